From an optimization exercise on the open Yosys and OpenROAD flow, aimed at small area, a short achievable clock period and few clock cycles; shortcuts taken in it are not production practice. In this exercise RTL edits were held to simulation tests only and were not proved equivalent to the original. Order is by start time. A run may have started before the one above it ended, and the first run may already hold edits. Some runs may be left out. An edit can pass the tests and still lose a function that they never use. Power and IR drop assume default switching activity.

[design.v]
module bse_keybuild (
    input  wire       clk,
    input  wire       rst,
    input  wire       in_valid,
    output wire       in_ready,
    input  wire [7:0] in_data,
    input  wire       in_last,
    input  wire [7:0] tf_num,
    input  wire [7:0] tf_den,
    output wire       out_valid,
    input  wire       out_ready,
    output wire [7:0] out_data,
    output wire       out_last
);
    localparam S_IN   = 2'd0;
    localparam S_SORT = 2'd1;
    localparam S_CALC = 2'd2;
    localparam S_EMIT = 2'd3;
    reg [1:0]  state;
    wire [256*12-1:0] freq_flat;     
    reg [11:0] total;
    reg [8:0]  m_cnt;            
    reg [7:0]  num_r, den_r;
    wire [256*8-1:0] ord_flat;      
    reg [7:0]  scan_idx;
    reg [8:0]  rank;             
    reg [11:0] best_f;
    reg [7:0]  best_v;
    reg [11:0] cum;
    reg [8:0]  k2;               
    reg        k2_done;
    reg [8:0]  k_r;
    reg [3:0]  bs_r;
    reg [4:0]  bl_r;
    reg [8:0]  fld;              
    reg        fld_done;
    reg [31:0] acc;              
    reg [5:0]  acc_n;
    wire in_fire = (state == S_IN) && in_valid;
    assign in_ready = (state == S_IN);
    wire [11:0] scan_f   = freq_flat[12*scan_idx +: 12];
    wire        take     = (scan_f > best_f);
    wire [11:0] sel_f    = take ? scan_f   : best_f;
    wire [7:0]  sel_v    = take ? scan_idx : best_v;
    wire        scan_end = (scan_idx == 8'd255);
    wire [11:0] cum_next = cum + sel_f;
    wire [19:0] lhs      = cum * den_r;
    wire [19:0] rhs      = total * num_r;
    wire        reached  = (lhs >= rhs);
    wire        select   = (state == S_SORT) && scan_end;    
    genvar g;
    generate
        for (g = 0; g < 256; g = g + 1) begin : g_tab
            reg [11:0] f;
            reg [7:0]  o;
            always @(posedge clk) begin
                if (rst)
                    f <= 12'd0;
                else if (in_fire && in_data == g)
                    f <= f + 12'd1;
                else if (select && sel_v == g)
                    f <= 12'd0;              
            end
            always @(posedge clk) begin
                if (select && rank[7:0] == g)
                    o <= sel_v;
            end
            assign freq_flat[12*g +: 12] = f;
            assign ord_flat[8*g +: 8]    = o;
        end
    endgenerate
    wire [11:0] in_f = freq_flat[12*in_data +: 12];
    reg [3:0]  bs_c;
    reg [9:0]  slots_c;          
    reg [8:0]  k4_c;
    reg [8:0]  k_c;
    reg [8:0]  r_c;
    reg [3:0]  lr_c;
    wire [8:0] k2_eff = k2_done ? k2 : m_cnt;
    always @(*) begin
        if      (k2_eff <= 9'd3)   bs_c = 4'd2;
        else if (k2_eff <= 9'd7)   bs_c = 4'd3;
        else if (k2_eff <= 9'd15)  bs_c = 4'd4;
        else if (k2_eff <= 9'd31)  bs_c = 4'd5;
        else if (k2_eff <= 9'd63)  bs_c = 4'd6;
        else if (k2_eff <= 9'd127) bs_c = 4'd7;
        else if (k2_eff <= 9'd255) bs_c = 4'd8;
        else                   bs_c = 4'd9;
        slots_c = (10'd1 << bs_c) - 10'd1;
        k4_c    = (slots_c < {1'b0, m_cnt}) ? slots_c[8:0] : m_cnt;
        k_c  = (m_cnt - k4_c == 9'd1) ? m_cnt : k4_c;
        r_c  = m_cnt - k_c;
        if      (r_c <= 9'd2)   lr_c = 4'd1;
        else if (r_c <= 9'd4)   lr_c = 4'd2;
        else if (r_c <= 9'd8)   lr_c = 4'd3;
        else if (r_c <= 9'd16)  lr_c = 4'd4;
        else if (r_c <= 9'd32)  lr_c = 4'd5;
        else if (r_c <= 9'd64)  lr_c = 4'd6;
        else if (r_c <= 9'd128) lr_c = 4'd7;
        else                    lr_c = 4'd8;
    end
    wire        pop       = out_valid && out_ready;
    wire [31:0] acc_pop   = pop ? (acc << 8) : acc;
    wire [5:0]  n_pop     = pop ? ((acc_n >= 6'd8) ? acc_n - 6'd8 : 6'd0) : acc_n;
    wire        push      = (state == S_EMIT) && !fld_done && (n_pop < 6'd8);
    wire [8:0]  ent       = fld - 9'd4;
    wire        ent_short = (ent < k_r);
    wire [8:0]  ent_j     = ent - k_r;
    wire [4:0]  lx_w      = bl_r - {1'b0, bs_r};
    wire [15:0] esc_hi    = ((16'd1 << bs_r) - 16'd1) << lx_w;
    wire [15:0] cw        = ent_short ? {7'd0, ent} : (esc_hi | {7'd0, ent_j});
    wire [4:0]  cw_w      = ent_short ? {1'b0, bs_r} : bl_r;
    reg  [23:0] f_val;
    reg  [4:0]  f_w;
    always @(*) begin
        case (fld)
            9'd0:    begin f_val = {16'd0, m_cnt[7:0]};    f_w = 5'd8; end
            9'd1:    begin f_val = {16'd0, k_r[7:0]};      f_w = 5'd8; end
            9'd2:    begin f_val = {20'd0, bs_r};          f_w = 5'd8; end
            9'd3:    begin f_val = {19'd0, bl_r};          f_w = 5'd8; end
            default: begin f_val = ({16'd0, ord_flat[8*ent[7:0] +: 8]} << cw_w) | {8'd0, cw}; f_w = 5'd8 + cw_w; end
        endcase
    end
    wire [5:0]  f_w6      = {1'b0, f_w};
    wire [31:0] f_placed  = ({f_val, 8'd0} << (6'd24 - f_w6)) >> n_pop;
    wire [31:0] acc_next  = push ? (acc_pop | f_placed) : acc_pop;
    wire [5:0]  n_next    = push ? (n_pop + f_w6) : n_pop;
    wire        last_fld  = (fld == m_cnt + 9'd3);
    assign out_valid = (state == S_EMIT) && ((acc_n >= 6'd8) || (fld_done && acc_n != 6'd0));
    assign out_data  = acc[31:24];
    assign out_last  = fld_done && (acc_n <= 6'd8);
    always @(posedge clk) begin
        if (rst) begin
            state    <= S_IN;
            total    <= 12'd0;
            m_cnt    <= 9'd0;
            num_r    <= 8'd0;
            den_r    <= 8'd0;
            scan_idx <= 8'd0;
            rank     <= 9'd0;
            best_f   <= 12'd0;
            best_v   <= 8'd0;
            cum      <= 12'd0;
            k2       <= 9'd0;
            k2_done  <= 1'b0;
            k_r      <= 9'd0;
            bs_r     <= 4'd0;
            bl_r     <= 5'd0;
            fld      <= 9'd0;
            fld_done <= 1'b0;
            acc      <= 32'd0;
            acc_n    <= 6'd0;
        end else begin
            case (state)
                S_IN: if (in_fire) begin
                    if (in_f == 12'd0)
                        m_cnt <= m_cnt + 9'd1;
                    total <= total + 12'd1;
                    if (in_last) begin
                        num_r    <= tf_num;
                        den_r    <= tf_den;
                        state    <= S_SORT;
                        scan_idx <= 8'd0;
                        rank     <= 9'd0;
                        best_f   <= 12'd0;
                        best_v   <= 8'd0;
                        cum      <= 12'd0;
                        k2_done  <= 1'b0;
                    end
                end
                S_SORT: begin
                    if (!k2_done && rank != 9'd0 && reached) begin
                        k2      <= rank;
                        k2_done <= 1'b1;
                    end
                    scan_idx <= scan_idx + 8'd1;
                    if (scan_end) begin
                        cum            <= cum_next;
                        rank           <= rank + 9'd1;
                        best_f         <= 12'd0;
                        best_v         <= 8'd0;
                        if (rank + 9'd1 == m_cnt)
                            state <= S_CALC;
                    end else begin
                        best_f <= sel_f;
                        best_v <= sel_v;
                    end
                end
                S_CALC: begin
                    k_r      <= k_c;
                    bs_r     <= bs_c;
                    bl_r     <= (r_c == 9'd0) ? 5'd0 : ({1'b0, bs_c} + {1'b0, lr_c});
                    fld      <= 9'd0;
                    fld_done <= 1'b0;
                    acc      <= 32'd0;
                    acc_n    <= 6'd0;
                    state    <= S_EMIT;
                end
                S_EMIT: begin
                    acc   <= acc_next;
                    acc_n <= n_next;
                    if (push) begin
                        fld <= fld + 9'd1;
                        if (last_fld)
                            fld_done <= 1'b1;
                    end
                    if (pop && out_last) begin
                        state <= S_IN;
                        total <= 12'd0;
                        m_cnt <= 9'd0;
                    end
                end
            endcase
        end
    end
endmodule
[run.sh]
#!/bin/bash
# synth_recipe.tcl (not shown) runs the flow's synth.tcl, then flattens the netlist and writes it again
# the make line also repeats each setting of config.mk as NAME=value (left out here)
make -C /OpenROAD-flow-scripts/flow DESIGN_CONFIG=/design/flow/config.mk WORK_HOME=/design/flow/orfs CLKGATE_MAP_FILE= SYNTH_SCRIPT=/design/flow/synth_recipe.tcl finish
[config.mk]
export PLATFORM = sky130hd
export DESIGN_NAME = bse_keybuild
export DESIGN_NICKNAME = bse_keybuild
export VERILOG_FILES = /design/flow/design.v
export SDC_FILE = /design/flow/constraint.sdc
export NUM_CORES = 8
export LEC_CHECK = 0
export CAP_MARGIN = 20
export CORE_MARGIN = 2
export CORE_UTILIZATION = 30
export PLACE_DENSITY = 0.45
export SLEW_MARGIN = 20
[constraint.sdc]
create_clock -name core_clock -period 11.0 [get_ports {clk}]
set_input_delay 2.2000 -clock core_clock [delete_from_list [all_inputs] [get_ports {clk}]]
set_output_delay 2.2000 -clock core_clock [all_outputs]
set_load 0.01 [all_outputs]
==> metrics.yaml, run 1 <==
outcome: "no timing/DRC/antenna violations"
worst_slew_pin_slew_ps: 1294
crit_path_top_delay_cell: "nand2_1"
vdd_drop_max_mv: 0.1490
grt-ovfl-total: 0
multi_input_area_um2: 150900
clk_latency_ps: 1160
ios: 40
path_cells: "buf_4 > buf_12 > mux4_2 > mux4_2 > mux4_2 > mux4_2 > ha_1 > nor2b_1 > o21ai_0 > nand2b_1 > a21oi_1 > nor3_1 > a2111oi_0 > nor2_4 > mux2i_1 > inv_8 > nor2_1 > nand2_1 > buf_4 > o21ai_0 > o21ai_0 > a21oi_1 > nor2_1"
synth-compound-area-share_pct: 16.33
synth_area_um2: 285500
cp-startpoint: "scan_idx[0]"
finalSetupTns_ps: 0
slew_violations: 0
die_area_um2: 959500
tritoncts: "done"
place.gp.congestion: 0.9297
wire_per_inst_um: 27.76
clock_skew_ps: 164.8
async_reset_ff_share_pct: 0
hp-class: "reg2reg"
antenna_found_initial: 151
drv_cap: 0
r2r_cells: 23
fillers: 96442
muxShareOfSynthArea_pct: 12.87
hold_viol: 0
start_util_pct: 30.06
stdcell_area_um2: 321500
viasPerCell: 5.940
drt_iter0_markers: 29921
ctsResizeCount: 0
totalWireLength_um: 1183000
path_common_cell: "mux4_2"
worst-setup-path-type: "reg2reg"
grt_pass1_wl_um: 1693000
grt_pass1_vias: 232000
ys_ff_latch: 5282
utilization_pct: 33.86
final_common_cell: "nor2_1"
fin_crit_sh_pct: 90.30
synth_comb_area_leader: "simple AND/OR/NAND/NOR gates"
grt_max_degree: 203
die_h_um: 979.5
max_stage_delay_ps: 740
cp.arrival_ps: 10900
synth-adder-area-share_pct: 2.838
synth_ff_type: "dfxtp_1"
setup_viol: 0
cp_data_required_time_ps: 11960
post-route-min-period_ps: 9933
rows: 358
cts_max_level: 6
place.detailed.hpwl_um: 802500
hold_buffers: 0
route.detailed.drc: 0
synth.distinct_cells: 109
cts_buffer_depth: 5
cts_inserted_buffers: 669
cts.sinks: 5282
p_leak_nw: 107.4
max_clock_freq_mhz: 100.7
yosys_warnings: 1
syn_avg_cell_area_um2: 9.484
drive_gt1_share_pct: 11.01
num_vias: 253286
area_growth_pct: 12.61
syn_inst: 30103
synth_edf_count: 2048
coreArea_um2: 949600
grt_usage_pct: 23.67
cts_setup_buffers: 0
layout_common_cells: "nor2_1 (4398), dfxtp_1 (3224), a21oi_1 (3135), o21ai_0 (2649), nand2_1 (2253)"
startpoint_type: "flip-flop"
drtAntennaViolNets: 0
die_w_um: 979.5
drtPass1Iterations: 7
synth_xor_xnor_area_share_pct: 0.4326
synth-seq-area-share_pct: 44.22
clkTransAtPathRegs_ps: 60
place_area_um2: 299900
yosys.area_share.simple_pct: 20.09
end_kind: "flip-flop"
fin_nets: 29993
rsz0062_at_grt: "no"
min_from: "acc[31]"
regArea_um2: 126300
cp_max_fo: 60
slew_headroom_pct: 11.53
cts-root-buf: "clkbuf_16"
r2r-start: "scan_idx[0]"
portBuffers: 39
holdPathStages: 2
power_density_nw_per_um2: 139.7
final timing paths:
| path | to | slack, ps |
|---|---|---|
| hold / removal | acc[31] | 470 |
| hold reg to reg | acc[31] | 470 |
| setup / recovery | g_tab[28].f[3] | 1070 |
| setup reg to reg | g_tab[28].f[3] | 1070 |
critical path: cells and delay by family (launching register included):
family | cells | cell delay (ps)
AND/OR/NAND/NOR | 7 | 1740
adder cells (fa/ha/maj) | 1 | 300
buffers and inverters | 4 | 1540
flip-flops | 1 | 730
AO/OA/AOI/OAI | 6 | 2170
multiplexers | 5 | 3080
cells by family (layout without fill, tap and decap cells):
kind of cell    after synthesis  count (layout)
flops                      5282            5282
simple gates              11879           11879
xor+xnor                    141             141
mux                        1737            1737
compound gates             8136            8136
buf+inv                    2355            2126
other cells                   1             165
fa+ha+maj                   572             572
metal layers:
| layer | vias to the layer above | global-route usage (%) | wire, µm |
|---|---|---|---|
| met3 | 2209 | 4.814 | 101600 |
| met2 | 11671 | 35.62 | 522800 |
| li1 | 112412 | - | - |
| met1 | 126952 | 32.21 | 499500 |
| met5 | - | 0 | 325 |
| met4 | 42 | 12.19 | 59250 |
stage by stage:
stage / instances / hold slack, ps / worst slack [ps] / total power [W]
after global placement: 41318 / 443.2 / 1366 / 0.02336
final: 42638 / 466.9 / 1067 / 0.04490
after global routing: 42527 / 498.4 / 654.9 / 0.04624
after detailed placement: 41320 / 452.3 / 1230 / 0.02334
after floorplan: 30104 / 425.9 / 219.8 / 0.02227
after CTS: 42474 / 470.2 / 1157 / 0.04536
state kept, by name, indices dropped and copies added, names as in the netlist, 4 cells and up:
name / flops
total: 12
cum: 12
acc_n: 6
best_v: 8
den_r: 8
best_f: 12
num_r: 8
acc: 32
bl_r: 5
g_tab.f: 3072
g_tab.o: 2048
fld: 9
k_r: 9
rank: 9
scan_idx: 8
k2: 7
bs_r: 4
m_cnt: 9
final cells by class:
cell class / instances / share of cell area (%)
Timing Repair Buffer: 562 / 1.644
Multi-Input combinational cell: 22467 / 46.95
Inverter: 410 / 0.4993
Clock inverter: 235 / 0.7530
Clock buffer: 919 / 5.850
Tap cell: 12600 / 4.903
Sequential cell: 5282 / 39.28
Antenna cell: 163 / 0.1269
cell usage after synthesis (166+ instances only):
cell / number / area, µm²
nand2_1: 2298 / 8626
inv_1: 400 / 1501
nor3_1: 740 / 3704
nand4b_1: 194 / 1699
or4_1: 272 / 2042
mux4_2: 1543 / 34750
edfxtp_1: 2048 / 61500
nor2_1: 4462 / 16750
a31oi_1: 567 / 3547
mux2i_1: 166 / 1662
a22oi_1: 488 / 3664
a21o_1: 174 / 1306
nand3b_1: 604 / 4534
o21ai_0: 2654 / 13280
nand3_1: 806 / 4034
nand4_1: 211 / 1320
and3_1: 1331 / 8327
dfxtp_1: 3234 / 64740
a311oi_1: 355 / 3109
a21oi_1: 3140 / 15720
clkbuf_1: 1638 / 6148
nor4_1: 429 / 2684
buf_1: 177 / 664.4
ha_1: 446 / 5580
and2_1: 287 / 1795
report_power, final:
group	internal [W]	leakage (nW)	switching, W
logic	0.000851	53.2	0.00181
clock network	0.0129	10.4	0.00903
registers	0.0202	43.8	0.0000857
total	0.0340	107	0.0109
Testbench counts, summed over its fixed seeds: cycles 1,791,975.
==> run 2: changes to the inputs <==
==> design.v (replaced) <==
module bse_keybuild (
    input  wire       clk,
    input  wire       rst,
    input  wire       in_valid,
    output wire       in_ready,
    input  wire [7:0] in_data,
    input  wire       in_last,
    input  wire [7:0] tf_num,
    input  wire [7:0] tf_den,
    output wire       out_valid,
    input  wire       out_ready,
    output wire [7:0] out_data,
    output wire       out_last
);
    localparam PH_IN   = 3'd0;
    localparam PH_P1I  = 3'd1;
    localparam PH_P1   = 3'd2;
    localparam PH_CALC = 3'd3;
    localparam PH_P2   = 3'd4;
    reg [2:0]  ph;
    reg        in_ready_r;
    reg [7:0]  byte_r;
    reg        vld_r;
    reg [7:0]  num_r, den_r;
    wire       fire = in_valid && in_ready_r;
    assign in_ready = in_ready_r;
    reg [11:0] total;
    reg [8:0]  m_cnt;
    reg        newval_r;
    wire [255:0] cand;           
    wire [255:0] grp;            
    wire [255:0] fbit;           
    wire [255:0] dec;            
    reg  [3:0]  sb;              
    reg         srch_busy;
    reg  [11:0] lvl;             
    wire        any_hit = |(cand & fbit);
    reg  [7:0]  idx_r;           
    wire [7:0]  dsel = (ph == PH_IN) ? byte_r : idx_r;
    reg         cnt_en;          
    reg         step_p1;         
    reg         step_p2;         
    reg         cand_init;
    reg  [1:0]  cand_init_mode;  
    reg         grp_load;        
    reg         clr_flags;       
    reg         grp_clr;
    wire [15:0] dec_hi, dec_lo;
    genvar g;
    generate
        for (g = 0; g < 16; g = g + 1) begin : g_pd
            assign dec_hi[g] = (dsel[7:4] == g);
            assign dec_lo[g] = (dsel[3:0] == g);
        end
        for (g = 0; g < 256; g = g + 1) begin : g_tab
            reg [11:0] f;
            reg        c;
            reg        q;
            wire       d = dec_hi[g >> 4] & dec_lo[g & 15];
            always @(posedge clk) begin
                if (rst || (step_p2 && d))
                    f <= 12'd0;
                else if (cnt_en && d)
                    f <= f + 12'd1;
            end
            always @(posedge clk) begin
                if (rst || clr_flags)
                    c <= 1'b0;
                else if (cand_init)
                    c <= (cand_init_mode == 2'd0) ? 1'b1 :
                         (cand_init_mode == 2'd1) ? ~q : ~c;
                else if (srch_busy)
                    c <= c & (fbit[g] | ~any_hit);
                else if (step_p1 && d)
                    c <= 1'b0;
                else if (cnt_en && d)
                    c <= 1'b1;
            end
            always @(posedge clk) begin
                if (rst || clr_flags || grp_clr)
                    q <= 1'b0;
                else if (grp_load)
                    q <= c;
                else if ((step_p1 || step_p2) && d)
                    q <= step_p1;
            end
            assign cand[g] = c;
            assign grp[g]  = q;
            assign fbit[g] = f[sb];
            assign dec[g]  = d;
        end
    endgenerate
    wire newval = |(dec & ~cand);
    wire [255:0] pmask = (ph == PH_P1) ? cand : grp;
    reg  [7:0]   pe_idx;
    reg          pe_vld;
    integer k;
    always @(*) begin
        pe_idx = 8'd0;
        pe_vld = 1'b0;
        for (k = 255; k >= 0; k = k - 1)
            if (pmask[k]) begin
                pe_idx = k;
                pe_vld = 1'b1;
            end
    end
    function [3:0] msb12;
        input [11:0] x;
        integer j;
        begin
            msb12 = 4'd0;
            for (j = 0; j < 12; j = j + 1)
                if (x[j]) msb12 = j;
        end
    endfunction
    reg  [1:0]  th_st;           
    reg  [3:0]  th_k;
    reg  [19:0] th_x;
    reg  [7:0]  th_r;
    reg  [11:0] thr;
    reg         thr_ok;
    wire [8:0]  th_t   = {th_r, th_x[11]};
    wire        th_ge  = (th_t >= {1'b0, den_r});
    wire [8:0]  th_sub = th_t - {1'b0, den_r};
    wire [19:0] th_x_sum = th_x + {12'd0, den_r} - 20'd1;
    reg  [1:0]  sub;             
    reg  [11:0] lcur;
    reg  [11:0] cum;
    reg  [8:0]  rank;
    reg  [8:0]  k2;
    wire [11:0] cum_n = cum + lcur;
    reg  [8:0]  k_r;
    reg  [3:0]  bs_r;
    reg  [4:0]  bl_r;
    reg  [2:0]  hdr;             
    reg  [8:0]  ecnt;            
    reg  [14:0] cw;              
    reg [3:0]  bs_c;
    reg [9:0]  slots_c;
    reg [8:0]  k4_c;
    reg [8:0]  k_c;
    reg [8:0]  r_c;
    reg [3:0]  lr_c;
    always @(*) begin
        if      (k2 <= 9'd3)   bs_c = 4'd2;
        else if (k2 <= 9'd7)   bs_c = 4'd3;
        else if (k2 <= 9'd15)  bs_c = 4'd4;
        else if (k2 <= 9'd31)  bs_c = 4'd5;
        else if (k2 <= 9'd63)  bs_c = 4'd6;
        else if (k2 <= 9'd127) bs_c = 4'd7;
        else if (k2 <= 9'd255) bs_c = 4'd8;
        else                   bs_c = 4'd9;
        slots_c = (10'd1 << bs_c) - 10'd1;
        k4_c    = (slots_c < {1'b0, m_cnt}) ? slots_c[8:0] : m_cnt;
        k_c  = (m_cnt - k4_c == 9'd1) ? m_cnt : k4_c;
        r_c  = m_cnt - k_c;
        if      (r_c <= 9'd2)   lr_c = 4'd1;
        else if (r_c <= 9'd4)   lr_c = 4'd2;
        else if (r_c <= 9'd8)   lr_c = 4'd3;
        else if (r_c <= 9'd16)  lr_c = 4'd4;
        else if (r_c <= 9'd32)  lr_c = 4'd5;
        else if (r_c <= 9'd64)  lr_c = 4'd6;
        else if (r_c <= 9'd128) lr_c = 4'd7;
        else                    lr_c = 4'd8;
    end
    reg  [28:0] fq0, fq1;        
    reg         fq_wp, fq_rp;
    reg  [1:0]  fq_n;
    wire [28:0] fq_head = fq_rp ? fq1 : fq0;
    reg         fq_push;
    reg  [28:0] fq_in;
    wire        fq_pop;
    wire        e_short = (ecnt < k_r);
    wire [4:0]  e_w     = e_short ? {1'b0, bs_r} + 5'd8 : bl_r + 5'd8;
    wire [14:0] e_step  = e_short ? (15'd1 << (4'd15 - bs_r)) : (15'd1 << (5'd15 - bl_r));
    wire        e_last  = (ecnt + 9'd1 == m_cnt);
    reg  [7:0]  hdr_byte;
    always @(*) begin
        case (hdr[1:0])
            2'd0: hdr_byte = m_cnt[7:0];
            2'd1: hdr_byte = k_r[7:0];
            2'd2: hdr_byte = {4'd0, bs_r};
            default: hdr_byte = {3'd0, bl_r};
        endcase
    end
    always @(*) begin
        cnt_en         = (ph == PH_IN) && vld_r;
        step_p1        = (ph == PH_P1) && (sub == 2'd2);
        step_p2        = (ph == PH_P2) && (sub == 2'd2);
        cand_init      = 1'b0;
        cand_init_mode = 2'd0;
        grp_load       = 1'b0;
        clr_flags      = 1'b0;
        grp_clr        = (ph == PH_CALC);
        fq_push        = 1'b0;
        fq_in          = {hdr_byte, 15'd0, 5'd8, 1'b0};
        case (ph)
            PH_P1I: begin
                cand_init = 1'b1;
                cand_init_mode = 2'd0;
            end
            PH_P1: begin
                if (sub == 2'd1 && !pe_vld) begin
                    cand_init = 1'b1;
                    cand_init_mode = 2'd1;
                end
            end
            PH_CALC: begin
                cand_init = 1'b1;
                cand_init_mode = 2'd0;
            end
            PH_P2: begin
                if (hdr != 3'd4) begin
                    fq_push = (fq_n != 2'd2);
                end else if (sub == 2'd1) begin
                    if (!pe_vld) begin
                        if (ecnt == m_cnt)
                            clr_flags = 1'b1;
                        else if (!srch_busy) begin
                            grp_load = 1'b1;
                            cand_init = 1'b1;
                            cand_init_mode = 2'd2;
                        end
                    end
                end else if (sub == 2'd2) begin
                    fq_push = 1'b1;
                    fq_in = {idx_r, cw, e_w, e_last};
                end
            end
            default: ;
        endcase
    end
    always @(posedge clk) begin
        byte_r <= in_data;
        if (fire && in_last) begin
            num_r <= tf_num;
            den_r <= tf_den;
        end
        if (rst) begin
            ph         <= PH_IN;
            in_ready_r <= 1'b1;
            vld_r      <= 1'b0;
            total      <= 12'd0;
            m_cnt      <= 9'd0;
            newval_r   <= 1'b0;
            srch_busy  <= 1'b0;
            sb         <= 4'd0;
            lvl        <= 12'd0;
            th_st      <= 2'd0;
            thr_ok     <= 1'b0;
            sub        <= 2'd0;
            hdr        <= 3'd0;
            ecnt       <= 9'd0;
            cw         <= 15'd0;
        end else begin
            vld_r    <= fire;
            if (fire && in_last)
                in_ready_r <= 1'b0;
            newval_r <= cnt_en && newval;
            if (newval_r)
                m_cnt <= m_cnt + 9'd1;
            if (cnt_en)
                total <= total + 12'd1;
            if (cand_init) begin
                srch_busy <= 1'b1;
                lvl       <= 12'd0;
                sb        <= (ph == PH_P1) ? msb12(lcur) :
                             (ph == PH_P2) ? msb12(lvl) : msb12(total);
            end else if (srch_busy) begin
                lvl[sb] <= any_hit;
                if (sb == 4'd0)
                    srch_busy <= 1'b0;
                else
                    sb <= sb - 4'd1;
            end
            case (th_st)
                2'd1: begin
                    th_x <= {th_x[18:0], 1'b0} + (num_r[th_k[2:0]] ? {8'd0, total} : 20'd0);
                    th_k <= th_k - 4'd1;
                    if (th_k == 4'd0)
                        th_st <= 2'd2;
                end
                2'd2: begin
                    th_x  <= th_x_sum;
                    th_k  <= 4'd11;
                    th_st <= 2'd3;
                end
                2'd3: begin
                    th_r <= th_ge ? th_sub[7:0] : th_t[7:0];
                    thr  <= {thr[10:0], th_ge};
                    th_x <= {th_x[18:0], 1'b0};
                    th_k <= th_k - 4'd1;
                    if (th_k == 4'd0) begin
                        th_st  <= 2'd0;
                        thr_ok <= 1'b1;
                    end
                end
                default: ;
            endcase
            if (th_st == 2'd2)
                th_r <= th_x_sum[19:12];
            case (ph)
                PH_IN: begin
                    if (vld_r && !in_ready_r) begin
                        ph <= PH_P1I;
                    end
                end
                PH_P1I: begin
                    ph     <= PH_P1;
                    sub    <= 2'd0;
                    cum    <= 12'd0;
                    rank   <= 9'd0;
                    th_st  <= 2'd1;
                    th_k   <= 4'd7;
                    th_x   <= 20'd0;
                    thr_ok <= 1'b0;
                end
                PH_P1: begin
                    case (sub)
                        2'd0: if (!srch_busy && !cand_init) begin
                            lcur <= lvl;
                            sub  <= 2'd1;
                        end
                        2'd1: if (pe_vld) begin
                            if (thr_ok) begin
                                idx_r <= pe_idx;
                                sub   <= 2'd2;
                            end
                        end else begin
                            sub <= 2'd0;
                        end
                        default: begin
                            cum  <= cum_n;
                            rank <= rank + 9'd1;
                            if (cum_n >= thr) begin
                                k2 <= rank + 9'd1;
                                ph <= PH_CALC;
                            end else
                                sub <= 2'd1;
                        end
                    endcase
                end
                PH_CALC: begin
                    k_r  <= k_c;
                    bs_r <= bs_c;
                    bl_r <= (r_c == 9'd0) ? 5'd0 : ({1'b0, bs_c} + {1'b0, lr_c});
                    hdr  <= 3'd0;
                    ecnt <= 9'd0;
                    cw   <= 15'd0;
                    sub  <= 2'd1;
                    ph   <= PH_P2;
                end
                PH_P2: begin
                    if (hdr != 3'd4) begin
                        if (fq_push)
                            hdr <= hdr + 3'd1;
                    end else begin
                        case (sub)
                            2'd1: if (pe_vld) begin
                                if (fq_n != 2'd2) begin
                                    idx_r <= pe_idx;
                                    sub   <= 2'd2;
                                end
                            end else if (ecnt == m_cnt) begin
                                ph         <= PH_IN;
                                in_ready_r <= 1'b1;
                                total      <= 12'd0;
                                m_cnt      <= 9'd0;
                                srch_busy  <= 1'b0;
                            end
                            default: begin
                                ecnt <= ecnt + 9'd1;
                                cw   <= cw + e_step;
                                sub  <= 2'd1;
                            end
                        endcase
                    end
                end
                default: ;
            endcase
        end
    end
    reg  [31:0] acc;
    reg  [5:0]  acc_n;
    reg         fin;
    reg         ov_r, ol_r;
    assign out_valid = ov_r;
    assign out_last  = ol_r;
    assign out_data  = acc[31:24];
    wire        adv   = out_ready || !ov_r;
    wire [31:0] acc_p = ov_r ? {acc[23:0], 8'd0} : acc;
    wire [5:0]  n_p   = ov_r ? ((acc_n >= 6'd8) ? acc_n - 6'd8 : 6'd0) : acc_n;
    wire        ser_take = (fq_n != 2'd0) && (n_p < 6'd8) && !fin;
    assign      fq_pop = adv && ser_take;
    wire [22:0] h_f   = fq_head[28:6];
    wire [4:0]  h_w   = fq_head[5:1];
    wire        h_l   = fq_head[0];
    wire [31:0] h_pl  = {h_f, 9'd0} >> n_p[2:0];
    wire [31:0] acc_x = ser_take ? (acc_p | h_pl) : acc_p;
    wire [5:0]  n_x   = ser_take ? (n_p + {1'b0, h_w}) : n_p;
    wire        fin_x = (fin || (ser_take && h_l)) && !(ov_r && ol_r);
    always @(posedge clk) begin
        if (fq_push) begin
            if (fq_wp) fq1 <= fq_in; else fq0 <= fq_in;
        end
        if (rst) begin
            fq_wp <= 1'b0;
            fq_rp <= 1'b0;
            fq_n  <= 2'd0;
            acc   <= 32'd0;
            acc_n <= 6'd0;
            fin   <= 1'b0;
            ov_r  <= 1'b0;
            ol_r  <= 1'b0;
        end else begin
            if (fq_push)
                fq_wp <= ~fq_wp;
            if (fq_pop)
                fq_rp <= ~fq_rp;
            fq_n <= fq_n + {1'b0, fq_push} - {1'b0, fq_pop};
            if (adv) begin
                acc   <= acc_x;
                acc_n <= n_x;
                fin   <= fin_x;
                ov_r  <= (n_x >= 6'd8) || (fin_x && n_x != 6'd0);
                ol_r  <= fin_x && (n_x <= 6'd8) && (n_x != 6'd0);
            end
        end
    end
endmodule
==> metrics.yaml, run 2 <==
outcome: "no timing/DRC/antenna violations"
route.detailed.drc: 0  # unchanged
viasPerCell: 5.850  # -1.5%
fin_nets: 24770  # -17%
hold_viol: 0  # unchanged
wire_per_inst_um: 31.85  # +15%
worst-setup-path-type: "reg2reg"
hp-class: "reg2reg"
fillers: 72004  # -25%
antenna_found_initial: 187  # +24%
r2r_slack_ps: 2150  # +1080 ps
tritoncts: "done"
grt_max_degree: 135  # -33%
fin_crit_sh_pct: 80.47  # -9.8 points
synth_ff_type: "dfxtp_1"
synth-compound-area-share_pct: 13.24  # -3.1 points
drtAntennaViolNets: 0  # unchanged
power_density_nw_per_um2: 135.8  # -2.8%
r2r-start: "k2[8]"
layout_common_cells: "nor2_1 (3794), dfxtp_1 (3707), nand2_1 (2550), xor2_1 (1947), o21ai_0 (1265)"
setup_viol: 0  # unchanged
clk_latency_ps: 1180  # +20 ps
yosys.area_share.simple_pct: 22.07  # +2.0 points
finalSetupTns_ps: 0  # unchanged
cp_max_fo: 19  # -68%
setup_ws_ps: 2148  # +1081 ps
synth.distinct_cells: 93  # -15%
clkTransAtPathRegs_ps: 60  # about the same
grt_pass1_wl_um: 1483000  # -12%
drt_iter0_markers: 25644  # -14%
drive_gt1_share_pct: 10.07  # -0.94 points
synth-seq-area-share_pct: 37.99  # -6.2 points
die_area_um2: 707400  # -26%
place_inst: 33117  # -20%
syn_avg_cell_area_um2: 8.581  # -9.5%
post-route-min-period_ps: 8852  # -1081 ps
p_leak_nw: 83.65  # -22%
grt_pass1_vias: 180928  # -22%
largest_reg_flops: 3072  # unchanged
area_growth_pct: 14.35
yosys_warnings: 1  # unchanged
largestRegisters: "g_tab.f (3072), g_tab.c (256), g_tab.q (256)"
hold-path-endpoint: "thr[2]"
worst_slew_pin_slew_ps: 1422  # +128.1 ps
muxShareOfSynthArea_pct: 10.51  # -2.4 points
rows: 307  # -14%
drv_cap: 0  # unchanged
coreArea_um2: 698700  # -26%
ys_ff_latch: 3897  # -26%
synth-adder-area-share_pct: 2.489  # -0.35 points
regMostFlops: "g_tab.f"
grt_usage_pct: 29.44  # +5.8 points
cts_buffer_depth: 4  # -1
vdd_drop_max_mv: 0.1503  # +0.90%
cp.arrival_ps: 9880  # -1020 ps
grt.busiest_layer: "met2"
cts_inserted_buffers: 464  # -31%
synth_area_leader_cell: "dfxtp_1"
cts_max_level: 5  # -1
synth.area.top_cells: "dfxtp_1 (35%), xor2_1 (8.1%), mux4_2 (7.3%), nor2_1 (6.8%), nand2_1 (4.6%)"
gr-usage-met2_pct: 41.84  # +6.2 points
max_clock_freq_mhz: 113.0  # +12%
synth_xor_xnor_area_share_pct: 10.30  # +9.9 points
finalPower_w: 0.03264  # -27%
synth_comb_area_leader: "simple AND/OR/NAND/NOR gates"
final_common_cell: "nor2_1"
portBuffers: 39  # unchanged
synth_edf_count: 184  # -91%
cts_setup_buffers: 0  # unchanged
synth_top_cell_area_share_pct: 35.36  # +13 points
synth_area_um2: 210200  # -26%
die_w_um: 841.1  # -14%
grt-ovfl-total: 0  # unchanged
holdPathStages: 0  # -2
clock_skew_ps: 153.2  # -11.56 ps
totalWireLength_um: 1087000  # -8.1%
async_reset_ff_share_pct: 0  # unchanged
end_kind: "flip-flop"
synth_common_cells: "nor2_1 (3830), dfxtp_1 (3713), nand2_1 (2561)"
num_vias: 199696  # -21%
slew_violations: 0  # unchanged
r2r_cells: 42  # +83%
ios: 40  # unchanged
crit_path_top_delay_cell: "xor2_1"
grt_use_met1_pct: 37.75  # +5.5 points
cp_data_required_time_ps: 12030  # +70 ps
r2r-end: "bl_r[4]"
die_h_um: 841.1  # -14%
min_from: "thr[1]"
max_stage_delay_ps: 480  # -260 ps
drtPass1Iterations: 10  # +3
synth_most_common_cell: "nor2_1"
dpl_worst_slack_ps: 2209  # +979.6 ps
hold_buffers: 0  # unchanged
rsz0062_at_grt: "no"
place.detailed.hpwl_um: 790900  # -1.4%
stdcell_count: 34138  # -20%
startpoint_type: "flip-flop"
ctsResizeCount: 0  # unchanged
utilization_pct: 34.40  # +0.55 points
cts.sinks: 3897  # -26%
slew_headroom_pct: 5.217  # -6.3 points
grt_util_met3_pct: 8.992  # +4.2 points
path_common_cell: "a21oi_1"
place.gp.congestion: 1.085  # +17%
syn_inst: 24498  # -19%
start_util_pct: 30.09  # about the same
cts-root-buf: "clkbuf_16"
==> run 2: changes by cell type after synthesis, moves of 479 or more <==
cell      before   now
a21oi_1     3140   948
and3_1      1331   700
clkbuf_1    1638  1093
dfxtp_1     3234  3713
edfxtp_1    2048   184
mux4_2      1543   682
nand3b_1     604    11
nand4_1      211   887
nor2_1      4462  3830
o21ai_0     2654  1267
xor2_1        49  1947
==> run 2: worst max path at each step <==
stage | start | endpoint | slack, ps | cells past startpoint
2_1_floorplan | k2[8] | bl_r[3] | 2770 | 45
3_3_place_gp | k2[8] | bl_r[4] | 1700 | 42
3_5_place_dp | k2[8] | bl_r[3] | 2210 | 41
4_1_cts | k2[8] | bl_r[4] | 2140 | 42
5_1_grt | k2[8] | bl_r[4] | 1340 | 42
6_report | k2[8] | bl_r[4] | 2150 | 42
==> run 2: worst max-delay path: cells and delay by family, from the launching register on <==
kind / cells / cell delay (ps)
buffers and inverters: 4 / 550
and+or+nand+nor: 9 / 1800
xor gates and xnor gates: 3 / 690
DFF: 1 / 450
AOI/OAI and AO/OA: 20 / 3300
adders and majority gates: 6 / 1890
==> run 2: per-stage QoR <==
stage	instance area, µm²	hold slack [ps]
after floorplan	210200	408.6
after global placement	223500	438.7
after detailed placement	223700	440.2
after CTS	239700	456.8
after global routing	240100	469.1
final	240400	451.1
==> run 2: cell type report <==
class	instances	area [µm²]	share of cell area, %
timing repair buffer	817	7069	2.941
clock inverter	192	2411	1.003
clock buffer	667	13580	5.651
multi-input combinational	18797	124100	51.65
inverter	352	1324	0.5507
sequential	3897	79880	33.23
tap	9270	11600	4.825
antenna	146	365.4	0.1520
==> run 2: power by group <==
part	internal, W	switching, W	total, W
sequential	0.0143	0.000116	0.0144
clock	0.00938	0.00693	0.0163
combinational	0.000545	0.00137	0.00192
total	0.0242	0.00842	0.0326
==> run 2: metal layers <==
layer  up-vias  wire length (µm)
li1      87672                 -
met1     97774            443200
met2     11048            438600
met3      3150            112900
met4        52             92240
met5         -               415
==> run 2: cells by family (layout without fill, tap and decap cells) <==
family | Yosys count | count (layout)
and+or+nand+nor | 10121 | 10121
AOI/OAI and AO/OA | 4443 | 4443
DFF | 3897 | 3897
xor gates and xnor gates | 2471 | 2471
buffers and inverters | 1805 | 2028
muxes | 1347 | 1347
adders and majority gates | 413 | 413
other | 1 | 148
Testbench counts for the RTL of run 2, summed over its fixed seeds: cycles 83,141.
==> run 3: changes to the inputs <==
==> design.v (replaced) <==
module bse_keybuild (
    input  wire       clk,
    input  wire       rst,
    input  wire       in_valid,
    output wire       in_ready,
    input  wire [7:0] in_data,
    input  wire       in_last,
    input  wire [7:0] tf_num,
    input  wire [7:0] tf_den,
    output wire       out_valid,
    input  wire       out_ready,
    output wire [7:0] out_data,
    output wire       out_last
);
    localparam PH_IN   = 3'd0;
    localparam PH_P1I  = 3'd1;
    localparam PH_P1   = 3'd2;
    localparam PH_C1   = 3'd3;
    localparam PH_C2   = 3'd4;
    localparam PH_C3   = 3'd5;
    localparam PH_P2   = 3'd6;
    localparam SU_SRCH = 3'd0;   
    localparam SU_PICK = 3'd1;   
    localparam SU_SCAN = 3'd2;   
    localparam SU_SCMP = 3'd3;   
    localparam SU_SAPP = 3'd4;   
    localparam SU_SMUL = 3'd5;   
    localparam SU_KICK = 3'd6;   
    localparam FQ = 4;           
    reg [2:0]  ph;
    reg [2:0]  sub;
    reg        is_p1;            
    reg        pk_en;            
    reg        in_ready_r;
    reg        vld_r;
    reg [7:0]  byte_r;
    reg [7:0]  num_r, den_r;
    wire       fire = in_valid && in_ready_r;
    assign in_ready = in_ready_r;
    reg [15:0] pre_hi, pre_lo;   
    reg [15:0] tag_hi, tag_lo;   
    reg [11:0] total;
    reg [8:0]  m_cnt;
    reg        newval_r;
    reg  [14:0] sv;              
    reg  [14:0] sdn;             
    reg  [7:0]  st [0:14];       
    reg  [11:0] sc [0:14];       
    reg  [3:0]  nsl;             
    reg  [3:0]  nleft;           
    wire [14:0] shit;
    genvar g;
    generate
        for (g = 0; g < 15; g = g + 1) begin : g_sh
            assign shit[g] = sv[g] && (st[g] == byte_r);
        end
    endgenerate
    wire        hit = |shit;
    reg         wrap_r;          
    reg  [7:0]  wtag_r;
    reg  [3:0]  sfree;
    integer s;
    always @(*) begin
        sfree = 4'd0;
        for (s = 14; s >= 0; s = s - 1)
            if (!sv[s]) sfree = s;
    end
    wire [255:0] cmask;          
    wire [255:0] qmask;          
    wire [255:0] t0;             
    wire [255:0] dec;            
    wire [255:0] wrapv;          
    reg  [7:0]  sel;             
    wire [7:0]  sel_d;           
    reg         srch_busy;
    reg  [7:0]  lvl;             
    wire        any_hit = |t0;
    reg         any_r, step_r;
    reg  [7:0]  sel_r;
    reg         q_init;          
    reg         q_all;
    reg         init_lvl;        
    reg         clr_r;           
    reg         f_clr;           
    reg         c_kill;          
    reg         q_kill;          
    wire        q_srch = srch_busy && any_hit;
    wire        tclr   = rst || clr_r;
    wire [15:0] pk_hi;           
    wire [255:0] pk_lb;          
    wire [15:0] pk_hie = pk_hi & {16{pk_en}};
    generate
        for (g = 0; g < 256; g = g + 1) begin : g_tab
            reg [7:0]  f;
            reg        c;
            reg        q;
            reg        fb;       
            wire       d = pre_hi[g >> 4] & pre_lo[g & 15];
            wire       e = (pk_hie[g >> 4] & pk_lb[g]) | (tag_hi[g >> 4] & tag_lo[g & 15]);
            always @(posedge clk) begin
                if (rst || (f_clr && e))
                    f <= 8'd0;
                else
                    f <= f + {7'd0, d};
            end
            always @(posedge clk) begin
                fb <= |(f & sel_d);
            end
            always @(posedge clk) begin
                c <= !tclr && ((c && !(c_kill && e)) || d);
            end
            always @(posedge clk) begin
                q <= !tclr && (q_init ? (q_all || c) :
                               (q && !(q_srch && !fb) && !(q_kill && e)));
            end
            assign cmask[g] = c;
            assign qmask[g] = q;
            assign t0[g]    = q & fb;
            assign dec[g]   = d;
            assign wrapv[g] = d & (&f);
        end
    endgenerate
    wire newval = |(dec & ~cmask);
    wire wrap   = |wrapv;
    wire [15:0]  gor;            
    wire [15:0]  gmul;           
    wire [3:0]   gidx [0:15];    
    generate
        for (g = 0; g < 16; g = g + 1) begin : g_grp
            wire [15:0] x = qmask[16*g +: 16];
            wire [15:0] below;   
            genvar k;
            for (k = 0; k < 16; k = k + 1) begin : g_b
                if (k == 0) begin : g_b0
                    assign below[k] = 1'b0;
                end else begin : g_bn
                    assign below[k] = |x[k-1:0];
                end
            end
            assign pk_lb[16*g +: 16] = x & ~below;
            assign gor[g]  = |x;
            assign gmul[g] = |(x & below);
            reg [3:0] li;
            integer m;
            always @(*) begin
                li = 4'd0;
                for (m = 15; m >= 0; m = m - 1)
                    if (x[m]) li = m;
            end
            assign gidx[g] = li;
        end
    endgenerate
    wire [15:0] gbelow;          
    generate
        for (g = 0; g < 16; g = g + 1) begin : g_gb
            if (g == 0) begin : g_gb0
                assign gbelow[g] = 1'b0;
            end else begin : g_gbn
                assign gbelow[g] = |gor[g-1:0];
            end
        end
    endgenerate
    assign pk_hi = gor & ~gbelow;
    wire       single = ((gor & gbelow) == 16'd0) && ((gmul & pk_hi) == 16'd0);
    reg  [7:0] pidx;
    integer b;
    always @(*) begin
        pidx = 8'd0;
        for (b = 0; b < 16; b = b + 1)
            if (pk_hi[b]) pidx = pidx | {b[3:0], gidx[b]};
    end
    function [7:0] msb8;
        input [7:0] x;
        integer j;
        begin
            msb8 = 8'd1;
            for (j = 0; j < 8; j = j + 1)
                if (x[j]) msb8 = 8'd1 << j;
        end
    endfunction
    wire [7:0] sel_total = (total[11:8] != 4'd0) ? 8'h80 : msb8(total[7:0]);
    assign sel_d = q_init ? (init_lvl ? msb8(lvl) : sel_total) :
                   srch_busy ? (sel >> 1) : sel;
    function [15:0] onehot16;
        input [3:0] x;
        begin
            onehot16 = 16'd1 << x;
        end
    endfunction
    reg  [19:0] nt;              
    reg  [3:0]  nt_k;
    reg         nt_ok;
    reg  [19:0] ld;              
    reg  [3:0]  sd_k;
    reg  [11:0] sd_c;
    reg  [20:0] rem;
    reg         ge_r;            
    wire [20:0] rem_n = rem - {1'b0, ld};
    reg  [8:0]  rank;
    reg  [8:0]  k2;
    wire        ge = nt_ok && ge_r;
    reg  [8:0]  k_r;
    reg  [3:0]  bs_r;
    reg  [4:0]  bl_r;
    reg  [8:0]  r_r;
    reg  [8:0]  pcnt;            
    reg         is_last;         
    reg         all_picked;      
    reg [3:0]  bs_c;
    always @(*) begin
        if      (k2 <= 9'd3)   bs_c = 4'd2;
        else if (k2 <= 9'd7)   bs_c = 4'd3;
        else if (k2 <= 9'd15)  bs_c = 4'd4;
        else if (k2 <= 9'd31)  bs_c = 4'd5;
        else if (k2 <= 9'd63)  bs_c = 4'd6;
        else if (k2 <= 9'd127) bs_c = 4'd7;
        else if (k2 <= 9'd255) bs_c = 4'd8;
        else                   bs_c = 4'd9;
    end
    wire [9:0] pw_c   = 10'd1 << bs_r;
    wire [9:0] slots  = pw_c - 10'd1;
    wire       m_big  = ({1'b0, m_cnt} > slots) && ({1'b0, m_cnt} != pw_c);
    reg  [3:0] lr_c;
    always @(*) begin
        if      (r_r <= 9'd2)   lr_c = 4'd1;
        else if (r_r <= 9'd4)   lr_c = 4'd2;
        else if (r_r <= 9'd8)   lr_c = 4'd3;
        else if (r_r <= 9'd16)  lr_c = 4'd4;
        else if (r_r <= 9'd32)  lr_c = 4'd5;
        else if (r_r <= 9'd64)  lr_c = 4'd6;
        else if (r_r <= 9'd128) lr_c = 4'd7;
        else                    lr_c = 4'd8;
    end
    reg  [3:0]  ss_i;
    reg  [3:0]  sr_i;
    reg         sr_e;
    reg  [11:0] sr_c;
    reg  [7:0]  sr_t;
    reg         bs_v;
    reg  [11:0] bs_cnt;
    reg  [7:0]  bs_tag;
    reg  [3:0]  bs_idx;
    wire        ss_better = sr_e && (!bs_v || (sr_c > bs_cnt) ||
                                     (sr_c == bs_cnt && sr_t < bs_tag));
    wire [7:0]  sbest_tag = ss_better ? sr_t : bs_tag;
    wire [11:0] sbest_cnt = ss_better ? sr_c : bs_cnt;
    wire [3:0]  sbest_idx = ss_better ? sr_i : bs_idx;
    reg  [7:0]  stag;            
    reg  [8:0]  fq [0:FQ-1];     
    reg  [2:0]  fq_n;
    reg  [1:0]  fq_rp, fq_wp;
    wire        fq_pop;
    wire [8:0]  fq_head = fq[fq_rp];
    reg         ep_v;
    reg         ep_slot;
    reg  [7:0]  ep_tag;
    reg         ep_last;
    reg  [7:0]  pidx_r;
    wire [7:0]  ep_val = ep_slot ? ep_tag : pidx_r;
    wire        fq_push = ep_v;
    wire [8:0]  fq_in   = {ep_last, ep_val};
    reg  [2:0]  sh;              
    reg         key_pend;        
    reg         key_busy;        
    wire        room = ({1'b0, fq_n} + {3'd0, ep_v} < FQ);
    wire p1_pick  = is_p1 && (sub == SU_PICK) && nt_ok && !ge;
    wire p1_sapp  = is_p1 && (sub == SU_SAPP) && nt_ok && !ge;
    wire p2_pick  = (ph == PH_P2) && (sub == SU_PICK) && room;
    wire p2_sapp  = (ph == PH_P2) && (sub == SU_SAPP) && room;
    wire p2_done  = (ph == PH_P2) && (sub == SU_KICK) && all_picked && !ep_v && sh[2] &&
                    !key_pend;
    always @(*) begin
        f_clr  = p2_pick || p2_sapp;
        c_kill = p1_pick || p1_sapp;
        q_kill = p1_pick || p2_pick;
    end
    always @(posedge clk) begin
        byte_r <= in_data;
        wtag_r <= byte_r;
        if (fire && in_last) begin
            num_r <= tf_num;
            den_r <= tf_den;
        end
        q_init   <= 1'b0;
        q_all    <= 1'b0;
        init_lvl <= 1'b0;
        clr_r    <= 1'b0;
        if (rst) begin
            ph         <= PH_IN;
            sub        <= SU_SRCH;
            is_p1      <= 1'b0;
            pk_en      <= 1'b0;
            in_ready_r <= 1'b1;
            vld_r      <= 1'b0;
            pre_hi     <= 16'd0;
            pre_lo     <= 16'd0;
            tag_hi     <= 16'd0;
            tag_lo     <= 16'd0;
            total      <= 12'd0;
            m_cnt      <= 9'd0;
            newval_r   <= 1'b0;
            wrap_r     <= 1'b0;
            sv         <= 15'd0;
            sdn        <= 15'd0;
            nsl        <= 4'd0;
            srch_busy  <= 1'b0;
            sel        <= 8'd0;
            lvl        <= 8'd0;
            nt_ok      <= 1'b0;
            nt_k       <= 4'd0;
            sd_k       <= 4'd0;
            pcnt       <= 9'd0;
            ep_v       <= 1'b0;
            all_picked <= 1'b0;
        end else begin
            vld_r <= fire;
            if (fire && in_last)
                in_ready_r <= 1'b0;
            pre_hi <= fire ? onehot16(in_data[7:4]) : 16'd0;
            pre_lo <= fire ? onehot16(in_data[3:0]) : 16'd0;
            if (is_p1 && sub == SU_SMUL && sd_k == 4'd0) begin
                tag_hi <= onehot16(stag[7:4]);
                tag_lo <= onehot16(stag[3:0]);
            end else if (ph == PH_P2 && sub == SU_SCMP) begin
                tag_hi <= onehot16(sbest_tag[7:4]);
                tag_lo <= onehot16(sbest_tag[3:0]);
            end else if (!(sub == SU_SAPP && (is_p1 || ph == PH_P2)) || p1_sapp || p2_sapp) begin
                tag_hi <= 16'd0;
                tag_lo <= 16'd0;
            end
            newval_r <= vld_r && newval;
            if (newval_r)
                m_cnt <= m_cnt + 9'd1;
            if (vld_r)
                total <= total + 12'd1;
            wrap_r <= wrap && !hit;
            for (s = 0; s < 15; s = s + 1) begin
                if (vld_r && shit[s])
                    sc[s] <= sc[s] + 12'd1;
            end
            if (wrap_r) begin
                sv[sfree] <= 1'b1;
                st[sfree] <= wtag_r;
                sc[sfree] <= (vld_r && byte_r == wtag_r) ? 12'd257 : 12'd256;
                nsl       <= nsl + 4'd1;
            end
            sel    <= sel_d;
            any_r  <= any_hit;
            step_r <= srch_busy && !q_init;
            sel_r  <= sel;
            if (q_init) begin
                srch_busy <= 1'b1;
                lvl       <= 8'd0;
                ld        <= 20'd0;
            end else begin
                if (srch_busy && sel[0])
                    srch_busy <= 1'b0;
                if (step_r) begin
                    if (any_r)
                        lvl <= lvl | sel_r;
                    ld <= {ld[18:0], 1'b0} + (any_r ? {12'd0, den_r} : 20'd0);
                end
            end
            if (nt_k != 4'd0) begin
                nt   <= {nt[18:0], 1'b0} + (num_r[nt_k - 4'd1] ? {8'd0, total} : 20'd0);
                rem  <= {1'b0, nt[18:0], 1'b0} + (num_r[nt_k - 4'd1] ? {9'd0, total} : 21'd0);
                nt_k <= nt_k - 4'd1;
                if (nt_k == 4'd1)
                    nt_ok <= 1'b1;
            end
            if (sd_k != 4'd0) begin
                ld   <= {ld[18:0], 1'b0} + (sd_c[11] ? {12'd0, den_r} : 20'd0);
                sd_c <= {sd_c[10:0], 1'b0};
                sd_k <= sd_k - 4'd1;
            end
            sr_i <= ss_i;
            sr_e <= sv[ss_i] && !sdn[ss_i] && (ss_i != 4'd15);
            sr_c <= sc[ss_i];
            sr_t <= st[ss_i];
            if (sub == SU_SCAN || sub == SU_SCMP) begin
                ss_i <= ss_i + 4'd1;
                if (ss_better) begin
                    bs_v   <= 1'b1;
                    bs_cnt <= sr_c;
                    bs_tag <= sr_t;
                    bs_idx <= sr_i;
                end
            end
            ep_v <= 1'b0;
            if (p2_pick)
                pidx_r <= pidx;
            if (p2_pick || p2_sapp) begin
                ep_v       <= 1'b1;
                ep_slot    <= p2_sapp;
                ep_tag     <= stag;
                ep_last    <= is_last;
                pcnt       <= pcnt + 9'd1;
                is_last    <= (pcnt + 9'd2 == m_cnt);
                all_picked <= (pcnt + 9'd1 == m_cnt);
            end
            case (ph)
                PH_IN: begin
                    if (vld_r && !in_ready_r)
                        ph <= PH_P1I;    
                end
                PH_P1I: begin
                    if (!wrap_r) begin
                        ph     <= PH_P1;
                        is_p1  <= 1'b1;
                        ge_r   <= 1'b0;
                        rank   <= 9'd0;
                        nt     <= 20'd0;
                        nt_k   <= 4'd8;
                        nt_ok  <= 1'b0;
                        nleft  <= nsl;
                        sdn    <= 15'd0;
                        ss_i   <= 4'd0;
                        bs_v   <= 1'b0;
                        if (nsl != 4'd0) begin
                            sub <= SU_SCAN;
                        end else begin
                            sub    <= SU_SRCH;
                            q_init <= 1'b1;
                        end
                    end
                end
                PH_P1: begin
                    if (ge) begin
                        k2    <= rank;
                        ph    <= PH_C1;
                        is_p1 <= 1'b0;
                        pk_en <= 1'b0;
                    end
                    case (sub)
                        SU_SRCH: if (!srch_busy && !q_init) begin
                            sub   <= SU_PICK;
                            pk_en <= !ge;
                        end
                        SU_PICK: if (p1_pick) begin
                            rem  <= rem_n;
                            ge_r <= rem_n[20] || (rem_n == 21'd0);
                            rank <= rank + 9'd1;
                            if (single) begin
                                sub      <= SU_SRCH;
                                pk_en    <= 1'b0;
                                q_init   <= 1'b1;
                                init_lvl <= 1'b1;
                            end
                        end
                        SU_SCAN: if (ss_i == 4'd15)
                            sub <= SU_SCMP;
                        SU_SCMP: begin
                            stag  <= sbest_tag;
                            sd_c  <= sbest_cnt;
                            sd_k  <= 4'd12;
                            ld    <= 20'd0;
                            sdn[sbest_idx] <= 1'b1;
                            nleft <= nleft - 4'd1;
                            sub   <= SU_SMUL;
                        end
                        SU_SMUL: if (sd_k == 4'd0)
                            sub <= SU_SAPP;
                        SU_SAPP: if (p1_sapp) begin
                            rem  <= rem_n;
                            ge_r <= rem_n[20] || (rem_n == 21'd0);
                            rank <= rank + 9'd1;
                            ss_i <= 4'd0;
                            bs_v <= 1'b0;
                            sub  <= (nleft != 4'd0) ? SU_SCAN : SU_KICK;
                        end
                        SU_KICK: begin
                            sub    <= SU_SRCH;
                            q_init <= !ge;
                        end
                        default: ;
                    endcase
                end
                PH_C1: begin
                    srch_busy <= 1'b0;
                    if (!key_busy && !key_pend) begin
                        bs_r <= bs_c;
                        ph   <= PH_C2;
                    end
                end
                PH_C2: begin
                    k_r <= m_big ? slots[8:0] : m_cnt;
                    r_r <= m_big ? (m_cnt - slots[8:0]) : 9'd0;
                    ph  <= PH_C3;
                end
                PH_C3: begin
                    bl_r  <= (r_r == 9'd0) ? 5'd0 : ({1'b0, bs_r} + {1'b0, lr_c});
                    pcnt  <= 9'd0;
                    is_last    <= (m_cnt == 9'd1);
                    all_picked <= 1'b0;
                    sdn   <= 15'd0;
                    nleft <= nsl;
                    ss_i  <= 4'd0;
                    bs_v  <= 1'b0;
                    ph    <= PH_P2;
                    if (nsl != 4'd0) begin
                        sub <= SU_SCAN;
                    end else begin
                        sub    <= SU_SRCH;
                        q_init <= 1'b1;
                        q_all  <= 1'b1;
                    end
                end
                PH_P2: begin
                    case (sub)
                        SU_SRCH: if (!srch_busy && !q_init) begin
                            sub   <= SU_PICK;
                            pk_en <= 1'b1;
                        end
                        SU_PICK: if (p2_pick && single) begin
                            pk_en <= 1'b0;
                            if (pcnt + 9'd1 == m_cnt)
                                sub <= SU_KICK;
                            else begin
                                sub      <= SU_SRCH;
                                q_init   <= 1'b1;
                                q_all    <= 1'b1;
                                init_lvl <= 1'b1;
                            end
                        end
                        SU_KICK: if (p2_done) begin
                            ph         <= PH_IN;
                            in_ready_r <= 1'b1;
                            total      <= 12'd0;
                            m_cnt      <= 9'd0;
                            sv         <= 15'd0;
                            nsl        <= 4'd0;
                            clr_r      <= 1'b1;
                        end
                        SU_SCAN: if (ss_i == 4'd15)
                            sub <= SU_SCMP;
                        SU_SCMP: begin
                            stag  <= sbest_tag;
                            sdn[sbest_idx] <= 1'b1;
                            nleft <= nleft - 4'd1;
                            sub   <= SU_SAPP;
                        end
                        SU_SAPP: if (p2_sapp) begin
                            ss_i <= 4'd0;
                            bs_v <= 1'b0;
                            if (nleft != 4'd0)
                                sub <= SU_SCAN;
                            else if (pcnt + 9'd1 == m_cnt)
                                sub <= SU_KICK;
                            else begin
                                sub    <= SU_SRCH;
                                q_init <= 1'b1;
                                q_all  <= 1'b1;
                            end
                        end
                        default: ;
                    endcase
                end
                default: ;
            endcase
        end
    end
    reg  [31:0] acc;
    reg  [5:0]  acc_n;
    reg         fin;
    reg         ov_r, ol_r;
    assign out_valid = ov_r;
    assign out_last  = ol_r;
    assign out_data  = acc[31:24];
    reg  [8:0]  s_e;             
    reg  [14:0] s_cw;            
    reg         s_short;         
    wire        s_hdr = !sh[2];
    reg  [7:0]  hdr_byte;
    always @(*) begin
        case (sh[1:0])
            2'd0: hdr_byte = m_cnt[7:0];
            2'd1: hdr_byte = k_r[7:0];
            2'd2: hdr_byte = {4'd0, bs_r};
            default: hdr_byte = {3'd0, bl_r};
        endcase
    end
    wire [14:0] s_step = s_short ? (15'd1 << (4'd15 - bs_r)) : (15'd1 << (5'd15 - bl_r));
    wire        adv   = out_ready || !ov_r;
    wire [31:0] acc_p = ov_r ? {acc[23:0], 8'd0} : acc;
    wire [5:0]  n_p   = ov_r ? ((acc_n >= 6'd8) ? acc_n - 6'd8 : 6'd0) : acc_n;
    wire        ser_take = (s_hdr || fq_n != 3'd0) && (n_p < 6'd8) && !fin;
    assign      fq_pop = adv && ser_take && !s_hdr;
    wire [22:0] h_f   = s_hdr ? {hdr_byte, 15'd0} : {fq_head[7:0], s_cw};
    wire [4:0]  h_w   = s_hdr ? 5'd8 : s_short ? ({1'b0, bs_r} + 5'd8) : (bl_r + 5'd8);
    wire        h_l   = !s_hdr && fq_head[8];
    wire [31:0] h_pl  = {h_f, 9'd0} >> n_p[2:0];
    wire [31:0] acc_x = ser_take ? (acc_p | h_pl) : acc_p;
    wire [5:0]  n_x   = ser_take ? (n_p + {1'b0, h_w}) : n_p;
    wire        fin_x = (fin || (ser_take && h_l)) && !(ov_r && ol_r);
    always @(posedge clk) begin
        if (fq_push)
            fq[fq_wp] <= fq_in;
        if (rst) begin
            fq_n  <= 3'd0;
            fq_rp <= 2'd0;
            fq_wp <= 2'd0;
            sh    <= 3'd4;
            key_pend <= 1'b0;
            key_busy <= 1'b0;
            acc   <= 32'd0;
            acc_n <= 6'd0;
            fin   <= 1'b0;
            ov_r  <= 1'b0;
            ol_r  <= 1'b0;
        end else begin
            fq_n <= fq_n + {2'd0, fq_push} - {2'd0, fq_pop};
            if (fq_push)
                fq_wp <= fq_wp + 2'd1;
            if (fq_pop)
                fq_rp <= fq_rp + 2'd1;
            if (ph == PH_C3)
                key_pend <= 1'b1;
            if (adv && ov_r && ol_r)
                key_busy <= 1'b0;
            if (key_pend && !key_busy) begin
                key_pend <= 1'b0;
                key_busy <= 1'b1;
                sh       <= 3'd0;
                s_e      <= 9'd0;
                s_cw     <= 15'd0;
                s_short  <= 1'b1;
            end else if (adv && ser_take) begin
                if (s_hdr)
                    sh <= sh + 3'd1;
                else begin
                    s_e     <= s_e + 9'd1;
                    s_cw    <= s_cw + s_step;
                    s_short <= (s_e + 9'd1 < k_r);
                end
            end
            if (adv) begin
                acc   <= acc_x;
                acc_n <= n_x;
                fin   <= fin_x;
                ov_r  <= (n_x >= 6'd8) || (fin_x && n_x != 6'd0);
                ol_r  <= fin_x && (n_x <= 6'd8) && (n_x != 6'd0);
            end
        end
    end
endmodule
--- a/config.mk
+++ b/config.mk
@@ -5,8 +5,10 @@
 export SDC_FILE = /design/flow/constraint.sdc
 export NUM_CORES = 8
 export LEC_CHECK = 0
+export ABC_CLOCK_PERIOD_IN_PS = 3500
 export CAP_MARGIN = 20
 export CORE_MARGIN = 2
-export CORE_UTILIZATION = 30
-export PLACE_DENSITY = 0.45
+export CORE_UTILIZATION = 50
+export PLACE_DENSITY = 0.6
+export SETUP_SLACK_MARGIN = 5
 export SLEW_MARGIN = 20
==> metrics.yaml, run 3 <==
pwr-share-seq_pct: 44.1  # about the same
synth_most_common_cell: "dfxtp_1"
stdcell_count: 25648  # -25%
grt_max_degree: 149  # +10%
holdWs_ps: 452.5  # +1.430 ps
drt_iter0_markers: 23965  # -6.5%
cts_inserted_buffers: 401  # -14%
grt_usage_pct: 42.09  # +13 points
async_reset_ff_share_pct: 0  # unchanged
antenna_found_initial: 106  # -43%
finalSetupTns_ps: 0  # unchanged
syn_avg_cell_area_um2: 8.675  # +1.1%
num_vias: 165097  # -17%
fillers: 32966  # -54%
place.detailed.hpwl_um: 578900  # -27%
die_w_um: 603.3  # -28%
drv_cap: 0  # unchanged
synth_common_cells: "dfxtp_1 (3221), nor2_1 (3042), nand2_1 (1741)"
clk_latency_ps: 1040  # -140 ps
grt_pass1_vias: 146768  # -19%
crit_path_top_delay_cell: "nor4_1"
cts_max_level: 5  # unchanged
outcome: "no timing/DRC/antenna violations"
r2r_cells: 10  # -76%
drtAntennaViolNets: 0  # unchanged
cts.sinks: 3652  # -6.3%
die_h_um: 603.3  # -28%
synth-seq-area-share_pct: 43.11  # +5.1 points
synth_edf_count: 431  # +130%
portBuffers: 39  # unchanged
pwr-share-comb_pct: 11.6  # +5.7 points
path_cells: "nor4_1 > nand4_1 > or3_1 > nor4_4 > buf_4 > nand4_1 > nor4_1 > a22oi_1 > o21ai_1 > nor2_1"
layout_common_cells: "dfxtp_1 (3207), nor2_1 (3040), nand2_1 (1739), nand3_1 (1466), xor2_1 (1314)"
synth_area_leader_cell: "dfxtp_1"
p_switching_w: 0.008707  # +3.4%
p_leak_nw: 78.28  # -6.4%
synth_top_cell_area_share_pct: 35.91  # +0.55 points
critical-path-top-delay-family: "simple AND/OR/NAND/NOR gates"
area_growth_pct: 11.24
cp.arrival_ps: 6940  # -2940 ps
ys_ff_latch: 3652  # -6.3%
syn_inst: 20700  # -16%
slew_violations: 0  # unchanged
yosys_warnings: 1  # unchanged
cp_max_fo: 12  # -7
route.detailed.drc: 0  # unchanged
setup_viol: 0  # unchanged
rows: 220  # -28%
clock_skew_ps: 82.20  # -71.03 ps
start_util_pct: 50.11  # +20 points
cp_data_required_time_ps: 11880  # -150 ps
synth.area.top_cells: "dfxtp_1 (36%), edfxtp_1 (7.2%), xor2_1 (6.4%), nor2_1 (6.4%), ha_1 (4.7%)"
crit_buf_inv: 1  # -3
p_sw_share_pct: 27.05  # +1.3 points
startpoint_type: "flip-flop"
clkTransAtPathRegs_ps: 80  # +20 ps
hold_viol: 0  # unchanged
holdPathStages: 0  # unchanged
fin_crit_sh_pct: 55.14  # -25 points
synth_ff_type: "dfxtp_1"
cts_setup_buffers: 0  # unchanged
die_area_um2: 364000  # -49%
power_density_nw_per_um2: 161.1  # +19%
clkPwrFrac_pct: 44.3  # -5.7 points
vdd_drop_max_mv: 0.1597  # +6.2%
largest_reg_flops: 2048  # -33%
place_area_um2: 185600  # -17%
grt_pass1_wl_um: 1106000  # -25%
totalWireLength_um: 796200  # -27%
post-route-min-period_ps: 6066  # -2786 ps
cts-root-buf: "clkbuf_16"
cts_buffer_depth: 4  # unchanged
internal_power_w: 0.02348  # -3.1%
synth.distinct_cells: 90  # -3.2%
synth_area_um2: 179600  # -15%
place.gp.congestion: 1.157  # +6.6%
coreArea_um2: 358400  # -49%
wire_per_inst_um: 31.04  # -2.5%
final_common_cell: "dfxtp_1"
hp-class: "reg2reg"
place_inst: 24838  # -25%
viasPerCell: 6.437  # +10%
end_kind: "flip-flop"
max_stage_delay_ps: 840  # +360 ps
drive_gt1_share_pct: 6.280  # -3.8 points
regMostFlops: "g_tab.f"
fin_nets: 21183  # -14%
drtPass1Iterations: 10  # unchanged
crit_cells: 10  # -76%
worst_slew_pin_slew_ps: 1360  # -61.40 ps
tritoncts: "done"
worst-setup-path-type: "reg2reg"
slew_headroom_pct: 8.613  # +3.4 points
stdcell_area_um2: 199800  # -17%
hold_buffers: 0  # unchanged
ctsResizeCount: 0  # unchanged
max_clock_freq_mhz: 164.9  # +46%
ios: 40  # unchanged
grt-ovfl-total: 0  # unchanged
rsz0062_at_grt: "no"
-- run 3: worst register-to-register path: cells and delay by family (launching register included) --
family | cells | cell delay (ps)
buf+inv | 1 | 300
flops | 1 | 560
compound gates | 2 | 1280
simple gates | 7 | 3780
-- run 3: power groups by stage --
stage	registers, W	logic, W	clock network, W
finish	0.0142	0.00374	0.0143
global route	0.0142	0.00409	0.0149
CTS	0.0142	0.00370	0.0144
detailed placement	0.0145	0.00369	0
global placement	0.0145	0.00365	0
floorplan	0.0143	0.00269	0
-- run 3: final cells by class --
| cell class | count | area [µm²] | share of cell area, % |
|---|---|---|---|
| Sequential cell | 3652 | 77450 | 38.77 |
| Timing Repair Buffer | 451 | 3735 | 1.870 |
| Clock inverter | 182 | 2365 | 1.184 |
| Tap cell | 4773 | 5972 | 2.990 |
| Clock buffer | 557 | 11510 | 5.763 |
| Antenna cell | 62 | 155.1 | 0.07767 |
| Inverter | 1024 | 3851 | 1.928 |
| Multi-Input combinational cell | 14947 | 94730 | 47.42 |
-- run 3: cells by family (layout without fill, tap and decap cells) --
logic type | count (synthesis) | after routing | share of synthesized area [%]
muxes | 188 | 188 | 1.753
AOI/OAI and AO/OA | 3958 | 3958 | 15.68
other | 0 | 62 | 0
DFF | 3652 | 3652 | 43.11
and+or+nand+nor | 8151 | 8151 | 20.64
adders and majority gates | 701 | 701 | 4.888
buffers and inverters | 2101 | 2214 | 4.417
xor gates and xnor gates | 1949 | 1949 | 9.506
-- run 3: worst paths after layout --
path                                   start               to  slack, ps
worst max register to register  g_tab[178].q  g_tab[234].f[5]       4930
worst max-delay path            g_tab[178].q  g_tab[234].f[5]       4930
worst min-delay path                 ss_i[2]          sr_i[2]        450
worst min register to register       ss_i[2]          sr_i[2]        450
-- run 3: stage by stage --
stage               utilization (%)  power, W  setup WS (ps)
finish                        55.74   0.03219           4934
global placement              51.76   0.01811           5197
global route                  55.70   0.03320           5028
detailed placement            51.78   0.01816           5188
CTS                           55.65   0.03225           5169
floorplan                         -   0.01702           6061
-- run 3: metal layers --
layer	vias up	share of wire, %	global-route usage (%)
met5	-	0.089	0.2511
li1	73168	-	-
met2	9764	38	56.55
met4	74	7.5	26.25
met3	2185	13	15.32
met1	79906	41	56.66
Testbench counts for the RTL of run 3, summed over its fixed seeds: cycles 81,769.
==> run 4: changes to the inputs <==
==> flow/run.sh (new file) <==
#!/bin/bash
set -euo pipefail
MARGIN=${MARGIN:-7}
bash standard.sh synth > synth.log 2>&1
# the make call of standard.sh, with the margin changed
MAKECMD=$(grep '^make ' standard.sh | sed -e "s/SETUP_SLACK_MARGIN=[0-9.]*/SETUP_SLACK_MARGIN=${MARGIN}/" -e 's/"\${@:-finish}"/finish/')
eval "$MAKECMD" > layout.log 2>&1
# write the final DEF as standard.sh does
sed -n '/^if \[\[ -f/,/^fi/p' standard.sh > write_def.sh
bash write_def.sh > write_def.log 2>&1
test -f out/final.def
==> standard.sh (new file) <==
#!/bin/bash
# synth_recipe.tcl (not shown) runs the flow's synth.tcl, then flattens the netlist and writes it again
# the make line also repeats each setting of config.mk as NAME=value (left out here)
make -C /OpenROAD-flow-scripts/flow DESIGN_CONFIG=/design/flow/config.mk WORK_HOME=/design/flow/orfs CLKGATE_MAP_FILE= SYNTH_SCRIPT=/design/flow/synth_recipe.tcl "${@:-finish}"
removed: run.sh
==> metrics.yaml, run 4 <==
fillers: 32209  # -2.3%
area_growth_pct: 14.81
finalSetupTns_ps: 0  # unchanged
post-route-min-period_ps: 4335  # -1731 ps
grt_pass1_wl_um: 1132000  # +2.4%
synth_ff_type: "dfxtp_1"
synth_top_cell_area_share_pct: 35.91  # unchanged
crit_buf_inv: 3  # +2
synth_common_cells: "dfxtp_1 (3221), nor2_1 (3042), nand2_1 (1741)"
grt-ovfl-total: 0  # unchanged
worst_slew_pin_slew_ps: 1449  # +88.72 ps
synth_edf_count: 431  # unchanged
slew_violations: 0  # unchanged
place.detailed.hpwl_um: 594800  # +2.7%
cts_max_level: 5  # unchanged
hold-path-endpoint: "ep_last"
setup_viol: 0  # unchanged
r2r-start: "pre_hi[0]"
p_sw_share_pct: 27.26  # +0.21 points
slew_headroom_pct: 2.375  # -6.2 points
pwr-share-comb_pct: 12.3  # +0.7 points
start_util_pct: 50.11  # unchanged
path_cells: "buf_4 > buf_4 > nand2_1 > inv_1 > nand4_1 > o22ai_1 > a311oi_1 > nand4_1 > nor4_1 > a31oi_1"
internal_power_w: 0.02339  # -0.40%
vdd_drop_max_mv: 0.1484  # -7.1%
viasPerCell: 6.479  # +0.65%
max_clock_freq_mhz: 230.7  # +40%
r2r_cells: 10  # unchanged
num_vias: 167465  # +1.4%
crit_path_top_delay_cell: "a311oi_1"
tritoncts: "done"
p_switching_w: 0.008766  # +0.68%
clkPwrFrac_pct: 43.6  # -0.7 points
drive_gt1_share_pct: 10.57  # +4.3 points
layout_common_cells: "dfxtp_1 (3172), nor2_1 (2854), nand2_1 (1628), nand3_1 (1460), xor2_1 (1314)"
min_from: "is_last"
cts_inserted_buffers: 394  # -1.7%
clkTransAtPathRegs_ps: 60  # -20 ps
yosys_warnings: 1  # unchanged
hold_buffers: 0  # unchanged
drt_iter0_markers: 23643  # -1.3%
hp-class: "reg2reg"
synth-seq-area-share_pct: 43.11  # unchanged
cp_data_required_time_ps: 11820  # -60 ps
synth_area_um2: 179600  # unchanged
die_h_um: 603.3  # unchanged
synth_most_common_cell: "dfxtp_1"
stdcell_area_um2: 206200  # +3.2%
grt_pass1_vias: 148415  # +1.1%
cp.arrival_ps: 5150  # -1790 ps
drtAntennaViolNets: 0  # unchanged
totalWireLength_um: 826900  # +3.9%
die_w_um: 603.3  # unchanged
ios: 40  # unchanged
finalPower_w: 0.03215  # -0.11%
syn_avg_cell_area_um2: 8.675  # unchanged
max_stage_delay_ps: 950  # +110 ps
pwr-share-seq_pct: 44.1  # about the same
cts-root-buf: "clkbuf_16"
worst-setup-path-type: "reg2reg"
grt_usage_pct: 43.36  # +1.3 points
syn_inst: 20700  # unchanged
clk_latency_ps: 1040  # about the same
critical-path-top-delay-family: "simple AND/OR/NAND/NOR gates"
regMostFlops: "g_tab.f"
startpoint_type: "flip-flop"
cts.sinks: 3652  # unchanged
antenna_found_initial: 109  # +2.8%
r2r_slack_ps: 6670  # +1730 ps
holdPathStages: 0  # unchanged
cts_buffer_depth: 4  # unchanged
synth.distinct_cells: 90  # unchanged
synth_area_leader_cell: "dfxtp_1"
die_area_um2: 364000  # unchanged
coreArea_um2: 358400  # unchanged
outcome: "no timing/DRC/antenna violations"
rsz0062_at_grt: "yes"
fin_nets: 21376  # +0.91%
drtPass1Iterations: 12  # +2
grt_max_degree: 166  # +11%
largest_reg_flops: 2048  # unchanged
r2r-end: "wrap_r"
synth.area.top_cells: "dfxtp_1 (36%), edfxtp_1 (7.2%), xor2_1 (6.4%), nor2_1 (6.4%), ha_1 (4.7%)"
clock_skew_ps: 72.67  # -9.530 ps
place_area_um2: 185700  # about the same
portBuffers: 39  # unchanged
hold_viol: 0  # unchanged
final_common_cell: "dfxtp_1"
drv_cap: 0  # unchanged
async_reset_ff_share_pct: 0  # unchanged
place.gp.congestion: 1.161  # +0.35%
p_leak_nw: 80.45  # +2.8%
route.detailed.drc: 0  # unchanged
ys_ff_latch: 3652  # unchanged
end_kind: "flip-flop"
power_density_nw_per_um2: 155.9  # -3.2%
holdWs_ps: 440.1  # -12.43 ps
fin_crit_sh_pct: 39.41  # -16 points
cp_max_fo: 15  # +3
wire_per_inst_um: 31.99  # +3.1%
rows: 220  # unchanged
-- run 4: cell counts after synthesis --
Identical to the previous run, type by type.
-- run 4: power by group through the flow --
stage               sequential (W)  combinational (W)  clock [W]
finish                      0.0142            0.00395     0.0140
detailed placement          0.0145            0.00366          0
global placement            0.0145            0.00362          0
floorplan                   0.0143            0.00270          0
global route                0.0142            0.00428     0.0146
CTS                         0.0142            0.00381     0.0141
-- run 4: worst max path at each step --
stage	from	end	depth (start not counted)
after floorplan	g_tab[129].q	pk_en	12
after global placement	rst	sc[12][11]	8
after detailed placement	rst	sc[1][7]	7
after CTS	g_tab[135].q	pk_en	10
after global routing	g_tab[135].q	q_all	10
final	pre_hi[0]	wrap_r	10
-- run 4: worst reg2reg max path: stages (launching register included) --
cell and delay (ps):
dfxtp_1 300, buf_4 210, buf_4 410, nand2_1 500, inv_1 120, nand4_1 110
o22ai_1 130, a311oi_1 950, nand4_1 630, nor4_1 630, a31oi_1 150
-- run 4: metrics by stage --
stage	setup WS, ps	cells	utilization (%)
floorplan	7003	20700	-
global placement	5419	24834	51.79
detailed placement	5384	24844	51.83
CTS	6625	25702	56.59
global route	6697	25781	57.48
finish	6665	25847	57.53
-- run 4: cell type report --
class | instances | area (µm²) | share of cell area [%]
timing repair inverter | 1 | 5.005 | 0.002428
clock buffer | 566 | 11490 | 5.575
clock inverter | 161 | 2056 | 0.9971
multi-input combinational | 14952 | 98800 | 47.92
timing repair buffer | 645 | 6279 | 3.045
inverter | 1024 | 3864 | 1.874
sequential | 3652 | 77520 | 37.60
antenna | 73 | 182.7 | 0.08860
tap | 4773 | 5972 | 2.897
-- run 4: metal layers --
layer	part of all wire, %	track usage [%]	vias to the layer above
met2	38	58.29	10422
met3	14	15.92	2415
met4	8.0	29.18	46
li1	-	-	73644
met5	0.076	0.02643	-
met1	40	57.45	80938
-- run 4: repair_timing --
| item | CTS | global route |
|---|---|---|
| gates resized for setup | 515 | 607 |
| setup buffers | 121 | 58 |
| cloned | 10 | 9 |
| hold endpoints to repair | 0 | 0 |
| pin swaps | 118 | 366 |
| endpoints found under the setup margin | 2752 | 2221 |
-- run 4: logic make-up after synthesis --
group,synth area share [%]
AOI/OAI and AO/OA,15.68
buffers and inverters,4.417
muxes,1.753
and+or+nand+nor,20.64
adders and majority gates,4.888
xor gates and xnor gates,9.506
DFF,43.11
==> run 5: changes to the inputs <==
--- a/design.v
+++ b/design.v
@@ -76,7 +76,6 @@
     reg  [7:0]  lvl;             
     wire        any_hit = |t0;
     reg         any_r, step_r;
-    reg  [7:0]  sel_r;
     reg         q_init;          
     reg         q_all;
     reg         init_lvl;        
@@ -85,7 +84,8 @@
     reg         c_kill;          
     reg         q_kill;          
     wire        q_srch = srch_busy && any_hit;
-    wire        tclr   = rst || clr_r;
+    reg         rst_r;           
+    wire        tclr   = rst_r || clr_r;
     wire [15:0] pk_hi;           
     wire [255:0] pk_lb;          
     wire [15:0] pk_hie = pk_hi & {16{pk_en}};
@@ -98,7 +98,7 @@
             wire       d = pre_hi[g >> 4] & pre_lo[g & 15];
             wire       e = (pk_hie[g >> 4] & pk_lb[g]) | (tag_hi[g >> 4] & tag_lo[g & 15]);
             always @(posedge clk) begin
-                if (rst || (f_clr && e))
+                if (rst_r || (f_clr && e))
                     f <= 8'd0;
                 else
                     f <= f + {7'd0, d};
@@ -120,8 +120,17 @@
             assign wrapv[g] = d & (&f);
         end
     endgenerate
-    wire newval = |(dec & ~cmask);
-    wire wrap   = |wrapv;
+    wire [15:0] newg, wrapg;
+    generate
+        for (g = 0; g < 16; g = g + 1) begin : g_nw
+            assign newg[g]  = |(dec[16*g +: 16] & ~cmask[16*g +: 16]);
+            assign wrapg[g] = |wrapv[16*g +: 16];
+        end
+    endgenerate
+    reg  [15:0] newg_r, wrapg_r;
+    reg         hit1;            
+    reg  [7:0]  wtag1;
+    reg         m1;              
     wire [15:0]  gor;            
     wire [15:0]  gmul;           
     wire [3:0]   gidx [0:15];    
@@ -161,7 +170,7 @@
         end
     endgenerate
     assign pk_hi = gor & ~gbelow;
-    wire       single = ((gor & gbelow) == 16'd0) && ((gmul & pk_hi) == 16'd0);
+    wire       single = !(|(gor & gbelow)) && !(|gmul);
     reg  [7:0] pidx;
     integer b;
     always @(*) begin
@@ -179,16 +188,19 @@
         end
     endfunction
     wire [7:0] sel_total = (total[11:8] != 4'd0) ? 8'h80 : msb8(total[7:0]);
-    assign sel_d = q_init ? (init_lvl ? msb8(lvl) : sel_total) :
-                   srch_busy ? (sel >> 1) : sel;
+    reg        one_r;            
+    reg  [7:0] stop_sel;
+    wire       stop2 = srch_busy && one_r && (ph == PH_P2);
+    assign sel_d = q_init ? (init_lvl ? ((lvl != 8'd0) ? msb8(lvl) : stop_sel) : sel_total) :
+                   stop2 ? 8'd0 : srch_busy ? (sel >> 1) : sel;
     function [15:0] onehot16;
         input [3:0] x;
         begin
             onehot16 = 16'd1 << x;
         end
     endfunction
-    reg  [19:0] nt;              
     reg  [3:0]  nt_k;
+    reg  [7:0]  nsh;             
     reg         nt_ok;
     reg  [19:0] ld;              
     reg  [3:0]  sd_k;
@@ -253,16 +265,15 @@
     wire [8:0]  fq_head = fq[fq_rp];
     reg         ep_v;
     reg         ep_slot;
-    reg  [7:0]  ep_tag;
     reg         ep_last;
     reg  [7:0]  pidx_r;
-    wire [7:0]  ep_val = ep_slot ? ep_tag : pidx_r;
+    wire [7:0]  ep_val = ep_slot ? stag : pidx_r;
     wire        fq_push = ep_v;
     wire [8:0]  fq_in   = {ep_last, ep_val};
     reg  [2:0]  sh;              
     reg         key_pend;        
     reg         key_busy;        
-    wire        room = ({1'b0, fq_n} + {3'd0, ep_v} < FQ);
+    reg         room;
     wire p1_pick  = is_p1 && (sub == SU_PICK) && nt_ok && !ge;
     wire p1_sapp  = is_p1 && (sub == SU_SAPP) && nt_ok && !ge;
     wire p2_pick  = (ph == PH_P2) && (sub == SU_PICK) && room;
@@ -276,13 +287,13 @@
     end
     always @(posedge clk) begin
         byte_r <= in_data;
-        wtag_r <= byte_r;
         if (fire && in_last) begin
             num_r <= tf_num;
             den_r <= tf_den;
         end
         q_init   <= 1'b0;
         q_all    <= 1'b0;
+        rst_r    <= rst;
         init_lvl <= 1'b0;
         clr_r    <= 1'b0;
         if (rst) begin
@@ -290,7 +301,7 @@
             sub        <= SU_SRCH;
             is_p1      <= 1'b0;
             pk_en      <= 1'b0;
-            in_ready_r <= 1'b1;
+            in_ready_r <= 1'b0;      
             vld_r      <= 1'b0;
             pre_hi     <= 16'd0;
             pre_lo     <= 16'd0;
@@ -299,6 +310,8 @@
             total      <= 12'd0;
             m_cnt      <= 9'd0;
             newval_r   <= 1'b0;
+            newg_r     <= 16'd0;
+            wrapg_r    <= 16'd0;
             wrap_r     <= 1'b0;
             sv         <= 15'd0;
             sdn        <= 15'd0;
@@ -311,9 +324,12 @@
             sd_k       <= 4'd0;
             pcnt       <= 9'd0;
             ep_v       <= 1'b0;
+            room       <= 1'b1;
             all_picked <= 1'b0;
         end else begin
             vld_r <= fire;
+            if (rst_r)
+                in_ready_r <= 1'b1;
             if (fire && in_last)
                 in_ready_r <= 1'b0;
             pre_hi <= fire ? onehot16(in_data[7:4]) : 16'd0;
@@ -328,12 +344,18 @@
                 tag_hi <= 16'd0;
                 tag_lo <= 16'd0;
             end
-            newval_r <= vld_r && newval;
+            newg_r   <= newg;
+            newval_r <= |newg_r;
             if (newval_r)
                 m_cnt <= m_cnt + 9'd1;
             if (vld_r)
                 total <= total + 12'd1;
-            wrap_r <= wrap && !hit;
+            wrapg_r <= wrapg;
+            hit1    <= hit;
+            wtag1   <= byte_r;
+            wrap_r  <= (|wrapg_r) && !hit1;
+            wtag_r  <= wtag1;
+            m1      <= vld_r && (byte_r == wtag1);
             for (s = 0; s < 15; s = s + 1) begin
                 if (vld_r && shit[s])
                     sc[s] <= sc[s] + 12'd1;
@@ -341,29 +363,32 @@
             if (wrap_r) begin
                 sv[sfree] <= 1'b1;
                 st[sfree] <= wtag_r;
-                sc[sfree] <= (vld_r && byte_r == wtag_r) ? 12'd257 : 12'd256;
+                sc[sfree] <= 12'd256 + {11'd0, m1} + {11'd0, vld_r && byte_r == wtag_r};
                 nsl       <= nsl + 4'd1;
             end
             sel    <= sel_d;
+            one_r  <= single && srch_busy && !q_init && !stop2;
+            if (q_init)
+                stop_sel <= 8'd0;
+            else if (stop2)
+                stop_sel <= sel;
             any_r  <= any_hit;
             step_r <= srch_busy && !q_init;
-            sel_r  <= sel;
             if (q_init) begin
                 srch_busy <= 1'b1;
                 lvl       <= 8'd0;
                 ld        <= 20'd0;
             end else begin
-                if (srch_busy && sel[0])
+                if (srch_busy && (sel[0] || stop2))
                     srch_busy <= 1'b0;
-                if (step_r) begin
-                    if (any_r)
-                        lvl <= lvl | sel_r;
+                if (srch_busy && any_hit)
+                    lvl <= lvl | sel;
+                if (step_r)
                     ld <= {ld[18:0], 1'b0} + (any_r ? {12'd0, den_r} : 20'd0);
-                end
             end
             if (nt_k != 4'd0) begin
-                nt   <= {nt[18:0], 1'b0} + (num_r[nt_k - 4'd1] ? {8'd0, total} : 20'd0);
-                rem  <= {1'b0, nt[18:0], 1'b0} + (num_r[nt_k - 4'd1] ? {9'd0, total} : 21'd0);
+                rem  <= {rem[19:0], 1'b0} + (nsh[7] ? {9'd0, total} : 21'd0);
+                nsh  <= {nsh[6:0], 1'b0};
                 nt_k <= nt_k - 4'd1;
                 if (nt_k == 4'd1)
                     nt_ok <= 1'b1;
@@ -387,12 +412,12 @@
                 end
             end
             ep_v <= 1'b0;
+            room <= ({1'b0, fq_n} + {3'd0, ep_v} + {3'd0, p2_pick || p2_sapp} - {3'd0, fq_pop}) < FQ;
             if (p2_pick)
                 pidx_r <= pidx;
             if (p2_pick || p2_sapp) begin
                 ep_v       <= 1'b1;
                 ep_slot    <= p2_sapp;
-                ep_tag     <= stag;
                 ep_last    <= is_last;
                 pcnt       <= pcnt + 9'd1;
                 is_last    <= (pcnt + 9'd2 == m_cnt);
@@ -404,13 +429,14 @@
                         ph <= PH_P1I;    
                 end
                 PH_P1I: begin
-                    if (!wrap_r) begin
+                    if (!wrap_r && wrapg_r == 16'd0) begin
                         ph     <= PH_P1;
                         is_p1  <= 1'b1;
                         ge_r   <= 1'b0;
                         rank   <= 9'd0;
-                        nt     <= 20'd0;
+                        rem    <= 21'd0;
                         nt_k   <= 4'd8;
+                        nsh    <= num_r;
                         nt_ok  <= 1'b0;
                         nleft  <= nsl;
                         sdn    <= 15'd0;
==> metrics.yaml, run 5 <==
start_util_pct: 50.29  # +0.18 points
rsz0062_at_grt: "yes"
synth_most_common_cell: "dfxtp_1"
synth_common_cells: "dfxtp_1 (3233), nor2_1 (3135), nand3_1 (1598)"
route.detailed.drc: 0  # unchanged
tritoncts: "done"
crit_cells: 11  # +1
layout_common_cells: "dfxtp_1 (3163), nor2_1 (3087), nand3_1 (1588), nand2_1 (1356), xor2_1 (1133)"
hold_viol: 0  # unchanged
totalWireLength_um: 708400  # -14%
setup_viol: 0  # unchanged
power_density_nw_per_um2: 182.3  # +17%
p_leak_nw: 75.87  # -5.7%
synth_area_um2: 179100  # -0.25%
stdcell_count: 25356  # -1.9%
slew_headroom_pct: 11.21  # +8.8 points
grt_pass1_vias: 145909  # -1.7%
ys_ff_latch: 3681  # +0.79%
clock_skew_ps: 52.45  # -20.21 ps
drv_cap: 0  # unchanged
grt_max_degree: 97  # -42%
ios: 40  # unchanged
vdd_drop_max_mv: 0.1714  # +15%
synth.area.top_cells: "dfxtp_1 (36%), edfxtp_1 (7.5%), nor2_1 (6.6%), xor2_1 (5.5%), ha_1 (4.7%)"
cts_inserted_buffers: 404  # +2.5%
cp.arrival_ps: 5080  # -70 ps
worst-setup-path-type: "reg2reg"
grt-ovfl-total: 0  # unchanged
synth_area_leader_cell: "dfxtp_1"
holdPathStages: 1  # +1
syn_avg_cell_area_um2: 8.771  # +1.1%
viasPerCell: 6.334  # -2.2%
drtAntennaViolNets: 0  # unchanged
portBuffers: 39  # unchanged
post-route-min-period_ps: 4212  # -123.1 ps
worst_slew_pin_slew_ps: 1330  # -119.0 ps
regMostFlops: "g_tab.f"
cts-root-buf: "clkbuf_16"
fin_nets: 20932  # -2.1%
wire_per_inst_um: 27.94  # -13%
cp_data_required_time_ps: 11870  # +50 ps
cts.sinks: 3681  # +0.79%
largest_reg_flops: 2048  # unchanged
r2r_cells: 11  # +1
place.gp.congestion: 1.090  # -6.1%
final_common_cell: "dfxtp_1"
drtPass1Iterations: 11  # -1
coreArea_um2: 356200  # -0.61%
hold_buffers: 0  # unchanged
synth-seq-area-share_pct: 43.64  # +0.53 points
async_reset_ff_share_pct: 0  # unchanged
die_h_um: 602.6  # -0.12%
fin_crit_sh_pct: 38.29  # -1.1 points
synth.distinct_cells: 95  # +5.6%
synth_top_cell_area_share_pct: 36.13  # +0.22 points
finalSetupTns_ps: 0  # unchanged
cp_max_fo: 9  # -6
place.detailed.hpwl_um: 498800  # -16%
synth_ff_type: "dfxtp_1"
max_clock_freq_mhz: 237.4  # +2.9%
crit_buf_inv: 1  # -2
crit_path_top_delay_cell: "or4_4"
startpoint_type: "flip-flop"
area_growth_pct: 13.37
critical-path-top-delay-family: "compound AO/OA/AOI/OAI gates"
grt_usage_pct: 37.60  # -5.8 points
clk_latency_ps: 1000  # -40 ps
drt_iter0_markers: 21411  # -9.4%
max_stage_delay_ps: 570  # -380 ps
die_w_um: 602.6  # -0.12%
antenna_found_initial: 82  # -25%
rows: 219  # -0.45%
cts_max_level: 5  # unchanged
path_cells: "or4_4 > nor2_1 > a31oi_1 > a2111oi_2 > and4_1 > nand4_1 > a211oi_2 > buf_4 > a21oi_2 > o21a_1 > mux2_1"
clkTransAtPathRegs_ps: 60  # about the same
grt_pass1_wl_um: 1018000  # -10%
slew_violations: 0  # unchanged
num_vias: 160598  # -4.1%
hp-class: "reg2reg"
outcome: "no timing/DRC/antenna violations"
yosys_warnings: 1  # unchanged
utilization_pct: 57.01  # -0.51 points
end_kind: "flip-flop"
syn_inst: 20424  # -1.3%
synth_edf_count: 448  # +3.9%
cts_buffer_depth: 4  # unchanged
drive_gt1_share_pct: 9.063  # -1.5 points
place_inst: 24438  # -1.6%
die_area_um2: 363100  # -0.25%
## run 5: worst paths after layout
| kind | startpoint | to | slack [ps] |
|---|---|---|---|
| worst min-delay path | hit1 | wrap_r | 410 |
| worst max-delay path | g_tab[20].q | sub[0] | 6790 |
| worst max register to register | g_tab[20].q | sub[0] | 6790 |
| worst min register to register | hit1 | wrap_r | 410 |
## run 5: timing repair
action	4_1_cts	5_1_grt
setup endpoints to repair	2574	1858
resized for setup	518	315
pin swaps	59	123
gates cloned	9	4
setup buffers	60	55
## run 5: routing by layer
metal	GRT usage [%]	vias up	share of wire, %
li1	-	72903	-
met1	52.01	77066	42
met2	54.50	8671	41
met3	9.228	1908	11
met4	18.47	50	5.7
met5	0.2775	-	0.065
## run 5: kinds of logic after synthesis
| logic type | after synthesis | share of synthesized area [%] |
|---|---|---|
| adders and majority gates | 684 | 4.811 |
| buffers and inverters | 2107 | 4.437 |
| and+or+nand+nor | 7776 | 19.63 |
| muxes | 233 | 1.898 |
| DFF | 3681 | 43.64 |
| xor gates and xnor gates | 1947 | 9.519 |
| AOI/OAI and AO/OA | 3996 | 16.06 |
## run 5: power by group
group	internal (W)	switching, W	leakage [nW]	total, W
clock	0.00815	0.00584	6.70	0.0140
combinational	0.00281	0.00536	39.0	0.00818
sequential	0.0141	0.000744	30.2	0.0148
## run 5: through the flow
stage                     total power (W)  area (µm²)  hold slack (ps)  worst slack [ps]
final                             0.03702      203100            414.8              6788
after global routing              0.03808      203000            422.2              6803
after CTS                         0.03648      200900            416.0              6773
after detailed placement          0.02172      184200            406.4              5427
after global placement            0.02177      184100            396.3              5389
after floorplan                   0.01892      179200            389.1              7036
## run 5: cell type report
type / count / area (µm²)
multi-input cells: 14642 / 96970
well taps: 4751 / 5944
repair inverters: 1 / 5.005
repair buffers: 449 / 4143
clock inverters: 163 / 2091
flip-flops and latches: 3681 / 78300
inverters: 1043 / 3943
diodes: 49 / 122.6
clock buffers: 577 / 11580
fillers: 32168 / 153100
Testbench counts for the RTL of run 5, summed over its fixed seeds: cycles 80,885.
==> run 6: changes to the inputs <==
--- a/design.v
+++ b/design.v
@@ -21,10 +21,10 @@
     localparam PH_P2   = 3'd6;
     localparam SU_SRCH = 3'd0;   
     localparam SU_PICK = 3'd1;   
-    localparam SU_SCAN = 3'd2;   
-    localparam SU_SCMP = 3'd3;   
-    localparam SU_SAPP = 3'd4;   
-    localparam SU_SMUL = 3'd5;   
+    localparam SU_SMAX = 3'd2;   
+    localparam SU_SMRK = 3'd3;   
+    localparam SU_SADD = 3'd4;   
+    localparam SU_SWAI = 3'd5;   
     localparam SU_KICK = 3'd6;   
     localparam FQ = 4;           
     reg [2:0]  ph;
@@ -42,24 +42,31 @@
     reg [11:0] total;
     reg [8:0]  m_cnt;
     reg        newval_r;
+    integer s;
     reg  [14:0] sv;              
     reg  [14:0] sdn;             
     reg  [7:0]  st [0:14];       
-    reg  [11:0] sc [0:14];       
+    reg  [3:0]  shc [0:14];      
     reg  [3:0]  nsl;             
-    reg  [3:0]  nleft;           
-    wire [14:0] shit;
+    reg  [7:0]  pidx_r;          
+    wire [7:0]  cam_key = (ph == PH_IN || ph == PH_P1I) ? wtag_r : pidx_r;
+    wire [14:0] cam;
     genvar g;
     generate
         for (g = 0; g < 15; g = g + 1) begin : g_sh
-            assign shit[g] = sv[g] && (st[g] == byte_r);
+            assign cam[g] = sv[g] && (st[g] == cam_key);
         end
     endgenerate
-    wire        hit = |shit;
+    wire [14:0] sleft = sv & ~sdn;   
+    reg  [3:0]  hmax;            
+    always @(*) begin
+        hmax = 4'd0;
+        for (s = 0; s < 15; s = s + 1)
+            if (sleft[s] && shc[s] > hmax) hmax = shc[s];
+    end
     reg         wrap_r;          
     reg  [7:0]  wtag_r;
     reg  [3:0]  sfree;
-    integer s;
     always @(*) begin
         sfree = 4'd0;
         for (s = 14; s >= 0; s = s - 1)
@@ -79,10 +86,14 @@
     reg         q_init;          
     reg         q_all;
     reg         init_lvl;        
+    reg         pf_done;         
     reg         clr_r;           
     reg         f_clr;           
     reg         c_kill;          
     reg         q_kill;          
+    reg         q_zero;          
+    reg         q_mark;          
+    reg         s_start;         
     wire        q_srch = srch_busy && any_hit;
     reg         rst_r;           
     wire        tclr   = rst_r || clr_r;
@@ -110,8 +121,8 @@
                 c <= !tclr && ((c && !(c_kill && e)) || d);
             end
             always @(posedge clk) begin
-                q <= !tclr && (q_init ? (q_all || c) :
-                               (q && !(q_srch && !fb) && !(q_kill && e)));
+                q <= !tclr && !q_zero && (q_init ? (q_all || c) :
+                               ((q && !(q_srch && !fb) && !(q_kill && e)) || (q_mark && e)));
             end
             assign cmask[g] = c;
             assign qmask[g] = q;
@@ -128,9 +139,7 @@
         end
     endgenerate
     reg  [15:0] newg_r, wrapg_r;
-    reg         hit1;            
     reg  [7:0]  wtag1;
-    reg         m1;              
     wire [15:0]  gor;            
     wire [15:0]  gmul;           
     wire [3:0]   gidx [0:15];    
@@ -192,6 +201,7 @@
     reg  [7:0] stop_sel;
     wire       stop2 = srch_busy && one_r && (ph == PH_P2);
     assign sel_d = q_init ? (init_lvl ? ((lvl != 8'd0) ? msb8(lvl) : stop_sel) : sel_total) :
+                   s_start ? 8'h80 :
                    stop2 ? 8'd0 : srch_busy ? (sel >> 1) : sel;
     function [15:0] onehot16;
         input [3:0] x;
@@ -203,8 +213,13 @@
     reg  [7:0]  nsh;             
     reg         nt_ok;
     reg  [19:0] ld;              
-    reg  [3:0]  sd_k;
-    reg  [11:0] sd_c;
+    reg         smode;           
+    reg  [3:0]  h_r;             
+    reg  [3:0]  ms_i;            
+    reg  [11:0] hd;              
+    reg  [2:0]  hd_k;
+    reg  [3:0]  hsh;             
+    reg         spick_r;         
     reg  [20:0] rem;
     reg         ge_r;            
     wire [20:0] rem_n = rem - {1'b0, ld};
@@ -243,31 +258,14 @@
         else if (r_r <= 9'd128) lr_c = 4'd7;
         else                    lr_c = 4'd8;
     end
-    reg  [3:0]  ss_i;
-    reg  [3:0]  sr_i;
-    reg         sr_e;
-    reg  [11:0] sr_c;
-    reg  [7:0]  sr_t;
-    reg         bs_v;
-    reg  [11:0] bs_cnt;
-    reg  [7:0]  bs_tag;
-    reg  [3:0]  bs_idx;
-    wire        ss_better = sr_e && (!bs_v || (sr_c > bs_cnt) ||
-                                     (sr_c == bs_cnt && sr_t < bs_tag));
-    wire [7:0]  sbest_tag = ss_better ? sr_t : bs_tag;
-    wire [11:0] sbest_cnt = ss_better ? sr_c : bs_cnt;
-    wire [3:0]  sbest_idx = ss_better ? sr_i : bs_idx;
-    reg  [7:0]  stag;            
     reg  [8:0]  fq [0:FQ-1];     
     reg  [2:0]  fq_n;
     reg  [1:0]  fq_rp, fq_wp;
     wire        fq_pop;
     wire [8:0]  fq_head = fq[fq_rp];
     reg         ep_v;
-    reg         ep_slot;
     reg         ep_last;
-    reg  [7:0]  pidx_r;
-    wire [7:0]  ep_val = ep_slot ? stag : pidx_r;
+    wire [7:0]  ep_val = pidx_r;
     wire        fq_push = ep_v;
     wire [8:0]  fq_in   = {ep_last, ep_val};
     reg  [2:0]  sh;              
@@ -275,14 +273,12 @@
     reg         key_busy;        
     reg         room;
     wire p1_pick  = is_p1 && (sub == SU_PICK) && nt_ok && !ge;
-    wire p1_sapp  = is_p1 && (sub == SU_SAPP) && nt_ok && !ge;
     wire p2_pick  = (ph == PH_P2) && (sub == SU_PICK) && room;
-    wire p2_sapp  = (ph == PH_P2) && (sub == SU_SAPP) && room;
     wire p2_done  = (ph == PH_P2) && (sub == SU_KICK) && all_picked && !ep_v && sh[2] &&
                     !key_pend;
     always @(*) begin
-        f_clr  = p2_pick || p2_sapp;
-        c_kill = p1_pick || p1_sapp;
+        f_clr  = p2_pick;
+        c_kill = p1_pick;
         q_kill = p1_pick || p2_pick;
     end
     always @(posedge clk) begin
@@ -293,6 +289,9 @@
         end
         q_init   <= 1'b0;
         q_all    <= 1'b0;
+        q_zero   <= 1'b0;
+        q_mark   <= 1'b0;
+        s_start  <= 1'b0;
         rst_r    <= rst;
         init_lvl <= 1'b0;
         clr_r    <= 1'b0;
@@ -321,7 +320,9 @@
             lvl        <= 8'd0;
             nt_ok      <= 1'b0;
             nt_k       <= 4'd0;
-            sd_k       <= 4'd0;
+            hd_k       <= 3'd0;
+            smode      <= 1'b0;
+            spick_r    <= 1'b0;
             pcnt       <= 9'd0;
             ep_v       <= 1'b0;
             room       <= 1'b1;
@@ -334,13 +335,11 @@
                 in_ready_r <= 1'b0;
             pre_hi <= fire ? onehot16(in_data[7:4]) : 16'd0;
             pre_lo <= fire ? onehot16(in_data[3:0]) : 16'd0;
-            if (is_p1 && sub == SU_SMUL && sd_k == 4'd0) begin
-                tag_hi <= onehot16(stag[7:4]);
-                tag_lo <= onehot16(stag[3:0]);
-            end else if (ph == PH_P2 && sub == SU_SCMP) begin
-                tag_hi <= onehot16(sbest_tag[7:4]);
-                tag_lo <= onehot16(sbest_tag[3:0]);
-            end else if (!(sub == SU_SAPP && (is_p1 || ph == PH_P2)) || p1_sapp || p2_sapp) begin
+            if (sub == SU_SMRK && ms_i != 4'd15 && sleft[ms_i] && shc[ms_i] == h_r) begin
+                tag_hi <= onehot16(st[ms_i][7:4]);
+                tag_lo <= onehot16(st[ms_i][3:0]);
+                q_mark <= 1'b1;
+            end else begin
                 tag_hi <= 16'd0;
                 tag_lo <= 16'd0;
             end
@@ -351,30 +350,38 @@
             if (vld_r)
                 total <= total + 12'd1;
             wrapg_r <= wrapg;
-            hit1    <= hit;
             wtag1   <= byte_r;
-            wrap_r  <= (|wrapg_r) && !hit1;
+            wrap_r  <= |wrapg_r;
             wtag_r  <= wtag1;
-            m1      <= vld_r && (byte_r == wtag1);
-            for (s = 0; s < 15; s = s + 1) begin
-                if (vld_r && shit[s])
-                    sc[s] <= sc[s] + 12'd1;
-            end
             if (wrap_r) begin
-                sv[sfree] <= 1'b1;
-                st[sfree] <= wtag_r;
-                sc[sfree] <= 12'd256 + {11'd0, m1} + {11'd0, vld_r && byte_r == wtag_r};
-                nsl       <= nsl + 4'd1;
+                if (|cam) begin
+                    for (s = 0; s < 15; s = s + 1)
+                        if (cam[s])
+                            shc[s] <= shc[s] + 4'd1;
+                end else begin
+                    sv[sfree]  <= 1'b1;
+                    st[sfree]  <= wtag_r;
+                    shc[sfree] <= 4'd1;
+                    nsl        <= nsl + 4'd1;
+                end
+            end
+            spick_r <= smode && (p1_pick || p2_pick);
+            if (spick_r)
+                sdn <= sdn | cam;
+            if (hd_k != 3'd0) begin
+                hd   <= {hd[10:0], 1'b0} + (hsh[3] ? {4'd0, den_r} : 12'd0);
+                hsh  <= {hsh[2:0], 1'b0};
+                hd_k <= hd_k - 3'd1;
             end
             sel    <= sel_d;
-            one_r  <= single && srch_busy && !q_init && !stop2;
-            if (q_init)
+            one_r  <= single && srch_busy && !q_init && !s_start && !stop2;
+            if (q_init || s_start)
                 stop_sel <= 8'd0;
             else if (stop2)
                 stop_sel <= sel;
             any_r  <= any_hit;
-            step_r <= srch_busy && !q_init;
-            if (q_init) begin
+            step_r <= srch_busy && !q_init && !s_start;
+            if (q_init || s_start) begin
                 srch_busy <= 1'b1;
                 lvl       <= 8'd0;
                 ld        <= 20'd0;
@@ -393,31 +400,12 @@
                 if (nt_k == 4'd1)
                     nt_ok <= 1'b1;
             end
-            if (sd_k != 4'd0) begin
-                ld   <= {ld[18:0], 1'b0} + (sd_c[11] ? {12'd0, den_r} : 20'd0);
-                sd_c <= {sd_c[10:0], 1'b0};
-                sd_k <= sd_k - 4'd1;
-            end
-            sr_i <= ss_i;
-            sr_e <= sv[ss_i] && !sdn[ss_i] && (ss_i != 4'd15);
-            sr_c <= sc[ss_i];
-            sr_t <= st[ss_i];
-            if (sub == SU_SCAN || sub == SU_SCMP) begin
-                ss_i <= ss_i + 4'd1;
-                if (ss_better) begin
-                    bs_v   <= 1'b1;
-                    bs_cnt <= sr_c;
-                    bs_tag <= sr_t;
-                    bs_idx <= sr_i;
-                end
-            end
             ep_v <= 1'b0;
-            room <= ({1'b0, fq_n} + {3'd0, ep_v} + {3'd0, p2_pick || p2_sapp} - {3'd0, fq_pop}) < FQ;
-            if (p2_pick)
+            room <= ({1'b0, fq_n} + {3'd0, ep_v} + {3'd0, p2_pick} - {3'd0, fq_pop}) < FQ;
+            if (p1_pick || p2_pick)
                 pidx_r <= pidx;
-            if (p2_pick || p2_sapp) begin
+            if (p2_pick) begin
                 ep_v       <= 1'b1;
-                ep_slot    <= p2_sapp;
                 ep_last    <= is_last;
                 pcnt       <= pcnt + 9'd1;
                 is_last    <= (pcnt + 9'd2 == m_cnt);
@@ -438,12 +426,10 @@
                         nt_k   <= 4'd8;
                         nsh    <= num_r;
                         nt_ok  <= 1'b0;
-                        nleft  <= nsl;
                         sdn    <= 15'd0;
-                        ss_i   <= 4'd0;
-                        bs_v   <= 1'b0;
                         if (nsl != 4'd0) begin
-                            sub <= SU_SCAN;
+                            sub   <= SU_SMAX;
+                            smode <= 1'b1;
                         end else begin
                             sub    <= SU_SRCH;
                             q_init <= 1'b1;
@@ -454,11 +440,17 @@
                     if (ge) begin
                         k2    <= rank;
                         ph    <= PH_C1;
+                        pf_done <= 1'b0;
                         is_p1 <= 1'b0;
                         pk_en <= 1'b0;
                     end
                     case (sub)
-                        SU_SRCH: if (!srch_busy && !q_init) begin
+                        SU_SRCH: if (!srch_busy && !q_init && !s_start) begin
+                            sub   <= smode ? SU_SADD : SU_PICK;
+                            pk_en <= !ge && !smode;
+                        end
+                        SU_SADD: begin
+                            ld    <= ld + {hd, 8'd0};
                             sub   <= SU_PICK;
                             pk_en <= !ge;
                         end
@@ -467,32 +459,36 @@
                             ge_r <= rem_n[20] || (rem_n == 21'd0);
                             rank <= rank + 9'd1;
                             if (single) begin
-                                sub      <= SU_SRCH;
-                                pk_en    <= 1'b0;
-                                q_init   <= 1'b1;
-                                init_lvl <= 1'b1;
+                                pk_en <= 1'b0;
+                                if (smode)
+                                    sub <= SU_SWAI;
+                                else begin
+                                    sub      <= SU_SRCH;
+                                    q_init   <= 1'b1;
+                                    init_lvl <= 1'b1;
+                                end
                             end
                         end
-                        SU_SCAN: if (ss_i == 4'd15)
-                            sub <= SU_SCMP;
-                        SU_SCMP: begin
-                            stag  <= sbest_tag;
-                            sd_c  <= sbest_cnt;
-                            sd_k  <= 4'd12;
-                            ld    <= 20'd0;
-                            sdn[sbest_idx] <= 1'b1;
-                            nleft <= nleft - 4'd1;
-                            sub   <= SU_SMUL;
-                        end
-                        SU_SMUL: if (sd_k == 4'd0)
-                            sub <= SU_SAPP;
-                        SU_SAPP: if (p1_sapp) begin
-                            rem  <= rem_n;
-                            ge_r <= rem_n[20] || (rem_n == 21'd0);
-                            rank <= rank + 9'd1;
-                            ss_i <= 4'd0;
-                            bs_v <= 1'b0;
-                            sub  <= (nleft != 4'd0) ? SU_SCAN : SU_KICK;
+                        SU_SWAI:
+                            sub <= SU_SMAX;
+                        SU_SMAX: if (sleft == 15'd0) begin
+                            smode <= 1'b0;
+                            sub   <= SU_KICK;
+                        end else begin
+                            h_r    <= hmax;
+                            hsh    <= hmax;
+                            hd     <= 12'd0;
+                            hd_k   <= 3'd4;
+                            ms_i   <= 4'd0;
+                            q_zero <= 1'b1;
+                            sub    <= SU_SMRK;
+                        end
+                        SU_SMRK: begin
+                            ms_i <= ms_i + 4'd1;
+                            if (ms_i == 4'd15) begin
+                                s_start <= 1'b1;
+                                sub     <= SU_SRCH;
+                            end
                         end
                         SU_KICK: begin
                             sub    <= SU_SRCH;
@@ -502,7 +498,13 @@
                     endcase
                 end
                 PH_C1: begin
-                    srch_busy <= 1'b0;
+                    if (nsl != 4'd0)
+                        srch_busy <= 1'b0;
+                    else if (!pf_done) begin
+                        pf_done <= 1'b1;
+                        q_init  <= 1'b1;
+                        q_all   <= 1'b1;
+                    end
                     if (!key_busy && !key_pend) begin
                         bs_r <= bs_c;
                         ph   <= PH_C2;
@@ -519,21 +521,13 @@
                     is_last    <= (m_cnt == 9'd1);
                     all_picked <= 1'b0;
                     sdn   <= 15'd0;
-                    nleft <= nsl;
-                    ss_i  <= 4'd0;
-                    bs_v  <= 1'b0;
                     ph    <= PH_P2;
-                    if (nsl != 4'd0) begin
-                        sub <= SU_SCAN;
-                    end else begin
-                        sub    <= SU_SRCH;
-                        q_init <= 1'b1;
-                        q_all  <= 1'b1;
-                    end
+                    sub   <= (nsl != 4'd0) ? SU_SMAX : SU_SRCH;
+                    smode <= (nsl != 4'd0);
                 end
                 PH_P2: begin
                     case (sub)
-                        SU_SRCH: if (!srch_busy && !q_init) begin
+                        SU_SRCH: if (!srch_busy && !q_init && !s_start) begin
                             sub   <= SU_PICK;
                             pk_en <= 1'b1;
                         end
@@ -541,6 +535,8 @@
                             pk_en <= 1'b0;
                             if (pcnt + 9'd1 == m_cnt)
                                 sub <= SU_KICK;
+                            else if (smode)
+                                sub <= SU_SWAI;
                             else begin
                                 sub      <= SU_SRCH;
                                 q_init   <= 1'b1;
@@ -555,27 +551,27 @@
                             m_cnt      <= 9'd0;
                             sv         <= 15'd0;
                             nsl        <= 4'd0;
+                            smode      <= 1'b0;
                             clr_r      <= 1'b1;
                         end
-                        SU_SCAN: if (ss_i == 4'd15)
-                            sub <= SU_SCMP;
-                        SU_SCMP: begin
-                            stag  <= sbest_tag;
-                            sdn[sbest_idx] <= 1'b1;
-                            nleft <= nleft - 4'd1;
-                            sub   <= SU_SAPP;
-                        end
-                        SU_SAPP: if (p2_sapp) begin
-                            ss_i <= 4'd0;
-                            bs_v <= 1'b0;
-                            if (nleft != 4'd0)
-                                sub <= SU_SCAN;
-                            else if (pcnt + 9'd1 == m_cnt)
-                                sub <= SU_KICK;
-                            else begin
-                                sub    <= SU_SRCH;
-                                q_init <= 1'b1;
-                                q_all  <= 1'b1;
+                        SU_SWAI:
+                            sub <= SU_SMAX;
+                        SU_SMAX: if (sleft == 15'd0) begin
+                            smode  <= 1'b0;
+                            sub    <= SU_SRCH;
+                            q_init <= 1'b1;
+                            q_all  <= 1'b1;
+                        end else begin
+                            h_r    <= hmax;
+                            ms_i   <= 4'd0;
+                            q_zero <= 1'b1;
+                            sub    <= SU_SMRK;
+                        end
+                        SU_SMRK: begin
+                            ms_i <= ms_i + 4'd1;
+                            if (ms_i == 4'd15) begin
+                                s_start <= 1'b1;
+                                sub     <= SU_SRCH;
                             end
                         end
                         default: ;
==> metrics.yaml, run 6 <==
largest_reg_flops: 2048  # unchanged
synth_comb_area_leader: "simple AND/OR/NAND/NOR gates"
drtAntennaViolNets: 0  # unchanged
multi_input_area_um2: 96220  # -0.78%
cts_max_level: 5  # unchanged
drive_gt1_share_pct: 9.292  # +0.23 points
start_util_pct: 50.21  # -0.076 points
max_stage_delay_ps: 440  # -130 ps
max_clock_freq_mhz: 52.18  # -78%
route.detailed.drc: 0  # unchanged
die_w_um: 596.2  # -1.1%
stdcell_count: 25636  # +1.1%
path_common_cell: "ha_4"
hold_viol: 0  # unchanged
synth.area.top_cells: "dfxtp_1 (36%), nor2_1 (6.7%), edfxtp_1 (6.2%), xor2_1 (5.1%), ha_1 (4.9%)"
clk_latency_ps: 1010  # about the same
ios: 40  # unchanged
regArea_um2: 73990  # -5.5%
die_h_um: 596.2  # -1.1%
final_common_cell: "dfxtp_1"
hold_buffers: 0  # unchanged
syn_inst: 20625  # +0.98%
coreArea_um2: 349200  # -2.0%
outcome: "failed layout checks"
place.gp.congestion: 1.079  # -1.0%
p_leak_nw: 78.06  # +2.9%
synth-seq-area-share_pct: 42.15  # -1.5 points
cts-root-buf: "clkbuf_16"
synth-compound-area-share_pct: 17.39  # +1.3 points
clkTransAtPathRegs_ps: 60  # about the same
synth_most_common_cell: "dfxtp_1"
cts_inserted_buffers: 388  # -4.0%
drt_iter0_markers: 20282  # -5.3%
ys_ff_latch: 3511  # -4.6%
r2r-start: "shc[0][0]"
clock_skew_ps: 81.07  # +28.62 ps
grt-ovfl-total: 0  # unchanged
place_inst: 24702  # +1.1%
wire_per_inst_um: 27.96  # about the same
fillers: 32075  # -0.29%
rsz0062_at_grt: "yes"
viasPerCell: 6.308  # -0.40%
synth_ff_type: "dfxtp_1"
cp-startpoint: "shc[0][0]"
grt_pass1_wl_um: 1028000  # +1.0%
area_growth_pct: 13.71
grt_max_degree: 133  # +37%
fin_nets: 21368  # +2.1%
slew_violations: 0  # unchanged
fin_crit_sh_pct: 174.2  # +140 points
synth_area_um2: 175300  # -2.1%
syn_avg_cell_area_um2: 8.501  # -3.1%
post-route-min-period_ps: 19160  # +14950 ps
drtPass1Iterations: 11  # unchanged
tritoncts: "done"
startpoint_type: "flip-flop"
grt_pass1_vias: 147566  # +1.1%
yosys.area_share.simple_pct: 19.76  # +0.12 points
muxShareOfSynthArea_pct: 1.545  # -0.35 points
power_density_nw_per_um2: 175.5  # -3.7%
slew_headroom_pct: 10.68  # -0.53 points
synth_edf_count: 360  # -20%
vdd_drop_max_mv: 0.1523  # -11%
synth_area_leader_cell: "dfxtp_1"
yosys_warnings: 1  # unchanged
cp_max_fo: 5  # -4
grt_usage_pct: 38.77  # +1.2 points
worst-setup-path-type: "reg2reg"
cp_data_required_time_ps: 11710  # -160 ps
synth_top_cell_area_share_pct: 35.98  # -0.15 points
regMostFlops: "g_tab.f"
place.detailed.hpwl_um: 500900  # +0.41%
drv_cap: 0  # unchanged
cp.arrival_ps: 19870  # +14790 ps
synth.distinct_cells: 107  # +13%
r2r_slack_ps: -8160  # -14950 ps
hp-class: "reg2reg"
num_vias: 161723  # +0.70%
async_reset_ff_share_pct: 0  # unchanged
end_kind: "flip-flop"
totalWireLength_um: 716900  # +1.2%
rows: 217  # -0.91%
synth_common_cells: "dfxtp_1 (3151), nor2_1 (3137), nand2_1 (1855)"
worst_slew_pin_slew_ps: 1340  # +9.762 ps
die_area_um2: 355400  # -2.1%
min_from: "byte_r[3]"
so_faults: "setup timing"
layout_common_cells: "dfxtp_1 (3099), nor2_1 (3040), nand2_1 (1824), nand3_1 (1179), inv_1 (1040)"
finalSetupTns_ps: -64690  # -64690 ps
finalPower_w: 0.03498  # -5.5%
setup_ws_ps: -8163  # -14950 ps
setup_viol: 8  # +8
antenna_found_initial: 67  # -18%
cts.sinks: 3511  # -4.6%
crit_path_top_delay_cell: "or3_1"
synth-adder-area-share_pct: 5.128  # +0.32 points
cts_buffer_depth: 4  # unchanged
synth_xor_xnor_area_share_pct: 9.437  # -0.083 points
portBuffers: 39  # unchanged
-- run 6: cell count changes in the layout (fill, tap and decap cells not counted), sizes merged, moves of 120 or more --
cell    change
nand2     +486
nand3     -412
a21oi     +318
a222oi    -253
buf       +247
a221oi    +222
a21o      +166
xor2      -122
o21bai    -120
-- run 6: worst paths after layout --
check,end,depth (start not counted)
min reg2reg,wtag1[3],0
max,hsh[3],102
min,wtag1[3],0
max reg2reg,hsh[3],102
-- run 6: area by class of cell --
class | count | share of cell area [%]
diodes | 72 | 0.09037
clock buffers | 542 | 5.607
clock inverters | 176 | 1.202
inverters | 1059 | 2.000
multi-input cells | 14984 | 48.26
flip-flops and latches | 3511 | 37.12
well taps | 4599 | 2.886
repair buffers | 693 | 2.837
-- run 6: report_power, final --
part           switching (W)  leakage (nW)  total [W]  internal (W)
clock                0.00578          6.64     0.0139       0.00817
sequential          0.000617          28.8     0.0140        0.0133
combinational        0.00485          42.7    0.00707       0.00222
total                 0.0112          78.1     0.0350        0.0237
-- run 6: repair_timing --
item	4_1_cts	5_1_grt
setup buffers	77	54
pin swaps	170	179
gates resized for setup	198	280
gates cloned	3	5
endpoints found under the setup margin	3108	3168
-- run 6: logic make-up (layout without fill, tap and decap cells) --
| group | Yosys count | after routing |
|---|---|---|
| AND/OR/NAND/NOR | 7806 | 7812 |
| XOR/XNOR | 1889 | 1889 |
| other | 0 | 72 |
| buffers and inverters | 2136 | 2470 |
| adder cells (fa/ha/maj) | 715 | 715 |
| multiplexers | 180 | 180 |
| AO/OA/AOI/OAI | 4388 | 4388 |
| flip-flops | 3511 | 3511 |
-- run 6: metal layers --
layer | global-route usage, % | share of wire [%] | vias up | routed length, µm
met5 | 0.02705 | 0.091 | - | 651
met4 | 23.93 | 7.1 | 54 | 51160
met3 | 10.53 | 11 | 2208 | 80430
met2 | 56.63 | 41 | 8941 | 297400
met1 | 50.75 | 40 | 77209 | 287200
li1 | - | - | 73311 | -
-- run 6: critical path, delay by kind of cell, from the launching register on --
| kind | cells | cell delay [ps] |
|---|---|---|
| AND/OR/NAND/NOR | 26 | 4310 |
| AO/OA/AOI/OAI | 33 | 5670 |
| buffers and inverters | 15 | 1470 |
| multiplexers | 12 | 3400 |
| adder cells (fa/ha/maj) | 16 | 3740 |
| flip-flops | 1 | 320 |
-- run 6: metrics by stage --
stage / setup WS [ps] / hold slack [ps] / instance area [µm²] / utilization, %
after floorplan: -7681 / 385.5 / 176200 / -
final: -8163 / 403.4 / 199400 / 57.10
after CTS: -7946 / 403.2 / 197600 / 56.60
after global placement: -9023 / 387.7 / 182500 / 52.27
after detailed placement: -8856 / 388.7 / 182500 / 52.27
after global routing: -9076 / 411.2 / 199200 / 57.05
Testbench counts for the RTL of run 6, summed over its fixed seeds: cycles 80,739.
==> run 7: changes to the inputs <==
--- a/design.v
+++ b/design.v
@@ -58,12 +58,18 @@
         end
     endgenerate
     wire [14:0] sleft = sv & ~sdn;   
-    reg  [3:0]  hmax;            
-    always @(*) begin
-        hmax = 4'd0;
-        for (s = 0; s < 15; s = s + 1)
-            if (sleft[s] && shc[s] > hmax) hmax = shc[s];
-    end
+    wire [14:0] hm3, hm2, hm1, hm0;
+    wire [3:0]  hmax;
+    generate
+        for (g = 0; g < 15; g = g + 1) begin : g_hm
+            assign hm3[g] = sleft[g] & shc[g][3];
+            assign hm2[g] = sleft[g] & (shc[g][3] | !hmax[3]) & shc[g][2];
+            assign hm1[g] = sleft[g] & (shc[g][3] | !hmax[3]) & (shc[g][2] | !hmax[2]) & shc[g][1];
+            assign hm0[g] = sleft[g] & (shc[g][3] | !hmax[3]) & (shc[g][2] | !hmax[2]) &
+                            (shc[g][1] | !hmax[1]) & shc[g][0];
+        end
+    endgenerate
+    assign hmax = {|hm3, |hm2, |hm1, |hm0};
     reg         wrap_r;          
     reg  [7:0]  wtag_r;
     reg  [3:0]  sfree;
@@ -527,7 +533,7 @@
                 end
                 PH_P2: begin
                     case (sub)
-                        SU_SRCH: if (!srch_busy && !q_init && !s_start) begin
+                        SU_SRCH: if (!q_init && !s_start && (!srch_busy || sel[0] || stop2)) begin
                             sub   <= SU_PICK;
                             pk_en <= 1'b1;
                         end
--- a/config.mk
+++ b/config.mk
@@ -8,7 +8,7 @@
 export ABC_CLOCK_PERIOD_IN_PS = 3500
 export CAP_MARGIN = 20
 export CORE_MARGIN = 2
-export CORE_UTILIZATION = 50
-export PLACE_DENSITY = 0.6
+export CORE_UTILIZATION = 62
+export PLACE_DENSITY = 0.72
 export SETUP_SLACK_MARGIN = 5
 export SLEW_MARGIN = 20
==> metrics.yaml, run 7 <==
setup_ws_ps: 6686  # +14850 ps
cts_inserted_buffers: 361  # -7.0%
synth.distinct_cells: 102  # -4.7%
pwr-share-seq_pct: 40.6  # +0.7 points
cp.arrival_ps: 5180  # -14690 ps
syn_avg_cell_area_um2: 8.615  # +1.3%
outcome: "no timing/DRC/antenna violations"
synth.area.top_cells: "dfxtp_1 (37%), nor2_1 (6.7%), edfxtp_1 (6.3%), xor2_1 (5.5%), ha_1 (4.8%)"
cts_max_level: 5  # unchanged
dpl_worst_slack_ps: 5339  # +14200 ps
power_density_nw_per_um2: 179.9  # +2.5%
ys_ff_latch: 3511  # unchanged
post-route-min-period_ps: 4314  # -14850 ps
synth_ff_type: "dfxtp_1"
finalSetupTns_ps: 0  # +64690 ps
internal_power_w: 0.02346  # -1.2%
p_sw_share_pct: 33.13  # +0.99 points
grt_usage_pct: 47.51  # +8.7 points
die_w_um: 531.7  # -11%
grt_max_degree: 147  # +11%
clock_skew_ps: 77.42  # -3.651 ps
met3_length_um: 98550  # +23%
die_h_um: 531.7  # -11%
async_reset_ff_share_pct: 0  # unchanged
tritoncts: "done"
met2_length_um: 286900  # -3.5%
grt-ovfl-total: 0  # unchanged
fin_crit_sh_pct: 39.22  # -130 points
p_switching_w: 0.01162  # +3.4%
rows: 193  # -11%
area_growth_pct: 12.96
clkPwrFrac_pct: 37.1  # -2.8 points
max_clock_freq_mhz: 231.8  # +340%
place_inst: 22984  # -7.0%
slew_headroom_pct: 6.117  # -4.6 points
startpoint_type: "flip-flop"
portBuffers: 39  # unchanged
place.gp.congestion: 1.127  # +4.4%
start_util_pct: 62.38  # +12 points
yosys_warnings: 1  # unchanged
worst-setup-path-type: "reg2reg"
slew_violations: 0  # unchanged
stdcell_count: 23967  # -6.5%
top_layer: "met5"
pwr-share-comb_pct: 22.4  # +2.2 points
drtPass1Iterations: 11  # unchanged
wire_per_inst_um: 29.52  # +5.6%
coreArea_um2: 276700  # -21%
synth_area_leader_cell: "dfxtp_1"
fin_nets: 20589  # -3.6%
wl_met1_um: 254300  # -11%
final_common_cell: "dfxtp_1"
p_leak_nw: 73.81  # -5.4%
cts-root-buf: "clkbuf_16"
holdWs_ps: 405.1  # +1.633 ps
regMostFlops: "g_tab.f"
place.detailed.hpwl_um: 476700  # -4.8%
clk_latency_ps: 1030  # +20 ps
worst_slew_pin_slew_ps: 1408  # +68.39 ps
drt_iter0_markers: 25553  # +26%
layout_common_cells: "dfxtp_1 (3075), nor2_1 (2979), nand2_1 (1276), nand3_1 (1211), xor2_1 (1082)"
synth-seq-area-share_pct: 42.81  # +0.66 points
clkTransAtPathRegs_ps: 60  # about the same
vdd_drop_max_mv: 0.1558  # +2.3%
end_kind: "flip-flop"
antenna_found_initial: 86  # +28%
viasPerCell: 6.870  # +8.9%
drtAntennaViolNets: 0  # unchanged
cp_data_required_time_ps: 11870  # +160 ps
cp_max_fo: 8  # +3
num_vias: 164648  # +1.8%
cts.sinks: 3511  # unchanged
route.detailed.drc: 0  # unchanged
die_area_um2: 282700  # -20%
ios: 40  # unchanged
synth_area_um2: 172600  # -1.5%
grt_pass1_vias: 150451  # +2.0%
hold_viol: 0  # unchanged
finalPower_w: 0.03508  # +0.28%
synth_edf_count: 360  # unchanged
hp-class: "reg2reg"
cts_buffer_depth: 4  # unchanged
synth_common_cells: "dfxtp_1 (3151), nor2_1 (3067), nand2_1 (1303)"
drive_gt1_share_pct: 9.098  # -0.19 points
largest_reg_flops: 2048  # unchanged
syn_inst: 20037  # -2.9%
drv_cap: 0  # unchanged
setup_viol: 0  # -8
rsz0062_at_grt: "yes"
grt_pass1_wl_um: 1008000  # -2.0%
totalWireLength_um: 707400  # -1.3%
synth_top_cell_area_share_pct: 36.54  # +0.56 points
synth_most_common_cell: "dfxtp_1"
==> run 7: cell types whose count changed in the layout (fill, tap and decap cells not counted), moves of 94 or more <==
cell and change:
a221oi_1 -283, a22oi_1 +303, buf_4 -233, nand4_1 +241
xnor2_1 -94, nand2_1 -548
==> run 7: cell type report <==
class / instances / area, µm²
Fill cell: 20861 / 81750
Multi-Input combinational cell: 14478 / 94660
Tap cell: 3705 / 4636
Antenna cell: 71 / 177.7
Clock buffer: 525 / 10540
Clock inverter: 137 / 1988
Timing Repair Buffer: 521 / 5135
Inverter: 1019 / 3835
Sequential cell: 3511 / 74020
==> run 7: timing repair <==
item | 4_1_cts | 5_1_grt
endpoints found under the setup margin | 2777 | 2178
gates resized for setup | 482 | 388
setup buffers | 146 | 89
pin swaps | 85 | 143
cloned | 7 | 6
hold buffers | 0 | 0
==> run 7: layer usage <==
layer  up-vias  track usage (%)
met5         -           0.3543
met4        66            36.47
met3      3523            15.88
met2     12350            67.93
met1     77381            58.93
li1      71328                -
==> run 7: final timing paths <==
kind         cells after the start  slack, ps         start       end
min reg2reg                      0        410     byte_r[3]  wtag1[3]
min                              0        410     byte_r[3]  wtag1[3]
max                             12       6690  g_tab[195].q     pk_en
max reg2reg                     12       6690  g_tab[195].q     pk_en
==> run 7: logic make-up after synthesis <==
group	share of synthesized area, %
flip-flops	42.81
XOR/XNOR	9.514
AO/OA/AOI/OAI	17.19
AND/OR/NAND/NOR	19.69
multiplexers	1.396
adder cells (fa/ha/maj)	4.891
buffers and inverters	4.508
==> run 7: per-stage QoR <==
step	area, µm²	util (%)
after CTS	192300	69.48
after detailed placement	176200	63.66
after floorplan	172900	-
after global routing	194800	70.40
after global placement	176200	63.65
final	195000	70.46
==> run 7: power groups by stage <==
stage / Clock (W) / Sequential (W) / Combinational [W]
floorplan: 0 / 0.0139 / 0.00419
global placement: 0 / 0.0144 / 0.00641
detailed placement: 0 / 0.0144 / 0.00641
CTS: 0.0129 / 0.0142 / 0.00718
global route: 0.0135 / 0.0142 / 0.00808
finish: 0.0130 / 0.0142 / 0.00785
==> run 7: critical path, stage by stage, from the launching register on <==
cell and delay, ps:
dfxtp_1 550, nor4_1 590, nand2_1 310, o21ai_2 360, o2111ai_1 320, a211oi_2 460, nand4_1 270, nor4_4 440
nand4_4 150, buf_12 190, o21ai_2 160, nor3_1 60, a311o_1 340
Testbench counts for the RTL of run 7, summed over its fixed seeds: cycles 79,612.
==> run 8: changes to the inputs <==
--- a/design.v
+++ b/design.v
@@ -230,6 +230,7 @@
     reg         ge_r;            
     wire [20:0] rem_n = rem - {1'b0, ld};
     reg  [8:0]  rank;
+    reg         pick1_r;         
     reg  [8:0]  k2;
     wire        ge = nt_ok && ge_r;
     reg  [8:0]  k_r;
@@ -329,6 +330,7 @@
             hd_k       <= 3'd0;
             smode      <= 1'b0;
             spick_r    <= 1'b0;
+            pick1_r    <= 1'b0;
             pcnt       <= 9'd0;
             ep_v       <= 1'b0;
             room       <= 1'b1;
@@ -406,6 +408,12 @@
                 if (nt_k == 4'd1)
                     nt_ok <= 1'b1;
             end
+            pick1_r <= p1_pick;
+            if (pick1_r) begin
+                rem  <= rem_n;
+                ge_r <= rem_n[20] || (rem_n == 21'd0);
+                rank <= rank + 9'd1;
+            end
             ep_v <= 1'b0;
             room <= ({1'b0, fq_n} + {3'd0, ep_v} + {3'd0, p2_pick} - {3'd0, fq_pop}) < FQ;
             if (p1_pick || p2_pick)
@@ -451,7 +459,7 @@
                         pk_en <= 1'b0;
                     end
                     case (sub)
-                        SU_SRCH: if (!srch_busy && !q_init && !s_start) begin
+                        SU_SRCH: if (!q_init && !s_start && (!srch_busy || (!smode && sel[0]))) begin
                             sub   <= smode ? SU_SADD : SU_PICK;
                             pk_en <= !ge && !smode;
                         end
@@ -461,9 +469,6 @@
                             pk_en <= !ge;
                         end
                         SU_PICK: if (p1_pick) begin
-                            rem  <= rem_n;
-                            ge_r <= rem_n[20] || (rem_n == 21'd0);
-                            rank <= rank + 9'd1;
                             if (single) begin
                                 pk_en <= 1'b0;
                                 if (smode)
==> metrics.yaml, run 8 <==
outcome: "failed layout checks"
so_faults: "capacitance limit, slew limit"
ys_ff_latch: 3512  # +0.028%
coreArea_um2: 277000  # about the same
yosys_warnings: 1  # unchanged
synth_top_cell_area_share_pct: 36.49  # -0.056 points
max_clock_freq_mhz: 213.1  # -8.1%
post-route-min-period_ps: 4693  # +378.8 ps
power_density_nw_per_um2: 161.0  # -10%
totalWireLength_um: 691700  # -2.2%
portBuffers: 39  # unchanged
layout_common_cells: "dfxtp_1 (3078), nor2_1 (2847), nand2_1 (1320), nand3_1 (1225), xor2_1 (1039)"
met3_length_um: 100100  # +1.6%
synth-compound-area-share_pct: 17.05  # -0.14 points
clk_latency_ps: 1040  # about the same
synth-seq-area-share_pct: 42.74  # -0.068 points
cp.arrival_ps: 5600  # +420 ps
p_leak_nw: 74.06  # +0.34%
slew_violations: 31  # +31
grt_usage_pct: 46.33  # -1.2 points
drtPass1Iterations: 14  # +3
path_cells: "o21ai_0 > nand4_1 > nor3_1 > o2111ai_1 > or4_1 > or4_4 > nor4_4 > buf_12 > and2_4 > nor3_4 > a211o_1 > a21oi_2"
grt_max_degree: 135  # -8.2%
crit_path_top_delay_cell: "o21ai_0"
num_vias: 163883  # -0.46%
synth_xor_xnor_area_share_pct: 9.471  # -0.043 points
drv_cap: 1  # +1
clkTransAtPathRegs_ps: 70  # about the same
cts.sinks: 3512  # +0.028%
yosys.area_share.simple_pct: 19.95  # +0.26 points
hp-class: "reg2reg"
synth_ff_type: "dfxtp_1"
finalPower_w: 0.03169  # -9.7%
synth_area_leader_cell: "dfxtp_1"
rsz0062_at_grt: "yes"
clock_skew_ps: 72.48  # -4.945 ps
synth_comb_area_leader: "simple AND/OR/NAND/NOR gates"
drt_iter0_markers: 24741  # -3.2%
grt_pass1_wl_um: 987500  # -2.0%
critical-path-top-delay-family: "simple AND/OR/NAND/NOR gates"
synth.area.top_cells: "dfxtp_1 (36%), nor2_1 (6.6%), edfxtp_1 (6.3%), xor2_1 (5.3%), ha_1 (4.8%)"
cp_max_fo: 13  # +5
rows: 193  # unchanged
r2r_cells: 12  # unchanged
cts_buffer_depth: 4  # unchanged
grt_pass1_vias: 148893  # -1.0%
drtAntennaViolNets: 0  # unchanged
end_kind: "flip-flop"
top_layer: "met5"
worst-setup-path-type: "reg2reg"
fillers: 20931  # +0.34%
vdd_drop_max_mv: 0.1778  # +14%
syn_avg_cell_area_um2: 8.611  # about the same
synth.distinct_cells: 96  # -5.9%
multi_input_area_um2: 96390  # +1.8%
holdPathStages: 0  # unchanged
die_h_um: 532.1  # about the same
fin_crit_sh_pct: 42.66  # +3.4 points
crit_cells: 12  # unchanged
place.gp.congestion: 1.167  # +3.6%
die_w_um: 532.1  # about the same
syn_inst: 20083  # +0.23%
hold_buffers: 0  # unchanged
area_growth_pct: 13.80
viasPerCell: 6.816  # -0.78%
tritoncts: "done"
place.detailed.hpwl_um: 471500  # -1.1%
worst_slew_pin_slew_ps: 1569  # +160.8 ps
grt-ovfl-total: 0  # unchanged
slew_headroom_pct: -4.743  # -11 points
start_util_pct: 62.44  # about the same
muxShareOfSynthArea_pct: 1.419  # +0.023 points
regArea_um2: 74030  # about the same
async_reset_ff_share_pct: 0  # unchanged
hold_viol: 0  # unchanged
wl_met1_um: 248600  # -2.2%
ios: 40  # unchanged
cts_max_level: 5  # unchanged
synth_most_common_cell: "dfxtp_1"
setup_viol: 0  # unchanged
synth_common_cells: "dfxtp_1 (3152), nor2_1 (3046), nand2_1 (1357)"
cts_inserted_buffers: 364  # +0.83%
regMostFlops: "g_tab.f"
cts-root-buf: "clkbuf_16"
fin_nets: 20648  # +0.29%
final_common_cell: "dfxtp_1"
synth-adder-area-share_pct: 4.900  # +0.0083 points
max_stage_delay_ps: 620  # +30 ps
cp_data_required_time_ps: 11910  # +40 ps
met2_length_um: 282300  # -1.6%
r2r_slack_ps: 6310  # -380 ps
finalSetupTns_ps: 0  # unchanged
synth_area_um2: 172900  # +0.19%
route.detailed.drc: 0  # unchanged
synth_edf_count: 360  # unchanged
drive_gt1_share_pct: 10.56  # +1.5 points
largest_reg_flops: 2048  # unchanged
crit_buf_inv: 1  # unchanged
startpoint_type: "flip-flop"
antenna_found_initial: 89  # +3.5%
wire_per_inst_um: 28.77  # -2.5%
die_area_um2: 283200  # +0.18%
==> run 8: cell type report <==
| class | instances | share of cell area, % |
|---|---|---|
| inverters | 1013 | 1.937 |
| clock buffers | 519 | 5.416 |
| diodes | 95 | 0.1208 |
| multi-input cells | 14535 | 48.98 |
| flip-flops and latches | 3512 | 37.62 |
| clock inverters | 139 | 1.031 |
| well taps | 3705 | 2.356 |
| repair buffers | 525 | 2.545 |
==> run 8: cell families after synthesis <==
group	Yosys count
and+or+nand+nor	7549
AOI/OAI and AO/OA	4279
buffers and inverters	2043
adders and majority gates	672
DFF	3512
muxes	158
xor gates and xnor gates	1870
==> run 8: metrics by stage <==
step / util [%] / area [µm²] / hold WS [ps] / setup slack [ps] / instances
3_5_place_dp: 63.68 / 176400 / 388.7 / 5316 / 23031
4_1_cts: 69.43 / 192300 / 397.3 / 6591 / 23817
2_1_floorplan: - / 173000 / 385.5 / 6994 / 20083
6_report: 71.05 / 196800 / 398.1 / 6307 / 24043
5_1_grt: 70.98 / 196600 / 407.3 / 6411 / 23964
3_3_place_gp: 63.66 / 176300 / 386.9 / 5225 / 23030
==> run 8: power breakdown <==
group          total (W)  switching [W]  internal, W
registers         0.0137       0.000446       0.0133
clock network     0.0131        0.00550      0.00759
logic            0.00489        0.00314      0.00175
total             0.0317        0.00909       0.0226
==> run 8: path summary, 6_finish.rpt <==
check / to / start
min: wtag1[6] / byte_r[6]
max reg2reg: pk_en / g_tab[112].q
min reg2reg: wtag1[6] / byte_r[6]
max: pk_en / g_tab[112].q
==> run 8: worst reg2reg max path, cell delays in order (launching register included) <==
cell and delay [ps]:
dfxtp_1 560, o21ai_0 630, nand4_1 360, nor3_1 550, o2111ai_1 290, or4_1 600
or4_4 470, nor4_4 340, buf_12 180, and2_4 180, nor3_4 40, a211o_1 270
a21oi_2 110
==> run 8: per-layer routing <==
layer  up-vias  GRT usage (%)
met5         -         0.1856
met4        56          34.68
met3      3243          18.05
met2     11771          65.66
met1     77248          56.60
li1      71565              -
==> run 8: timing repair <==
action,in CTS,in global routing
pin swaps,107,502
resized for setup,567,827
setup endpoints to repair,2741,2197
cloned,8,4
setup buffers,120,126
Testbench counts for the RTL of run 8, summed over its fixed seeds: cycles 79,237.
==> run 9: changes to the inputs <==
--- a/design.v
+++ b/design.v
@@ -206,7 +206,9 @@
     reg        one_r;            
     reg  [7:0] stop_sel;
     wire       stop2 = srch_busy && one_r && (ph == PH_P2);
-    assign sel_d = q_init ? (init_lvl ? ((lvl != 8'd0) ? msb8(lvl) : stop_sel) : sel_total) :
+    reg  [7:0] nxt_sel;
+    always @(posedge clk) nxt_sel <= msb8(lvl - 8'd1);
+    assign sel_d = q_init ? (init_lvl ? ((lvl != 8'd0) ? nxt_sel : stop_sel) : sel_total) :
                    s_start ? 8'h80 :
                    stop2 ? 8'd0 : srch_busy ? (sel >> 1) : sel;
     function [15:0] onehot16;
==> metrics.yaml, run 9 <==
drtPass1Iterations: 11  # -3
dpl_worst_slack_ps: 5306  # -9.810 ps
post-route-min-period_ps: 4453  # -239.7 ps
die_area_um2: 283300  # about the same
hp-class: "reg2reg"
worst_slew_pin_slew_ps: 1251  # -318.2 ps
r2r-end: "sub[0]"
drive_gt1_share_pct: 8.455  # -2.1 points
p_leak_nw: 73.77  # -0.40%
die_w_um: 532.2  # about the same
p_switching_w: 0.01141  # +26%
stdcell_area_um2: 193900  # -1.5%
route.detailed.drc: 0  # unchanged
ys_ff_latch: 3520  # +0.23%
syn_inst: 19843  # -1.2%
num_vias: 164305  # +0.26%
cp_max_fo: 6  # -7
cp.arrival_ps: 5330  # -270 ps
cts-root-buf: "clkbuf_16"
synth_most_common_cell: "dfxtp_1"
yosys_warnings: 1  # unchanged
hold_buffers: 0  # unchanged
drt_iter0_markers: 26131  # +5.6%
synth_top_cell_area_share_pct: 36.57  # +0.083 points
grt_pass1_wl_um: 1002000  # +1.5%
max_stage_delay_ps: 960  # +340 ps
fin_crit_sh_pct: 40.48  # -2.2 points
r2r-start: "g_tab[241].q"
worst-setup-path-type: "reg2reg"
max_clock_freq_mhz: 224.6  # +5.4%
fin_nets: 20352  # -1.4%
cts_buffer_depth: 4  # unchanged
utilization_pct: 69.99  # -1.1 points
grt-ovfl-total: 0  # unchanged
portBuffers: 39  # unchanged
r2r_slack_ps: 6550  # +240 ps
setup_ws_ps: 6547  # +239.7 ps
synth_common_cells: "dfxtp_1 (3160), nor2_1 (3071), nand3_1 (1496)"
place_area_um2: 176400  # unchanged
synth_ff_type: "dfxtp_1"
cts_inserted_buffers: 362  # -0.55%
power_density_nw_per_um2: 180.0  # +12%
holdPathStages: 0  # unchanged
wire_per_inst_um: 29.49  # +2.5%
vdd_drop_max_mv: 0.1712  # -3.7%
synth_edf_count: 360  # unchanged
final_common_cell: "dfxtp_1"
grt_max_degree: 124  # -8.1%
antenna_found_initial: 92  # +3.4%
internal_power_w: 0.02349  # +3.9%
pwr-share-seq_pct: 40.6  # -2.6 points
clkPwrFrac_pct: 37.5  # -3.8 points
die_h_um: 532.2  # about the same
clkTransAtPathRegs_ps: 60  # about the same
synth_area_leader_cell: "dfxtp_1"
rsz0062_at_grt: "yes"
clk_latency_ps: 1010  # -30 ps
end_kind: "flip-flop"
p_sw_share_pct: 32.69  # +4.0 points
hold_viol: 0  # unchanged
layout_common_cells: "dfxtp_1 (3066), nor2_1 (3002), nand3_1 (1480), xor2_1 (1077), nand2_1 (1028)"
async_reset_ff_share_pct: 0  # unchanged
r2r_cells: 12  # unchanged
synth.area.top_cells: "dfxtp_1 (37%), nor2_1 (6.7%), edfxtp_1 (6.2%), xor2_1 (5.5%), ha_1 (4.8%)"
largest_reg_flops: 2048  # unchanged
start_util_pct: 62.45  # about the same
clock_skew_ps: 77.01  # +4.532 ps
slew_violations: 0  # -100%
hold-path-endpoint: "wtag1[0]"
crit_path_top_delay_cell: "a222oi_1"
drtAntennaViolNets: 1  # +1
totalWireLength_um: 700200  # +1.2%
place.detailed.hpwl_um: 478300  # +1.4%
path_cells: "buf_8 > or3_4 > a222oi_1 > nand3_1 > nor4_2 > o2111ai_2 > nor4_4 > o221ai_2 > or4_4 > a31oi_4 > nor2_1 > a311oi_1"
synth.distinct_cells: 95  # -1.0%
so_faults: "antenna rules"
synth-seq-area-share_pct: 42.82  # +0.081 points
startpoint_type: "flip-flop"
cp_data_required_time_ps: 11880  # -30 ps
area_growth_pct: 12.06
coreArea_um2: 277000  # unchanged
outcome: "failed layout checks"
cts_max_level: 5  # unchanged
grt_usage_pct: 47.01  # +0.68 points
regMostFlops: "g_tab.f"
slew_headroom_pct: 16.23  # +21 points
syn_avg_cell_area_um2: 8.718  # +1.2%
min_from: "byte_r[0]"
rows: 193  # unchanged
finalSetupTns_ps: 0  # unchanged
synth_area_um2: 173000  # about the same
viasPerCell: 6.920  # +1.5%
tritoncts: "done"
place.gp.congestion: 1.099  # -5.8%
pwr-share-comb_pct: 21.9  # +6.5 points
drv_cap: 0  # -1
setup_viol: 0  # unchanged
cts.sinks: 3520  # +0.23%
ios: 40  # unchanged
grt_pass1_vias: 151502  # +1.8%
[run 9: power by group through the flow]
stage	clock (W)	sequential [W]	combinational, W
2_1_floorplan	0	0.0139	0.00405
3_3_place_gp	0	0.0143	0.00627
3_5_place_dp	0	0.0143	0.00627
4_1_cts	0.0131	0.0141	0.00698
5_1_grt	0.0136	0.0142	0.00788
6_report	0.0131	0.0142	0.00765
[run 9: cells by family after synthesis]
family / synth area share, %
AND/OR/NAND/NOR: 19.21
AO/OA/AOI/OAI: 17.52
flip-flops: 42.82
buffers and inverters: 4.519
XOR/XNOR: 9.519
adder cells (fa/ha/maj): 4.889
multiplexers: 1.528
[run 9: routing by layer]
metal / up-vias / global-route usage (%) / wire [µm]
met5: - / 0.3543 / 732
met2: 12226 / 68.47 / 289100
met3: 3355 / 15.25 / 93720
met1: 77601 / 57.22 / 250500
met4: 78 / 36.77 / 66070
li1: 71045 / - / -
[run 9: cell type report]
type                       count  area [µm²]
antenna                       86       215.2
clock buffer                 530       10790
clock inverter               134        1906
fill                       20796       83130
inverter                    1022        3849
multi-input combinational  14276       93740
sequential                  3520       74210
tap                         3705        4636
timing repair buffer         471        4509
[run 9: worst max path at each step]
stage,start,to,cells past startpoint,slack [ps]
global route,g_tab[241].q,sub[0],12,6610
floorplan,ph[2],st[13][0],13,7020
CTS,g_tab[244].q,sub[0],10,6740
finish,g_tab[241].q,sub[0],12,6550
global placement,out_ready,fq_n[2],12,5360
detailed placement,out_ready,fq_n[2],12,5310
[run 9: metrics by stage]
step                      hold WS (ps)  power, W  instances
final                            404.2   0.03490      23744
after global routing             410.4   0.03561      23668
after CTS                        403.7   0.03414      23576
after detailed placement         388.7   0.02061      22805
after global placement           387.0   0.02060      22805
after floorplan                  385.5   0.01793      19843
[run 9: timing repair]
action	CTS	global route
hold endpoints to repair	0	0
cloned	5	4
setup buffers	102	78
setup endpoints to repair	2637	1850
resized for setup	475	210
pin swaps	73	52
[run 9: critical path, delay by kind of cell, from the launching register on]
family          cells  cell delay (ps)
compound gates      5             1810
flops               1              350
buf+inv             1              130
simple gates        6             2040
Testbench counts for the RTL of run 9, summed over its fixed seeds: cycles 78,949.
==> run 10: changes to the inputs <==
--- a/config.mk
+++ b/config.mk
@@ -6,9 +6,9 @@
 export NUM_CORES = 8
 export LEC_CHECK = 0
 export ABC_CLOCK_PERIOD_IN_PS = 3500
-export CAP_MARGIN = 20
+export CAP_MARGIN = 35
 export CORE_MARGIN = 2
-export CORE_UTILIZATION = 62
-export PLACE_DENSITY = 0.72
+export CORE_UTILIZATION = 58
+export PLACE_DENSITY = 0.68
 export SETUP_SLACK_MARGIN = 5
-export SLEW_MARGIN = 20
+export SLEW_MARGIN = 35
==> metrics.yaml, run 10 <==
outcome: "no timing/DRC/antenna violations"
synth_most_common_cell: "dfxtp_1"
rsz0062_at_grt: "yes"
r2r_cells: 14  # +2
place_area_um2: 177100  # +0.41%
grt_pass1_wl_um: 994600  # -0.75%
grt_pass1_vias: 146467  # -3.3%
place.detailed.hpwl_um: 483000  # +0.99%
synth_common_cells: "dfxtp_1 (3160), nor2_1 (3071), nand3_1 (1496)"
clk_latency_ps: 1010  # about the same
fin_crit_sh_pct: 40.87  # +0.39 points
post-route-min-period_ps: 4496  # +42.60 ps
synth_area_leader_cell: "dfxtp_1"
ys_ff_latch: 3520  # unchanged
hp-class: "reg2reg"
synth.area.top_cells: "dfxtp_1 (37%), nor2_1 (6.7%), edfxtp_1 (6.2%), xor2_1 (5.5%), ha_1 (4.8%)"
synth_ff_type: "dfxtp_1"
hold_buffers: 0  # unchanged
regArea_um2: 74180  # about the same
yosys_warnings: 1  # unchanged
slew_violations: 0  # unchanged
cp_max_fo: 9  # +3
route.detailed.drc: 0  # unchanged
grt_max_degree: 125  # +0.81%
cts-root-buf: "clkbuf_16"
die_area_um2: 302600  # +6.8%
cts_inserted_buffers: 373  # +3.0%
fin_nets: 20348  # -0.020%
drtPass1Iterations: 13  # +2
stdcell_area_um2: 194400  # +0.28%
async_reset_ff_share_pct: 0  # unchanged
ios: 40  # unchanged
grt-ovfl-total: 0  # unchanged
hold_viol: 0  # unchanged
final_common_cell: "dfxtp_1"
synth-adder-area-share_pct: 4.889  # unchanged
largest_reg_flops: 2048  # unchanged
tritoncts: "done"
fillers: 24394  # +17%
synth_edf_count: 360  # unchanged
max_clock_freq_mhz: 222.4  # -0.95%
power_density_nw_per_um2: 180.8  # +0.44%
drtAntennaViolNets: 0  # -1
cp_data_required_time_ps: 11840  # -40 ps
cp.arrival_ps: 5340  # about the same
syn_avg_cell_area_um2: 8.718  # unchanged
regMostFlops: "g_tab.f"
muxShareOfSynthArea_pct: 1.528  # unchanged
slew_headroom_pct: 22.64  # +6.4 points
die_h_um: 550.1  # +3.4%
worst_slew_pin_slew_ps: 1151  # -99.91 ps
cts_buffer_depth: 4  # unchanged
start_util_pct: 58.29  # -4.2 points
viasPerCell: 6.677  # -3.5%
setup_viol: 0  # unchanged
syn_inst: 19843  # unchanged
drive_gt1_share_pct: 8.368  # -0.087 points
worst-setup-path-type: "reg2reg"
coreArea_um2: 296800  # +7.2%
portBuffers: 39  # unchanged
cts_max_level: 5  # unchanged
num_vias: 160061  # -2.6%
holdPathStages: 0  # unchanged
die_w_um: 550.1  # +3.4%
synth_xor_xnor_area_share_pct: 9.519  # unchanged
synth_comb_area_leader: "simple AND/OR/NAND/NOR gates"
totalWireLength_um: 693300  # -0.98%
area_growth_pct: 12.38
p_leak_nw: 73.87  # +0.15%
clkTransAtPathRegs_ps: 60  # about the same
finalSetupTns_ps: 0  # unchanged
multi_input_area_um2: 93720  # about the same
layout_common_cells: "dfxtp_1 (3081), nor2_1 (3005), nand3_1 (1482), xor2_1 (1077), nand2_1 (1029)"
drv_cap: 0  # unchanged
synth_area_um2: 173000  # unchanged
antenna_found_initial: 84  # -8.7%
yosys.area_share.simple_pct: 19.21  # unchanged
grt_usage_pct: 44.10  # -2.9 points
startpoint_type: "flip-flop"
drt_iter0_markers: 25059  # -4.1%
end_kind: "flip-flop"
synth_top_cell_area_share_pct: 36.57  # unchanged
vdd_drop_max_mv: 0.1457  # -15%
synth-seq-area-share_pct: 42.82  # unchanged
rows: 200  # +3.6%
synth-compound-area-share_pct: 17.52  # unchanged
wire_per_inst_um: 28.92  # -1.9%
clock_skew_ps: 66.20  # -10.81 ps
synth.distinct_cells: 95  # unchanged
place.gp.congestion: 1.101  # +0.19%
cts.sinks: 3520  # unchanged
-- run 10: cell counts after synthesis --
Identical to the previous run, type by type.
-- run 10: stage by stage --
stage               utilization, %  worst slack, ps  hold slack [ps]  cells  power, W
floorplan                        -             7018            385.5  19843   0.01793
global placement             59.59             5547            393.9  23061   0.02070
detailed placement           59.67             5651            392.7  23067   0.02073
CTS                          64.94             6745            407.4  23835   0.03465
global route                 65.45             6560            422.2  23909   0.03601
finish                       65.50             6504            407.1  23971   0.03516
-- run 10: repair_timing --
item                                    in CTS  in global routing
pin swaps                                   57                 52
gates cloned                                 5                  5
gates resized for setup                    369                220
endpoints found under the setup margin    2551               1810
setup buffers                               79                 52
-- run 10: area by class of cell --
type,count,share of cell area (%)
Clock buffer,532,5.609
Antenna cell,74,0.09526
Tap cell,3939,2.535
Timing Repair Buffer,457,2.237
Inverter,1022,1.982
Sequential cell,3520,38.16
Clock inverter,152,1.171
Multi-Input combinational cell,14275,48.21
-- run 10: critical path: stages, from the launching register on --
cell and delay [ps]:
dfxtp_1 430, buf_6 250, nor3_1 370, nand2b_2 270, a21oi_1 310, nand3_1 240
nor4_4 370, nand4_1 320, nor4_4 340, o221ai_1 180, or4_4 700, buf_4 210
nor2b_4 120, a21oi_2 130, o32ai_1 80
-- run 10: cell families after synthesis --
| kind of cell | Yosys count |
|---|---|
| flip-flops | 3520 |
| buffers and inverters | 2050 |
| AND/OR/NAND/NOR | 7261 |
| AO/OA/AOI/OAI | 4301 |
| multiplexers | 161 |
| XOR/XNOR | 1880 |
| adder cells (fa/ha/maj) | 670 |
-- run 10: metal layers --
layer  GRT usage [%]  up-vias  part of all wire (%)
met3           13.19     2784                    13
met1           55.19    75684                    37
met2           64.39    10515                    41
met4           32.16       62                   8.7
met5          0.2033        -                 0.073
li1                -    71016                     -
-- run 10: power breakdown --
part	switching, W	total, W	leakage, nW	internal [W]
Clock	0.00557	0.0135	6.45	0.00792
Combinational	0.00513	0.00757	38.5	0.00244
Sequential	0.000692	0.0141	28.9	0.0134
Total	0.0114	0.0352	73.9	0.0238
-- run 10: worst paths after layout --
check          startpoint        to  slack [ps]
min             byte_r[1]  wtag1[1]         410
max          g_tab[225].q     pk_en        6500
min reg2reg     byte_r[1]  wtag1[1]         410
max reg2reg  g_tab[225].q     pk_en        6500
==> run 11: changes to the inputs <==
--- a/config.mk
+++ b/config.mk
@@ -8,7 +8,7 @@
 export ABC_CLOCK_PERIOD_IN_PS = 3500
 export CAP_MARGIN = 35
 export CORE_MARGIN = 2
-export CORE_UTILIZATION = 58
-export PLACE_DENSITY = 0.68
+export CORE_UTILIZATION = 62
+export PLACE_DENSITY = 0.72
 export SETUP_SLACK_MARGIN = 5
 export SLEW_MARGIN = 35
==> metrics.yaml, run 11 <==
synth_area_leader_cell: "dfxtp_1"
slew_headroom_pct: 24.40  # +1.8 points
yosys_warnings: 1  # unchanged
cts_inserted_buffers: 361  # -3.2%
async_reset_ff_share_pct: 0  # unchanged
final_common_cell: "dfxtp_1"
fin_crit_sh_pct: 40.13  # -0.74 points
portBuffers: 39  # unchanged
grt_max_degree: 124  # -0.80%
cp.arrival_ps: 5270  # -70 ps
end_kind: "flip-flop"
startpoint_type: "flip-flop"
hold_viol: 0  # unchanged
die_area_um2: 283300  # -6.4%
die_h_um: 532.2  # -3.3%
area_growth_pct: 11.81
cts-root-buf: "clkbuf_16"
worst-setup-path-type: "reg2reg"
finalSetupTns_ps: 0  # unchanged
cts_max_level: 5  # unchanged
p_leak_nw: 73.58  # -0.40%
start_util_pct: 62.45  # +4.2 points
die_w_um: 532.2  # -3.3%
regMostFlops: "g_tab.f"
ys_ff_latch: 3520  # unchanged
ios: 40  # unchanged
synth_most_common_cell: "dfxtp_1"
totalWireLength_um: 694400  # +0.16%
vdd_drop_max_mv: 0.1427  # -2.0%
synth_top_cell_area_share_pct: 36.57  # unchanged
worst_slew_pin_slew_ps: 1134  # -16.92 ps
synth-seq-area-share_pct: 42.82  # unchanged
drtAntennaViolNets: 0  # unchanged
route.detailed.drc: 0  # unchanged
num_vias: 163082  # +1.9%
synth_area_um2: 173000  # unchanged
synth.distinct_cells: 95  # unchanged
synth.area.top_cells: "dfxtp_1 (37%), nor2_1 (6.7%), edfxtp_1 (6.2%), xor2_1 (5.5%), ha_1 (4.8%)"
fin_nets: 20325  # -0.11%
place_inst: 22812  # -1.1%
rows: 193  # -3.5%
slew_violations: 0  # unchanged
coreArea_um2: 277000  # -6.7%
power_density_nw_per_um2: 179.6  # -0.70%
synth_edf_count: 360  # unchanged
drt_iter0_markers: 26220  # +4.6%
stdcell_count: 23702  # -1.1%
setup_viol: 0  # unchanged
tritoncts: "done"
place.detailed.hpwl_um: 478600  # -0.93%
multi_input_area_um2: 93750  # about the same
viasPerCell: 6.881  # +3.0%
syn_inst: 19843  # unchanged
outcome: "no timing/DRC/antenna violations"
fillers: 21005  # -14%
grt_pass1_wl_um: 995800  # +0.13%
layout_common_cells: "dfxtp_1 (3061), nor2_1 (2999), nand3_1 (1479), xor2_1 (1077), nand2_1 (1028)"
clkTransAtPathRegs_ps: 60  # about the same
synth_common_cells: "dfxtp_1 (3160), nor2_1 (3071), nand3_1 (1496)"
place.gp.congestion: 1.099  # -0.19%
grt_usage_pct: 46.70  # +2.6 points
cp_max_fo: 7  # -2
rsz0062_at_grt: "yes"
largest_reg_flops: 2048  # unchanged
hp-class: "reg2reg"
clk_latency_ps: 1010  # about the same
syn_avg_cell_area_um2: 8.718  # unchanged
utilization_pct: 69.83  # +4.3 points
grt_pass1_vias: 150437  # +2.7%
holdWs_ps: 397.6  # -9.484 ps
cp_data_required_time_ps: 11850  # about the same
wire_per_inst_um: 29.30  # +1.3%
regArea_um2: 74210  # about the same
synth_ff_type: "dfxtp_1"
drive_gt1_share_pct: 8.363  # about the same
max_clock_freq_mhz: 226.5  # +1.8%
antenna_found_initial: 87  # +3.6%
cts_buffer_depth: 4  # unchanged
cts.sinks: 3520  # unchanged
drtPass1Iterations: 13  # unchanged
post-route-min-period_ps: 4414  # -81.35 ps
drv_cap: 0  # unchanged
grt-ovfl-total: 0  # unchanged
clock_skew_ps: 51.87  # -14.33 ps
## run 11: power breakdown
part / internal [W] / switching (W)
sequential: 0.0134 / 0.000748
clock: 0.00746 / 0.00553
combinational: 0.00245 / 0.00514
total: 0.0233 / 0.0114
## run 11: through the flow
stage,cell area (µm²),setup slack (ps),power (W)
global route,193300,6593,0.03547
finish,193400,6586,0.03473
floorplan,173000,7018,0.01793
CTS,191800,6741,0.03401
detailed placement,176600,5345,0.02065
global placement,176300,5363,0.02060
## run 11: final cells by class
class / instances / area share, %
Multi-Input combinational cell: 14276 / 48.47
Clock buffer: 499 / 5.389
Tap cell: 3705 / 2.397
Sequential cell: 3520 / 38.37
Antenna cell: 75 / 0.09703
Inverter: 1022 / 1.991
Timing Repair Buffer: 445 / 2.223
Clock inverter: 160 / 1.071
## run 11: cells by family after synthesis
kind of cell               count (synthesis)  share of synthesized area [%]
DFF                                     3520                          42.82
buffers and inverters                   2050                          4.519
and+or+nand+nor                         7261                          19.21
xor gates and xnor gates                1880                          9.519
AOI/OAI and AO/OA                       4301                          17.52
adders and majority gates                670                          4.889
muxes                                    161                          1.528
## run 11: path summary, 6_finish.rpt
kind | slack [ps] | startpoint | to | cells past startpoint
max | 6590 | g_tab[75].q | pk_en | 13
min | 400 | wtag1[4] | wtag_r[4] | 0
max reg2reg | 6590 | g_tab[75].q | pk_en | 13
min reg2reg | 400 | wtag1[4] | wtag_r[4] | 0
## run 11: repair_timing
| action | CTS | global route |
|---|---|---|
| hold buffers | 0 | 0 |
| gates cloned | 5 | 3 |
| resized for setup | 422 | 216 |
| pin swaps | 69 | 62 |
| endpoints found under the setup margin | 2639 | 1637 |
| setup buffers | 91 | 51 |
## run 11: critical path: stages (launching register included)
cell      delay, ps
dfxtp_1         570
a22oi_2         400
nand4_1         190
nor4_4          380
nand3_2         180
or3_1           430
or4_4           600
nor4_4          190
o221ai_2        130
or4_4           700
buf_4           200
nor2b_4         120
a21oi_2         110
o32ai_1          70
## run 11: routing by layer
metal | GRT usage (%) | vias to the layer above | share of wire (%)
met5 | 0.4049 | - | 0.056
met4 | 35.18 | 48 | 8.9
met3 | 14.84 | 3113 | 13
met2 | 68.38 | 11934 | 42
met1 | 57.25 | 76988 | 36
li1 | - | 70999 | -
==> run 12: changes to the inputs <==
--- a/config.mk
+++ b/config.mk
@@ -6,9 +6,9 @@
 export NUM_CORES = 8
 export LEC_CHECK = 0
 export ABC_CLOCK_PERIOD_IN_PS = 3500
-export CAP_MARGIN = 35
+export CAP_MARGIN = 30
 export CORE_MARGIN = 2
-export CORE_UTILIZATION = 62
-export PLACE_DENSITY = 0.72
+export CORE_UTILIZATION = 60
+export PLACE_DENSITY = 0.7
 export SETUP_SLACK_MARGIN = 5
-export SLEW_MARGIN = 35
+export SLEW_MARGIN = 30
==> metrics.yaml, run 12 <==
min_from: "byte_r[0]"
regMostFlops: "g_tab.f"
layout_common_cells: "dfxtp_1 (3069), nor2_1 (3005), nand3_1 (1479), xor2_1 (1077), nand2_1 (1032)"
max_clock_freq_mhz: 224.1  # -1.1%
drt_iter0_markers: 26170  # -0.19%
worst_slew_pin_slew_ps: 1233  # +98.66 ps
drv_cap: 0  # unchanged
r2r-start: "g_tab[61].q"
ys_ff_latch: 3520  # unchanged
clk_latency_ps: 1020  # about the same
muxShareOfSynthArea_pct: 1.528  # unchanged
drive_gt1_share_pct: 8.120  # -0.24 points
vdd_drop_max_mv: 0.1822  # +28%
largest_reg_flops: 2048  # unchanged
rsz0062_at_grt: "yes"
syn_inst: 19843  # unchanged
r2r_cells: 11  # -2
coreArea_um2: 287400  # +3.8%
num_vias: 161608  # -0.90%
hold-path-endpoint: "wtag1[0]"
hold_buffers: 0  # unchanged
cp_max_fo: 10  # +3
wire_per_inst_um: 29.48  # +0.62%
hold_viol: 0  # unchanged
grt_pass1_wl_um: 1000000  # +0.44%
synth_xor_xnor_area_share_pct: 9.519  # unchanged
synth_area_leader_cell: "dfxtp_1"
area_growth_pct: 11.76  # about the same
synth_common_cells: "dfxtp_1 (3160), nor2_1 (3071), nand3_1 (1496)"
async_reset_ff_share_pct: 0  # unchanged
die_area_um2: 292600  # +3.3%
die_w_um: 540.9  # +1.6%
finalSetupTns_ps: 0  # unchanged
place.gp.congestion: 1.150  # +4.6%
holdPathStages: 0  # unchanged
slew_headroom_pct: 17.83  # -6.6 points
grt_usage_pct: 45.82  # -0.88 points
route.detailed.drc: 0  # unchanged
synth_edf_count: 360  # unchanged
synth-compound-area-share_pct: 17.52  # unchanged
rows: 197  # +2.1%
drtPass1Iterations: 13  # unchanged
synth_comb_area_leader: "simple AND/OR/NAND/NOR gates"
cts_max_level: 5  # unchanged
cts-root-buf: "clkbuf_16"
synth_most_common_cell: "dfxtp_1"
hp-class: "reg2reg"
holdWs_ps: 403.1  # +5.487 ps
tritoncts: "done"
start_util_pct: 60.19  # -2.3 points
portBuffers: 39  # unchanged
r2r_slack_ps: 6540  # -50 ps
clock_skew_ps: 67.69  # +15.82 ps
antenna_found_initial: 83  # -4.6%
synth-seq-area-share_pct: 42.82  # unchanged
r2r-end: "sub[0]"
cts.sinks: 3520  # unchanged
cts_buffer_depth: 4  # unchanged
fin_crit_sh_pct: 40.57  # +0.44 points
clkTransAtPathRegs_ps: 60  # about the same
drtAntennaViolNets: 0  # unchanged
grt_pass1_vias: 147172  # -2.2%
slew_violations: 0  # unchanged
place.detailed.hpwl_um: 481000  # +0.50%
synth_ff_type: "dfxtp_1"
power_density_nw_per_um2: 179.1  # -0.25%
syn_avg_cell_area_um2: 8.718  # unchanged
end_kind: "flip-flop"
post-route-min-period_ps: 4463  # +48.65 ps
worst-setup-path-type: "reg2reg"
final_common_cell: "dfxtp_1"
fin_nets: 20332  # +0.034%
viasPerCell: 6.797  # -1.2%
startpoint_type: "flip-flop"
totalWireLength_um: 700900  # +0.93%
setup_viol: 0  # unchanged
yosys.area_share.simple_pct: 19.21  # unchanged
grt_max_degree: 176  # +42%
outcome: "no timing/DRC/antenna violations"
yosys_warnings: 1  # unchanged
cp_data_required_time_ps: 11840  # about the same
synth_top_cell_area_share_pct: 36.57  # unchanged
p_leak_nw: 73.52  # about the same
ios: 40  # unchanged
synth_area_um2: 173000  # unchanged
synth-adder-area-share_pct: 4.889  # unchanged
die_h_um: 540.9  # +1.6%
cp.arrival_ps: 5300  # +30 ps
cts_inserted_buffers: 363  # +0.55%
synth.area.top_cells: "dfxtp_1 (37%), nor2_1 (6.7%), edfxtp_1 (6.2%), xor2_1 (5.5%), ha_1 (4.8%)"
synth.distinct_cells: 95  # unchanged
grt-ovfl-total: 0  # unchanged
==> run 12: cell counts after synthesis <==
No cell type changed its count.
==> run 12: metal layers <==
metal | track usage (%) | routed length [µm] | vias to the layer above
met4 | 34.53 | 63740 | 50
met2 | 66.20 | 287200 | 11281
li1 | - | - | 70982
met1 | 56.85 | 255200 | 76291
met3 | 14.69 | 94410 | 3004
met5 | 0.1808 | 423 | -
==> run 12: power breakdown <==
part	leakage [nW]	internal (W)	total (W)	switching [W]
clock	6.09	0.00745	0.0129	0.00547
sequential	28.9	0.0134	0.0141	0.000743
combinational	38.5	0.00241	0.00756	0.00515
==> run 12: repair_timing <==
action / 4_1_cts / 5_1_grt
setup endpoints to repair: 2692 / 1633
setup buffers: 81 / 64
gates resized for setup: 397 / 234
pin swaps: 50 / 48
gates cloned: 8 / 5
==> run 12: worst max-delay path by stage <==
stage                 startpoint   endpoint  slack [ps]  cells after the start
finish               g_tab[61].q     sub[0]        6540                     11
global placement       out_ready    fq_n[2]        5290                     12
global route        g_tab[226].q     sub[0]        6540                     13
detailed placement     out_ready    fq_n[2]        5340                     12
floorplan                  ph[2]  st[13][0]        7020                     13
CTS                 g_tab[200].q     sub[0]        6750                     12
==> run 12: cells by family (layout without fill, tap and decap cells) <==
kind of cell / Yosys count / count (layout)
other: 0 / 68
adders and majority gates: 670 / 670
DFF: 3520 / 3520
muxes: 161 / 161
and+or+nand+nor: 7261 / 7265
xor gates and xnor gates: 1880 / 1880
AOI/OAI and AO/OA: 4301 / 4301
buffers and inverters: 2050 / 2130
==> run 12: metrics by stage <==
stage / area (µm²) / setup slack, ps / util [%] / power (W) / cells
CTS: 191400 / 6755 / 66.61 / 0.03398 / 23637
global route: 193200 / 6540 / 67.22 / 0.03536 / 23717
detailed placement: 176600 / 5339 / 61.45 / 0.02071 / 22889
global placement: 176500 / 5295 / 61.41 / 0.02069 / 22885
finish: 193300 / 6537 / 67.27 / 0.03463 / 23776
floorplan: 173000 / 7018 / - / 0.01793 / 19843
==> run 12: critical path, stage by stage (launching register included) <==
cell and delay (ps):
dfxtp_1 340, buf_4 230, a222oi_1 950, nand3_1 190, a221oi_1 640, nand4_1 360, nor3_1 260, o2111ai_1 200
or4_4 590, a31oi_4 290, buf_4 150, a311oi_1 60
==> run 12: layout make-up <==
| cell class | count | area [µm²] |
|---|---|---|
| fillers | 23001 | 94080 |
| multi-input cells | 14277 | 93640 |
| flip-flops and latches | 3520 | 74220 |
| clock buffers | 528 | 10530 |
| well taps | 3781 | 4731 |
| repair buffers | 449 | 4322 |
| inverters | 1022 | 3855 |
| clock inverters | 131 | 1858 |
| diodes | 68 | 170.2 |

-- re-timing with driven ports --
How much do the figures lean on ideal ports? The routed layouts below were timed once more, with nothing changed but the port constraints.
Step 1: set_driving_cell puts a clkbuf_16 on clk and a buf_2 on each other input, an assumption about the parent block.
Step 2, shift: input delay + t, output delay - t, t = (earliest + latest rising clock arrival at the registers) / 2. This alone moves slack from input paths to output paths.
Slacks: no drivers / after step 1 / after step 2; pairs: no drivers / after step 1.
| run | t, ns | setup WS [ns] | hold WS [ns] | worst setup path after step 2 |
|---|---|---|---|---|
| run 1 | 1.240 | 1.067 / 1.067 / 1.067 | 0.467 / 0.467 / 0.467 | register to register |
| run 2 | 1.253 | 2.148 / 2.148 / 2.148 | 0.451 / 0.451 / 0.451 | register to register |
| run 3 | 1.119 | 4.934 / 4.934 / 4.934 | 0.452 / 0.452 / 0.452 | register to register |
| run 4 | 1.135 | 6.665 / 6.665 / 5.826 | 0.440 / 0.440 / 0.440 | input to register |
| run 5 | 1.089 | 6.788 / 6.788 / 6.239 | 0.415 / 0.415 / 0.415 | input to register |
| run 6 | 1.083 | -8.163 / -8.163 / -8.163 | 0.403 / 0.403 / 0.403 | register to register |
| run 7 | 1.095 | 6.686 / 6.686 / 6.065 | 0.405 / 0.405 / 0.405 | input to register |
| run 8 | 1.106 | 6.307 / 6.307 / 6.141 | 0.398 / 0.398 / 0.398 | input to register |
| run 9 | 1.086 | 6.547 / 6.547 / 6.266 | 0.404 / 0.404 / 0.404 | input to register |
| run 10 | 1.101 | 6.504 / 6.504 / 6.082 | 0.407 / 0.407 / 0.407 | input to register |
| run 11 | 1.106 | 6.586 / 6.586 / 6.266 | 0.398 / 0.398 / 0.398 | input to register |
| run 12 | 1.109 | 6.537 / 6.537 / 6.036 | 0.403 / 0.403 / 0.403 | input to register |
For run 4, which loses most, drivers alone change the setup slack by 0.000 ns; drivers and shift together by -0.839 ns.
